From an optimization exercise on the open Yosys and OpenROAD flow, aimed at small area, a short achievable clock period and few clock cycles; shortcuts taken in it are not production practice. Only simulation tests tie the RTL to the original design; equivalence was not proved. The runs stand in the order in which they began. Some may have run side by side, so a run need not build on the results above it, and the first need not be the original design. Not every run is shown, and edits may drop behaviour that the tests do not exercise.

**flow/design.v**
```verilog
module st2fx_div (
    input             clk,
    input             rst_n,
    input             start,
    input      [31:0] dividend,
    input      [15:0] divisor,
    output reg        done,
    output     [31:0] quotient,
    output     [15:0] remainder
);
    reg [31:0] q;
    reg [16:0] r;
    reg [15:0] d;
    reg [5:0]  cnt;
    reg        running;
    wire [16:0] r_shift = {r[15:0], q[31]};
    wire        ge      = r_shift >= {1'b0, d};
    assign quotient  = q;
    assign remainder = r[15:0];
    always @(posedge clk) begin
        if (!rst_n) begin
            q       <= 32'd0;
            r       <= 17'd0;
            d       <= 16'd0;
            cnt     <= 6'd0;
            running <= 1'b0;
            done    <= 1'b0;
        end else begin
            done <= 1'b0;
            if (start) begin
                q       <= dividend;
                r       <= 17'd0;
                d       <= divisor;
                cnt     <= 6'd32;
                running <= 1'b1;
            end else if (running) begin
                r   <= ge ? (r_shift - {1'b0, d}) : r_shift;
                q   <= {q[30:0], ge};
                cnt <= cnt - 6'd1;
                if (cnt == 6'd1) begin
                    running <= 1'b0;
                    done    <= 1'b1;
                end
            end
        end
    end
endmodule
module st2fx_tables (
    input      [3:0]  semitone,    
    input      [5:0]  lfo_idx,     
    output reg [15:0] p0,
    output reg [8:0]  lfo          
);
    reg [7:0] lfo_mag;
    always @(*) begin
        case (semitone)
        4'd0:    p0 = 16'd17080;
        4'd1:    p0 = 16'd16012;
        4'd2:    p0 = 16'd15184;
        4'd3:    p0 = 16'd14236;
        4'd4:    p0 = 16'd13664;
        4'd5:    p0 = 16'd12808;
        4'd6:    p0 = 16'd12008;
        4'd7:    p0 = 16'd11388;
        4'd8:    p0 = 16'd10676;
        4'd9:    p0 = 16'd10248;
        4'd10:   p0 = 16'd9608;
        4'd11:   p0 = 16'd9108;
        default: p0 = 16'd0;
        endcase
    end
    wire [5:0] half_idx = (lfo_idx <= 6'd32) ? lfo_idx : (6'd0 - lfo_idx);
    always @(*) begin
        case (half_idx[5:0])
        6'd0:  lfo_mag = 8'd0;
        6'd1:  lfo_mag = 8'd24;
        6'd2:  lfo_mag = 8'd49;
        6'd3:  lfo_mag = 8'd74;
        6'd4:  lfo_mag = 8'd97;
        6'd5:  lfo_mag = 8'd120;
        6'd6:  lfo_mag = 8'd141;
        6'd7:  lfo_mag = 8'd161;
        6'd8:  lfo_mag = 8'd180;
        6'd9:  lfo_mag = 8'd197;
        6'd10: lfo_mag = 8'd212;
        6'd11: lfo_mag = 8'd224;
        6'd12: lfo_mag = 8'd235;
        6'd13: lfo_mag = 8'd244;
        6'd14: lfo_mag = 8'd250;
        6'd15: lfo_mag = 8'd253;
        6'd16: lfo_mag = 8'd255;
        6'd17: lfo_mag = 8'd253;
        6'd18: lfo_mag = 8'd250;
        6'd19: lfo_mag = 8'd244;
        6'd20: lfo_mag = 8'd235;
        6'd21: lfo_mag = 8'd224;
        6'd22: lfo_mag = 8'd212;
        6'd23: lfo_mag = 8'd197;
        6'd24: lfo_mag = 8'd180;
        6'd25: lfo_mag = 8'd161;
        6'd26: lfo_mag = 8'd141;
        6'd27: lfo_mag = 8'd120;
        6'd28: lfo_mag = 8'd97;
        6'd29: lfo_mag = 8'd74;
        6'd30: lfo_mag = 8'd49;
        6'd31: lfo_mag = 8'd24;
        default: lfo_mag = 8'd0;
        endcase
        lfo = (lfo_idx <= 6'd32) ? {1'b0, lfo_mag} : (9'd0 - {1'b0, lfo_mag});
    end
endmodule
module st2fx_chan (
    input         row_mode,       
    input  [3:0]  cmd,
    input  [7:0]  param,
    input  [7:0]  tick_ctr,
    input  [15:0] period_cur,
    input  [15:0] period_tgt,
    input  [6:0]  vol_cur,
    input  [6:0]  vol_init,
    input  [7:0]  tporta_mem,
    input  [7:0]  vib_mem,
    input  [6:0]  vib_phase,
    input  [3:0]  tr_ctr,
    input         tr_state,
    input  [7:0]  last_note,
    output reg [15:0] n_period_cur,
    output reg [6:0]  n_vol_cur,
    output reg [7:0]  n_tporta_mem,
    output reg [7:0]  n_vib_mem,
    output reg [6:0]  n_vib_phase,
    output reg [3:0]  n_tr_ctr,
    output reg        n_tr_state,
    output reg        arp,            
    output     [15:0] arp_tv
);
    localparam [3:0] C_VOL_SLIDE = 4'd4,  C_PORTA_DOWN = 4'd5, C_PORTA_UP = 4'd6,
                     C_TONE_PORTA = 4'd7, C_VIBRATO = 4'd8,    C_TREMOR = 4'd9,
                     C_ARPEGGIO = 4'd10,  C_VS_VIB = 4'd11,    C_VS_TPORTA = 4'd12;
    wire       keep_tremor = (cmd == C_TREMOR);
    wire       keep_vib    = (cmd == C_VIBRATO) || (cmd == C_VS_VIB);
    wire [3:0] cr_tr_ctr   = keep_tremor ? tr_ctr : 4'd0;
    wire       cr_tr_state = keep_tremor ? tr_state : 1'b0;
    wire [6:0] cr_phase    = keep_vib ? vib_phase : 7'd0;
    reg  [3:0] trem_ctr;
    reg        trem_state;
    reg  [6:0] trem_vol;
    always @(*) begin
        trem_ctr   = cr_tr_ctr - 4'd1;
        trem_state = cr_tr_state;
        trem_vol   = vol_cur;
        if (cr_tr_ctr == 4'd0) begin
            if (cr_tr_state) begin
                trem_state = 1'b0;
                trem_vol   = 7'd0;
                trem_ctr   = param[3:0];
            end else begin
                trem_state = 1'b1;
                trem_vol   = vol_init;
                trem_ctr   = param[7:4];
            end
        end
    end
    wire [7:0] vs_up   = {1'b0, vol_cur} + {4'd0, param[7:4]};
    wire [6:0] vs_vol  = (param[3:0] != 4'd0)
                         ? ((vol_cur > {3'd0, param[3:0]}) ? (vol_cur - {3'd0, param[3:0]}) : 7'd0)
                         : ((vs_up > 8'd64) ? 7'd64 : vs_up[6:0]);
    wire [7:0]  tp_p   = (cmd == C_VS_TPORTA) ? 8'd0 : param;
    wire [7:0]  tp_eff = (tp_p != 8'd0) ? tp_p : tporta_mem;
    wire [11:0] tp_d   = tp_eff * 4'd10;
    wire [16:0] tp_up  = {1'b0, period_cur} + {5'd0, tp_d};
    wire [16:0] tp_dn  = {1'b0, period_cur} - {5'd0, tp_d};    
    reg  [15:0] tp_per;
    always @(*) begin
        if (period_cur < period_tgt)
            tp_per = (tp_up > {1'b0, period_tgt}) ? period_tgt : tp_up[15:0];
        else if (period_cur > period_tgt)
            tp_per = (tp_dn[16] || (tp_dn[15:0] < period_tgt)) ? period_tgt : tp_dn[15:0];
        else
            tp_per = period_cur;
    end
    wire [7:0]  vb_p   = (cmd == C_VS_VIB) ? 8'd0 : param;
    wire [7:0]  vb_eff = (vb_p != 8'd0) ? vb_p : vib_mem;
    wire [8:0]  lfo;
    wire signed [13:0] vb_prod  = $signed(lfo) * $signed({1'b0, vb_eff[3:0]});
    wire signed [13:0] vb_scale = vb_prod >>> 6;                
    wire [15:0] vb_per   = period_tgt + {{2{vb_scale[13]}}, vb_scale};
    wire [6:0]  vb_phase = (cr_phase + {vb_eff[7:4], 1'b0}) & 7'h7E;
    wire [11:0] pm_d       = param * 4'd10;
    wire [15:0] pu_per     = period_cur - {4'd0, pm_d};
    wire [15:0] pd_per     = period_cur + {4'd0, pm_d};
    wire [1:0] m = tick_ctr % 8'd3;
    wire [3:0] k = (m == 2'd2) ? 4'd0 : (m == 2'd1) ? param[7:4] : param[3:0];
    wire [4:0] n0 = {1'b0, last_note[3:0]} + {1'b0, k};
    wire [4:0] n1 = (n0 >= 5'd12) ? (n0 - 5'd12) : n0;
    wire [4:0] n2 = (n1 >= 5'd12) ? (n1 - 5'd12) : n1;
    wire [4:0] o  = {1'b0, last_note[7:4]} + ((n0 >= 5'd12) ? 5'd1 : 5'd0)
                                           + ((n1 >= 5'd12) ? 5'd1 : 5'd0);
    wire [15:0] p0;
    assign arp_tv = p0 >> o;
    st2fx_tables u_tab (
        .semitone (n2[3:0]),
        .lfo_idx  (cr_phase[6:1]),
        .p0       (p0),
        .lfo      (lfo)
    );
    always @(*) begin
        n_period_cur = period_cur;
        n_vol_cur    = vol_cur;
        n_tporta_mem = tporta_mem;
        n_vib_mem    = vib_mem;
        n_vib_phase  = cr_phase;
        n_tr_ctr     = cr_tr_ctr;
        n_tr_state   = cr_tr_state;
        arp          = 1'b0;
        if (row_mode) begin
            if (cmd == C_TREMOR) begin
                n_tr_ctr   = trem_ctr;
                n_tr_state = trem_state;
                n_vol_cur  = trem_vol;
            end
        end else begin
            case (cmd)
            C_ARPEGGIO:  arp = 1'b1;
            C_TREMOR: begin
                n_tr_ctr   = trem_ctr;
                n_tr_state = trem_state;
                n_vol_cur  = trem_vol;
            end
            C_TONE_PORTA: begin
                n_tporta_mem = tp_eff;
                n_period_cur = tp_per;
            end
            C_VIBRATO: begin
                n_vib_mem    = vb_eff;
                n_period_cur = vb_per;
                n_vib_phase  = vb_phase;
            end
            C_PORTA_UP:   n_period_cur = pu_per;
            C_PORTA_DOWN: n_period_cur = pd_per;
            C_VOL_SLIDE:  n_vol_cur = vs_vol;
            C_VS_TPORTA: begin
                n_vol_cur    = vs_vol;
                n_period_cur = tp_per;
            end
            C_VS_VIB: begin
                n_vol_cur    = vs_vol;
                n_period_cur = vb_per;
                n_vib_phase  = vb_phase;
            end
            default: ;
            endcase
        end
    end
endmodule
module st2play_fx (
    input             clk,
    input             rst_n,
    input             cmd_valid,
    output            cmd_ready,
    input      [3:0]  cmd_op,
    input      [1:0]  cmd_ch,
    input      [31:0] cmd_arg,
    output reg        out_valid,
    output reg [31:0] out_data
);
    localparam [3:0] OP_TICK       = 4'd0,
                     OP_ROW        = 4'd1,
                     OP_SET_NOTE   = 4'd2,
                     OP_SET_PERIOD = 4'd3,
                     OP_SET_VOL    = 4'd4,
                     OP_SET_GVOL   = 4'd5,
                     OP_GET        = 4'd6;
    localparam [2:0] S_IDLE = 3'd0,
                     S_ROW  = 3'd1,
                     S_CH   = 3'd2,
                     S_DIV  = 3'd3,
                     S_MIX  = 3'd4;
    reg [3:0]  ev_cmd     [0:3];
    reg [7:0]  ev_param   [0:3];
    reg [15:0] period_cur [0:3];
    reg [15:0] period_tgt [0:3];
    reg [6:0]  vol_cur    [0:3];
    reg [6:0]  vol_init   [0:3];
    reg [7:0]  vol_mix    [0:3];
    reg [7:0]  tporta_mem [0:3];
    reg [7:0]  vib_mem    [0:3];
    reg [6:0]  vib_phase  [0:3];
    reg [3:0]  tr_ctr     [0:3];
    reg        tr_state   [0:3];
    reg [7:0]  last_note  [0:3];
    reg [15:0] c2spd      [0:3];
    reg [6:0]  gvol;
    reg [2:0]  state;
    reg [1:0]  ch;
    reg [7:0]  tick_ctr;
    reg        row_tick;
    wire [15:0] n_period_cur;
    wire [6:0]  n_vol_cur;
    wire [7:0]  n_tporta_mem;
    wire [7:0]  n_vib_mem;
    wire [6:0]  n_vib_phase;
    wire [3:0]  n_tr_ctr;
    wire        n_tr_state;
    wire        arp;
    wire [15:0] arp_tv;
    st2fx_chan u_chan (
        .row_mode     (state == S_ROW),
        .cmd          (ev_cmd[ch]),
        .param        (ev_param[ch]),
        .tick_ctr     (tick_ctr),
        .period_cur   (period_cur[ch]),
        .period_tgt   (period_tgt[ch]),
        .vol_cur      (vol_cur[ch]),
        .vol_init     (vol_init[ch]),
        .tporta_mem   (tporta_mem[ch]),
        .vib_mem      (vib_mem[ch]),
        .vib_phase    (vib_phase[ch]),
        .tr_ctr       (tr_ctr[ch]),
        .tr_state     (tr_state[ch]),
        .last_note    (last_note[ch]),
        .n_period_cur (n_period_cur),
        .n_vol_cur    (n_vol_cur),
        .n_tporta_mem (n_tporta_mem),
        .n_vib_mem    (n_vib_mem),
        .n_vib_phase  (n_vib_phase),
        .n_tr_ctr     (n_tr_ctr),
        .n_tr_state   (n_tr_state),
        .arp          (arp),
        .arp_tv       (arp_tv)
    );
    reg         div_start;
    reg  [31:0] div_a;
    reg  [15:0] div_b;
    wire        div_done;
    wire [31:0] div_q;
    wire [15:0] div_r;
    st2fx_div u_div (
        .clk       (clk),
        .rst_n     (rst_n),
        .start     (div_start),
        .dividend  (div_a),
        .divisor   (div_b),
        .done      (div_done),
        .quotient  (div_q),
        .remainder (div_r)
    );
    assign cmd_ready = (state == S_IDLE);
    wire   cmd_fire  = cmd_valid && cmd_ready;
    integer i;
    always @(posedge clk) begin
        if (!rst_n) begin
            for (i = 0; i < 4; i = i + 1) begin
                ev_cmd[i]     <= 4'd0;
                ev_param[i]   <= 8'd0;
                period_cur[i] <= 16'd0;
                period_tgt[i] <= 16'd0;
                vol_cur[i]    <= 7'd0;
                vol_init[i]   <= 7'd0;
                vol_mix[i]    <= 8'd0;
                tporta_mem[i] <= 8'd0;
                vib_mem[i]    <= 8'd0;
                vib_phase[i]  <= 7'd0;
                tr_ctr[i]     <= 4'd0;
                tr_state[i]   <= 1'b0;
                last_note[i]  <= 8'd0;
                c2spd[i]      <= 16'd8448;
            end
            gvol      <= 7'd64;
            state     <= S_IDLE;
            ch        <= 2'd0;
            tick_ctr  <= 8'd0;
            row_tick  <= 1'b0;
            div_start <= 1'b0;
            div_a     <= 32'd0;
            div_b     <= 16'd0;
            out_valid <= 1'b0;
            out_data  <= 32'd0;
        end else begin
            out_valid <= 1'b0;
            div_start <= 1'b0;
            case (state)
            S_IDLE: begin
                if (cmd_fire) begin
                    case (cmd_op)
                    OP_TICK: begin
                        tick_ctr <= cmd_arg[7:0];
                        row_tick <= cmd_arg[8];
                        ch       <= 2'd0;
                        state    <= cmd_arg[8] ? S_MIX : S_CH;
                    end
                    OP_ROW: begin
                        ev_cmd[cmd_ch]   <= cmd_arg[3:0];
                        ev_param[cmd_ch] <= cmd_arg[15:8];
                        ch               <= cmd_ch;
                        state            <= S_ROW;
                    end
                    OP_SET_NOTE: begin
                        last_note[cmd_ch] <= cmd_arg[7:0];
                        c2spd[cmd_ch]     <= cmd_arg[31:16];
                    end
                    OP_SET_PERIOD: begin
                        period_cur[cmd_ch] <= cmd_arg[15:0];
                        period_tgt[cmd_ch] <= cmd_arg[31:16];
                    end
                    OP_SET_VOL: begin
                        vol_cur[cmd_ch]  <= cmd_arg[6:0];
                        vol_init[cmd_ch] <= cmd_arg[14:8];
                    end
                    OP_SET_GVOL:
                        gvol <= cmd_arg[6:0];
                    OP_GET: begin
                        out_valid <= 1'b1;
                        case (cmd_arg[1:0])
                        2'd0: out_data <= {vol_mix[cmd_ch], 1'b0, vol_cur[cmd_ch], period_cur[cmd_ch]};
                        2'd1: out_data <= {9'd0, vol_init[cmd_ch], period_tgt[cmd_ch]};
                        2'd2: out_data <= {tporta_mem[cmd_ch], vib_mem[cmd_ch], 1'b0, vib_phase[cmd_ch],
                                           tr_state[cmd_ch], 3'd0, tr_ctr[cmd_ch]};
                        default: out_data <= {c2spd[cmd_ch], last_note[cmd_ch], 4'd0, ev_cmd[cmd_ch]};
                        endcase
                    end
                    default: ;
                    endcase
                end
            end
            S_ROW: begin
                vol_cur[ch]  <= n_vol_cur;
                vib_phase[ch] <= n_vib_phase;
                tr_ctr[ch]   <= n_tr_ctr;
                tr_state[ch] <= n_tr_state;
                state        <= S_IDLE;
            end
            S_CH: begin
                vol_cur[ch]    <= n_vol_cur;
                tporta_mem[ch] <= n_tporta_mem;
                vib_mem[ch]    <= n_vib_mem;
                vib_phase[ch]  <= n_vib_phase;
                tr_ctr[ch]     <= n_tr_ctr;
                tr_state[ch]   <= n_tr_state;
                if (arp) begin
                    div_a     <= {16'd0, arp_tv} * 32'd8448;
                    div_b     <= c2spd[ch];
                    div_start <= 1'b1;
                    state     <= S_DIV;
                end else begin
                    period_cur[ch] <= n_period_cur;
                    if (ch == 2'd3) state <= S_MIX;
                    ch <= ch + 2'd1;
                end
            end
            S_DIV: begin
                if (div_done) begin
                    period_cur[ch] <= div_q[15:0];
                    if (ch == 2'd3) state <= S_MIX;
                    else            state <= S_CH;
                    ch <= ch + 2'd1;
                end
            end
            S_MIX: begin
                for (i = 0; i < 4; i = i + 1)
                    vol_mix[i] <= ({7'd0, vol_cur[i]} * {7'd0, gvol}) >> 6;
                state <= S_IDLE;
            end
            default: state <= S_IDLE;
            endcase
        end
    end
endmodule
```
**flow/config.mk**
```make
export PLATFORM = sky130hd
export DESIGN_NAME = st2play_fx
export DESIGN_NICKNAME = st2play_fx
export VERILOG_FILES = /design/flow/design.v
export SDC_FILE = /design/flow/constraint.sdc
export NUM_CORES = 4
export LEC_CHECK = 0
export CAP_MARGIN = 20
export CORE_MARGIN = 2
export CORE_UTILIZATION = 40
export SLEW_MARGIN = 20
```
**flow/run.sh**
```bash
#!/bin/bash
# synth_recipe.tcl (not shown) runs the flow's synth.tcl, then flattens the netlist and writes it again
# the make line also repeats each setting of config.mk as NAME=value (left out here)
make -C /OpenROAD-flow-scripts/flow DESIGN_CONFIG=/design/flow/config.mk WORK_HOME=/design/flow/orfs CLKGATE_MAP_FILE= SYNTH_SCRIPT=/design/flow/synth_recipe.tcl finish
```
**flow/constraint.sdc**
```tcl
create_clock -name core_clock -period 14.0 [get_ports {clk}]
set_input_delay 2.8000 -clock core_clock [delete_from_list [all_inputs] [get_ports {clk}]]
set_output_delay 2.8000 -clock core_clock [all_outputs]
set_load 0.01 [all_outputs]
```
==> impl_metrics.json, run 1 <==
{
  "yosysWarnings": 6,
  "clk_latency_ns": 0.64,
  "numCtsBuffers": 72,
  "hold_buffers": 0,
  "antenna_found_initial": 2,
  "num_io_pins": 75,
  "synth_nets": 5218,
  "cpPeakStageDelay_ns": 0.80,
  "layout_commonest_cell": "nor2_1",
  "hold_viol_final": 0,
  "cts_max_path_buffers": 3,
  "synth.cell_area_um2": 46840,
  "numPortBuffers": 74,
  "fin_ws_ns": 1.915,
  "drc": 0,
  "post-place-ws_ns": 2.128,
  "report.final.slew_viol_count": 0,
  "maxSlewHeadroom_pct": 20.84,
  "viasPerCell": 5.830,
  "synth_area_per_cell_um2": 9.938,
  "first_pass_iters": 6,
  "hold_class": "reg -> reg",
  "layoutNonFillerInstCount": 6251,
  "reg_top3": "c2spd (64), period_cur (64), period_tgt (64)",
  "final_cell_mix": "nor2_1 (573), nand2_1 (519), edfxtp_1 (437), inv_1 (416), ha_1 (341)",
  "synth_cells": 4713,
  "setup.worst_path.end_class": "register",
  "r2r_slack_ns": 1.91,
  "initialDrtViolationCount": 3423,
  "drive_above_1_share_pct": 10.58,
  "start_util_pct": 40.31,
  "grt_usage_pct": 24.13,
  "post-cts-setup-buffers": 0,
  "layout.nets": 5173,
  "cts-root-buf": "clkbuf_16",
  "fmax_mhz": 82.75,
  "cpMostUsedCell": "ha_1",
  "fin_crit_ns": 12.09,
  "cp-start-kind": "register",
  "core_area_um2": 116200,
  "num_antenna_cells": 0,
  "arrival_ns": 12.64,
  "drt.antenna.violating_nets": 0,
  "setup_violations": 0,
  "rsz0062_at_grt": "no",
  "cts_tree": "done",
  "overflow": 0,
  "cts_sinks": 637,
  "grt_max_degree": 84,
  "status": "finished clean",
  "vias": 36450,
  "finalSetupTns_ns": 0,
  "critical-path-slowest-cell": "a2111oi_0",
  "h-tree-depth": 3,
  "maxCapViolations": 0,
  "die_w_um": 346.2,
  "synth_edf_count": 437,
  "place_congestion": 0.9547,
  "grt_first_pass_wirelength_um": 221300,
  "crit_type": "reg -> reg",
  "worst_slew_pin_slew_ns": 1.175,
  "die_area_um2": 119900,
  "worst_ep_required_time_ns": 14.55,
  "ys_ff_latch": 637,
  "num_rows": 125,
  "clock-skew-final_ns": 0.04337,
  "syn2layout_area_growth_pct": 9.843,
  "async_flop_share_pct": 0,
  "ys_seq_area_share_pct": 36.56,
  "ys.flop_type": "edfxtp_1",
  "grt_pass1_vias": 35270,
  "chipHeight_um": 346.2,
  "dp_hpwl_um": 106300,
  "wl_per_cell_um": 23.36,
  "cts_resized": 0,
  "synth_cell_types": 92,
  "fin_crit_sh_pct": 86.32,
  "post-place-cells": 6117,
  "cts.clk_slew.worst_paths_ns": 0.06,
  "path_max_fanout": 14,
  "routed_wl_um": 146000
}
final timing paths:
kind,to,cells past startpoint,from
max reg2reg,div_a[27],50,tick_ctr[3]
max,div_a[27],50,tick_ctr[3]
min reg2reg,vol_mix[2][2],2,vol_mix[2][2]
min,vol_mix[2][2],2,vol_mix[2][2]
layer usage:
metal / part of all wire [%] / up-vias / track usage, %
met5: 0.011 / - / 0
met2: 46 / 1515 / 38.28
met3: 8.0 / 229 / 3.728
met4: 3.6 / 2 / 8.297
li1: - / 16630 / -
met1: 43 / 18070 / 33.65
critical path: cells and delay by family (launching register included):
kind                       cells  cell delay (ns)
xor gates and xnor gates       3             0.74
buffers and inverters          3             0.70
DFF                            1             0.48
AOI/OAI and AO/OA             22             4.81
muxes                          2             0.79
adders and majority gates     10             3.11
and+or+nand+nor               10             1.37
area by class of cell:
| class | instances | area [um2] |
|---|---|---|
| flip-flops and latches | 637 | 17140 |
| inverters | 418 | 1574 |
| repair buffers | 156 | 1349 |
| well taps | 1524 | 1907 |
| fillers | 11140 | 64750 |
| clock inverters | 30 | 356.6 |
| clock buffers | 103 | 1979 |
| multi-input cells | 3383 | 27150 |
cell usage after synthesis (18+ instances only):
| master | count | share of area, % |
|---|---|---|
| a211oi_1 | 29 | 0.46 |
| a21o_1 | 53 | 0.85 |
| a21oi_1 | 301 | 3.2 |
| a22o_1 | 22 | 0.41 |
| a22oi_1 | 26 | 0.42 |
| and2_1 | 92 | 1.2 |
| buf_1 | 41 | 0.33 |
| clkbuf_1 | 221 | 1.8 |
| dfxtp_1 | 200 | 8.5 |
| edfxtp_1 | 437 | 28 |
| fa_1 | 123 | 5.3 |
| ha_1 | 341 | 9.1 |
| inv_1 | 417 | 3.3 |
| mux2_2 | 18 | 0.43 |
| mux2i_1 | 119 | 2.5 |
| mux4_2 | 237 | 11 |
| nand2_1 | 519 | 4.2 |
| nand2b_1 | 40 | 0.53 |
| nand3_1 | 81 | 0.87 |
| nand4_1 | 22 | 0.29 |
| nor2_1 | 575 | 4.6 |
| nor2b_1 | 40 | 0.53 |
| nor3_1 | 49 | 0.52 |
| o211ai_1 | 26 | 0.42 |
| o21a_1 | 27 | 0.43 |
| o21ai_0 | 180 | 1.9 |
| o21bai_1 | 36 | 0.58 |
| or3_1 | 21 | 0.28 |
| xnor2_1 | 99 | 1.9 |
| xor2_1 | 63 | 1.2 |
logic make-up after synthesis:
kind of cell	after synthesis	share of synthesized area [%]
AO/OA/AOI/OAI	869	11.83
XOR/XNOR	165	3.133
adder cells (fa/ha/maj)	464	14.37
buffers and inverters	693	5.620
flip-flops	637	36.56
multiplexers	375	14.40
AND/OR/NAND/NOR	1510	14.08
metrics by stage:
step                      hold slack [ns]  cell area [um2]  utilization [%]
final                              0.4487            51450            44.28
after global routing               0.4639            51450            44.28
after CTS                          0.4495            51440            44.26
after detailed placement           0.4422            49100            42.25
after global placement             0.4358            49100            42.25
after floorplan                    0.4287            46840                -
Testbench counts, summed over its fixed seeds: cycles 41,613.
Power of run 1 is not shown: the default activity estimate is doubtful for this run.
==> run 2: changes to the inputs <==
==> flow/design.v (replaced) <==
module st2fx_div (
    input             clk,
    input             rst_n,
    input             start,
    input      [1:0]  ch_in,
    input      [7:0]  note,
    input      [7:0]  param,
    input      [1:0]  m,           
    input      [15:0] c2,
    output            free,        
    output            commit,      
    output     [1:0]  commit_ch,
    output     [15:0] result,
    output            commit_nx,   
    output     [1:0]  commit_nx_ch
);
    localparam [1:0] S_IDLE = 2'd0, S_PREP = 2'd1, S_ITERH = 2'd2, S_ITERL = 2'd3;
    reg [1:0]  st;
    reg [2:0]  cnt;
    reg [1:0]  dch;
    reg [3:0]  dn;
    reg [4:0]  dsh;
    reg [15:0] d;
    reg [17:0] d3;
    reg [4:0]  dlen;
    reg        dzero;
    reg [15:0] r;
    reg [15:0] z;
    reg [7:0]  tlo;
    wire [3:0] k  = (m == 2'd2) ? 4'd0 : (m == 2'd1) ? param[7:4] : param[3:0];
    wire [4:0] n0 = {1'b0, note[3:0]} + {1'b0, k};
    wire       w0 = (n0 >= 5'd12);
    wire [4:0] n1 = w0 ? (n0 - 5'd12) : n0;
    wire       w1 = (n1 >= 5'd12);
    wire [4:0] n2 = w1 ? (n1 - 5'd12) : n1;
    wire [4:0] o  = {1'b0, note[7:4]} + {4'd0, w0} + {4'd0, w1};
    reg  [4:0] c2len;
    integer i;
    always @(*) begin
        c2len = 5'd0;
        for (i = 0; i < 16; i = i + 1)
            if (c2[i]) c2len = i[4:0] + 5'd1;
    end
    wire [14:0] p0;
    wire [7:0]  lfo_unused;
    wire        neg_unused;
    st2fx_tables u_tab (
        .semitone (dn),
        .lfo_idx  (6'd0),
        .p0       (p0),
        .lfo_mag  (lfo_unused),
        .lfo_neg  (neg_unused)
    );
    wire [14:0] tv = p0 >> dsh;
    wire [19:0] T  = {tv, 5'd0} + {5'd0, tv};
    wire [4:0]  p0len = (dn == 4'd0) ? 5'd15 : 5'd14;
    wire        short = ({1'b0, dsh} + {1'b0, dlen} + 6'd1) >= {1'b0, p0len};
    function [17:0] r4step;    
        input [15:0] rr;
        input [1:0]  b;
        input [15:0] dd;
        input [17:0] dd3;
        reg   [17:0] x;
        reg   [18:0] s1, s2, s3;
        begin
            x  = {rr, b};
            s1 = {1'b0, x} - {3'd0, dd};
            s2 = {1'b0, x} - {2'd0, dd, 1'b0};
            s3 = {1'b0, x} - {1'b0, dd3};
            if (!s3[18])      r4step = {2'd3, s3[15:0]};
            else if (!s2[18]) r4step = {2'd2, s2[15:0]};
            else if (!s1[18]) r4step = {2'd1, s1[15:0]};
            else              r4step = {2'd0, x[15:0]};
        end
    endfunction
    wire [17:0] sa = r4step(r, z[15:14], d, d3);
    wire [17:0] sb = r4step(sa[15:0], z[13:12], d, d3);
    wire [15:0] r_it = sb[15:0];
    wire [15:0] z_it = {z[11:0], sa[17:16], sb[17:16]};
    wire last = (cnt == 3'd1);
    assign commit    = (st == S_ITERL && last) || (st == S_PREP && dzero);
    assign commit_ch = dch;
    assign result    = dzero ? 16'hFFFF : z_it;
    assign free      = (st == S_IDLE) || commit;
    reg [1:0] st_nx;
    reg [2:0] cnt_nx;
    always @(*) begin
        st_nx  = st;
        cnt_nx = cnt;
        case (st)
        S_PREP: begin
            st_nx  = short ? S_ITERL : S_ITERH;
            cnt_nx = short ? 3'd4 : 3'd3;
        end
        S_ITERH: begin
            cnt_nx = cnt - 3'd1;
            if (last) begin st_nx = S_ITERL; cnt_nx = 3'd4; end
        end
        S_ITERL: begin
            cnt_nx = cnt - 3'd1;
        end
        default: ;
        endcase
        if (commit) st_nx = S_IDLE;
        if (start) st_nx = S_PREP;
    end
    wire dzero_nx = start ? (c2 == 16'd0) : dzero;
    assign commit_nx    = (st_nx == S_ITERL && cnt_nx == 3'd1) || (st_nx == S_PREP && dzero_nx);
    assign commit_nx_ch = start ? ch_in : dch;
    always @(posedge clk) begin
        if (!rst_n) begin
            st    <= S_IDLE;
            cnt   <= 3'd0;
            dzero <= 1'b0;
        end else begin
            st    <= st_nx;
            cnt   <= cnt_nx;
            dzero <= dzero_nx;
        end
    end
    always @(posedge clk) begin
        if (start) begin
            dch  <= ch_in;
            dn   <= n2[3:0];
            dsh  <= o;
            d    <= c2;
            d3   <= {2'd0, c2} + {1'b0, c2, 1'b0};
            dlen <= c2len;
        end
        case (st)
        S_PREP: begin
            if (short) begin
                r <= {4'd0, T[19:8]};
                z <= {T[7:0], 8'd0};
            end else begin
                r <= 16'd0;
                z <= {T[19:8], 4'd0};
            end
            tlo <= T[7:0];
        end
        S_ITERH: begin
            r <= r_it;
            z <= last ? {tlo, 8'd0} : z_it;
        end
        S_ITERL: begin
            r <= r_it;
            z <= z_it;
        end
        default: ;
        endcase
    end
endmodule
module st2fx_tables (
    input      [3:0]  semitone,    
    input      [5:0]  lfo_idx,     
    output reg [14:0] p0,
    output reg [7:0]  lfo_mag,
    output            lfo_neg
);
    always @(*) begin
        case (semitone)
        4'd0:    p0 = 15'd17080;
        4'd1:    p0 = 15'd16012;
        4'd2:    p0 = 15'd15184;
        4'd3:    p0 = 15'd14236;
        4'd4:    p0 = 15'd13664;
        4'd5:    p0 = 15'd12808;
        4'd6:    p0 = 15'd12008;
        4'd7:    p0 = 15'd11388;
        4'd8:    p0 = 15'd10676;
        4'd9:    p0 = 15'd10248;
        4'd10:   p0 = 15'd9608;
        4'd11:   p0 = 15'd9108;
        default: p0 = 15'd0;
        endcase
    end
    assign lfo_neg = lfo_idx > 6'd32;
    wire [5:0] h = lfo_neg ? (6'd0 - lfo_idx) : lfo_idx;
    always @(*) begin
        case (h)
        6'd0:  lfo_mag = 8'd0;
        6'd1:  lfo_mag = 8'd24;
        6'd2:  lfo_mag = 8'd49;
        6'd3:  lfo_mag = 8'd74;
        6'd4:  lfo_mag = 8'd97;
        6'd5:  lfo_mag = 8'd120;
        6'd6:  lfo_mag = 8'd141;
        6'd7:  lfo_mag = 8'd161;
        6'd8:  lfo_mag = 8'd180;
        6'd9:  lfo_mag = 8'd197;
        6'd10: lfo_mag = 8'd212;
        6'd11: lfo_mag = 8'd224;
        6'd12: lfo_mag = 8'd235;
        6'd13: lfo_mag = 8'd244;
        6'd14: lfo_mag = 8'd250;
        6'd15: lfo_mag = 8'd253;
        6'd16: lfo_mag = 8'd255;
        6'd17: lfo_mag = 8'd253;
        6'd18: lfo_mag = 8'd250;
        6'd19: lfo_mag = 8'd244;
        6'd20: lfo_mag = 8'd235;
        6'd21: lfo_mag = 8'd224;
        6'd22: lfo_mag = 8'd212;
        6'd23: lfo_mag = 8'd197;
        6'd24: lfo_mag = 8'd180;
        6'd25: lfo_mag = 8'd161;
        6'd26: lfo_mag = 8'd141;
        6'd27: lfo_mag = 8'd120;
        6'd28: lfo_mag = 8'd97;
        6'd29: lfo_mag = 8'd74;
        6'd30: lfo_mag = 8'd49;
        6'd31: lfo_mag = 8'd24;
        default: lfo_mag = 8'd0;
        endcase
    end
endmodule
module st2fx_chan (
    input  [3:0]  cmd,
    input  [7:0]  param,
    input  [15:0] period_cur,
    input  [15:0] period_tgt,
    input  [6:0]  vol_cur,
    input  [6:0]  vol_init,
    input  [7:0]  tporta_mem,
    input  [7:0]  vib_mem,
    input  [5:0]  vib_ph,         
    input  [3:0]  tr_ctr,
    input         tr_state,
    output reg [6:0]  n_vol_cur,
    output     [7:0]  n_tporta_mem,
    output     [7:0]  n_vib_mem,
    output reg [5:0]  n_vib_ph,
    output reg [3:0]  n_tr_ctr,
    output reg        n_tr_state,
    output reg        pw,             
    output reg        use_tgt,
    output reg        tp,
    output            tp_up,
    output reg [12:0] add,
    output reg        cin
);
    localparam [3:0] C_VOL_SLIDE = 4'd4,  C_PORTA_DOWN = 4'd5, C_PORTA_UP = 4'd6,
                     C_TONE_PORTA = 4'd7, C_VIBRATO = 4'd8,    C_TREMOR = 4'd9,
                     C_VS_VIB = 4'd11,    C_VS_TPORTA = 4'd12;
    wire is_trem = (cmd == C_TREMOR);
    wire is_vib  = (cmd == C_VIBRATO) || (cmd == C_VS_VIB);
    wire is_tp   = (cmd == C_TONE_PORTA) || (cmd == C_VS_TPORTA);
    wire is_pm   = (cmd == C_PORTA_DOWN) || (cmd == C_PORTA_UP);
    wire is_vs   = (cmd == C_VOL_SLIDE) || (cmd == C_VS_VIB) || (cmd == C_VS_TPORTA);
    wire [3:0] cr_tr_ctr   = is_trem ? tr_ctr : 4'd0;
    wire       cr_tr_state = is_trem & tr_state;
    wire [5:0] cr_ph       = is_vib ? vib_ph : 6'd0;
    wire [7:0] vs_up = {1'b0, vol_cur} + {4'd0, param[7:4]};
    wire [6:0] vs_vol = (param[3:0] != 4'd0)
                        ? ((vol_cur > {3'd0, param[3:0]}) ? (vol_cur - {3'd0, param[3:0]}) : 7'd0)
                        : ((vs_up > 8'd64) ? 7'd64 : vs_up[6:0]);
    always @(*) begin
        n_tr_ctr   = cr_tr_ctr;
        n_tr_state = cr_tr_state;
        n_vol_cur  = vol_cur;
        if (is_trem) begin
            if (cr_tr_ctr == 4'd0) begin
                n_tr_state = ~cr_tr_state;
                n_vol_cur  = cr_tr_state ? 7'd0 : vol_init;
                n_tr_ctr   = cr_tr_state ? param[3:0] : param[7:4];
            end else
                n_tr_ctr = cr_tr_ctr - 4'd1;
        end else if (is_vs)
            n_vol_cur = vs_vol;
    end
    wire       p_zero = (param == 8'd0) || (cmd == C_VS_VIB) || (cmd == C_VS_TPORTA);
    wire [7:0] tp_eff = p_zero ? tporta_mem : param;
    wire [7:0] vb_eff = p_zero ? vib_mem : param;
    assign n_tporta_mem = (cmd == C_TONE_PORTA) ? tp_eff : tporta_mem;
    assign n_vib_mem    = (cmd == C_VIBRATO) ? vb_eff : vib_mem;
    wire [7:0]  sp  = is_pm ? param : tp_eff;
    wire [11:0] d10 = {1'b0, sp, 3'd0} + {3'd0, sp, 1'b0};
    assign tp_up = (period_cur <= period_tgt);
    wire [7:0]  lfo_mag;
    wire        lfo_neg;
    wire [14:0] p0_unused;
    st2fx_tables u_tab (
        .semitone (4'd0),
        .lfo_idx  (cr_ph),
        .p0       (p0_unused),
        .lfo_mag  (lfo_mag),
        .lfo_neg  (lfo_neg)
    );
    wire [11:0] vmag = lfo_mag * vb_eff[3:0];
    always @(*) begin
        n_vib_ph = cr_ph;
        pw      = 1'b0;
        use_tgt = 1'b0;
        tp      = 1'b0;
        add     = {1'b0, d10};
        cin     = 1'b0;
        if (is_vib) begin
            n_vib_ph = cr_ph + vb_eff[7:4];
            pw      = 1'b1;
            use_tgt = 1'b1;
            add     = lfo_neg ? ~{7'd0, vmag[11:6]} : {7'd0, vmag[11:6]};
            cin     = lfo_neg & (vmag[5:0] == 6'd0);
        end else if (is_tp) begin
            pw  = 1'b1;
            tp  = 1'b1;
            add = tp_up ? {1'b0, d10} : ~{1'b0, d10};
            cin = ~tp_up;
        end else if (cmd == C_PORTA_DOWN) begin
            pw  = 1'b1;
        end else if (cmd == C_PORTA_UP) begin
            pw  = 1'b1;
            add = ~{1'b0, d10};
            cin = 1'b1;
        end
    end
endmodule
module st2play_fx (
    input             clk,
    input             rst_n,
    input             cmd_valid,
    output            cmd_ready,
    input      [3:0]  cmd_op,
    input      [1:0]  cmd_ch,
    input      [31:0] cmd_arg,
    output reg        out_valid,
    output reg [31:0] out_data
);
    localparam [3:0] OP_TICK = 4'd0, OP_ROW = 4'd1, OP_SET_NOTE = 4'd2, OP_SET_PERIOD = 4'd3,
                     OP_SET_VOL = 4'd4, OP_SET_GVOL = 4'd5, OP_GET = 4'd6;
    localparam [3:0] C_VIBRATO = 4'd8, C_TREMOR = 4'd9, C_ARPEGGIO = 4'd10, C_VS_VIB = 4'd11;
    reg [3:0]  ev_cmd     [0:3];
    reg [7:0]  ev_param   [0:3];
    reg [15:0] period_cur [0:3];
    reg [15:0] period_tgt [0:3];
    reg [6:0]  vol_cur    [0:3];
    reg [6:0]  vol_init   [0:3];
    reg [7:0]  vol_mix    [0:3];
    reg [7:0]  tporta_mem [0:3];
    reg [7:0]  vib_mem    [0:3];
    reg [5:0]  vib_ph     [0:3];    
    reg [3:0]  tr_ctr     [0:3];
    reg        tr_state   [0:3];
    reg [7:0]  last_note  [0:3];
    reg [15:0] c2spd      [0:3];
    reg [6:0]  gvol;
    reg        rdy;
    reg        cr_v;
    reg [3:0]  cr_op;
    reg [1:0]  cr_ch;
    reg [31:0] cr_arg;
    reg [3:0]  get_ok, wr_ok;
    reg        tick_ok, gvol_ok;
    assign cmd_ready = rdy;
    reg cr_ok;
    always @(*) begin
        case (cr_op)
        OP_TICK:     cr_ok = tick_ok;
        OP_SET_GVOL: cr_ok = gvol_ok;
        OP_GET:      cr_ok = get_ok[cr_ch];
        OP_ROW, OP_SET_NOTE, OP_SET_PERIOD, OP_SET_VOL: cr_ok = wr_ok[cr_ch];
        default:     cr_ok = 1'b1;
        endcase
    end
    wire ex      = cr_v & cr_ok;
    wire tick_ex = ex && (cr_op == OP_TICK);
    wire row_ex  = ex && (cr_op == OP_ROW);
    wire note_ex = ex && (cr_op == OP_SET_NOTE);
    wire per_ex  = ex && (cr_op == OP_SET_PERIOD);
    wire vol_ex  = ex && (cr_op == OP_SET_VOL);
    wire gvol_ex = ex && (cr_op == OP_SET_GVOL);
    wire get_ex  = ex && (cr_op == OP_GET);
    reg        a_v, a_row;
    reg [1:0]  a_ch;
    wire       a_act = tick_ex | a_v;
    wire [1:0] a_c   = tick_ex ? 2'd0 : a_ch;
    wire       a_r   = tick_ex ? cr_arg[8] : a_row;
    wire [6:0]  n_vol_cur;
    wire [7:0]  n_tporta_mem, n_vib_mem;
    wire [5:0]  n_vib_ph;
    wire [3:0]  n_tr_ctr;
    wire        n_tr_state;
    wire        c_pw, c_use_tgt, c_tp, c_tp_up, c_cin;
    wire [12:0] c_add;
    st2fx_chan u_chan (
        .cmd          (ev_cmd[a_c]),
        .param        (ev_param[a_c]),
        .period_cur   (period_cur[a_c]),
        .period_tgt   (period_tgt[a_c]),
        .vol_cur      (vol_cur[a_c]),
        .vol_init     (vol_init[a_c]),
        .tporta_mem   (tporta_mem[a_c]),
        .vib_mem      (vib_mem[a_c]),
        .vib_ph       (vib_ph[a_c]),
        .tr_ctr       (tr_ctr[a_c]),
        .tr_state     (tr_state[a_c]),
        .n_vol_cur    (n_vol_cur),
        .n_tporta_mem (n_tporta_mem),
        .n_vib_mem    (n_vib_mem),
        .n_vib_ph     (n_vib_ph),
        .n_tr_ctr     (n_tr_ctr),
        .n_tr_state   (n_tr_state),
        .pw           (c_pw),
        .use_tgt      (c_use_tgt),
        .tp           (c_tp),
        .tp_up        (c_tp_up),
        .add          (c_add),
        .cin          (c_cin)
    );
    reg        b_v, b_pw, b_use_tgt, b_tp, b_tp_up, b_cin;
    reg [1:0]  b_ch;
    reg [12:0] b_add;
    reg [6:0]  b_vol;
    wire [15:0] b_cur  = period_cur[b_ch];
    wire [15:0] b_tgt  = period_tgt[b_ch];
    wire [15:0] b_base = b_use_tgt ? b_tgt : b_cur;
    wire [15:0] b_sum  = b_base + {{3{b_add[12]}}, b_add} + {15'd0, b_cin};
    wire [17:0] b_cmp  = {2'd0, b_cur} + {{5{b_add[12]}}, b_add} + {17'd0, b_cin} - {2'd0, b_tgt};
    wire        b_clamp = b_tp & (b_tp_up ? ~b_cmp[17] : b_cmp[17]);
    wire [15:0] b_per  = b_clamp ? b_tgt : b_sum;
    wire [13:0] b_mixp = b_vol * gvol;
    reg  [3:0] arp_todo, dpend, pend;
    reg  [1:0] m_reg;
    wire [3:0] is_arp;
    genvar gc;
    generate for (gc = 0; gc < 4; gc = gc + 1) begin : g_arp
        assign is_arp[gc] = (ev_cmd[gc] == C_ARPEGGIO);
    end endgenerate
    wire [3:0] dsum = {2'd0, cr_arg[1:0]} + {2'd0, cr_arg[3:2]} + {2'd0, cr_arg[5:4]} + {2'd0, cr_arg[7:6]};
    reg  [1:0] cr_m3;
    always @(*) begin
        case (dsum)
        4'd0, 4'd3, 4'd6, 4'd9, 4'd12: cr_m3 = 2'd0;
        4'd1, 4'd4, 4'd7, 4'd10:       cr_m3 = 2'd1;
        default:                       cr_m3 = 2'd2;
        endcase
    end
    wire       tick_arp = tick_ex & ~cr_arg[8];
    wire [3:0] cand     = tick_arp ? is_arp : arp_todo;
    wire       dv_free;
    wire [1:0] pick     = cand[0] ? 2'd0 : cand[1] ? 2'd1 : cand[2] ? 2'd2 : 2'd3;
    wire       dv_start = dv_free & (|cand);
    wire       dv_commit, dv_commit_nx;
    wire [1:0] dv_commit_ch, dv_commit_nx_ch;
    wire [15:0] dv_result;
    st2fx_div u_div (
        .clk          (clk),
        .rst_n        (rst_n),
        .start        (dv_start),
        .ch_in        (pick),
        .note         (last_note[pick]),
        .param        (ev_param[pick]),
        .m            (tick_ex ? cr_m3 : m_reg),
        .c2           (c2spd[pick]),
        .free         (dv_free),
        .commit       (dv_commit),
        .commit_ch    (dv_commit_ch),
        .result       (dv_result),
        .commit_nx    (dv_commit_nx),
        .commit_nx_ch (dv_commit_nx_ch)
    );
    reg [3:0] pend_nx, dpend_nx, arp_todo_nx, get_ok_nx, wr_ok_nx;
    integer c;
    always @(*) begin
        for (c = 0; c < 4; c = c + 1) begin
            pend_nx[c]  = tick_ex | (pend[c] & ~(b_v && b_ch == c));
            dpend_nx[c] = (tick_arp & is_arp[c]) | (dpend[c] & ~(dv_commit && dv_commit_ch == c));
            arp_todo_nx[c] = cand[c] & ~(dv_start && pick == c);
            get_ok_nx[c] = (~pend_nx[c] | (a_act && a_c == c)) &
                           (~dpend_nx[c] | (dv_commit_nx && dv_commit_nx_ch == c));
            wr_ok_nx[c]  = ~pend_nx[c] & ~dpend_nx[c];
        end
    end
    wire tick_ok_nx = ~(|pend_nx) & ~(|dpend_nx);
    wire gvol_ok_nx = ~(|pend_nx);
    wire       crv_nx = rdy ? cmd_valid : cr_v;
    wire [3:0] op_nx  = rdy ? cmd_op : cr_op;
    wire [1:0] ch_nx  = rdy ? cmd_ch : cr_ch;
    reg        ok_nx;
    always @(*) begin
        case (op_nx)
        OP_TICK:     ok_nx = tick_ok_nx;
        OP_SET_GVOL: ok_nx = gvol_ok_nx;
        OP_GET:      ok_nx = get_ok_nx[ch_nx];
        OP_ROW, OP_SET_NOTE, OP_SET_PERIOD, OP_SET_VOL: ok_nx = wr_ok_nx[ch_nx];
        default:     ok_nx = 1'b1;
        endcase
    end
    wire [3:0] rw_cmd   = cr_arg[3:0];
    wire [7:0] rw_par   = cr_arg[15:8];
    wire       rw_trem  = (rw_cmd == C_TREMOR);
    wire       rw_vib   = (rw_cmd == C_VIBRATO) || (rw_cmd == C_VS_VIB);
    wire [3:0] rw_trc   = tr_ctr[cr_ch];
    wire       rw_trs   = tr_state[cr_ch];
    reg       g_v;
    reg [1:0] g_ch, g_sel;
    integer j;
    always @(posedge clk) begin
        if (!rst_n) begin
            for (j = 0; j < 4; j = j + 1) begin
                ev_cmd[j]     <= 4'd0;
                ev_param[j]   <= 8'd0;
                period_cur[j] <= 16'd0;
                period_tgt[j] <= 16'd0;
                vol_cur[j]    <= 7'd0;
                vol_init[j]   <= 7'd0;
                vol_mix[j]    <= 8'd0;
                tporta_mem[j] <= 8'd0;
                vib_mem[j]    <= 8'd0;
                vib_ph[j]     <= 6'd0;
                tr_ctr[j]     <= 4'd0;
                tr_state[j]   <= 1'b0;
                last_note[j]  <= 8'd0;
                c2spd[j]      <= 16'd8448;
            end
            gvol     <= 7'd64;
            rdy      <= 1'b1;
            cr_v     <= 1'b0;
            get_ok   <= 4'hF;
            wr_ok    <= 4'hF;
            tick_ok  <= 1'b1;
            gvol_ok  <= 1'b1;
            a_v      <= 1'b0;
            b_v      <= 1'b0;
            pend     <= 4'd0;
            dpend    <= 4'd0;
            arp_todo <= 4'd0;
            g_v      <= 1'b0;
            out_valid <= 1'b0;
        end else begin
            cr_v    <= crv_nx;
            rdy     <= ~(crv_nx & ~ok_nx);
            get_ok  <= get_ok_nx;
            wr_ok   <= wr_ok_nx;
            tick_ok <= tick_ok_nx;
            gvol_ok <= gvol_ok_nx;
            pend    <= pend_nx;
            dpend   <= dpend_nx;
            arp_todo <= arp_todo_nx;
            if (row_ex) begin
                ev_cmd[cr_ch]   <= rw_cmd;
                ev_param[cr_ch] <= rw_par;
                if (!rw_vib) vib_ph[cr_ch] <= 6'd0;
                if (!rw_trem) begin
                    tr_ctr[cr_ch]   <= 4'd0;
                    tr_state[cr_ch] <= 1'b0;
                end else if (rw_trc == 4'd0) begin
                    tr_state[cr_ch] <= ~rw_trs;
                    vol_cur[cr_ch]  <= rw_trs ? 7'd0 : vol_init[cr_ch];
                    tr_ctr[cr_ch]   <= rw_trs ? rw_par[3:0] : rw_par[7:4];
                end else
                    tr_ctr[cr_ch] <= rw_trc - 4'd1;
            end
            if (note_ex) begin
                last_note[cr_ch] <= cr_arg[7:0];
                c2spd[cr_ch]     <= cr_arg[31:16];
            end
            if (per_ex) begin
                period_cur[cr_ch] <= cr_arg[15:0];
                period_tgt[cr_ch] <= cr_arg[31:16];
            end
            if (vol_ex) begin
                vol_cur[cr_ch]  <= cr_arg[6:0];
                vol_init[cr_ch] <= cr_arg[14:8];
            end
            if (gvol_ex) gvol <= cr_arg[6:0];
            a_v <= a_act && (a_c != 2'd3);
            if (a_act) begin
                a_ch  <= a_c + 2'd1;
                a_row <= a_r;
                if (!a_r) begin
                    vol_cur[a_c]    <= n_vol_cur;
                    tporta_mem[a_c] <= n_tporta_mem;
                    vib_mem[a_c]    <= n_vib_mem;
                    vib_ph[a_c]     <= n_vib_ph;
                    tr_ctr[a_c]     <= n_tr_ctr;
                    tr_state[a_c]   <= n_tr_state;
                end
            end
            if (tick_ex) m_reg <= cr_m3;
            b_v <= a_act;
            if (b_v) begin
                vol_mix[b_ch] <= b_mixp[13:6];
                if (b_pw) period_cur[b_ch] <= b_per;
            end
            if (dv_commit) period_cur[dv_commit_ch] <= dv_result;
            g_v <= get_ex;
            out_valid <= g_v;
        end
    end
    always @(posedge clk) begin
        if (a_act) begin
            b_ch      <= a_c;
            b_pw      <= ~a_r & c_pw;
            b_use_tgt <= c_use_tgt;
            b_tp      <= c_tp;
            b_tp_up   <= c_tp_up;
            b_add     <= c_add;
            b_cin     <= c_cin;
            b_vol     <= a_r ? vol_cur[a_c] : n_vol_cur;
        end
        if (get_ex) begin
            g_ch  <= cr_ch;
            g_sel <= cr_arg[1:0];
        end
        if (rdy) begin
            cr_op  <= cmd_op;
            cr_ch  <= cmd_ch;
            cr_arg <= cmd_arg;
        end
        case (g_sel)
        2'd0: out_data <= {vol_mix[g_ch], 1'b0, vol_cur[g_ch], period_cur[g_ch]};
        2'd1: out_data <= {9'd0, vol_init[g_ch], period_tgt[g_ch]};
        2'd2: out_data <= {tporta_mem[g_ch], vib_mem[g_ch], 1'b0, vib_ph[g_ch], 1'b0,
                           tr_state[g_ch], 3'd0, tr_ctr[g_ch]};
        default: out_data <= {c2spd[g_ch], last_note[g_ch], 4'd0, ev_cmd[g_ch]};
        endcase
    end
endmodule
==> impl_metrics.json, run 2 <==
{
  "fmax_mhz": 108.7,
  "async_flop_share_pct": 0,
  "start_util_pct": 40.25,
  "initialDrtViolationCount": 5258,
  "cts_max_path_buffers": 3,
  "status": "finished clean",
  "cts-root-buf": "clkbuf_16",
  "vias": 41580,
  "ys_ff_latch": 721,
  "cp-start-kind": "register",
  "fin_crit_ns": 9.199,
  "grt_usage_pct": 26.44,
  "layout_commonest_cell": "edfxtp_1",
  "hold_viol_final": 0,
  "synth_nets": 5411,
  "reg2reg_from": "a_ch[1]",
  "routed_wl_um": 176900,
  "wl_per_cell_um": 26.33,
  "cts_resized": 0,
  "hold_class": "reg -> reg",
  "ys.flop_type": "edfxtp_1",
  "numPortBuffers": 74,
  "worst_slew_pin_slew_ns": 1.246,
  "num_rows": 131,
  "synthTopCellsByArea": "edfxtp_1 (36%), mux4_2 (7.6%), ha_1 (7.1%)",
  "cts.clk_slew.worst_paths_ns": 0.06,
  "numCtsBuffers": 85,
  "fin_crit_sh_pct": 65.71,
  "path_max_fanout": 93,
  "first_pass_iters": 8,
  "synth.cell_area_um2": 51260,
  "dp_hpwl_um": 128000,
  "critical-path-slowest-cell": "buf_4",
  "drive_above_1_share_pct": 11.01,
  "rsz0062_at_grt": "no",
  "post-cts-setup-buffers": 0,
  "viasPerCell": 6.190,
  "clock-skew-final_ns": 0.03610,
  "hold_buffers": 0,
  "hold_start": "g_ch[1]",
  "yosysWarnings": 4,
  "ys_seq_area_share_pct": 40.26,
  "grt_pass1_vias": 39650,
  "layout.nets": 5380,
  "final_cell_mix": "edfxtp_1 (620), nor2_1 (482), nand2_1 (341), a21oi_1 (292), ha_1 (292)",
  "yosys.area.top_type_share_pct": 36.32,
  "grt_max_degree": 97,
  "finalSetupTns_ns": 0,
  "drc": 0,
  "synth_cell_types": 111,
  "synth_edf_count": 620,
  "critPathLaunch": "a_ch[1]",
  "setup_violations": 0,
  "core_area_um2": 127400,
  "synth_cells": 5007,
  "synth_largest_area_cell": "edfxtp_1",
  "synth_area_per_cell_um2": 10.24,
  "worst_ep_required_time_ns": 14.41,
  "syn2layout_area_growth_pct": 10.58,
  "drt.antenna.violating_nets": 0,
  "cts_sinks": 721,
  "crit_type": "reg -> reg",
  "arrival_ns": 9.61,
  "h-tree-depth": 3,
  "num_io_pins": 75,
  "die_area_um2": 131000,
  "setup.worst_path.end_class": "register",
  "cpPeakStageDelay_ns": 0.63,
  "cts_tree": "done",
  "report.final.slew_viol_count": 0,
  "antenna_found_initial": 7,
  "maxCapViolations": 0,
  "reg_top3": "c2spd (64), period_cur (64), period_tgt (64)",
  "synth_commonest_cells": "edfxtp_1 (620), nor2_1 (488), nand2_1 (341)",
  "synthMostInstantiatedCell": "edfxtp_1",
  "place_congestion": 0.9490,
  "chipHeight_um": 362.0,
  "maxSlewHeadroom_pct": 16.93,
  "die_w_um": 362.0,
  "grt_first_pass_wirelength_um": 260500,
  "clk_latency_ns": 0.69,
  "overflow": 0
}
[run 2: path summary, 6_finish.rpt]
path,to,cells past startpoint,slack [ns]
hold reg to reg,register,1,0.48
hold / removal,register,1,0.48
setup reg to reg,b_add[4],32,4.80
setup / recovery,b_add[4],32,4.80
[run 2: per-layer routing]
metal  track usage [%]  wire, um  vias up
li1                  -         -    18660
met1             34.87     70740    20360
met2             41.29     79080     2144
met3             4.543     15700      420
met4             14.69     11350        0
met5                 0         0        -
[run 2: cell type report]
cell class | count | area (um2)
diodes | 7 | 17.52
repair buffers | 176 | 1526
well taps | 1662 | 2079
multi-input cells | 3709 | 28460
flip-flops and latches | 721 | 20650
inverters | 283 | 1064
clock buffers | 124 | 2522
clock inverters | 36 | 365.4
fillers | 11890 | 70670
[run 2: per-stage QoR]
step	utilization, %	hold WS [ns]	worst slack [ns]	area, um2	instances
after floorplan	-	0.4064	6.741	51260	5007
after global placement	42.21	0.4522	4.964	53750	6550
after detailed placement	42.22	0.4589	4.959	53760	6551
after CTS	44.48	0.4758	4.913	56650	6711
after global routing	44.49	0.4960	4.359	56670	6711
final	44.51	0.4757	4.801	56680	6718
[run 2: cell families after synthesis]
logic type      synth area share [%]
flops                          40.26
buf+inv                        4.440
xor+xnor                       2.560
mux                            11.94
compound gates                 15.96
simple gates                   14.94
fa+ha+maj                      9.900
[run 2: critical path, delay by kind of cell (launching register included)]
kind,cells,cell delay (ns)
fa+ha+maj,5,2.32
buf+inv,6,1.90
compound gates,10,1.67
simple gates,7,1.50
mux,2,0.78
flops,1,0.34
xor+xnor,2,0.28
Testbench counts for the RTL of run 2, summed over its fixed seeds: cycles 11,684.
Power of run 2 is not shown: the default activity estimate is doubtful for this run.
==> run 3: changes to the inputs <==
--- a/flow/design.v
+++ b/flow/design.v
@@ -1,5 +1,5 @@
 module st2fx_div (
     input             clk,
-    input             rst_n,
+    input             rst,
     input             start,
     input      [1:0]  ch_in,
@@ -12,13 +12,13 @@
     output     [1:0]  commit_ch,
     output     [15:0] result,
-    output            commit_nx,   
-    output     [1:0]  commit_nx_ch
+    output            commit_in1,  
+    output            commit_in2   
 );
-    localparam [1:0] S_IDLE = 2'd0, S_PREP = 2'd1, S_ITERH = 2'd2, S_ITERL = 2'd3;
-    reg [1:0]  st;
+    localparam [2:0] S_IDLE = 3'd0, S_PREP1 = 3'd1, S_ITERH = 3'd3, S_ITERL = 3'd4;
+    reg [2:0]  st;
     reg [2:0]  cnt;
     reg [1:0]  dch;
-    reg [3:0]  dn;
-    reg [4:0]  dsh;
+    reg [4:0]  dn0;
+    reg [3:0]  dhi;
     reg [15:0] d;
     reg [17:0] d3;
@@ -30,9 +30,4 @@
     wire [3:0] k  = (m == 2'd2) ? 4'd0 : (m == 2'd1) ? param[7:4] : param[3:0];
     wire [4:0] n0 = {1'b0, note[3:0]} + {1'b0, k};
-    wire       w0 = (n0 >= 5'd12);
-    wire [4:0] n1 = w0 ? (n0 - 5'd12) : n0;
-    wire       w1 = (n1 >= 5'd12);
-    wire [4:0] n2 = w1 ? (n1 - 5'd12) : n1;
-    wire [4:0] o  = {1'b0, note[7:4]} + {4'd0, w0} + {4'd0, w1};
     reg  [4:0] c2len;
     integer i;
@@ -43,17 +38,20 @@
     end
     wire [14:0] p0;
+    wire [1:0]  wrap;
     wire [7:0]  lfo_unused;
     wire        neg_unused;
     st2fx_tables u_tab (
-        .semitone (dn),
+        .n0       (dn0),
         .lfo_idx  (6'd0),
         .p0       (p0),
+        .wrap     (wrap),
         .lfo_mag  (lfo_unused),
         .lfo_neg  (neg_unused)
     );
-    wire [14:0] tv = p0 >> dsh;
-    wire [19:0] T  = {tv, 5'd0} + {5'd0, tv};
-    wire [4:0]  p0len = (dn == 4'd0) ? 5'd15 : 5'd14;
-    wire        short = ({1'b0, dsh} + {1'b0, dlen} + 6'd1) >= {1'b0, p0len};
+    wire [14:0] p0w   = p0 >> wrap;
+    wire [4:0]  p0len = (dn0 == 5'd0 || dn0 == 5'd12 || dn0 == 5'd24) ? 5'd15 : 5'd14;
+    wire        short = ({2'd0, dhi} + {4'd0, wrap} + {1'b0, dlen} + 6'd1) >= {1'b0, p0len};
+    wire [14:0] tv    = p0w >> dhi;
+    wire [19:0] T     = {tv, 5'd0} + {5'd0, tv};
     function [17:0] r4step;    
         input [15:0] rr;
@@ -79,9 +77,9 @@
     wire [15:0] z_it = {z[11:0], sa[17:16], sb[17:16]};
     wire last = (cnt == 3'd1);
-    assign commit    = (st == S_ITERL && last) || (st == S_PREP && dzero);
+    assign commit    = (st == S_ITERL && last) || (st == S_PREP1 && dzero);
     assign commit_ch = dch;
     assign result    = dzero ? 16'hFFFF : z_it;
     assign free      = (st == S_IDLE) || commit;
-    reg [1:0] st_nx;
+    reg [2:0] st_nx;
     reg [2:0] cnt_nx;
     always @(*) begin
@@ -89,5 +87,5 @@
         cnt_nx = cnt;
         case (st)
-        S_PREP: begin
+        S_PREP1: begin
             st_nx  = short ? S_ITERL : S_ITERH;
             cnt_nx = short ? 3'd4 : 3'd3;
@@ -97,17 +95,15 @@
             if (last) begin st_nx = S_ITERL; cnt_nx = 3'd4; end
         end
-        S_ITERL: begin
-            cnt_nx = cnt - 3'd1;
-        end
+        S_ITERL: cnt_nx = cnt - 3'd1;
         default: ;
         endcase
         if (commit) st_nx = S_IDLE;
-        if (start) st_nx = S_PREP;
+        if (start) st_nx = S_PREP1;
     end
     wire dzero_nx = start ? (c2 == 16'd0) : dzero;
-    assign commit_nx    = (st_nx == S_ITERL && cnt_nx == 3'd1) || (st_nx == S_PREP && dzero_nx);
-    assign commit_nx_ch = start ? ch_in : dch;
+    assign commit_in1 = (st_nx == S_ITERL && cnt_nx == 3'd1) || (st_nx == S_PREP1 && dzero_nx);
+    assign commit_in2 = (st_nx == S_ITERL && cnt_nx == 3'd2);
     always @(posedge clk) begin
-        if (!rst_n) begin
+        if (rst) begin
             st    <= S_IDLE;
             cnt   <= 3'd0;
@@ -122,6 +118,6 @@
         if (start) begin
             dch  <= ch_in;
-            dn   <= n2[3:0];
-            dsh  <= o;
+            dn0  <= n0;
+            dhi  <= note[7:4];
             d    <= c2;
             d3   <= {2'd0, c2} + {1'b0, c2, 1'b0};
@@ -129,5 +125,5 @@
         end
         case (st)
-        S_PREP: begin
+        S_PREP1: begin
             if (short) begin
                 r <= {4'd0, T[19:8]};
@@ -152,41 +148,60 @@
 endmodule
 module st2fx_tables (
-    input      [3:0]  semitone,    
-    input      [5:0]  lfo_idx,     
+    input      [4:0]  n0,
+    input      [5:0]  lfo_idx,
     output reg [14:0] p0,
+    output reg [1:0]  wrap,
     output reg [7:0]  lfo_mag,
     output            lfo_neg
 );
     always @(*) begin
-        case (semitone)
-        4'd0:    p0 = 15'd17080;
-        4'd1:    p0 = 15'd16012;
-        4'd2:    p0 = 15'd15184;
-        4'd3:    p0 = 15'd14236;
-        4'd4:    p0 = 15'd13664;
-        4'd5:    p0 = 15'd12808;
-        4'd6:    p0 = 15'd12008;
-        4'd7:    p0 = 15'd11388;
-        4'd8:    p0 = 15'd10676;
-        4'd9:    p0 = 15'd10248;
-        4'd10:   p0 = 15'd9608;
-        4'd11:   p0 = 15'd9108;
-        default: p0 = 15'd0;
+        case (n0)
+        5'd0: begin p0 = 15'd17080; wrap = 2'd0; end
+        5'd1: begin p0 = 15'd16012; wrap = 2'd0; end
+        5'd2: begin p0 = 15'd15184; wrap = 2'd0; end
+        5'd3: begin p0 = 15'd14236; wrap = 2'd0; end
+        5'd4: begin p0 = 15'd13664; wrap = 2'd0; end
+        5'd5: begin p0 = 15'd12808; wrap = 2'd0; end
+        5'd6: begin p0 = 15'd12008; wrap = 2'd0; end
+        5'd7: begin p0 = 15'd11388; wrap = 2'd0; end
+        5'd8: begin p0 = 15'd10676; wrap = 2'd0; end
+        5'd9: begin p0 = 15'd10248; wrap = 2'd0; end
+        5'd10: begin p0 = 15'd9608; wrap = 2'd0; end
+        5'd11: begin p0 = 15'd9108; wrap = 2'd0; end
+        5'd12: begin p0 = 15'd17080; wrap = 2'd1; end
+        5'd13: begin p0 = 15'd16012; wrap = 2'd1; end
+        5'd14: begin p0 = 15'd15184; wrap = 2'd1; end
+        5'd15: begin p0 = 15'd14236; wrap = 2'd1; end
+        5'd16: begin p0 = 15'd13664; wrap = 2'd1; end
+        5'd17: begin p0 = 15'd12808; wrap = 2'd1; end
+        5'd18: begin p0 = 15'd12008; wrap = 2'd1; end
+        5'd19: begin p0 = 15'd11388; wrap = 2'd1; end
+        5'd20: begin p0 = 15'd10676; wrap = 2'd1; end
+        5'd21: begin p0 = 15'd10248; wrap = 2'd1; end
+        5'd22: begin p0 = 15'd9608; wrap = 2'd1; end
+        5'd23: begin p0 = 15'd9108; wrap = 2'd1; end
+        5'd24: begin p0 = 15'd17080; wrap = 2'd2; end
+        5'd25: begin p0 = 15'd16012; wrap = 2'd2; end
+        5'd26: begin p0 = 15'd15184; wrap = 2'd2; end
+        5'd27: begin p0 = 15'd14236; wrap = 2'd2; end
+        5'd28: begin p0 = 15'd13664; wrap = 2'd2; end
+        5'd29: begin p0 = 15'd12808; wrap = 2'd2; end
+        5'd30: begin p0 = 15'd12008; wrap = 2'd2; end
+        default: begin p0 = 15'd0; wrap = 2'd0; end
         endcase
     end
     assign lfo_neg = lfo_idx > 6'd32;
-    wire [5:0] h = lfo_neg ? (6'd0 - lfo_idx) : lfo_idx;
     always @(*) begin
-        case (h)
-        6'd0:  lfo_mag = 8'd0;
-        6'd1:  lfo_mag = 8'd24;
-        6'd2:  lfo_mag = 8'd49;
-        6'd3:  lfo_mag = 8'd74;
-        6'd4:  lfo_mag = 8'd97;
-        6'd5:  lfo_mag = 8'd120;
-        6'd6:  lfo_mag = 8'd141;
-        6'd7:  lfo_mag = 8'd161;
-        6'd8:  lfo_mag = 8'd180;
-        6'd9:  lfo_mag = 8'd197;
+        case (lfo_idx)
+        6'd0: lfo_mag = 8'd0;
+        6'd1: lfo_mag = 8'd24;
+        6'd2: lfo_mag = 8'd49;
+        6'd3: lfo_mag = 8'd74;
+        6'd4: lfo_mag = 8'd97;
+        6'd5: lfo_mag = 8'd120;
+        6'd6: lfo_mag = 8'd141;
+        6'd7: lfo_mag = 8'd161;
+        6'd8: lfo_mag = 8'd180;
+        6'd9: lfo_mag = 8'd197;
         6'd10: lfo_mag = 8'd212;
         6'd11: lfo_mag = 8'd224;
@@ -211,4 +226,36 @@
         6'd30: lfo_mag = 8'd49;
         6'd31: lfo_mag = 8'd24;
+        6'd32: lfo_mag = 8'd0;
+        6'd33: lfo_mag = 8'd24;
+        6'd34: lfo_mag = 8'd49;
+        6'd35: lfo_mag = 8'd74;
+        6'd36: lfo_mag = 8'd97;
+        6'd37: lfo_mag = 8'd120;
+        6'd38: lfo_mag = 8'd141;
+        6'd39: lfo_mag = 8'd161;
+        6'd40: lfo_mag = 8'd180;
+        6'd41: lfo_mag = 8'd197;
+        6'd42: lfo_mag = 8'd212;
+        6'd43: lfo_mag = 8'd224;
+        6'd44: lfo_mag = 8'd235;
+        6'd45: lfo_mag = 8'd244;
+        6'd46: lfo_mag = 8'd250;
+        6'd47: lfo_mag = 8'd253;
+        6'd48: lfo_mag = 8'd255;
+        6'd49: lfo_mag = 8'd253;
+        6'd50: lfo_mag = 8'd250;
+        6'd51: lfo_mag = 8'd244;
+        6'd52: lfo_mag = 8'd235;
+        6'd53: lfo_mag = 8'd224;
+        6'd54: lfo_mag = 8'd212;
+        6'd55: lfo_mag = 8'd197;
+        6'd56: lfo_mag = 8'd180;
+        6'd57: lfo_mag = 8'd161;
+        6'd58: lfo_mag = 8'd141;
+        6'd59: lfo_mag = 8'd120;
+        6'd60: lfo_mag = 8'd97;
+        6'd61: lfo_mag = 8'd74;
+        6'd62: lfo_mag = 8'd49;
+        6'd63: lfo_mag = 8'd24;
         default: lfo_mag = 8'd0;
         endcase
@@ -230,13 +277,13 @@
     output     [7:0]  n_tporta_mem,
     output     [7:0]  n_vib_mem,
-    output reg [5:0]  n_vib_ph,
+    output     [5:0]  n_vib_ph,
     output reg [3:0]  n_tr_ctr,
     output reg        n_tr_state,
-    output reg        pw,             
-    output reg        use_tgt,
-    output reg        tp,
-    output            tp_up,
-    output reg [12:0] add,
-    output reg        cin
+    output     [2:0]  kind,           
+    output     [7:0]  speed,          
+    output     [16:0] diff,           
+    output     [7:0]  lfo_mag,        
+    output            lfo_neg,
+    output     [3:0]  depth
 );
     localparam [3:0] C_VOL_SLIDE = 4'd4,  C_PORTA_DOWN = 4'd5, C_PORTA_UP = 4'd6,
@@ -274,43 +321,60 @@
     assign n_tporta_mem = (cmd == C_TONE_PORTA) ? tp_eff : tporta_mem;
     assign n_vib_mem    = (cmd == C_VIBRATO) ? vb_eff : vib_mem;
-    wire [7:0]  sp  = is_pm ? param : tp_eff;
-    wire [11:0] d10 = {1'b0, sp, 3'd0} + {3'd0, sp, 1'b0};
-    assign tp_up = (period_cur <= period_tgt);
-    wire [7:0]  lfo_mag;
-    wire        lfo_neg;
+    assign n_vib_ph     = is_vib ? (cr_ph + vb_eff[7:4]) : cr_ph;
+    assign speed   = is_pm ? param : tp_eff;
+    assign diff    = {1'b0, period_tgt} - {1'b0, period_cur};
     wire [14:0] p0_unused;
+    wire [1:0]  wrap_unused;
     st2fx_tables u_tab (
-        .semitone (4'd0),
+        .n0       (5'd0),
         .lfo_idx  (cr_ph),
         .p0       (p0_unused),
+        .wrap     (wrap_unused),
         .lfo_mag  (lfo_mag),
         .lfo_neg  (lfo_neg)
     );
-    wire [11:0] vmag = lfo_mag * vb_eff[3:0];
+    assign depth   = vb_eff[3:0];
+    assign kind    = is_vib ? 3'd4 : is_tp ? 3'd3 : (cmd == C_PORTA_UP) ? 3'd2 :
+                     (cmd == C_PORTA_DOWN) ? 3'd1 : 3'd0;
+endmodule
+module st2fx_chan_b (
+    input  [2:0]  kind,
+    input  [7:0]  speed,
+    input  [16:0] diff,
+    input  [7:0]  lfo_mag,
+    input         lfo_neg,
+    input  [3:0]  depth,
+    output        pw,
+    output        use_tgt,
+    output        clamp,
+    output reg [12:0] add,
+    output reg        cin
+);
+    wire [11:0] d10 = {1'b0, speed, 3'd0} + {3'd0, speed, 1'b0};
+    wire        up  = ~diff[16];                        
+    wire [16:0] adist = up ? diff : (17'd0 - diff);     
+    wire [11:0] vmag = lfo_mag * depth;
+    assign pw      = (kind != 3'd0);
+    assign use_tgt = (kind == 3'd4);
+    assign clamp   = (kind == 3'd3) && ({5'd0, d10} >= adist);
     always @(*) begin
-        n_vib_ph = cr_ph;
-        pw      = 1'b0;
-        use_tgt = 1'b0;
-        tp      = 1'b0;
-        add     = {1'b0, d10};
-        cin     = 1'b0;
-        if (is_vib) begin
-            n_vib_ph = cr_ph + vb_eff[7:4];
-            pw      = 1'b1;
-            use_tgt = 1'b1;
-            add     = lfo_neg ? ~{7'd0, vmag[11:6]} : {7'd0, vmag[11:6]};
-            cin     = lfo_neg & (vmag[5:0] == 6'd0);
-        end else if (is_tp) begin
-            pw  = 1'b1;
-            tp  = 1'b1;
-            add = tp_up ? {1'b0, d10} : ~{1'b0, d10};
-            cin = ~tp_up;
-        end else if (cmd == C_PORTA_DOWN) begin
-            pw  = 1'b1;
-        end else if (cmd == C_PORTA_UP) begin
-            pw  = 1'b1;
+        case (kind)
+        3'd4: begin
+            add = lfo_neg ? ~{7'd0, vmag[11:6]} : {7'd0, vmag[11:6]};
+            cin = lfo_neg & (vmag[5:0] == 6'd0);
+        end
+        3'd3: begin
+            add = up ? {1'b0, d10} : ~{1'b0, d10};
+            cin = ~up;
+        end
+        3'd2: begin
             add = ~{1'b0, d10};
             cin = 1'b1;
         end
+        default: begin
+            add = {1'b0, d10};
+            cin = 1'b0;
+        end
+        endcase
     end
 endmodule
@@ -329,4 +393,6 @@
                      OP_SET_VOL = 4'd4, OP_SET_GVOL = 4'd5, OP_GET = 4'd6;
     localparam [3:0] C_VIBRATO = 4'd8, C_TREMOR = 4'd9, C_ARPEGGIO = 4'd10, C_VS_VIB = 4'd11;
+    reg rst_q;
+    wire rst = ~rst_q;
     reg [3:0]  ev_cmd     [0:3];
     reg [7:0]  ev_param   [0:3];
@@ -373,5 +439,4 @@
     reg [1:0]  a_ch;
     wire       a_act = tick_ex | a_v;
-    wire [1:0] a_c   = tick_ex ? 2'd0 : a_ch;
     wire       a_r   = tick_ex ? cr_arg[8] : a_row;
     wire [6:0]  n_vol_cur;
@@ -380,18 +445,22 @@
     wire [3:0]  n_tr_ctr;
     wire        n_tr_state;
-    wire        c_pw, c_use_tgt, c_tp, c_tp_up, c_cin;
-    wire [12:0] c_add;
+    wire [2:0]  a_kind;
+    wire [7:0]  a_speed;
+    wire [16:0] a_diff;
+    wire [7:0]  a_lfo_mag;
+    wire        a_lfo_neg;
+    wire [3:0]  a_depth;
     st2fx_chan u_chan (
-        .cmd          (ev_cmd[a_c]),
-        .param        (ev_param[a_c]),
-        .period_cur   (period_cur[a_c]),
-        .period_tgt   (period_tgt[a_c]),
-        .vol_cur      (vol_cur[a_c]),
-        .vol_init     (vol_init[a_c]),
-        .tporta_mem   (tporta_mem[a_c]),
-        .vib_mem      (vib_mem[a_c]),
-        .vib_ph       (vib_ph[a_c]),
-        .tr_ctr       (tr_ctr[a_c]),
-        .tr_state     (tr_state[a_c]),
+        .cmd          (ev_cmd[a_ch]),
+        .param        (ev_param[a_ch]),
+        .period_cur   (period_cur[a_ch]),
+        .period_tgt   (period_tgt[a_ch]),
+        .vol_cur      (vol_cur[a_ch]),
+        .vol_init     (vol_init[a_ch]),
+        .tporta_mem   (tporta_mem[a_ch]),
+        .vib_mem      (vib_mem[a_ch]),
+        .vib_ph       (vib_ph[a_ch]),
+        .tr_ctr       (tr_ctr[a_ch]),
+        .tr_state     (tr_state[a_ch]),
         .n_vol_cur    (n_vol_cur),
         .n_tporta_mem (n_tporta_mem),
@@ -400,23 +469,42 @@
         .n_tr_ctr     (n_tr_ctr),
         .n_tr_state   (n_tr_state),
-        .pw           (c_pw),
-        .use_tgt      (c_use_tgt),
-        .tp           (c_tp),
-        .tp_up        (c_tp_up),
-        .add          (c_add),
-        .cin          (c_cin)
+        .kind         (a_kind),
+        .speed        (a_speed),
+        .diff         (a_diff),
+        .lfo_mag      (a_lfo_mag),
+        .lfo_neg      (a_lfo_neg),
+        .depth        (a_depth)
     );
-    reg        b_v, b_pw, b_use_tgt, b_tp, b_tp_up, b_cin;
+    reg        b_v;
     reg [1:0]  b_ch;
-    reg [12:0] b_add;
+    reg [2:0]  b_kind;
+    reg [7:0]  b_speed;
+    reg [16:0] b_diff;
+    reg [7:0]  b_lfo_mag;
+    reg        b_lfo_neg;
+    reg [3:0]  b_depth;
     reg [6:0]  b_vol;
-    wire [15:0] b_cur  = period_cur[b_ch];
-    wire [15:0] b_tgt  = period_tgt[b_ch];
-    wire [15:0] b_base = b_use_tgt ? b_tgt : b_cur;
-    wire [15:0] b_sum  = b_base + {{3{b_add[12]}}, b_add} + {15'd0, b_cin};
-    wire [17:0] b_cmp  = {2'd0, b_cur} + {{5{b_add[12]}}, b_add} + {17'd0, b_cin} - {2'd0, b_tgt};
-    wire        b_clamp = b_tp & (b_tp_up ? ~b_cmp[17] : b_cmp[17]);
-    wire [15:0] b_per  = b_clamp ? b_tgt : b_sum;
     wire [13:0] b_mixp = b_vol * gvol;
+    wire        bo_pw, bo_use_tgt, bo_clamp, bo_cin;
+    wire [12:0] bo_add;
+    st2fx_chan_b u_chan_b (
+        .kind    (b_kind),
+        .speed   (b_speed),
+        .diff    (b_diff),
+        .lfo_mag (b_lfo_mag),
+        .lfo_neg (b_lfo_neg),
+        .depth   (b_depth),
+        .pw      (bo_pw),
+        .use_tgt (bo_use_tgt),
+        .clamp   (bo_clamp),
+        .add     (bo_add),
+        .cin     (bo_cin)
+    );
+    reg        c_v, c_pw, c_use_tgt, c_clamp, c_cin;
+    reg [1:0]  c_ch;
+    reg [12:0] c_add;
+    wire        c_sel_tgt = c_use_tgt | c_clamp;
+    wire [15:0] c_base = c_sel_tgt ? period_tgt[c_ch] : period_cur[c_ch];
+    wire [15:0] c_per  = c_base + ({16{~c_clamp}} & {{3{c_add[12]}}, c_add}) + {15'd0, c_cin & ~c_clamp};
     reg  [3:0] arp_todo, dpend, pend;
     reg  [1:0] m_reg;
@@ -426,13 +514,18 @@
         assign is_arp[gc] = (ev_cmd[gc] == C_ARPEGGIO);
     end endgenerate
-    wire [3:0] dsum = {2'd0, cr_arg[1:0]} + {2'd0, cr_arg[3:2]} + {2'd0, cr_arg[5:4]} + {2'd0, cr_arg[7:6]};
-    reg  [1:0] cr_m3;
-    always @(*) begin
-        case (dsum)
-        4'd0, 4'd3, 4'd6, 4'd9, 4'd12: cr_m3 = 2'd0;
-        4'd1, 4'd4, 4'd7, 4'd10:       cr_m3 = 2'd1;
-        default:                       cr_m3 = 2'd2;
-        endcase
-    end
+    function [1:0] m3add;      
+        input [1:0] a, b;
+        reg   [1:0] x, y;
+        begin
+            x = (a == 2'd3) ? 2'd0 : a;
+            y = (b == 2'd3) ? 2'd0 : b;
+            case ({x, y})
+            4'b0000, 4'b0110, 4'b1001: m3add = 2'd0;
+            4'b0001, 4'b0100, 4'b1010: m3add = 2'd1;
+            default:                   m3add = 2'd2;
+            endcase
+        end
+    endfunction
+    wire [1:0] cr_m3 = m3add(m3add(cr_arg[1:0], cr_arg[3:2]), m3add(cr_arg[5:4], cr_arg[7:6]));
     wire       tick_arp = tick_ex & ~cr_arg[8];
     wire [3:0] cand     = tick_arp ? is_arp : arp_todo;
@@ -440,36 +533,38 @@
     wire [1:0] pick     = cand[0] ? 2'd0 : cand[1] ? 2'd1 : cand[2] ? 2'd2 : 2'd3;
     wire       dv_start = dv_free & (|cand);
-    wire       dv_commit, dv_commit_nx;
-    wire [1:0] dv_commit_ch, dv_commit_nx_ch;
+    wire       dv_commit, dv_in1, dv_in2;
+    wire [1:0] dv_ch;
     wire [15:0] dv_result;
     st2fx_div u_div (
-        .clk          (clk),
-        .rst_n        (rst_n),
-        .start        (dv_start),
-        .ch_in        (pick),
-        .note         (last_note[pick]),
-        .param        (ev_param[pick]),
-        .m            (tick_ex ? cr_m3 : m_reg),
-        .c2           (c2spd[pick]),
-        .free         (dv_free),
-        .commit       (dv_commit),
-        .commit_ch    (dv_commit_ch),
-        .result       (dv_result),
-        .commit_nx    (dv_commit_nx),
-        .commit_nx_ch (dv_commit_nx_ch)
+        .clk        (clk),
+        .rst        (rst),
+        .start      (dv_start),
+        .ch_in      (pick),
+        .note       (last_note[pick]),
+        .param      (ev_param[pick]),
+        .m          (tick_ex ? cr_m3 : m_reg),
+        .c2         (c2spd[pick]),
+        .free       (dv_free),
+        .commit     (dv_commit),
+        .commit_ch  (dv_ch),
+        .result     (dv_result),
+        .commit_in1 (dv_in1),
+        .commit_in2 (dv_in2)
     );
+    reg       g1_v, g2_v;
+    reg [1:0] g1_ch, g1_sel, g2_ch, g2_sel;
     reg [3:0] pend_nx, dpend_nx, arp_todo_nx, get_ok_nx, wr_ok_nx;
     integer c;
     always @(*) begin
         for (c = 0; c < 4; c = c + 1) begin
-            pend_nx[c]  = tick_ex | (pend[c] & ~(b_v && b_ch == c));
-            dpend_nx[c] = (tick_arp & is_arp[c]) | (dpend[c] & ~(dv_commit && dv_commit_ch == c));
+            pend_nx[c]  = tick_ex | (pend[c] & ~(c_v && c_ch == c));
+            dpend_nx[c] = (tick_arp & is_arp[c]) | (dpend[c] & ~(dv_commit && dv_ch == c));
             arp_todo_nx[c] = cand[c] & ~(dv_start && pick == c);
-            get_ok_nx[c] = (~pend_nx[c] | (a_act && a_c == c)) &
-                           (~dpend_nx[c] | (dv_commit_nx && dv_commit_nx_ch == c));
-            wr_ok_nx[c]  = ~pend_nx[c] & ~dpend_nx[c];
+            get_ok_nx[c] = (~pend_nx[c] | (a_act && a_ch == c) | (b_v && b_ch == c)) &
+                           (~dpend_nx[c] | ((dv_in1 | dv_in2) && dv_ch == c));
+            wr_ok_nx[c]  = ~pend_nx[c] & ~dpend_nx[c] & ~(get_ex && cr_ch == c);
         end
     end
-    wire tick_ok_nx = ~(|pend_nx) & ~(|dpend_nx);
+    wire tick_ok_nx = ~(|pend_nx) & ~(|dpend_nx) & ~(get_ex && cr_ch == 2'd0);
     wire gvol_ok_nx = ~(|pend_nx);
     wire       crv_nx = rdy ? cmd_valid : cr_v;
@@ -492,9 +587,8 @@
     wire [3:0] rw_trc   = tr_ctr[cr_ch];
     wire       rw_trs   = tr_state[cr_ch];
-    reg       g_v;
-    reg [1:0] g_ch, g_sel;
+    always @(posedge clk) rst_q <= rst_n;
     integer j;
     always @(posedge clk) begin
-        if (!rst_n) begin
+        if (rst) begin
             for (j = 0; j < 4; j = j + 1) begin
                 ev_cmd[j]     <= 4'd0;
@@ -514,5 +608,4 @@
             end
             gvol     <= 7'd64;
-            rdy      <= 1'b1;
             cr_v     <= 1'b0;
             get_ok   <= 4'hF;
@@ -521,13 +614,14 @@
             gvol_ok  <= 1'b1;
             a_v      <= 1'b0;
+            a_ch     <= 2'd0;
             b_v      <= 1'b0;
+            c_v      <= 1'b0;
             pend     <= 4'd0;
             dpend    <= 4'd0;
             arp_todo <= 4'd0;
-            g_v      <= 1'b0;
-            out_valid <= 1'b0;
+            g1_v     <= 1'b0;
+            g2_v     <= 1'b0;
         end else begin
             cr_v    <= crv_nx;
-            rdy     <= ~(crv_nx & ~ok_nx);
             get_ok  <= get_ok_nx;
             wr_ok   <= wr_ok_nx;
@@ -564,43 +658,56 @@
             end
             if (gvol_ex) gvol <= cr_arg[6:0];
-            a_v <= a_act && (a_c != 2'd3);
+            a_v <= a_act && (a_ch != 2'd3);
             if (a_act) begin
-                a_ch  <= a_c + 2'd1;
+                a_ch  <= a_ch + 2'd1;
                 a_row <= a_r;
                 if (!a_r) begin
-                    vol_cur[a_c]    <= n_vol_cur;
-                    tporta_mem[a_c] <= n_tporta_mem;
-                    vib_mem[a_c]    <= n_vib_mem;
-                    vib_ph[a_c]     <= n_vib_ph;
-                    tr_ctr[a_c]     <= n_tr_ctr;
-                    tr_state[a_c]   <= n_tr_state;
+                    vol_cur[a_ch]    <= n_vol_cur;
+                    tporta_mem[a_ch] <= n_tporta_mem;
+                    vib_mem[a_ch]    <= n_vib_mem;
+                    vib_ph[a_ch]     <= n_vib_ph;
+                    tr_ctr[a_ch]     <= n_tr_ctr;
+                    tr_state[a_ch]   <= n_tr_state;
                 end
             end
             if (tick_ex) m_reg <= cr_m3;
             b_v <= a_act;
-            if (b_v) begin
-                vol_mix[b_ch] <= b_mixp[13:6];
-                if (b_pw) period_cur[b_ch] <= b_per;
-            end
-            if (dv_commit) period_cur[dv_commit_ch] <= dv_result;
-            g_v <= get_ex;
-            out_valid <= g_v;
+            c_v <= b_v;
+            if (b_v) vol_mix[b_ch] <= b_mixp[13:6];
+            if (c_v && c_pw) period_cur[c_ch] <= c_per;
+            if (dv_commit) period_cur[dv_ch] <= dv_result;
+            g1_v <= get_ex;
+            g2_v <= g1_v;
         end
     end
     always @(posedge clk) begin
+        rdy       <= rst_n & (rst | ~(crv_nx & ~ok_nx));
+        out_valid <= rst_n & ~rst & g2_v;
+    end
+    always @(posedge clk) begin
         if (a_act) begin
-            b_ch      <= a_c;
-            b_pw      <= ~a_r & c_pw;
-            b_use_tgt <= c_use_tgt;
-            b_tp      <= c_tp;
-            b_tp_up   <= c_tp_up;
-            b_add     <= c_add;
-            b_cin     <= c_cin;
-            b_vol     <= a_r ? vol_cur[a_c] : n_vol_cur;
+            b_ch      <= a_ch;
+            b_kind    <= a_r ? 3'd0 : a_kind;
+            b_speed   <= a_speed;
+            b_diff    <= a_diff;
+            b_lfo_mag <= a_lfo_mag;
+            b_lfo_neg <= a_lfo_neg;
+            b_vol     <= a_r ? vol_cur[a_ch] : n_vol_cur;
+            b_depth   <= a_depth;
+        end
+        if (b_v) begin
+            c_ch      <= b_ch;
+            c_pw      <= bo_pw;
+            c_use_tgt <= bo_use_tgt;
+            c_clamp   <= bo_clamp;
+            c_add     <= bo_add;
+            c_cin     <= bo_cin;
         end
         if (get_ex) begin
-            g_ch  <= cr_ch;
-            g_sel <= cr_arg[1:0];
+            g1_ch  <= cr_ch;
+            g1_sel <= cr_arg[1:0];
         end
+        g2_ch  <= g1_ch;
+        g2_sel <= g1_sel;
         if (rdy) begin
             cr_op  <= cmd_op;
@@ -608,10 +715,10 @@
             cr_arg <= cmd_arg;
         end
-        case (g_sel)
-        2'd0: out_data <= {vol_mix[g_ch], 1'b0, vol_cur[g_ch], period_cur[g_ch]};
-        2'd1: out_data <= {9'd0, vol_init[g_ch], period_tgt[g_ch]};
-        2'd2: out_data <= {tporta_mem[g_ch], vib_mem[g_ch], 1'b0, vib_ph[g_ch], 1'b0,
-                           tr_state[g_ch], 3'd0, tr_ctr[g_ch]};
-        default: out_data <= {c2spd[g_ch], last_note[g_ch], 4'd0, ev_cmd[g_ch]};
+        case (g2_sel)
+        2'd0: out_data <= {vol_mix[g2_ch], 1'b0, vol_cur[g2_ch], period_cur[g2_ch]};
+        2'd1: out_data <= {9'd0, vol_init[g2_ch], period_tgt[g2_ch]};
+        2'd2: out_data <= {tporta_mem[g2_ch], vib_mem[g2_ch], 1'b0, vib_ph[g2_ch], 1'b0,
+                           tr_state[g2_ch], 3'd0, tr_ctr[g2_ch]};
+        default: out_data <= {c2spd[g2_ch], last_note[g2_ch], 4'd0, ev_cmd[g2_ch]};
         endcase
     end
==> impl_metrics.json, run 3 <==
{
  "cpMostUsedCell": "a21oi_1",
  "die_area_um2": 133200,
  "critPathLaunch": "u_div.d[1]",
  "holdWs_ns": 0.3354,
  "synth.cell_area_um2": 52120,
  "finalSetupTns_ns": 0,
  "synth_nets": 5187,
  "synth_edf_count": 662,
  "synth_largest_area_cell": "edfxtp_1",
  "grt_usage_pct": 25.48,
  "first_pass_iters": 6,
  "num_rows": 132,
  "setup_violations": 0,
  "hold_start": "g1_sel[1]",
  "drive_above_1_share_pct": 13.24,
  "numCtsBuffers": 92,
  "grt_max_degree": 61,
  "cp_cell_sequence": "inv_1, ha_1, nor2b_1, o31a_1, o41ai_1, a211o_1, nand3_1, o21ai_0, nor2_1, a21oi_1, ha_1, nor2b_1, o31ai_1, a21oi_1, o21ai_0, a31oi_1, o22ai_1, o211a_1, nand3_2, a211oi_2, a21oi_1",
  "hold_class": "reg -> reg",
  "ys_ff_latch": 773,
  "arrival_ns": 8.12,
  "viasPerCell": 6.102,
  "worst_ep_required_time_ns": 14.43,
  "fin_crit_sh_pct": 54.94,
  "ys.flop_type": "edfxtp_1",
  "die_w_um": 365.0,
  "fin_crit_ns": 7.692,
  "synth_area_per_cell_um2": 10.85,
  "multi_input_area_um2": 28060,
  "hold_viol_final": 0,
  "critical-path-slowest-cell": "a211oi_2",
  "layout.nets": 5208,
  "report.final.slew_viol_count": 0,
  "clock-skew-final_ns": 0.03228,
  "cp-start-kind": "register",
  "clk_latency_ns": 0.72,
  "reg_top3": "c2spd (64), period_cur (64), period_tgt (64)",
  "path_max_fanout": 17,
  "yosysWarnings": 5,
  "async_flop_share_pct": 0,
  "crit_type": "reg -> reg",
  "fmax_mhz": 130.0,
  "core_area_um2": 129500,
  "grt_pass1_vias": 39150,
  "vias": 40550,
  "cpPeakStageDelay_ns": 0.71,
  "cts_max_path_buffers": 3,
  "rsz0062_at_grt": "no",
  "drc": 0,
  "h-tree-depth": 3,
  "antenna_found_initial": 4,
  "status": "finished clean",
  "worst_slew_pin_slew_ns": 1.184,
  "synthTopCellsByArea": "edfxtp_1 (38%), mux4_2 (11%), ha_1 (7.0%)",
  "drt.antenna.violating_nets": 0,
  "setup.worst_path.end_class": "register",
  "cts_sinks": 773,
  "numPortBuffers": 74,
  "maxSlewHeadroom_pct": 19.96,
  "ys_seq_area_share_pct": 42.40,
  "chipHeight_um": 365.0,
  "overflow": 0,
  "yosys.area.top_type_share_pct": 38.14,
  "hold_buffers": 0,
  "synthMostInstantiatedCell": "edfxtp_1",
  "num_io_pins": 75,
  "reg2reg_from": "u_div.d[1]",
  "routed_wl_um": 171800,
  "seqCellArea_um2": 22130,
  "start_util_pct": 40.25,
  "synth_cell_types": 100,
  "layout_commonest_cell": "edfxtp_1",
  "cts_tree": "done",
  "initialDrtViolationCount": 4700,
  "cts.clk_slew.worst_paths_ns": 0.06,
  "syn2layout_area_growth_pct": 11.27,
  "fin_util_pct": 44.79,
  "wl_per_cell_um": 25.85,
  "nFillCells": 12040,
  "dp_hpwl_um": 125300,
  "maxCapViolations": 0,
  "cts-root-buf": "clkbuf_16",
  "synth_cells": 4802,
  "place_congestion": 0.9295,
  "synth_commonest_cells": "edfxtp_1 (662), nor2_1 (457), nand2_1 (367)",
  "cts_resized": 0,
  "final_cell_mix": "edfxtp_1 (662), nor2_1 (455), nand2_1 (366), ha_1 (291), inv_1 (289)",
  "post-cts-setup-buffers": 0,
  "grt_first_pass_wirelength_um": 252500
}
-- run 3: cell types whose count changed after synthesis, sizes merged, moves of 20 or more --
cell    previous run  this run
a21oi            298       241
o22ai            106        56
xor2              44        73
o211ai            58        38
nor2b             57        95
mux4             172       265
edfxtp           620       662
a22oi             29        54
and2             125       102
and3             174        54
buf               90        53
nor2             490       457
nand2            344       368
mux2i            163        82
-- run 3: stage by stage --
step	worst slack, ns	cells	instance area, um2
global route	5.750	6644	58000
finish	6.308	6645	58000
floorplan	8.379	4802	52120
global placement	6.224	6470	54900
CTS	6.352	6644	57990
detailed placement	6.414	6471	54920
-- run 3: final cells by class --
cell class | instances | share of cell area [%]
Sequential cell | 773 | 38.15
Inverter | 293 | 1.896
Antenna cell | 1 | 0.004315
Clock buffer | 126 | 4.457
Clock inverter | 47 | 0.8435
Timing Repair Buffer | 170 | 2.520
Multi-Input combinational cell | 3493 | 48.37
Tap cell | 1742 | 3.758
-- run 3: cells by family after synthesis --
family,after synthesis,synth area share [%]
and+or+nand+nor,1455,13.44
AOI/OAI and AO/OA,1108,13.84
DFF,773,42.40
buffers and inverters,536,3.953
muxes,409,14.37
adders and majority gates,344,9.021
xor gates and xnor gates,177,2.974
-- run 3: worst paths after layout --
check                           depth (start not counted)  slack (ns)          endpoint
worst max-delay path                                   21        6.31  period_cur[0][0]
worst min-delay path                                    0        0.34         g2_sel[1]
worst max register to register                         21        6.31  period_cur[0][0]
worst min register to register                          0        0.34         g2_sel[1]
-- run 3: critical path, delay by kind of cell (launching register included) --
kind / cells / cell delay (ns)
compound gates: 13 / 4.76
fa+ha+maj: 2 / 0.67
buf+inv: 1 / 0.31
flops: 1 / 0.41
simple gates: 5 / 1.24
-- run 3: per-layer routing --
layer	vias to the layer above	part of all wire, %	track usage, %
met3	407	8.8	4.210
met4	2	5.5	12.97
met1	20040	40	33.74
met2	1976	46	40.42
met5	-	0.0076	0
li1	18130	-	-
Testbench counts for the RTL of run 3, summed over its fixed seeds: cycles 12,029.
Power of run 3 is not shown: the default activity estimate is doubtful for this run.
==> run 4: changes to the inputs <==
--- a/flow/design.v
+++ b/flow/design.v
@@ -13,5 +13,6 @@
     output     [15:0] result,
     output            commit_in1,  
-    output            commit_in2   
+    output            commit_in2,  
+    output            free_in1     
 );
     localparam [2:0] S_IDLE = 3'd0, S_PREP1 = 3'd1, S_ITERH = 3'd3, S_ITERL = 3'd4;
@@ -104,4 +105,5 @@
     assign commit_in1 = (st_nx == S_ITERL && cnt_nx == 3'd1) || (st_nx == S_PREP1 && dzero_nx);
     assign commit_in2 = (st_nx == S_ITERL && cnt_nx == 3'd2);
+    assign free_in1   = (st_nx == S_IDLE) || commit_in1;
     always @(posedge clk) begin
         if (rst) begin
@@ -281,5 +283,5 @@
     output reg        n_tr_state,
     output     [2:0]  kind,           
-    output     [7:0]  speed,          
+    output     [11:0] d10,            
     output     [16:0] diff,           
     output     [7:0]  lfo_mag,        
@@ -322,6 +324,7 @@
     assign n_vib_mem    = (cmd == C_VIBRATO) ? vb_eff : vib_mem;
     assign n_vib_ph     = is_vib ? (cr_ph + vb_eff[7:4]) : cr_ph;
-    assign speed   = is_pm ? param : tp_eff;
-    assign diff    = {1'b0, period_tgt} - {1'b0, period_cur};
+    wire [7:0] speed = is_pm ? param : tp_eff;
+    assign d10   = {1'b0, speed, 3'd0} + {3'd0, speed, 1'b0};
+    assign diff  = {1'b0, period_tgt} - {1'b0, period_cur};
     wire [14:0] p0_unused;
     wire [1:0]  wrap_unused;
@@ -334,48 +337,52 @@
         .lfo_neg  (lfo_neg)
     );
-    assign depth   = vb_eff[3:0];
-    assign kind    = is_vib ? 3'd4 : is_tp ? 3'd3 : (cmd == C_PORTA_UP) ? 3'd2 :
-                     (cmd == C_PORTA_DOWN) ? 3'd1 : 3'd0;
+    assign depth = vb_eff[3:0];
+    assign kind  = is_vib ? 3'd4 : is_tp ? 3'd3 : (cmd == C_PORTA_UP) ? 3'd2 :
+                   (cmd == C_PORTA_DOWN) ? 3'd1 : 3'd0;
 endmodule
 module st2fx_chan_b (
     input  [2:0]  kind,
-    input  [7:0]  speed,
+    input  [11:0] d10,
     input  [16:0] diff,
     input  [7:0]  lfo_mag,
     input         lfo_neg,
     input  [3:0]  depth,
+    input  [15:0] period_cur,
+    input  [15:0] period_tgt,
     output        pw,
-    output        use_tgt,
-    output        clamp,
-    output reg [12:0] add,
-    output reg        cin
+    output [15:0] period
 );
-    wire [11:0] d10 = {1'b0, speed, 3'd0} + {3'd0, speed, 1'b0};
-    wire        up  = ~diff[16];                        
-    wire [16:0] adist = up ? diff : (17'd0 - diff);     
+    wire        up   = ~diff[16];                       
     wire [11:0] vmag = lfo_mag * depth;
-    assign pw      = (kind != 3'd0);
-    assign use_tgt = (kind == 3'd4);
-    assign clamp   = (kind == 3'd3) && ({5'd0, d10} >= adist);
+    wire [17:0] cov  = up ? ({6'd0, d10} - {diff[16], diff}) : ({6'd0, d10} + {diff[16], diff});
+    wire        clamp = (kind == 3'd3) && !cov[17];
+    reg  [15:0] base;
+    reg  [15:0] add;
+    reg         cin;
     always @(*) begin
+        base = period_cur;
         case (kind)
         3'd4: begin
-            add = lfo_neg ? ~{7'd0, vmag[11:6]} : {7'd0, vmag[11:6]};
-            cin = lfo_neg & (vmag[5:0] == 6'd0);
+            base = period_tgt;
+            add  = lfo_neg ? ~{10'd0, vmag[11:6]} : {10'd0, vmag[11:6]};
+            cin  = lfo_neg & (vmag[5:0] == 6'd0);
         end
         3'd3: begin
-            add = up ? {1'b0, d10} : ~{1'b0, d10};
+            add = up ? {4'd0, d10} : ~{4'd0, d10};
             cin = ~up;
         end
         3'd2: begin
-            add = ~{1'b0, d10};
+            add = ~{4'd0, d10};
             cin = 1'b1;
         end
         default: begin
-            add = {1'b0, d10};
+            add = {4'd0, d10};
             cin = 1'b0;
         end
         endcase
     end
+    wire [15:0] sum = base + add + {15'd0, cin};
+    assign pw     = (kind != 3'd0);
+    assign period = clamp ? period_tgt : sum;
 endmodule
 module st2play_fx (
@@ -412,5 +419,5 @@
     reg        rdy;
     reg        cr_v;
-    reg [3:0]  cr_op;
+    reg        cr_tick, cr_row, cr_note, cr_per, cr_vol, cr_gvol, cr_get;
     reg [1:0]  cr_ch;
     reg [31:0] cr_arg;
@@ -418,22 +425,15 @@
     reg        tick_ok, gvol_ok;
     assign cmd_ready = rdy;
-    reg cr_ok;
-    always @(*) begin
-        case (cr_op)
-        OP_TICK:     cr_ok = tick_ok;
-        OP_SET_GVOL: cr_ok = gvol_ok;
-        OP_GET:      cr_ok = get_ok[cr_ch];
-        OP_ROW, OP_SET_NOTE, OP_SET_PERIOD, OP_SET_VOL: cr_ok = wr_ok[cr_ch];
-        default:     cr_ok = 1'b1;
-        endcase
-    end
+    wire cr_wr   = cr_row | cr_note | cr_per | cr_vol;
+    wire cr_ok   = ~(cr_tick & ~tick_ok) & ~(cr_gvol & ~gvol_ok) &
+                   ~(cr_get & ~get_ok[cr_ch]) & ~(cr_wr & ~wr_ok[cr_ch]);
     wire ex      = cr_v & cr_ok;
-    wire tick_ex = ex && (cr_op == OP_TICK);
-    wire row_ex  = ex && (cr_op == OP_ROW);
-    wire note_ex = ex && (cr_op == OP_SET_NOTE);
-    wire per_ex  = ex && (cr_op == OP_SET_PERIOD);
-    wire vol_ex  = ex && (cr_op == OP_SET_VOL);
-    wire gvol_ex = ex && (cr_op == OP_SET_GVOL);
-    wire get_ex  = ex && (cr_op == OP_GET);
+    wire tick_ex = ex & cr_tick;
+    wire row_ex  = ex & cr_row;
+    wire note_ex = ex & cr_note;
+    wire per_ex  = ex & cr_per;
+    wire vol_ex  = ex & cr_vol;
+    wire gvol_ex = ex & cr_gvol;
+    wire get_ex  = ex & cr_get;
     reg        a_v, a_row;
     reg [1:0]  a_ch;
@@ -446,5 +446,5 @@
     wire        n_tr_state;
     wire [2:0]  a_kind;
-    wire [7:0]  a_speed;
+    wire [11:0] a_d10;
     wire [16:0] a_diff;
     wire [7:0]  a_lfo_mag;
@@ -470,5 +470,5 @@
         .n_tr_state   (n_tr_state),
         .kind         (a_kind),
-        .speed        (a_speed),
+        .d10          (a_d10),
         .diff         (a_diff),
         .lfo_mag      (a_lfo_mag),
@@ -479,5 +479,5 @@
     reg [1:0]  b_ch;
     reg [2:0]  b_kind;
-    reg [7:0]  b_speed;
+    reg [11:0] b_d10;
     reg [16:0] b_diff;
     reg [7:0]  b_lfo_mag;
@@ -486,25 +486,18 @@
     reg [6:0]  b_vol;
     wire [13:0] b_mixp = b_vol * gvol;
-    wire        bo_pw, bo_use_tgt, bo_clamp, bo_cin;
-    wire [12:0] bo_add;
+    wire        bo_pw;
+    wire [15:0] bo_period;
     st2fx_chan_b u_chan_b (
-        .kind    (b_kind),
-        .speed   (b_speed),
-        .diff    (b_diff),
-        .lfo_mag (b_lfo_mag),
-        .lfo_neg (b_lfo_neg),
-        .depth   (b_depth),
-        .pw      (bo_pw),
-        .use_tgt (bo_use_tgt),
-        .clamp   (bo_clamp),
-        .add     (bo_add),
-        .cin     (bo_cin)
+        .kind       (b_kind),
+        .d10        (b_d10),
+        .diff       (b_diff),
+        .lfo_mag    (b_lfo_mag),
+        .lfo_neg    (b_lfo_neg),
+        .depth      (b_depth),
+        .period_cur (period_cur[b_ch]),
+        .period_tgt (period_tgt[b_ch]),
+        .pw         (bo_pw),
+        .period     (bo_period)
     );
-    reg        c_v, c_pw, c_use_tgt, c_clamp, c_cin;
-    reg [1:0]  c_ch;
-    reg [12:0] c_add;
-    wire        c_sel_tgt = c_use_tgt | c_clamp;
-    wire [15:0] c_base = c_sel_tgt ? period_tgt[c_ch] : period_cur[c_ch];
-    wire [15:0] c_per  = c_base + ({16{~c_clamp}} & {{3{c_add[12]}}, c_add}) + {15'd0, c_cin & ~c_clamp};
     reg  [3:0] arp_todo, dpend, pend;
     reg  [1:0] m_reg;
@@ -533,5 +526,5 @@
     wire [1:0] pick     = cand[0] ? 2'd0 : cand[1] ? 2'd1 : cand[2] ? 2'd2 : 2'd3;
     wire       dv_start = dv_free & (|cand);
-    wire       dv_commit, dv_in1, dv_in2;
+    wire       dv_commit, dv_in1, dv_in2, dv_free1;
     wire [1:0] dv_ch;
     wire [15:0] dv_result;
@@ -550,35 +543,40 @@
         .result     (dv_result),
         .commit_in1 (dv_in1),
-        .commit_in2 (dv_in2)
+        .commit_in2 (dv_in2),
+        .free_in1   (dv_free1)
     );
-    reg       g1_v, g2_v;
-    reg [1:0] g1_ch, g1_sel, g2_ch, g2_sel;
+    reg       g_v;
+    reg [1:0] g_ch, g_sel;
     reg [3:0] pend_nx, dpend_nx, arp_todo_nx, get_ok_nx, wr_ok_nx;
+    wire      a_v_nx = a_act && (a_ch != 2'd3);
     integer c;
     always @(*) begin
         for (c = 0; c < 4; c = c + 1) begin
-            pend_nx[c]  = tick_ex | (pend[c] & ~(c_v && c_ch == c));
+            pend_nx[c]  = tick_ex | (pend[c] & ~(b_v && b_ch == c));
             dpend_nx[c] = (tick_arp & is_arp[c]) | (dpend[c] & ~(dv_commit && dv_ch == c));
             arp_todo_nx[c] = cand[c] & ~(dv_start && pick == c);
-            get_ok_nx[c] = (~pend_nx[c] | (a_act && a_ch == c) | (b_v && b_ch == c)) &
-                           (~dpend_nx[c] | ((dv_in1 | dv_in2) && dv_ch == c));
-            wr_ok_nx[c]  = ~pend_nx[c] & ~dpend_nx[c] & ~(get_ex && cr_ch == c);
+            get_ok_nx[c] = (~pend_nx[c] | (a_act && a_ch == c)) &
+                           (~dpend_nx[c] | (dv_in1 && dv_ch == c));
+            wr_ok_nx[c]  = ~pend_nx[c] & ~dpend_nx[c];
         end
     end
-    wire tick_ok_nx = ~(|pend_nx) & ~(|dpend_nx) & ~(get_ex && cr_ch == 2'd0);
+    wire tick_ok_nx = ~a_v_nx & ~(|arp_todo_nx) & dv_free1;
     wire gvol_ok_nx = ~(|pend_nx);
     wire       crv_nx = rdy ? cmd_valid : cr_v;
-    wire [3:0] op_nx  = rdy ? cmd_op : cr_op;
+    wire [3:0] op_nx  = cmd_op;
     wire [1:0] ch_nx  = rdy ? cmd_ch : cr_ch;
-    reg        ok_nx;
+    reg        okin_nx;
     always @(*) begin
         case (op_nx)
-        OP_TICK:     ok_nx = tick_ok_nx;
-        OP_SET_GVOL: ok_nx = gvol_ok_nx;
-        OP_GET:      ok_nx = get_ok_nx[ch_nx];
-        OP_ROW, OP_SET_NOTE, OP_SET_PERIOD, OP_SET_VOL: ok_nx = wr_ok_nx[ch_nx];
-        default:     ok_nx = 1'b1;
+        OP_TICK:     okin_nx = tick_ok_nx;
+        OP_SET_GVOL: okin_nx = gvol_ok_nx;
+        OP_GET:      okin_nx = get_ok_nx[ch_nx];
+        OP_ROW, OP_SET_NOTE, OP_SET_PERIOD, OP_SET_VOL: okin_nx = wr_ok_nx[ch_nx];
+        default:     okin_nx = 1'b1;
         endcase
     end
+    wire okcr_nx = ~(cr_tick & ~tick_ok_nx) & ~(cr_gvol & ~gvol_ok_nx) &
+                   ~(cr_get & ~get_ok_nx[cr_ch]) & ~(cr_wr & ~wr_ok_nx[cr_ch]);
+    wire ok_nx = rdy ? okin_nx : okcr_nx;
     wire [3:0] rw_cmd   = cr_arg[3:0];
     wire [7:0] rw_par   = cr_arg[15:8];
@@ -616,10 +614,8 @@
             a_ch     <= 2'd0;
             b_v      <= 1'b0;
-            c_v      <= 1'b0;
             pend     <= 4'd0;
             dpend    <= 4'd0;
             arp_todo <= 4'd0;
-            g1_v     <= 1'b0;
-            g2_v     <= 1'b0;
+            g_v      <= 1'b0;
         end else begin
             cr_v    <= crv_nx;
@@ -658,5 +654,5 @@
             end
             if (gvol_ex) gvol <= cr_arg[6:0];
-            a_v <= a_act && (a_ch != 2'd3);
+            a_v <= a_v_nx;
             if (a_act) begin
                 a_ch  <= a_ch + 2'd1;
@@ -673,15 +669,15 @@
             if (tick_ex) m_reg <= cr_m3;
             b_v <= a_act;
-            c_v <= b_v;
-            if (b_v) vol_mix[b_ch] <= b_mixp[13:6];
-            if (c_v && c_pw) period_cur[c_ch] <= c_per;
+            if (b_v) begin
+                vol_mix[b_ch] <= b_mixp[13:6];
+                if (bo_pw) period_cur[b_ch] <= bo_period;
+            end
             if (dv_commit) period_cur[dv_ch] <= dv_result;
-            g1_v <= get_ex;
-            g2_v <= g1_v;
+            g_v <= get_ex;
         end
     end
     always @(posedge clk) begin
         rdy       <= rst_n & (rst | ~(crv_nx & ~ok_nx));
-        out_valid <= rst_n & ~rst & g2_v;
+        out_valid <= rst_n & ~rst & g_v;
     end
     always @(posedge clk) begin
@@ -689,36 +685,32 @@
             b_ch      <= a_ch;
             b_kind    <= a_r ? 3'd0 : a_kind;
-            b_speed   <= a_speed;
+            b_d10     <= a_d10;
             b_diff    <= a_diff;
             b_lfo_mag <= a_lfo_mag;
             b_lfo_neg <= a_lfo_neg;
-            b_vol     <= a_r ? vol_cur[a_ch] : n_vol_cur;
             b_depth   <= a_depth;
-        end
-        if (b_v) begin
-            c_ch      <= b_ch;
-            c_pw      <= bo_pw;
-            c_use_tgt <= bo_use_tgt;
-            c_clamp   <= bo_clamp;
-            c_add     <= bo_add;
-            c_cin     <= bo_cin;
+            b_vol     <= a_r ? vol_cur[a_ch] : n_vol_cur;
         end
         if (get_ex) begin
-            g1_ch  <= cr_ch;
-            g1_sel <= cr_arg[1:0];
+            g_ch  <= cr_ch;
+            g_sel <= cr_arg[1:0];
         end
-        g2_ch  <= g1_ch;
-        g2_sel <= g1_sel;
         if (rdy) begin
-            cr_op  <= cmd_op;
-            cr_ch  <= cmd_ch;
-            cr_arg <= cmd_arg;
-        end
-        case (g2_sel)
-        2'd0: out_data <= {vol_mix[g2_ch], 1'b0, vol_cur[g2_ch], period_cur[g2_ch]};
-        2'd1: out_data <= {9'd0, vol_init[g2_ch], period_tgt[g2_ch]};
-        2'd2: out_data <= {tporta_mem[g2_ch], vib_mem[g2_ch], 1'b0, vib_ph[g2_ch], 1'b0,
-                           tr_state[g2_ch], 3'd0, tr_ctr[g2_ch]};
-        default: out_data <= {c2spd[g2_ch], last_note[g2_ch], 4'd0, ev_cmd[g2_ch]};
+            cr_tick <= (cmd_op == OP_TICK);
+            cr_row  <= (cmd_op == OP_ROW);
+            cr_note <= (cmd_op == OP_SET_NOTE);
+            cr_per  <= (cmd_op == OP_SET_PERIOD);
+            cr_vol  <= (cmd_op == OP_SET_VOL);
+            cr_gvol <= (cmd_op == OP_SET_GVOL);
+            cr_get  <= (cmd_op == OP_GET);
+            cr_ch   <= cmd_ch;
+            cr_arg  <= cmd_arg;
+        end
+        case (g_sel)
+        2'd0: out_data <= {vol_mix[g_ch], 1'b0, vol_cur[g_ch], period_cur[g_ch]};
+        2'd1: out_data <= {9'd0, vol_init[g_ch], period_tgt[g_ch]};
+        2'd2: out_data <= {tporta_mem[g_ch], vib_mem[g_ch], 1'b0, vib_ph[g_ch], 1'b0,
+                           tr_state[g_ch], 3'd0, tr_ctr[g_ch]};
+        default: out_data <= {c2spd[g_ch], last_note[g_ch], 4'd0, ev_cmd[g_ch]};
         endcase
     end
==> flow/flow/run.sh (new file) <==
#!/bin/bash
set -euo pipefail
cd "$(dirname "$0")/.."
bash standard.sh SETUP_SLACK_MARGIN=8.5 finish > flow_make.log 2>&1
==> flow/standard.sh (new file) <==
#!/bin/bash
# synth_recipe.tcl (not shown) runs the flow's synth.tcl, then flattens the netlist and writes it again
# the make line also repeats each setting of config.mk as NAME=value (left out here)
make -C /OpenROAD-flow-scripts/flow DESIGN_CONFIG=/design/flow/config.mk WORK_HOME=/design/flow/orfs CLKGATE_MAP_FILE= SYNTH_SCRIPT=/design/flow/synth_recipe.tcl "${@:-finish}"
removed: flow/run.sh
==> impl_metrics.json, run 4 <==
{
  "first_pass_iters": 6,
  "fmax_mhz": 173.2,
  "num_io_pins": 75,
  "fin_util_pct": 46.65,
  "setup_violations": 0,
  "numCtsBuffers": 87,
  "cts_sinks": 756,
  "overflow": 0,
  "ys.flop_type": "edfxtp_1",
  "layout.nets": 5382,
  "nFillCells": 11770,
  "synth_largest_area_cell": "edfxtp_1",
  "maxCapViolations": 0,
  "worst_ep_required_time_ns": 14.40,
  "hold_viol_final": 0,
  "fin_crit_ns": 5.774,
  "synth_cells": 4855,
  "place_congestion": 0.9592,
  "dr_wl_met2_um": 80770,
  "crit_type": "reg -> reg",
  "synth_nets": 5250,
  "yosys.area.top_type_share_pct": 37.71,
  "reg_top3": "c2spd (64), period_cur (64), period_tgt (64)",
  "vias": 42230,
  "clock-skew-final_ns": 0.03287,
  "worst_slew_pin_slew_ns": 1.218,
  "hold_class": "reg -> reg",
  "dp_hpwl_um": 126300,
  "async_flop_share_pct": 0,
  "cts.clk_slew.worst_paths_ns": 0.06,
  "drive_above_1_share_pct": 19.11,
  "grt_first_pass_wirelength_um": 261400,
  "drt.antenna.violating_nets": 0,
  "yosysWarnings": 5,
  "rsz0062_at_grt": "yes",
  "die_area_um2": 132900,
  "grt_max_degree": 77,
  "start_util_pct": 40.21,
  "numPortBuffers": 74,
  "arrival_ns": 6.17,
  "core_area_um2": 129300,
  "ys_ff_latch": 756,
  "synthTopCellsByArea": "edfxtp_1 (38%), mux4_2 (11%), ha_1 (7.2%)",
  "layout_commonest_cell": "edfxtp_1",
  "setup.worst_path.end_class": "register",
  "wl_per_cell_um": 26.46,
  "cp-start-kind": "register",
  "cts-root-buf": "clkbuf_16",
  "path_max_fanout": 4,
  "synth_commonest_cells": "edfxtp_1 (653), nor2_1 (398), nand2_1 (393)",
  "synth_edf_count": 653,
  "met1Wirelength_um": 71820,
  "routed_wl_um": 180100,
  "initialDrtViolationCount": 5319,
  "hold_start": "g_ch[0]",
  "finalSetupTns_ns": 0,
  "syn2layout_area_growth_pct": 16.02,
  "cts_tree": "done",
  "hold_buffers": 0,
  "reg2reg_from": "b_depth[3]",
  "ys_seq_area_share_pct": 41.68,
  "h-tree-depth": 3,
  "critPathLaunch": "b_depth[3]",
  "die_w_um": 364.5,
  "clk_latency_ns": 0.68,
  "antenna_found_initial": 7,
  "chipHeight_um": 364.5,
  "final_cell_mix": "edfxtp_1 (653), nor2_1 (385), nand2_1 (380), ha_1 (284), inv_1 (271)",
  "synthMostInstantiatedCell": "edfxtp_1",
  "wl_met3_um": 18200,
  "grt_usage_pct": 26.36,
  "num_rows": 132,
  "drc": 0,
  "synth.cell_area_um2": 52000,
  "topRoutingLayerUsed": "met5",
  "status": "finished clean",
  "maxSlewHeadroom_pct": 18.48,
  "synth_cell_types": 107,
  "viasPerCell": 6.205,
  "report.final.slew_viol_count": 0,
  "grt_pass1_vias": 40020,
  "synth_area_per_cell_um2": 10.71,
  "cts_max_path_buffers": 3,
  "fin_crit_sh_pct": 41.24
}
-- run 4: changes by cell type in the layout (fill, tap and decap cells not counted), moves of 35 or more --
cell and change:
nor3_1 +51, buf_4 +99, o21ai_0 -59, nand3_1 +35, nor2_1 -70, and3_1 +103
nor2b_1 -51
-- run 4: logic make-up (layout without fill, tap and decap cells) --
kind of cell	after synthesis	after routing	share of synthesized area (%)
flip-flops	756	756	41.68
multiplexers	395	395	14.06
AND/OR/NAND/NOR	1515	1515	14.15
buffers and inverters	559	764	4.238
XOR/XNOR	167	167	2.813
adder cells (fa/ha/maj)	355	355	9.303
AO/OA/AOI/OAI	1108	1109	13.76
other	0	3	0
-- run 4: final timing paths --
check	endpoint	depth (start not counted)	slack [ns]
max	period_cur[3][15]	25	8.23
max reg2reg	period_cur[3][15]	25	8.23
min reg2reg	register	2	0.45
min	register	2	0.45
-- run 4: area by class of cell --
class                           count  area (um2)  share of cell area, %
Antenna cell                        3       7.507                0.01244
Clock buffer                      120        2476                  4.104
Clock inverter                     43       594.3                 0.9851
Inverter                          292        1122                  1.860
Multi-Input combinational cell   3541       29490                  48.88
Sequential cell                   756       21700                  35.96
Tap cell                         1742        2180                  3.613
Timing Repair Buffer              309        2763                  4.579
-- run 4: metrics by stage --
step	area (um2)	std cells	setup WS [ns]	hold WS [ns]
4_1_cts	59100	6746	8.284	0.4502
5_1_grt	60320	6803	7.986	0.4788
6_report	60330	6806	8.226	0.4513
3_5_place_dp	54720	6500	7.136	0.4367
3_3_place_gp	54720	6500	7.247	0.4247
2_1_floorplan	52090	4855	8.493	0.4029
-- run 4: routing by layer --
layer	global-route usage, %	up-vias
met5	0	-
met3	5.155	455
li1	-	18610
met4	11.51	2
met1	35.62	20850
met2	41.22	2315
-- run 4: critical path: stages, from the launching register on --
cell and delay, ns:
edfxtp_1 0.48, nand2_2 0.12, fa_1 0.44, fa_1 0.51
inv_2 0.06, ha_4 0.20, a21o_1 0.20, a21oi_4 0.17
o21bai_1 0.10, a21o_1 0.21, a21o_1 0.16, a21o_1 0.17
xnor2_1 0.19, a21oi_1 0.09, ha_1 0.34, o21a_1 0.12
o31a_1 0.16, o31ai_4 0.21, a31oi_2 0.14, a41o_1 0.24
o41ai_4 0.26, xor2_2 0.30, mux2i_1 0.22, nand2_1 0.07
o211ai_1 0.20, o31ai_1 0.10
-- run 4: what timing repair did --
action,4_1_cts,5_1_grt
gates cloned,3,0
pin swaps,89,105
resized for setup,150,171
setup buffers,80,56
setup endpoints to repair,136,135
Testbench counts for the RTL of run 4, summed over its fixed seeds: cycles 11,692.
Power of run 4 is not shown: the default activity estimate is doubtful for this run.
==> run 5: changes to the inputs <==
--- a/flow/design.v
+++ b/flow/design.v
@@ -40,6 +40,5 @@
     wire [14:0] p0;
     wire [1:0]  wrap;
-    wire [7:0]  lfo_unused;
-    wire        neg_unused;
+    wire [8:0]  lfo_unused;
     st2fx_tables u_tab (
         .n0       (dn0),
@@ -47,6 +46,5 @@
         .p0       (p0),
         .wrap     (wrap),
-        .lfo_mag  (lfo_unused),
-        .lfo_neg  (neg_unused)
+        .lfo      (lfo_unused)
     );
     wire [14:0] p0w   = p0 >> wrap;
@@ -123,9 +121,9 @@
             dhi  <= note[7:4];
             d    <= c2;
-            d3   <= {2'd0, c2} + {1'b0, c2, 1'b0};
             dlen <= c2len;
         end
         case (st)
         S_PREP1: begin
+            d3 <= {2'd0, d} + {1'b0, d, 1'b0};
             if (short) begin
                 r <= {4'd0, T[19:8]};
@@ -154,6 +152,5 @@
     output reg [14:0] p0,
     output reg [1:0]  wrap,
-    output reg [7:0]  lfo_mag,
-    output            lfo_neg
+    output reg [8:0]  lfo
 );
     always @(*) begin
@@ -193,72 +190,71 @@
         endcase
     end
-    assign lfo_neg = lfo_idx > 6'd32;
     always @(*) begin
         case (lfo_idx)
-        6'd0: lfo_mag = 8'd0;
-        6'd1: lfo_mag = 8'd24;
-        6'd2: lfo_mag = 8'd49;
-        6'd3: lfo_mag = 8'd74;
-        6'd4: lfo_mag = 8'd97;
-        6'd5: lfo_mag = 8'd120;
-        6'd6: lfo_mag = 8'd141;
-        6'd7: lfo_mag = 8'd161;
-        6'd8: lfo_mag = 8'd180;
-        6'd9: lfo_mag = 8'd197;
-        6'd10: lfo_mag = 8'd212;
-        6'd11: lfo_mag = 8'd224;
-        6'd12: lfo_mag = 8'd235;
-        6'd13: lfo_mag = 8'd244;
-        6'd14: lfo_mag = 8'd250;
-        6'd15: lfo_mag = 8'd253;
-        6'd16: lfo_mag = 8'd255;
-        6'd17: lfo_mag = 8'd253;
-        6'd18: lfo_mag = 8'd250;
-        6'd19: lfo_mag = 8'd244;
-        6'd20: lfo_mag = 8'd235;
-        6'd21: lfo_mag = 8'd224;
-        6'd22: lfo_mag = 8'd212;
-        6'd23: lfo_mag = 8'd197;
-        6'd24: lfo_mag = 8'd180;
-        6'd25: lfo_mag = 8'd161;
-        6'd26: lfo_mag = 8'd141;
-        6'd27: lfo_mag = 8'd120;
-        6'd28: lfo_mag = 8'd97;
-        6'd29: lfo_mag = 8'd74;
-        6'd30: lfo_mag = 8'd49;
-        6'd31: lfo_mag = 8'd24;
-        6'd32: lfo_mag = 8'd0;
-        6'd33: lfo_mag = 8'd24;
-        6'd34: lfo_mag = 8'd49;
-        6'd35: lfo_mag = 8'd74;
-        6'd36: lfo_mag = 8'd97;
-        6'd37: lfo_mag = 8'd120;
-        6'd38: lfo_mag = 8'd141;
-        6'd39: lfo_mag = 8'd161;
-        6'd40: lfo_mag = 8'd180;
-        6'd41: lfo_mag = 8'd197;
-        6'd42: lfo_mag = 8'd212;
-        6'd43: lfo_mag = 8'd224;
-        6'd44: lfo_mag = 8'd235;
-        6'd45: lfo_mag = 8'd244;
-        6'd46: lfo_mag = 8'd250;
-        6'd47: lfo_mag = 8'd253;
-        6'd48: lfo_mag = 8'd255;
-        6'd49: lfo_mag = 8'd253;
-        6'd50: lfo_mag = 8'd250;
-        6'd51: lfo_mag = 8'd244;
-        6'd52: lfo_mag = 8'd235;
-        6'd53: lfo_mag = 8'd224;
-        6'd54: lfo_mag = 8'd212;
-        6'd55: lfo_mag = 8'd197;
-        6'd56: lfo_mag = 8'd180;
-        6'd57: lfo_mag = 8'd161;
-        6'd58: lfo_mag = 8'd141;
-        6'd59: lfo_mag = 8'd120;
-        6'd60: lfo_mag = 8'd97;
-        6'd61: lfo_mag = 8'd74;
-        6'd62: lfo_mag = 8'd49;
-        6'd63: lfo_mag = 8'd24;
-        default: lfo_mag = 8'd0;
+        6'd0: lfo = 9'd0;
+        6'd1: lfo = 9'd24;
+        6'd2: lfo = 9'd49;
+        6'd3: lfo = 9'd74;
+        6'd4: lfo = 9'd97;
+        6'd5: lfo = 9'd120;
+        6'd6: lfo = 9'd141;
+        6'd7: lfo = 9'd161;
+        6'd8: lfo = 9'd180;
+        6'd9: lfo = 9'd197;
+        6'd10: lfo = 9'd212;
+        6'd11: lfo = 9'd224;
+        6'd12: lfo = 9'd235;
+        6'd13: lfo = 9'd244;
+        6'd14: lfo = 9'd250;
+        6'd15: lfo = 9'd253;
+        6'd16: lfo = 9'd255;
+        6'd17: lfo = 9'd253;
+        6'd18: lfo = 9'd250;
+        6'd19: lfo = 9'd244;
+        6'd20: lfo = 9'd235;
+        6'd21: lfo = 9'd224;
+        6'd22: lfo = 9'd212;
+        6'd23: lfo = 9'd197;
+        6'd24: lfo = 9'd180;
+        6'd25: lfo = 9'd161;
+        6'd26: lfo = 9'd141;
+        6'd27: lfo = 9'd120;
+        6'd28: lfo = 9'd97;
+        6'd29: lfo = 9'd74;
+        6'd30: lfo = 9'd49;
+        6'd31: lfo = 9'd24;
+        6'd32: lfo = 9'd0;
+        6'd33: lfo = -9'd24;
+        6'd34: lfo = -9'd49;
+        6'd35: lfo = -9'd74;
+        6'd36: lfo = -9'd97;
+        6'd37: lfo = -9'd120;
+        6'd38: lfo = -9'd141;
+        6'd39: lfo = -9'd161;
+        6'd40: lfo = -9'd180;
+        6'd41: lfo = -9'd197;
+        6'd42: lfo = -9'd212;
+        6'd43: lfo = -9'd224;
+        6'd44: lfo = -9'd235;
+        6'd45: lfo = -9'd244;
+        6'd46: lfo = -9'd250;
+        6'd47: lfo = -9'd253;
+        6'd48: lfo = -9'd255;
+        6'd49: lfo = -9'd253;
+        6'd50: lfo = -9'd250;
+        6'd51: lfo = -9'd244;
+        6'd52: lfo = -9'd235;
+        6'd53: lfo = -9'd224;
+        6'd54: lfo = -9'd212;
+        6'd55: lfo = -9'd197;
+        6'd56: lfo = -9'd180;
+        6'd57: lfo = -9'd161;
+        6'd58: lfo = -9'd141;
+        6'd59: lfo = -9'd120;
+        6'd60: lfo = -9'd97;
+        6'd61: lfo = -9'd74;
+        6'd62: lfo = -9'd49;
+        6'd63: lfo = -9'd24;
+        default: lfo = 9'd0;
         endcase
     end
@@ -285,6 +281,5 @@
     output     [11:0] d10,            
     output     [16:0] diff,           
-    output     [7:0]  lfo_mag,        
-    output            lfo_neg,
+    output     [8:0]  lfo,            
     output     [3:0]  depth
 );
@@ -334,6 +329,5 @@
         .p0       (p0_unused),
         .wrap     (wrap_unused),
-        .lfo_mag  (lfo_mag),
-        .lfo_neg  (lfo_neg)
+        .lfo      (lfo)
     );
     assign depth = vb_eff[3:0];
@@ -345,6 +339,5 @@
     input  [11:0] d10,
     input  [16:0] diff,
-    input  [7:0]  lfo_mag,
-    input         lfo_neg,
+    input  [8:0]  lfo,
     input  [3:0]  depth,
     input  [15:0] period_cur,
@@ -353,36 +346,12 @@
     output [15:0] period
 );
-    wire        up   = ~diff[16];                       
-    wire [11:0] vmag = lfo_mag * depth;
-    wire [17:0] cov  = up ? ({6'd0, d10} - {diff[16], diff}) : ({6'd0, d10} + {diff[16], diff});
+    wire signed [22:0] vsum = $signed({1'b0, period_tgt, 6'd0}) + $signed(lfo) * $signed({1'b0, depth});
+    wire        up    = ~diff[16];                      
+    wire        neg   = (kind == 3'd2) || (kind == 3'd3 && !up);
+    wire [15:0] psum  = neg ? (period_cur - {4'd0, d10}) : (period_cur + {4'd0, d10});
+    wire [17:0] cov   = up ? ({6'd0, d10} - {diff[16], diff}) : ({6'd0, d10} + {diff[16], diff});
     wire        clamp = (kind == 3'd3) && !cov[17];
-    reg  [15:0] base;
-    reg  [15:0] add;
-    reg         cin;
-    always @(*) begin
-        base = period_cur;
-        case (kind)
-        3'd4: begin
-            base = period_tgt;
-            add  = lfo_neg ? ~{10'd0, vmag[11:6]} : {10'd0, vmag[11:6]};
-            cin  = lfo_neg & (vmag[5:0] == 6'd0);
-        end
-        3'd3: begin
-            add = up ? {4'd0, d10} : ~{4'd0, d10};
-            cin = ~up;
-        end
-        3'd2: begin
-            add = ~{4'd0, d10};
-            cin = 1'b1;
-        end
-        default: begin
-            add = {4'd0, d10};
-            cin = 1'b0;
-        end
-        endcase
-    end
-    wire [15:0] sum = base + add + {15'd0, cin};
     assign pw     = (kind != 3'd0);
-    assign period = clamp ? period_tgt : sum;
+    assign period = (kind == 3'd4) ? vsum[21:6] : clamp ? period_tgt : psum;
 endmodule
 module st2play_fx (
@@ -448,6 +417,5 @@
     wire [11:0] a_d10;
     wire [16:0] a_diff;
-    wire [7:0]  a_lfo_mag;
-    wire        a_lfo_neg;
+    wire [8:0]  a_lfo;
     wire [3:0]  a_depth;
     st2fx_chan u_chan (
@@ -472,6 +440,5 @@
         .d10          (a_d10),
         .diff         (a_diff),
-        .lfo_mag      (a_lfo_mag),
-        .lfo_neg      (a_lfo_neg),
+        .lfo          (a_lfo),
         .depth        (a_depth)
     );
@@ -481,6 +448,5 @@
     reg [11:0] b_d10;
     reg [16:0] b_diff;
-    reg [7:0]  b_lfo_mag;
-    reg        b_lfo_neg;
+    reg [8:0]  b_lfo;
     reg [3:0]  b_depth;
     reg [6:0]  b_vol;
@@ -492,6 +458,5 @@
         .d10        (b_d10),
         .diff       (b_diff),
-        .lfo_mag    (b_lfo_mag),
-        .lfo_neg    (b_lfo_neg),
+        .lfo        (b_lfo),
         .depth      (b_depth),
         .period_cur (period_cur[b_ch]),
@@ -546,21 +511,52 @@
         .free_in1   (dv_free1)
     );
-    reg       g_v;
-    reg [1:0] g_ch, g_sel;
-    reg [3:0] pend_nx, dpend_nx, arp_todo_nx, get_ok_nx, wr_ok_nx;
-    wire      a_v_nx = a_act && (a_ch != 2'd3);
+    reg [3:0] q_v, q_wp, q_wd, q_pt;    
+    reg [1:0] q_ch  [0:3];
+    reg [1:0] q_sel [0:3];
+    reg [1:0] q_hd, q_tl;
+    wire [1:0] h_ch  = q_ch[q_hd];
+    wire [1:0] h_sel = q_sel[q_hd];
+    wire       q_pop = q_v[q_hd] & ~q_wp[q_hd] & ~q_wd[q_hd];
+    reg [3:0] pend_nx, dpend_nx, arp_todo_nx, wr_ok_nx;
+    reg       a_conf;
     integer c;
     always @(*) begin
+        a_conf = 1'b0;
+        for (c = 0; c < 4; c = c + 1)
+            if (q_v[c] && (q_pt[c] || tick_ex) && q_ch[c] == a_ch && !(q_hd == c && q_pop))
+                a_conf = 1'b1;
+    end
+    wire      a_go   = a_act & ~a_conf;
+    wire      a_v_nx = a_act && !(a_go && a_ch == 2'd3);
+    reg [3:0] qv_nx, qwp_nx, qwd_nx, qpt_nx, q_push;
+    always @(*) begin
         for (c = 0; c < 4; c = c + 1) begin
             pend_nx[c]  = tick_ex | (pend[c] & ~(b_v && b_ch == c));
             dpend_nx[c] = (tick_arp & is_arp[c]) | (dpend[c] & ~(dv_commit && dv_ch == c));
             arp_todo_nx[c] = cand[c] & ~(dv_start && pick == c);
-            get_ok_nx[c] = (~pend_nx[c] | (a_act && a_ch == c)) &
-                           (~dpend_nx[c] | (dv_in1 && dv_ch == c));
-            wr_ok_nx[c]  = ~pend_nx[c] & ~dpend_nx[c];
         end
-    end
-    wire tick_ok_nx = ~a_v_nx & ~(|arp_todo_nx) & dv_free1;
-    wire gvol_ok_nx = ~(|pend_nx);
+        for (c = 0; c < 4; c = c + 1) begin
+            q_push[c] = get_ex && q_tl == c;
+            if (q_push[c]) begin
+                qv_nx[c]  = 1'b1;
+                qwp_nx[c] = pend_nx[cr_ch];
+                qwd_nx[c] = dpend_nx[cr_ch];
+                qpt_nx[c] = 1'b0;
+            end else begin
+                qv_nx[c]  = q_v[c] & ~(q_pop && q_hd == c);
+                qwp_nx[c] = q_wp[c] & ~(b_v && b_ch == q_ch[c]);
+                qwd_nx[c] = q_wd[c] & ~(dv_commit && dv_ch == q_ch[c]);
+                qpt_nx[c] = q_pt[c] | tick_ex;
+            end
+        end
+        for (c = 0; c < 4; c = c + 1)
+            wr_ok_nx[c] = ~pend_nx[c] & ~dpend_nx[c] &
+                          ~(qv_nx[0] && q_ch[0] == c) & ~(qv_nx[1] && q_ch[1] == c) &
+                          ~(qv_nx[2] && q_ch[2] == c) & ~(qv_nx[3] && q_ch[3] == c) &
+                          ~(get_ex && cr_ch == c);
+    end
+    wire [3:0] get_ok_nx  = {4{~(&qv_nx)}};
+    wire       tick_ok_nx = ~a_v_nx & ~(|arp_todo_nx) & dv_free1;
+    wire       gvol_ok_nx = ~(|pend_nx);
     wire       crv_nx = rdy ? cmd_valid : cr_v;
     wire [3:0] op_nx  = cmd_op;
@@ -617,5 +613,8 @@
             dpend    <= 4'd0;
             arp_todo <= 4'd0;
-            g_v      <= 1'b0;
+            q_v      <= 4'd0;
+            q_hd     <= 2'd0;
+            q_tl     <= 2'd0;
+            out_valid <= 1'b0;
         end else begin
             cr_v    <= crv_nx;
@@ -655,7 +654,7 @@
             if (gvol_ex) gvol <= cr_arg[6:0];
             a_v <= a_v_nx;
-            if (a_act) begin
+            if (a_act) a_row <= a_r;
+            if (a_go) begin
                 a_ch  <= a_ch + 2'd1;
-                a_row <= a_r;
                 if (!a_r) begin
                     vol_cur[a_ch]    <= n_vol_cur;
@@ -668,5 +667,5 @@
             end
             if (tick_ex) m_reg <= cr_m3;
-            b_v <= a_act;
+            b_v <= a_go;
             if (b_v) begin
                 vol_mix[b_ch] <= b_mixp[13:6];
@@ -674,26 +673,31 @@
             end
             if (dv_commit) period_cur[dv_ch] <= dv_result;
-            g_v <= get_ex;
+            q_v  <= qv_nx;
+            q_wp <= qwp_nx;
+            q_wd <= qwd_nx;
+            q_pt <= qpt_nx;
+            q_hd <= q_hd + {1'b0, q_pop};
+            q_tl <= q_tl + {1'b0, get_ex};
+            out_valid <= rst_n & q_pop;
         end
     end
     always @(posedge clk) begin
-        rdy       <= rst_n & (rst | ~(crv_nx & ~ok_nx));
-        out_valid <= rst_n & ~rst & g_v;
+        rdy <= rst_n & (rst | ~(crv_nx & ~ok_nx));
     end
     always @(posedge clk) begin
-        if (a_act) begin
+        for (j = 0; j < 4; j = j + 1)
+            if (q_push[j]) begin
+                q_ch[j]  <= cr_ch;
+                q_sel[j] <= cr_arg[1:0];
+            end
+        begin
             b_ch      <= a_ch;
             b_kind    <= a_r ? 3'd0 : a_kind;
             b_d10     <= a_d10;
             b_diff    <= a_diff;
-            b_lfo_mag <= a_lfo_mag;
-            b_lfo_neg <= a_lfo_neg;
+            b_lfo     <= a_lfo;
             b_depth   <= a_depth;
             b_vol     <= a_r ? vol_cur[a_ch] : n_vol_cur;
         end
-        if (get_ex) begin
-            g_ch  <= cr_ch;
-            g_sel <= cr_arg[1:0];
-        end
         if (rdy) begin
             cr_tick <= (cmd_op == OP_TICK);
@@ -707,10 +711,10 @@
             cr_arg  <= cmd_arg;
         end
-        case (g_sel)
-        2'd0: out_data <= {vol_mix[g_ch], 1'b0, vol_cur[g_ch], period_cur[g_ch]};
-        2'd1: out_data <= {9'd0, vol_init[g_ch], period_tgt[g_ch]};
-        2'd2: out_data <= {tporta_mem[g_ch], vib_mem[g_ch], 1'b0, vib_ph[g_ch], 1'b0,
-                           tr_state[g_ch], 3'd0, tr_ctr[g_ch]};
-        default: out_data <= {c2spd[g_ch], last_note[g_ch], 4'd0, ev_cmd[g_ch]};
+        case (h_sel)
+        2'd0: out_data <= {vol_mix[h_ch], 1'b0, vol_cur[h_ch], period_cur[h_ch]};
+        2'd1: out_data <= {9'd0, vol_init[h_ch], period_tgt[h_ch]};
+        2'd2: out_data <= {tporta_mem[h_ch], vib_mem[h_ch], 1'b0, vib_ph[h_ch], 1'b0,
+                           tr_state[h_ch], 3'd0, tr_ctr[h_ch]};
+        default: out_data <= {c2spd[h_ch], last_note[h_ch], 4'd0, ev_cmd[h_ch]};
         endcase
     end
==> impl_metrics.json, run 5 <==
{
  "status": "finished clean",
  "ys_seq_area_share_pct": 40.11,
  "fin_crit_ns": 5.776,
  "numPortBuffers": 74,
  "vias": 45600,
  "wl_per_cell_um": 26.38,
  "cpPeakStageDelay_ns": 0.49,
  "cts.clk_slew.worst_paths_ns": 0.06,
  "path_max_fanout": 7,
  "initialDrtViolationCount": 5307,
  "drc": 0,
  "syn2layout_area_growth_pct": 13.19,
  "core_area_um2": 135500,
  "crit_type": "reg -> reg",
  "cp_cell_sequence": "and2_4, ha_4, inv_2, fa_1, fa_1, inv_1, ha_1, o21ai_2, a21oi_4, o41ai_4, o21ai_2, o41a_1, xnor2_4, ha_4, a21o_1, a21o_1, a21oi_2, o31ai_4, a2111oi_4, nor3_2, xor2_1, nor2_2, or3_1, a22oi_2",
  "fmax_mhz": 173.1,
  "numCtsBuffers": 86,
  "grt_pass1_vias": 43530,
  "place_congestion": 0.9639,
  "finalSetupTns_ns": 0,
  "synth_cell_types": 97,
  "synth.cell_area_um2": 54570,
  "rsz0062_at_grt": "yes",
  "nFillCells": 12680,
  "die_w_um": 373.4,
  "cts_max_path_buffers": 3,
  "chipHeight_um": 373.4,
  "synth_edf_count": 625,
  "yosysWarnings": 8,
  "h-tree-depth": 3,
  "cp_num_buf_inv": 2,
  "grt_max_degree": 77,
  "grt_first_pass_wirelength_um": 282100,
  "report.final.slew_viol_count": 0,
  "start_util_pct": 40.28,
  "reg_top3": "c2spd (64), period_cur (64), period_tgt (64)",
  "layout.nets": 5869,
  "num_io_pins": 75,
  "synth_area_per_cell_um2": 10.07,
  "clock-skew-final_ns": 0.02906,
  "grt_usage_pct": 26.81,
  "seqCellArea_um2": 21920,
  "yosys.area.top_type_share_pct": 34.39,
  "overflow": 0,
  "dp_hpwl_um": 139800,
  "routed_wl_um": 192700,
  "cts-root-buf": "clkbuf_16",
  "final_cell_mix": "edfxtp_1 (625), nand2_1 (524), nor2_1 (473), inv_1 (316), ha_1 (291)",
  "viasPerCell": 6.242,
  "setup_violations": 0,
  "num_rows": 135,
  "crit_family": "compound AO/OA/AOI/OAI gates",
  "antenna_found_initial": 8,
  "maxSlewHeadroom_pct": 16.34,
  "critical-path-slowest-cell": "fa_1",
  "synth_commonest_cells": "edfxtp_1 (625), nand2_1 (531), nor2_1 (484)",
  "synth_nets": 5834,
  "die_area_um2": 139400,
  "clk_latency_ns": 0.70,
  "synthTopCellsByArea": "edfxtp_1 (34%), mux4_2 (9.1%), ha_1 (7.2%)",
  "maxCapViolations": 0,
  "cts_tree": "done",
  "hold_class": "reg -> reg",
  "drt.antenna.violating_nets": 0,
  "synthMostInstantiatedCell": "edfxtp_1",
  "async_flop_share_pct": 0,
  "hold_viol_final": 0,
  "fin_crit_sh_pct": 41.26,
  "worst_slew_pin_slew_ns": 1.245,
  "synth_cells": 5418,
  "first_pass_iters": 6,
  "r2r_slack_ns": 8.22,
  "holdWs_ns": 0.5432,
  "setup.worst_path.end_class": "register",
  "ys_ff_latch": 781,
  "ys.flop_type": "edfxtp_1",
  "cts_sinks": 781,
  "arrival_ns": 6.32,
  "cp-start-kind": "register",
  "drive_above_1_share_pct": 14.34,
  "layout_commonest_cell": "edfxtp_1",
  "hold_buffers": 0,
  "worst_ep_required_time_ns": 14.54,
  "multi_input_area_um2": 31480,
  "synth_largest_area_cell": "edfxtp_1"
}
[run 5: tightest hold or removal path: stages (launching register included)]
cell and delay, ns:
dfxtp_1 0.32, a32oi_2 0.08, nor2b_1 0.11
[run 5: through the flow]
| step | cell area, um2 | utilization [%] | instances | setup slack, ns |
|---|---|---|---|---|
| floorplan | 54690 | - | 5418 | 8.381 |
| global placement | 57350 | 42.33 | 7068 | 6.994 |
| detailed placement | 57350 | 42.34 | 7068 | 6.849 |
| CTS | 60860 | 44.93 | 7263 | 8.233 |
| global route | 61770 | 45.60 | 7304 | 8.002 |
| finish | 61770 | 45.60 | 7305 | 8.224 |
[run 5: cell type report]
class                   instances  area share (%)
clock inverters                37          0.5206
well taps                    1781           3.607
flip-flops and latches        781           35.48
clock buffers                 121           4.000
inverters                     335           2.058
multi-input cells            4006           50.96
repair buffers                243           3.366
diodes                          1        0.004051
[run 5: path summary, 6_finish.rpt]
path	start	endpoint	depth (start not counted)
worst min-delay path	dpend[2]	dpend[2]	2
worst max register to register	b_depth[2]	period_cur[2][14]	24
worst max-delay path	b_depth[2]	period_cur[2][14]	24
worst min register to register	dpend[2]	dpend[2]	2
[run 5: routing by layer]
| layer | track usage [%] | up-vias | wire length, um |
|---|---|---|---|
| met1 | 35.24 | 22430 | 76350 |
| met2 | 42.48 | 2478 | 87050 |
| met4 | 13.65 | 4 | 10790 |
| met3 | 4.755 | 442 | 18500 |
| li1 | - | 20240 | - |
| met5 | 0 | - | 31 |
[run 5: cells by family after synthesis]
family                   synth area share, %
AND/OR/NAND/NOR                        15.59
XOR/XNOR                               3.082
multiplexers                           12.32
AO/OA/AOI/OAI                          15.07
flip-flops                             40.11
adder cells (fa/ha/maj)                9.428
buffers and inverters                  4.400
[run 5: repair_timing]
action                                  4_1_cts  5_1_grt
setup buffers                                37       40
cloned                                        0        0
gates resized for setup                     114      119
endpoints found under the hold margin         0        0
pin swaps                                    27       43
endpoints found under the setup margin      110      121
Testbench counts for the RTL of run 5, summed over its fixed seeds: cycles 10,383.
Power of run 5 is not shown: the default activity estimate is doubtful for this run.
==> run 6: changes to the inputs <==
--- a/flow/design.v
+++ b/flow/design.v
@@ -346,5 +346,7 @@
     output [15:0] period
 );
-    wire signed [22:0] vsum = $signed({1'b0, period_tgt, 6'd0}) + $signed(lfo) * $signed({1'b0, depth});
+    wire [22:0] l23 = {{14{lfo[8]}}, lfo};
+    wire [22:0] vsum = {1'b0, period_tgt, 6'd0} + (depth[0] ? l23 : 23'd0) + (depth[1] ? {l23[21:0], 1'b0} : 23'd0)
+                     + (depth[2] ? {l23[20:0], 2'd0} : 23'd0) + (depth[3] ? {l23[19:0], 3'd0} : 23'd0);
     wire        up    = ~diff[16];                      
     wire        neg   = (kind == 3'd2) || (kind == 3'd3 && !up);
==> flow/flow/run.sh (replaced) <==
#!/bin/bash
set -euo pipefail
cd "$(dirname "$0")/.."
bash standard.sh SETUP_SLACK_MARGIN=9 finish > flow_make.log 2>&1
==> impl_metrics.json, run 6 <==
{
  "layout_commonest_cell": "edfxtp_1",
  "syn2layout_area_growth_pct": 15.96,
  "numPortBuffers": 74,
  "cts_sinks": 781,
  "maxSlewHeadroom_pct": 16.55,
  "cpPeakStageDelay_ns": 0.59,
  "hold_buffers": 0,
  "yosysWarnings": 8,
  "fin_crit_ns": 5.548,
  "setup.worst_path.end_class": "register",
  "path_depth": 26,
  "cts_tree": "done",
  "dp_hpwl_um": 140500,
  "fin_ws_ns": 8.452,
  "die_area_um2": 138000,
  "wl_per_cell_um": 26.73,
  "place_congestion": 0.9437,
  "viasPerCell": 6.185,
  "num_rows": 134,
  "post-place-ws_ns": 7.080,
  "yosys.area.top_type_share_pct": 34.75,
  "cts.clk_slew.worst_paths_ns": 0.06,
  "multi_input_area_um2": 31260,
  "rsz0062_at_grt": "yes",
  "crit_type": "reg -> reg",
  "cts-root-buf": "clkbuf_16",
  "initialDrtViolationCount": 5846,
  "synthTopCellsByArea": "edfxtp_1 (35%), mux4_2 (9.1%), ha_1 (6.9%)",
  "async_flop_share_pct": 0,
  "critical-path-slowest-cell": "or4_4",
  "crit_family": "simple AND/OR/NAND/NOR gates",
  "worst_ep_required_time_ns": 14.43,
  "synth_cell_types": 101,
  "chipHeight_um": 371.4,
  "grt_first_pass_wirelength_um": 282100,
  "cp-start-kind": "register",
  "arrival_ns": 5.97,
  "seqCellArea_um2": 21940,
  "ys.flop_type": "edfxtp_1",
  "die_w_um": 371.4,
  "grt_usage_pct": 27.53,
  "grt_pass1_vias": 42110,
  "synth_nets": 5706,
  "synth_largest_area_cell": "edfxtp_1",
  "drive_above_1_share_pct": 17.70,
  "hold_viol_final": 0,
  "worst_r2r_endpoint": "u_div.r[5]",
  "num_io_pins": 75,
  "critPathLaunch": "u_div.d[1]",
  "layoutNonFillerInstCount": 7278,
  "post-place-cells": 6929,
  "overflow": 0,
  "synth_cells": 5296,
  "crit_path_end": "u_div.r[5]",
  "synth_commonest_cells": "edfxtp_1 (625), nor2_1 (529), nand2_1 (517)",
  "nFillCells": 12440,
  "reg2reg_from": "u_div.d[1]",
  "synthMostInstantiatedCell": "edfxtp_1",
  "grt_max_degree": 54,
  "stdcell_area_um2": 62620,
  "ys_ff_latch": 781,
  "clk_latency_ns": 0.70,
  "path_max_fanout": 5,
  "status": "finished clean",
  "reg2regPathDepth": 26,
  "numCtsBuffers": 90,
  "drc": 0,
  "cts_max_path_buffers": 3,
  "hold_class": "reg -> reg",
  "report.final.slew_viol_count": 0,
  "reg_top3": "c2spd (64), period_cur (64), period_tgt (64)",
  "synth.cell_area_um2": 54000,
  "antenna_found_initial": 8,
  "r2r_slack_ns": 8.45,
  "drt.antenna.violating_nets": 0,
  "dpl-instance-area_um2": 56700,
  "cp_num_buf_inv": 4,
  "first_pass_iters": 7,
  "final_cell_mix": "edfxtp_1 (625), nor2_1 (513), nand2_1 (503), inv_1 (282), a21oi_1 (270)",
  "start_util_pct": 40.36,
  "setup_violations": 0,
  "fmax_mhz": 180.2,
  "layout.nets": 5844,
  "synth_edf_count": 625,
  "synth_area_per_cell_um2": 10.20,
  "maxCapViolations": 0,
  "worst_slew_pin_slew_ns": 1.247,
  "fin_crit_sh_pct": 39.63,
  "hold_start": "dpend[1]",
  "routed_wl_um": 194600,
  "clock-skew-final_ns": 0.03286,
  "finalSetupTns_ns": 0,
  "vias": 45020,
  "core_area_um2": 133800,
  "ys_seq_area_share_pct": 40.54,
  "h-tree-depth": 3
}
==> run 6: worst min-delay path, delay by kind of cell (launching register included) <==
family	cells	cell delay [ns]
flops	1	0.32
compound gates	1	0.08
simple gates	1	0.08
==> run 6: per-layer routing <==
metal	global-route usage (%)	part of all wire (%)	wire [um]	vias up
li1	-	-	-	19950
met3	5.238	10	20060	451
met4	13.97	5.7	11060	6
met1	37.95	40	78740	22110
met2	41.28	44	84670	2500
met5	0	0.017	34	-
==> run 6: through the flow <==
stage	utilization, %	hold slack, ns
final	46.81	0.5164
after floorplan	-	0.3696
after global placement	42.36	0.4820
after global routing	46.80	0.5440
after CTS	46.01	0.5115
after detailed placement	42.38	0.4966
==> run 6: area by class of cell <==
| cell class | count | area share [%] |
|---|---|---|
| Antenna cell | 3 | 0.01199 |
| Clock buffer | 121 | 3.912 |
| Clock inverter | 44 | 0.7293 |
| Inverter | 313 | 1.956 |
| Multi-Input combinational cell | 3907 | 49.91 |
| Sequential cell | 781 | 35.04 |
| Tap cell | 1768 | 3.532 |
| Timing Repair Buffer | 340 | 4.893 |
| Timing Repair inverter | 1 | 0.01199 |
==> run 6: how the worst min path moves through the flow <==
| stage | slack, ns | to | cells past startpoint |
|---|---|---|---|
| floorplan | 0.37 | b_ch[1] | 0 |
| global placement | 0.48 | dpend[2] | 2 |
| detailed placement | 0.50 | dpend[2] | 2 |
| CTS | 0.51 | dpend[2] | 2 |
| global route | 0.54 | dpend[1] | 2 |
| finish | 0.52 | dpend[1] | 2 |
==> run 6: cell families after synthesis <==
logic type / share of synthesized area (%)
compound gates: 14.70
xor+xnor: 3.228
fa+ha+maj: 9.583
buf+inv: 4.395
flops: 40.54
mux: 12.74
simple gates: 14.81
==> run 6: what timing repair did <==
item                                    in CTS  in global routing
pin swaps                                   57                 60
cloned                                       6                  2
gates resized for setup                    235                142
setup buffers                              114                 59
hold endpoints to repair                     0                  0
endpoints found under the setup margin     254                139
Testbench counts for the RTL of run 6, summed over its fixed seeds: cycles 10,383.
Power of run 6 is not shown: the default activity estimate is doubtful for this run.
==> run 7: changes to the inputs <==
--- a/flow/design.v
+++ b/flow/design.v
@@ -24,5 +24,4 @@
     reg [15:0] d;
     reg [17:0] d3;
-    reg [4:0]  dlen;
     reg        dzero;
     reg [15:0] r;
@@ -31,11 +30,4 @@
     wire [3:0] k  = (m == 2'd2) ? 4'd0 : (m == 2'd1) ? param[7:4] : param[3:0];
     wire [4:0] n0 = {1'b0, note[3:0]} + {1'b0, k};
-    reg  [4:0] c2len;
-    integer i;
-    always @(*) begin
-        c2len = 5'd0;
-        for (i = 0; i < 16; i = i + 1)
-            if (c2[i]) c2len = i[4:0] + 5'd1;
-    end
     wire [14:0] p0;
     wire [1:0]  wrap;
@@ -49,4 +41,11 @@
     );
     wire [14:0] p0w   = p0 >> wrap;
+    reg  [4:0] dlen;
+    integer i;
+    always @(*) begin
+        dlen = 5'd0;
+        for (i = 0; i < 16; i = i + 1)
+            if (d[i]) dlen = i[4:0] + 5'd1;
+    end
     wire [4:0]  p0len = (dn0 == 5'd0 || dn0 == 5'd12 || dn0 == 5'd24) ? 5'd15 : 5'd14;
     wire        short = ({2'd0, dhi} + {4'd0, wrap} + {1'b0, dlen} + 6'd1) >= {1'b0, p0len};
@@ -121,5 +120,4 @@
             dhi  <= note[7:4];
             d    <= c2;
-            dlen <= c2len;
         end
         case (st)
@@ -393,10 +391,11 @@
     reg [1:0]  cr_ch;
     reg [31:0] cr_arg;
-    reg [3:0]  get_ok, wr_ok;
+    reg        get_ok;
+    reg [3:0]  wr_ok;
     reg        tick_ok, gvol_ok;
     assign cmd_ready = rdy;
     wire cr_wr   = cr_row | cr_note | cr_per | cr_vol;
     wire cr_ok   = ~(cr_tick & ~tick_ok) & ~(cr_gvol & ~gvol_ok) &
-                   ~(cr_get & ~get_ok[cr_ch]) & ~(cr_wr & ~wr_ok[cr_ch]);
+                   ~(cr_get & ~get_ok) & ~(cr_wr & ~wr_ok[cr_ch]);
     wire ex      = cr_v & cr_ok;
     wire tick_ex = ex & cr_tick;
@@ -558,5 +557,5 @@
                           ~(get_ex && cr_ch == c);
     end
-    wire [3:0] get_ok_nx  = {4{~(&qv_nx)}};
+    wire       get_ok_nx  = ~(&qv_nx);
     wire       tick_ok_nx = ~a_v_nx & ~(|arp_todo_nx) & dv_free1;
     wire       gvol_ok_nx = ~(|pend_nx);
@@ -569,5 +568,5 @@
         OP_TICK:     okin_nx = tick_ok_nx;
         OP_SET_GVOL: okin_nx = gvol_ok_nx;
-        OP_GET:      okin_nx = get_ok_nx[ch_nx];
+        OP_GET:      okin_nx = get_ok_nx;
         OP_ROW, OP_SET_NOTE, OP_SET_PERIOD, OP_SET_VOL: okin_nx = wr_ok_nx[ch_nx];
         default:     okin_nx = 1'b1;
@@ -575,5 +574,5 @@
     end
     wire okcr_nx = ~(cr_tick & ~tick_ok_nx) & ~(cr_gvol & ~gvol_ok_nx) &
-                   ~(cr_get & ~get_ok_nx[cr_ch]) & ~(cr_wr & ~wr_ok_nx[cr_ch]);
+                   ~(cr_get & ~get_ok_nx) & ~(cr_wr & ~wr_ok_nx[cr_ch]);
     wire ok_nx = rdy ? okin_nx : okcr_nx;
     wire [3:0] rw_cmd   = cr_arg[3:0];
@@ -605,5 +604,5 @@
             gvol     <= 7'd64;
             cr_v     <= 1'b0;
-            get_ok   <= 4'hF;
+            get_ok   <= 1'b1;
             wr_ok    <= 4'hF;
             tick_ok  <= 1'b1;
==> impl_metrics.json, run 7 <==
{
  "die_area_um2": 137000,
  "synth_commonest_cells": "edfxtp_1 (620), nor2_1 (544), nand2_1 (507)",
  "seqCellArea_um2": 21790,
  "maxSlewHeadroom_pct": 17.46,
  "ys_seq_area_share_pct": 40.53,
  "grt_max_degree": 63,
  "rsz0062_at_grt": "yes",
  "grt_pass1_vias": 42500,
  "path_max_fanout": 5,
  "report.final.slew_viol_count": 0,
  "cts-root-buf": "clkbuf_16",
  "worst_ep_required_time_ns": 14.46,
  "cp_num_buf_inv": 4,
  "viasPerCell": 6.156,
  "core_area_um2": 133300,
  "fin_crit_ns": 5.838,
  "die_w_um": 370.2,
  "routed_wl_um": 190200,
  "setup_violations": 0,
  "overflow": 0,
  "num_rows": 134,
  "synthMostInstantiatedCell": "edfxtp_1",
  "hold_viol_final": 0,
  "ys.flop_type": "edfxtp_1",
  "cts.clk_slew.worst_paths_ns": 0.06,
  "drc": 0,
  "fmax_mhz": 171.3,
  "drt.antenna.violating_nets": 0,
  "post-place-cells": 6880,
  "numCtsBuffers": 91,
  "final_cell_mix": "edfxtp_1 (620), nor2_1 (525), nand2_1 (497), inv_1 (303), ha_1 (286)",
  "place_congestion": 0.9481,
  "maxCapViolations": 0,
  "dpl-instance-area_um2": 56330,
  "synth.cell_area_um2": 53640,
  "hold_class": "reg -> reg",
  "synth_largest_area_cell": "edfxtp_1",
  "antenna_found_initial": 15,
  "crit_type": "reg -> reg",
  "stdcell_area_um2": 61950,
  "async_flop_share_pct": 0,
  "crit_family": "compound AO/OA/AOI/OAI gates",
  "worst_slew_pin_slew_ns": 1.223,
  "grt_first_pass_wirelength_um": 277600,
  "initialDrtViolationCount": 5151,
  "holdWs_ns": 0.5352,
  "syn2layout_area_growth_pct": 15.50,
  "status": "finished clean",
  "cts_tree": "done",
  "cpMostUsedCell": "a211o_1",
  "reg_top3": "c2spd (64), period_cur (64), period_tgt (64)",
  "cts_sinks": 776,
  "hold_buffers": 0,
  "grt_usage_pct": 27.03,
  "layout.nets": 5763,
  "synth_edf_count": 620,
  "yosys.area.top_type_share_pct": 34.71,
  "critical-path-slowest-cell": "edfxtp_1",
  "arrival_ns": 6.30,
  "start_util_pct": 40.24,
  "numPortBuffers": 74,
  "synth_cells": 5257,
  "dp_hpwl_um": 135900,
  "cpPeakStageDelay_ns": 0.40,
  "synth_area_per_cell_um2": 10.20,
  "ys_ff_latch": 776,
  "clk_latency_ns": 0.74,
  "finalSetupTns_ns": 0,
  "chipHeight_um": 370.2,
  "h-tree-depth": 3,
  "first_pass_iters": 8,
  "synth_cell_types": 94,
  "synth_nets": 5671,
  "nFillCells": 12260,
  "cp-start-kind": "register",
  "clock-skew-final_ns": 0.04605,
  "yosysWarnings": 8,
  "multi_input_area_um2": 30830,
  "cts_max_path_buffers": 3,
  "fin_crit_sh_pct": 41.70,
  "drive_above_1_share_pct": 16.96,
  "layout_commonest_cell": "edfxtp_1",
  "vias": 44300,
  "layoutNonFillerInstCount": 7196,
  "wl_per_cell_um": 26.42,
  "num_io_pins": 75,
  "synthTopCellsByArea": "edfxtp_1 (35%), mux4_2 (9.3%), ha_1 (7.0%)",
  "setup.worst_path.end_class": "register"
}
run 7: changes by cell type after synthesis, moves of 12 or more:
cell,delta
o21ai_0,-35
a21oi_1,-24
and3_1,-23
a221o_1,-21
a211oi_1,-19
inv_1,+19
a31oi_1,+16
a21o_1,+15
nor2_1,+15
nand3_1,-14
a211o_1,+13
o211ai_1,+13
nor3_1,+12
run 7: cell type report:
| cell class | count | area share [%] |
|---|---|---|
| clock buffer | 115 | 3.987 |
| tap | 1768 | 3.571 |
| clock inverter | 54 | 1.087 |
| multi-input combinational | 3858 | 49.77 |
| timing repair inverter | 1 | 0.01212 |
| timing repair buffer | 295 | 4.359 |
| inverter | 326 | 2.040 |
| sequential | 776 | 35.17 |
| antenna | 3 | 0.01212 |
run 7: logic make-up (layout without fill, tap and decap cells):
logic type / after synthesis / in the layout / synth area share, %
DFF: 776 / 776 / 40.53
other: 0 / 3 / 0
muxes: 409 / 409 / 12.89
and+or+nand+nor: 1708 / 1709 / 14.77
xor gates and xnor gates: 200 / 200 / 3.266
adders and majority gates: 373 / 373 / 9.723
AOI/OAI and AO/OA: 1165 / 1167 / 14.29
buffers and inverters: 626 / 791 / 4.528
run 7: repair_timing:
item / CTS / global route
gates resized for setup: 153 / 165
setup buffers: 74 / 62
setup endpoints to repair: 166 / 144
gates cloned: 4 / 4
pin swaps: 45 / 70
run 7: metal layers:
| metal | part of all wire, % | up-vias | GRT usage, % |
|---|---|---|---|
| met5 | 0.055 | - | 0 |
| met3 | 11 | 519 | 6.603 |
| met4 | 5.3 | 16 | 12.23 |
| li1 | - | 19620 | - |
| met1 | 40 | 21670 | 36.53 |
| met2 | 44 | 2478 | 40.90 |
run 7: path summary, 6_finish.rpt:
check	start	to	slack, ns	cells past startpoint
worst max-delay path	u_div.z[14]	u_div.r[5]	8.16	25
worst min-delay path	u_div.cnt[1]	u_div.cnt[1]	0.54	2
worst max register to register	u_div.z[14]	u_div.r[5]	8.16	25
worst min register to register	u_div.cnt[1]	u_div.cnt[1]	0.54	2
run 7: per-stage QoR:
stage	setup WS (ns)	util, %
CTS	8.167	45.54
global placement	7.265	42.25
finish	8.162	46.48
floorplan	8.499	-
global route	8.013	46.47
detailed placement	7.105	42.26
run 7: worst reg2reg max path: stages, from the launching register on:
cell and delay (ns):
edfxtp_1 0.40, inv_2 0.10, ha_4 0.14, inv_2 0.03, fa_2 0.36, a211o_1 0.36, a21oi_4 0.20, o21ai_2 0.12
a211o_1 0.32, buf_12 0.15, nand4_1 0.23, buf_4 0.19, a211oi_4 0.07, a21oi_4 0.23, ha_4 0.25, nor2b_4 0.13
o2111ai_4 0.21, nand3_2 0.12, and3_4 0.20, a211o_1 0.30, a31oi_4 0.21, o21ai_2 0.10, nor3_4 0.32, mux2_4 0.34
a211o_1 0.26, a32o_2 0.27
Testbench counts for the RTL of run 7, summed over its fixed seeds: cycles 10,383.
Power of run 7 is not shown: the default activity estimate is doubtful for this run.
==> run 8: changes to the inputs <==
--- a/flow/design.v
+++ b/flow/design.v
@@ -100,7 +100,7 @@
     end
     wire dzero_nx = start ? (c2 == 16'd0) : dzero;
-    assign commit_in1 = (st_nx == S_ITERL && cnt_nx == 3'd1) || (st_nx == S_PREP1 && dzero_nx);
-    assign commit_in2 = (st_nx == S_ITERL && cnt_nx == 3'd2);
-    assign free_in1   = (st_nx == S_IDLE) || commit_in1;
+    assign commit_in1 = (st == S_ITERL && cnt == 3'd2) || (start && c2 == 16'd0);
+    assign commit_in2 = (st == S_ITERL && cnt == 3'd3);
+    assign free_in1   = ((st == S_IDLE || commit) && !start) || commit_in1;
     always @(posedge clk) begin
         if (rst) begin
==> impl_metrics.json, run 8 <==
{
  "ys_ff_latch": 776,
  "fin_util_pct": 47.15,
  "wl_per_cell_um": 26.16,
  "setup.worst_path.end_class": "register",
  "maxCapViolations": 0,
  "async_flop_share_pct": 0,
  "vias": 43300,
  "synth_nets": 5482,
  "start_util_pct": 40.40,
  "syn2layout_area_growth_pct": 16.72,
  "numPortBuffers": 74,
  "cp-start-kind": "register",
  "worst_ep_required_time_ns": 14.44,
  "initialDrtViolationCount": 5726,
  "synthTopCellsByArea": "edfxtp_1 (35%), mux4_2 (11%), ha_1 (7.1%)",
  "cts_sinks": 776,
  "routed_wl_um": 185000,
  "synth.cell_area_um2": 53180,
  "ys_seq_area_share_pct": 40.88,
  "path_max_fanout": 6,
  "hold_class": "reg -> reg",
  "synth_edf_count": 620,
  "place_congestion": 0.9512,
  "h-tree-depth": 3,
  "dp_hpwl_um": 130200,
  "num_rows": 133,
  "arrival_ns": 6.14,
  "drt.antenna.violating_nets": 0,
  "antenna_found_initial": 6,
  "synth_area_per_cell_um2": 10.49,
  "grt.met2_usage_pct": 41.69,
  "fin_crit_sh_pct": 40.68,
  "synth_commonest_cells": "edfxtp_1 (620), nor2_1 (527), nand2_1 (423)",
  "cts-root-buf": "clkbuf_16",
  "reg2reg_from": "u_div.d[5]",
  "synth_cells": 5067,
  "grt_first_pass_wirelength_um": 272300,
  "die_w_um": 368.6,
  "reg_top3": "c2spd (64), period_cur (64), period_tgt (64)",
  "hold_start": "gvol[1]",
  "yosysWarnings": 8,
  "drive_above_1_share_pct": 19.10,
  "viasPerCell": 6.124,
  "met3_usage_pct": 5.420,
  "hold_buffers": 0,
  "numCtsBuffers": 92,
  "synthMostInstantiatedCell": "edfxtp_1",
  "finalSetupTns_ns": 0,
  "clock-skew-final_ns": 0.03819,
  "setup_violations": 0,
  "grt_util_met1_pct": 35.17,
  "maxSlewHeadroom_pct": 6.102,
  "chipHeight_um": 368.6,
  "final_cell_mix": "edfxtp_1 (620), nor2_1 (509), nand2_1 (411), inv_1 (299), ha_1 (282)",
  "synth_largest_area_cell": "edfxtp_1",
  "cpPeakStageDelay_ns": 0.45,
  "synth_cell_types": 97,
  "report.final.slew_viol_count": 0,
  "overflow": 0,
  "busiest_layer": "met2",
  "fmax_mhz": 175.6,
  "fin_crit_ns": 5.695,
  "core_area_um2": 131600,
  "die_area_um2": 135900,
  "num_io_pins": 75,
  "yosys.area.top_type_share_pct": 35.01,
  "grt_usage_pct": 26.62,
  "critical-path-slowest-cell": "edfxtp_1",
  "grt_pass1_vias": 41810,
  "cts.clk_slew.worst_paths_ns": 0.06,
  "layout.nets": 5651,
  "clk_latency_ns": 0.72,
  "layout_commonest_cell": "edfxtp_1",
  "critPathLaunch": "u_div.d[5]",
  "drc": 0,
  "cts_tree": "done",
  "worst_slew_pin_slew_ns": 1.406,
  "first_pass_iters": 8,
  "hold_viol_final": 0,
  "status": "finished clean",
  "r2r_slack_ns": 8.30,
  "rsz0062_at_grt": "yes",
  "ys.flop_type": "edfxtp_1",
  "crit_type": "reg -> reg",
  "grt_max_degree": 59,
  "cts_max_path_buffers": 3
}
run 8: through the flow:
step / std cells / instance area, um2 / hold slack [ns] / worst slack, ns
floorplan: 5067 / 53420 / 0.3696 / 8.757
finish: 7071 / 62070 / 0.5201 / 8.305
global route: 7068 / 62060 / 0.5514 / 8.165
detailed placement: 6706 / 55950 / 0.5386 / 6.794
CTS: 6993 / 60870 / 0.5310 / 8.440
global placement: 6705 / 55940 / 0.5323 / 6.772
run 8: logic make-up after synthesis:
group           count (synthesis)  share of synthesized area (%)
simple gates                 1597                          14.00
compound gates               1098                          13.54
xor+xnor                      203                          3.344
mux                           406                          13.94
fa+ha+maj                     375                          9.849
buf+inv                       612                          4.435
flops                         776                          40.88
run 8: path summary, 6_finish.rpt:
check,to,depth (start not counted)
max reg2reg,period_cur[0][0],26
min,gvol[1],2
max,period_cur[0][0],26
min reg2reg,gvol[1],2
run 8: per-layer routing:
| metal | part of all wire, % | routed length (um) |
|---|---|---|
| met1 | 39 | 72750 |
| met2 | 45 | 83670 |
| met3 | 9.7 | 17940 |
| met4 | 5.7 | 10610 |
| met5 | 0.0038 | 7 |
run 8: what timing repair did:
item	CTS	global route
resized for setup	211	147
endpoints found under the hold margin	0	0
setup buffers	107	68
pin swaps	54	67
gates cloned	9	5
setup endpoints to repair	240	178
run 8: area by class of cell:
cell class | count | area, um2
clock inverters | 46 | 539.3
clock buffers | 125 | 2487
well taps | 1755 | 2196
repair inverters | 1 | 7.507
repair buffers | 356 | 3302
inverters | 325 | 1269
multi-input cells | 3684 | 30450
diodes | 3 | 7.507
fillers | 11910 | 69560
flip-flops and latches | 776 | 21810
run 8: critical path, delay by kind of cell (launching register included):
kind            cells  cell delay [ns]
simple gates        7             1.10
buf+inv             3             0.52
compound gates     14             2.76
flops               1             0.45
fa+ha+maj           2             0.56
Testbench counts for the RTL of run 8, summed over its fixed seeds: cycles 10,383.
Power of run 8 is not shown: the default activity estimate is doubtful for this run.
==> run 9: changes to the inputs <==
--- a/flow/config.mk
+++ b/flow/config.mk
@@ -6,4 +6,5 @@
 export NUM_CORES = 4
 export LEC_CHECK = 0
+export ABC_AREA = 1
 export CAP_MARGIN = 20
 export CORE_MARGIN = 2
==> impl_metrics.json, run 9 <==
{
  "yosys.area.top_type_share_pct": 34.32,
  "cts.clk_slew.worst_paths_ns": 0.06,
  "cts_tree": "done",
  "grt_first_pass_wirelength_um": 306200,
  "finalSetupTns_ns": 0,
  "core_area_um2": 135000,
  "worst_slew_pin_slew_ns": 1.222,
  "rsz0062_at_grt": "yes",
  "die_w_um": 372.3,
  "cts-root-buf": "clkbuf_16",
  "first_pass_iters": 7,
  "syn2layout_area_growth_pct": 15.90,
  "yosysWarnings": 8,
  "die_area_um2": 138600,
  "fmax_mhz": 202.1,
  "layout_commonest_cell": "nand2_1",
  "cts_max_path_buffers": 3,
  "overflow": 0,
  "multi_input_area_um2": 29380,
  "synth.cell_area_um2": 54250,
  "vias": 52040,
  "dp_hpwl_um": 151700,
  "clock-skew-final_ns": 0.03878,
  "chipHeight_um": 372.3,
  "synth_cell_types": 75,
  "maxCapViolations": 0,
  "wl_per_cell_um": 23.84,
  "drive_above_1_share_pct": 11.72,
  "final_cell_mix": "nand2_1 (1351), nor2_1 (835), inv_1 (742), edfxtp_1 (620), o21ai_0 (514)",
  "layout.nets": 7450,
  "cp-start-kind": "register",
  "seqCellArea_um2": 21790,
  "place_congestion": 0.9807,
  "synthMostInstantiatedCell": "nand2_1",
  "synth_area_per_cell_um2": 7.855,
  "num_rows": 135,
  "grt_max_degree": 78,
  "numPortBuffers": 74,
  "path_max_fanout": 30,
  "fin_crit_ns": 4.947,
  "arrival_ns": 5.51,
  "ys_seq_area_share_pct": 40.08,
  "hold_buffers": 0,
  "status": "finished clean",
  "num_io_pins": 75,
  "reg_top3": "c2spd (64), period_cur (64), period_tgt (64)",
  "fin_crit_sh_pct": 35.34,
  "worst_ep_required_time_ns": 14.56,
  "cts_sinks": 776,
  "grt_pass1_vias": 47790,
  "synth_nets": 7321,
  "numCtsBuffers": 94,
  "r2r_slack_ns": 9.05,
  "critical-path-slowest-cell": "dfxtp_4",
  "nFillCells": 13110,
  "setup.worst_path.end_class": "register",
  "async_flop_share_pct": 0,
  "initialDrtViolationCount": 6717,
  "synthTopCellsByArea": "edfxtp_1 (34%), nand2_1 (9.5%), ha_1 (6.9%)",
  "ys_ff_latch": 776,
  "drt.antenna.violating_nets": 0,
  "drc": 0,
  "report.final.slew_viol_count": 0,
  "viasPerCell": 5.849,
  "hold_class": "reg -> reg",
  "cpMostUsedCell": "inv_1",
  "h-tree-depth": 3,
  "cp_cell_sequence": "clkinv_4, a32oi_1, inv_1, nor2_1, inv_1, nor2_2, inv_1, a221oi_1, inv_1, ha_1, nand2_1, nor2_4, inv_2, nand2_1, a32oi_1, inv_1, o21ai_0",
  "post-place-cells": 8537,
  "hold_viol_final": 0,
  "synth_commonest_cells": "nand2_1 (1379), nor2_1 (856), inv_1 (789)",
  "routed_wl_um": 212100,
  "maxSlewHeadroom_pct": 18.31,
  "cpPeakStageDelay_ns": 0.62,
  "synth_largest_area_cell": "edfxtp_1",
  "layoutNonFillerInstCount": 8897,
  "num_antenna_cells": 0,
  "clk_latency_ns": 0.74,
  "grt_usage_pct": 29.58,
  "start_util_pct": 40.19,
  "synth_edf_count": 620,
  "antenna_found_initial": 8,
  "crit_type": "reg -> reg",
  "ys.flop_type": "edfxtp_1",
  "setup_violations": 0,
  "synth_cells": 6906
}
## run 9: changes by cell type in the layout (fill, tap and decap cells not counted), moves of 89 or more
cell / delta
nand3_1: +238
inv_1: +443
mux2i_1: -89
o21ai_0: +329
nor2_1: +326
a21oi_1: +217
nand2_1: +940
o22ai_1: +101
mux4_2: -259
## run 9: cell type report
cell class / instances / area share [%]
Sequential cell: 776 / 34.66
Tap cell: 1781 / 3.544
Multi-Input combinational cell: 4983 / 46.72
Inverter: 834 / 5.272
Timing Repair Buffer: 346 / 4.844
Clock buffer: 130 / 4.149
Clock inverter: 47 / 0.8060
## run 9: cell families after synthesis
| family | count (synthesis) | share of synthesized area [%] |
|---|---|---|
| muxes | 6 | 0.1107 |
| adders and majority gates | 374 | 9.637 |
| AOI/OAI and AO/OA | 1632 | 17.79 |
| xor gates and xnor gates | 163 | 2.632 |
| and+or+nand+nor | 2806 | 21.39 |
| buffers and inverters | 1149 | 8.359 |
| DFF | 776 | 40.08 |
## run 9: worst paths after layout
path,from,endpoint,cells after the start
setup / recovery,register,b_vol[3],17
hold / removal,pend[0],pend[0],2
setup reg to reg,register,b_vol[3],17
hold reg to reg,pend[0],pend[0],2
## run 9: metal layers
layer,share of wire (%),vias to the layer above,GRT usage [%]
li1,-,23780,-
met1,40,24750,39.02
met2,43,2941,44.81
met3,11,567,6.661
met4,6.3,4,16.32
met5,0.030,-,0
## run 9: repair_timing
action | 4_1_cts | 5_1_grt
gates resized for setup | 182 | 248
setup endpoints to repair | 246 | 198
gates cloned | 4 | 3
pin swaps | 18 | 71
setup buffers | 74 | 100
## run 9: worst max-delay path, delay by kind of cell, from the launching register on
| family | cells | cell delay, ns |
|---|---|---|
| flops | 1 | 0.62 |
| simple gates | 5 | 0.79 |
| fa+ha+maj | 1 | 0.21 |
| compound gates | 4 | 1.71 |
| buf+inv | 7 | 1.40 |
## run 9: metrics by stage
stage                     hold slack [ns]  cell area, um2  setup WS (ns)  util (%)
final                              0.4779           62870          9.053     46.59
after global routing               0.4989           62870          8.789     46.59
after CTS                          0.4763           60990          8.922     45.19
after detailed placement           0.4675           56590          6.898     41.93
after global placement             0.4659           56570          6.979     41.92
after floorplan                    0.3678           54250          9.220         -
Power of run 9 is not shown: the default activity estimate is doubtful for this run.

-- static timing again, ports no longer ideal --
No port has a modelled driver above. Below, the same layouts with a new extraction and two added sets of constraints.
Step 1 (the two cells are an assumption about what drives the block):
set clk [get_ports {clk}]
set_driving_cell -lib_cell sky130_fd_sc_hd__clkbuf_16 $clk
set_driving_cell -lib_cell sky130_fd_sc_hd__buf_2 [delete_from_list [all_inputs] $clk]
Step 2 also shifts input and output timing later by t, the mid clock arrival at the registers, as if the neighbouring blocks saw the same clock.
a / b / c = no drivers / after step 1 / after step 2; a / b = the first two.
run	t, ns	setup slack, ns	worst setup path at the end	slew at the worst register clock pin (ns)
run 1	0.693	1.915 / 1.915 / 1.915	register to register	0.07 / 0.07
run 2	0.756	4.801 / 4.801 / 4.801	register to register	0.07 / 0.07
run 3	0.772	6.308 / 6.308 / 6.308	register to register	0.07 / 0.07
run 4	0.738	8.226 / 8.226 / 8.226	register to register	0.07 / 0.07
run 5	0.758	8.224 / 8.224 / 8.224	register to register	0.07 / 0.07
run 6	0.758	8.452 / 8.452 / 8.452	register to register	0.07 / 0.07
run 7	0.790	8.162 / 8.162 / 8.162	register to register	0.07 / 0.07
run 8	0.777	8.305 / 8.305 / 8.305	register to register	0.07 / 0.07
run 9	0.798	9.053 / 9.053 / 9.053	register to register	0.07 / 0.07
After both steps every run listed still meets setup and hold.
